From an optimization exercise on the open Yosys and OpenROAD flow, aimed at a short achievable clock period and few clock cycles; shortcuts taken in it are not production practice. Function was checked by simulation only, so behaviour that the tests miss may differ from the original. Runs are listed by start time; runs that overlapped did not see each other's results, and the first one shown may already differ from the original design. Not every run is shown, and edits may drop behaviour that the tests do not exercise. Power is estimated from default activity; no workload was simulated.

--- flow/run.sh ---
#!/bin/bash
# synth_recipe.tcl (not shown) runs the flow's synth.tcl, then flattens the netlist and writes it again
# the make line also repeats each setting of config.mk as NAME=value (left out here)
make -C /OpenROAD-flow-scripts/flow DESIGN_CONFIG=/design/flow/config.mk WORK_HOME=/design/flow/orfs CLKGATE_MAP_FILE= SYNTH_SCRIPT=/design/flow/synth_recipe.tcl finish
--- flow/config.mk ---
export PLATFORM = sky130hd
export DESIGN_NAME = c1fc
export DESIGN_NICKNAME = c1fc
export VERILOG_FILES = /design/flow/design.v
export SDC_FILE = /design/flow/constraint.sdc
export NUM_CORES = 4
export LEC_CHECK = 0
export CAP_MARGIN = 20
export CORE_MARGIN = 2
export CORE_UTILIZATION = 40
export SLEW_MARGIN = 20
--- flow/constraint.sdc ---
create_clock -name core_clock -period 10.0 [get_ports {clk}]
set_input_delay 2.0000 -clock core_clock [delete_from_list [all_inputs] [get_ports {clk}]]
set_output_delay 2.0000 -clock core_clock [all_outputs]
set_load 0.01 [all_outputs]
--- flow/design.v ---
module c1_filter (
    input  wire [47:0] s,
    output wire        ks
);
    wire a0, b1, b2, a3, b4;
    assign a0 = ((s[9]  | s[11]) ^ (s[9]  & s[15])) ^ (s[13] & ((s[9]  ^ s[11]) | s[15]));
    assign b1 = ((s[17] & s[19]) | s[21]) ^ ((s[17] ^ s[19]) & (s[21] | s[23]));
    assign b2 = ((s[25] & s[27]) | s[29]) ^ ((s[25] ^ s[27]) & (s[29] | s[31]));
    assign a3 = ((s[33] | s[35]) ^ (s[33] & s[39])) ^ (s[37] & ((s[33] ^ s[35]) | s[39]));
    assign b4 = ((s[41] & s[43]) | s[45]) ^ ((s[41] ^ s[43]) & (s[45] | s[47]));
    assign ks = (a0 | ((b1 | b4) & (a3 ^ b4))) ^ ((a0 ^ (b1 & a3)) & ((b2 ^ a3) | (b1 & b4)));
endmodule
module c1fc #(
    parameter SHORT_FRAME_PARITY = 0
) (
    input  wire       clk,
    input  wire       rst,           
    input  wire       cmd_valid,
    input  wire [7:0] cmd_data,
    input  wire       cmd_last,
    output wire       cmd_ready,
    output wire       rsp_valid,
    output wire [7:0] rsp_data,
    output wire       rsp_last,
    input  wire       rsp_ready
);
    localparam CMD_BYTES = 40;           
    localparam RSP_BYTES = 39;           
    localparam [47:0] TAPS = 48'h0E882B0AD621;
    localparam [15:0] CRC_POLY = 16'h8408;
    localparam [15:0] CRC_INIT = 16'h6363;
    localparam [2:0] ST_OK       = 3'd0,
                     ST_ILLEGAL  = 3'd1,
                     ST_RESERVED = 3'd2,
                     ST_LENGTH   = 3'd3,
                     ST_NOTKEYED = 3'd4,
                     ST_PARITY   = 3'd5,
                     ST_CRC      = 3'd6;
    localparam [1:0] S_RX = 2'd0, S_EXEC = 2'd1, S_FIN = 2'd2, S_TX = 2'd3;
    localparam       S_CHECK_BIT = 1'b1;
    localparam [2:0] K_C1  = 3'd0,    
                     K_CRC = 3'd1,    
                     K_NH  = 3'd2,    
                     K_ENC = 3'd3,    
                     K_DEC = 3'd4;    
    reg  [47:0] lfsr;
    reg         keyed;
    reg  [31:0] clkcnt;
    reg  [15:0] crcacc;
    reg  [5:0]  errsticky;
    reg  [2:0]  lastst;
    reg  [1:0]  state;
    reg         check;                   
    reg  [8*CMD_BYTES-1:0] cmd_bits;     
    reg  [15:0] rx_cnt;                  
    reg  [8*RSP_BYTES-1:0] rsp_bits;     
    reg  [5:0]  rsp_len;
    reg  [5:0]  tx_idx;
    reg  [2:0]  kind;
    reg  [8:0]  step;                    
    reg  [8:0]  nsteps;                  
    reg  [8:0]  rd_ptr;                  
    reg  [8:0]  wr_ptr;                  
    reg  [3:0]  bit_i;                   
    reg  [5:0]  byte_j;                  
    reg  [5:0]  nbytes;                  
    reg  [15:0] crcw;                    
    reg  [31:0] work;                    
    reg         par;                     
    reg         bad;                     
    wire [7:0]  op  = cmd_bits[7:0];
    wire [7:0]  b1  = cmd_bits[15:8];
    wire [7:0]  b2  = cmd_bits[23:16];
    wire [7:0]  b3  = cmd_bits[31:24];
    wire [7:0]  b4  = cmd_bits[39:32];
    wire [15:0] nb  = {b3, b2};
    wire        m   = op[0];
    wire        cflag = b1[0];
    wire is_nop    = (op == 8'h00);
    wire is_status = (op == 8'h01);
    wire is_clrerr = (op == 8'h02);
    wire is_breset = (op == 8'h03);
    wire is_par    = (op == 8'h10);
    wire is_short  = (op == 8'h11);
    wire is_encstd = (op == 8'h12);
    wire is_decstd = (op == 8'h13);
    wire is_enc4   = (op == 8'h14);
    wire is_dec4   = (op == 8'h15);
    wire is_crc    = (op == 8'h16);
    wire is_crcchk = (op == 8'h17);
    wire is_crcini = (op == 8'h18);
    wire is_crcupd = (op == 8'h19);
    wire is_crcrd  = (op == 8'h1A);
    wire is_disc   = (op == 8'h20);
    wire is_load   = (op == 8'h21);
    wire is_peek   = (op == 8'h22);
    wire is_rdst   = (op == 8'h23);
    wire is_bit    = (op[7:1] == 7'h12);    
    wire is_nib    = (op[7:1] == 7'h13);    
    wire is_byte   = (op[7:1] == 7'h14);    
    wire is_word   = (op[7:1] == 7'h15);    
    wire is_encb   = (op[7:1] == 7'h16);    
    wire is_decb   = (op[7:1] == 7'h17);    
    wire is_cfenc  = (op[7:1] == 7'h18);    
    wire is_cfdec  = (op[7:1] == 7'h19);    
    wire is_nh     = (op == 8'h40);
    wire fmt_a = is_nop | is_status | is_clrerr | is_breset | is_crcini | is_crcrd |
                 is_disc | is_peek | is_rdst;
    wire fmt_b = is_par | is_short | is_enc4 | is_crcupd | is_bit | is_nib | is_byte |
                 is_encb | is_decb;
    wire fmt_w = is_word;
    wire fmt_n = is_nh;
    wire fmt_k = is_load;
    wire fmt_l = is_crc | is_crcchk;
    wire fmt_f = is_encstd | is_cfenc;
    wire fmt_s = is_decstd | is_dec4 | is_cfdec;
    wire legal = fmt_a | fmt_b | fmt_w | fmt_n | fmt_k | fmt_l | fmt_f | fmt_s;
    wire [16:0] s_len = 17'd4 + ((nb + 17'd7) >> 3);
    wire len_ok = fmt_a ? (rx_cnt == 16'd1) :
                  fmt_b ? (rx_cnt == 16'd2) :
                  fmt_w ? (rx_cnt == 16'd5) :
                  fmt_n ? (rx_cnt == 16'd6) :
                  fmt_k ? (rx_cnt == 16'd7) :
                  fmt_l ? (rx_cnt >= 16'd2 && {1'b0, rx_cnt} == 17'd2 + b1) :
                  fmt_f ? (rx_cnt >= 16'd3 && {1'b0, rx_cnt} == 17'd3 + b2) :
                  fmt_s ? (rx_cnt >= 16'd4 && {1'b0, rx_cnt} == s_len) :
                          1'b0;
    wire rsv_bad = (is_short & b1[7]) |
                   ((is_enc4 | is_nib) & (b1[7:4] != 4'd0)) |
                   (is_bit & (b1[7:1] != 7'd0)) |
                   ((is_encstd | is_decstd | is_cfenc | is_cfdec) & (b1[7:1] != 7'd0)) |
                   (is_dec4 & (b1 != 8'd0));
    reg        nb_mul9;
    reg  [5:0] nb_n;
    integer    q;
    always @* begin
        nb_mul9 = 1'b0;
        nb_n    = 6'd0;
        for (q = 1; q <= 32; q = q + 1) begin
            if (nb == 9 * q) begin
                nb_mul9 = 1'b1;
                nb_n    = q;
            end
        end
    end
    wire [8:0] f_tot = {1'b0, b2} + {7'd0, cflag, 1'b0};    
    wire range_bad = (is_crc & (b1 > 8'd32)) |
                     (is_crcchk & ((b1 < 8'd2) | (b1 > 8'd32))) |
                     ((is_encstd | is_cfenc) & ((b2 == 8'd0) | (f_tot > 9'd32))) |
                     ((is_decstd | is_cfdec) & (~nb_mul9 | (cflag & (nb_n < 6'd3)))) |
                     (is_dec4 & (nb != 16'd4));
    wire needs_key = is_peek | is_bit | is_nib | is_byte | is_word | is_encb | is_decb |
                     is_cfenc | is_cfdec;
    wire [2:0] chk_status = ~legal     ? ST_ILLEGAL  :
                            ~len_ok    ? ST_LENGTH   :
                            rsv_bad    ? ST_RESERVED :
                            range_bad  ? ST_LENGTH   :
                            (needs_key & ~keyed) ? ST_NOTKEYED :
                                         ST_OK;
    wire ks;
    c1_filter u_filter (.s(lfsr), .ks(ks));
    wire lin = ^(lfsr & TAPS);
    wire in_bit = cmd_bits[rd_ptr];
    reg  c1_in, c1_e, c1_clk;
    reg  crc_bit, crc_en, crc_shift;
    reg  w0_en, w0_bit, w1_en, w1_bit;
    reg  t_bit;
    reg  par_bit;
    wire is_parity_step = (kind == K_ENC || kind == K_DEC) && (bit_i == 4'd8);
    wire enc_crc_byte   = (byte_j >= nbytes);
    wire cf_mode        = (op[7:4] == 4'h3);
    always @* begin
        c1_in = 1'b0; c1_e = 1'b0; c1_clk = 1'b0;
        crc_bit = 1'b0; crc_en = 1'b0; crc_shift = 1'b0;
        w0_en = 1'b0; w0_bit = 1'b0; w1_en = 1'b0; w1_bit = 1'b0;
        t_bit = 1'b0; par_bit = 1'b0;
        case (kind)
        K_C1: begin
            c1_clk = 1'b1;
            w0_en  = 1'b1;
            if (is_encb) begin
                c1_in  = m & in_bit;
                w0_bit = in_bit ^ ks;
                w1_en  = 1'b1;
                w1_bit = ks;
            end else if (is_decb) begin
                c1_in  = m & in_bit;
                c1_e   = m;
                w0_bit = in_bit ^ ks;
                w1_en  = 1'b1;
                w1_bit = ks;
            end else begin
                c1_in  = in_bit;
                c1_e   = m;
                w0_bit = ks;
            end
        end
        K_CRC: begin
            crc_en  = 1'b1;
            crc_bit = in_bit;
        end
        K_ENC: begin
            w0_en = 1'b1;
            if (is_parity_step) begin
                w0_bit = ~par ^ (cf_mode & ks);
            end else begin
                t_bit     = enc_crc_byte ? crcw[0] : in_bit;
                crc_en    = ~enc_crc_byte;
                crc_shift = enc_crc_byte;
                crc_bit   = t_bit;
                c1_clk    = cf_mode;
                c1_in     = m & t_bit;
                w0_bit    = t_bit ^ (cf_mode & ks);
            end
        end
        K_DEC: begin
            if (is_parity_step) begin
                par_bit = in_bit ^ (cf_mode & ks);
            end else begin
                t_bit   = in_bit ^ (cf_mode & ks);
                c1_clk  = cf_mode;
                c1_in   = m & in_bit;
                c1_e    = m;
                crc_en  = 1'b1;
                crc_bit = t_bit;
                w0_en   = 1'b1;
                w0_bit  = t_bit;
            end
        end
        default: ;
        endcase
    end
    wire        c1_new   = lin ^ c1_in ^ (c1_e & ks);
    wire        crc_fb   = crcw[0] ^ crc_bit;
    wire [15:0] crc_next = (crcw >> 1) ^ (crc_fb ? CRC_POLY : 16'h0000);
    wire        nh_fb    = work[16] ^ work[18] ^ work[19] ^ work[21];
    wire        last_step = (step + 9'd1 == nsteps);
    wire [8:0]  enc_nt    = {3'd0, b2} + {7'd0, cflag, 1'b0};        
    wire [11:0] enc_nb    = enc_nt * 9;                              
    wire [8:0]  enc_nby   = (enc_nb + 12'd7) >> 3;                   
    wire [7:0]  short_byte = SHORT_FRAME_PARITY ? {~^b1[6:0], b1[6:0]} : {1'b0, b1[6:0]};
    wire [7:0]  short_nb   = SHORT_FRAME_PARITY ? 8'd8 : 8'd7;
    reg        fin;             
    reg  [2:0] fin_status;
    assign cmd_ready = (state == S_RX) & ~check;
    assign rsp_valid = (state == S_TX);
    assign rsp_data  = rsp_bits[tx_idx*8 +: 8];
    assign rsp_last  = (tx_idx == rsp_len - 6'd1);
    always @(posedge clk) begin
        fin        <= 1'b0;
        fin_status <= ST_OK;
        if (rst) begin
            state     <= S_RX;
            check     <= 1'b0;
            rx_cnt    <= 16'd0;
            tx_idx    <= 6'd0;
            rsp_len   <= 6'd0;
            lfsr      <= 48'd0;
            keyed     <= 1'b0;
            clkcnt    <= 32'd0;
            crcacc    <= CRC_INIT;
        end else begin
            case (state)
            S_RX: begin
                if (check) begin
                    check   <= 1'b0;
                    rx_cnt  <= 16'd0;
                    tx_idx  <= 6'd0;
                    rsp_bits <= {{(8*RSP_BYTES-8){1'b0}}, 5'd0, chk_status};
                    rsp_len <= 6'd1;
                    state   <= S_TX;
                    fin     <= 1'b1;
                    fin_status <= chk_status;
                    step    <= 9'd0;
                    bit_i   <= 4'd0;
                    byte_j  <= 6'd0;
                    par     <= 1'b0;
                    bad     <= 1'b0;
                    if (chk_status == ST_OK) begin
                        if (is_status) begin
                            rsp_bits[63:8] <= {clkcnt, 5'd0, lastst, 2'd0, errsticky, 7'd0, keyed};
                            rsp_len <= 6'd8;
                        end
                        if (is_breset) begin
                            lfsr   <= 48'd0;
                            keyed  <= 1'b0;
                            clkcnt <= 32'd0;
                            crcacc <= CRC_INIT;
                        end
                        if (is_par) begin
                            rsp_bits[15:8] <= {7'd0, ~^b1};
                            rsp_len <= 6'd2;
                        end
                        if (is_short) begin
                            rsp_bits[31:8] <= {short_byte, 8'd0, short_nb};
                            rsp_len <= 6'd4;
                        end
                        if (is_enc4) begin
                            rsp_bits[31:8] <= {4'd0, b1[3:0], 8'd0, 8'd4};
                            rsp_len <= 6'd4;
                        end
                        if (is_dec4) begin
                            rsp_bits[15:8] <= {4'd0, b4[3:0]};
                            rsp_len <= 6'd2;
                        end
                        if (is_crcini)
                            crcacc <= CRC_INIT;
                        if (is_crcrd) begin
                            rsp_bits[23:8] <= crcacc;
                            rsp_len <= 6'd3;
                        end
                        if (is_disc) begin
                            lfsr   <= 48'd0;
                            keyed  <= 1'b0;
                            clkcnt <= 32'd0;
                        end
                        if (is_load) begin
                            lfsr   <= cmd_bits[55:8];
                            keyed  <= 1'b1;
                            clkcnt <= 32'd0;
                        end
                        if (is_peek) begin
                            rsp_bits[15:8] <= {7'd0, ks};
                            rsp_len <= 6'd2;
                        end
                        if (is_rdst) begin
                            rsp_bits[55:8] <= lfsr;
                            rsp_len <= 6'd7;
                        end
                        if (is_bit | is_nib | is_byte | is_word | is_encb | is_decb) begin
                            kind   <= K_C1;
                            nsteps <= is_bit ? 9'd1 : is_nib ? 9'd4 : is_word ? 9'd32 : 9'd8;
                            rd_ptr <= 9'd8;
                            wr_ptr <= 9'd8;
                            rsp_len <= is_word ? 6'd5 : (is_encb | is_decb) ? 6'd3 : 6'd2;
                            fin    <= 1'b0;
                            state  <= S_EXEC;
                        end
                        if (is_crcupd) begin
                            kind   <= K_CRC;
                            crcw   <= crcacc;
                            nsteps <= 9'd8;
                            rd_ptr <= 9'd8;
                            fin    <= 1'b0;
                            state  <= S_EXEC;
                        end
                        if (is_crc | is_crcchk) begin
                            kind   <= K_CRC;
                            crcw   <= CRC_INIT;
                            nsteps <= {b1, 3'd0};
                            rd_ptr <= 9'd16;
                            rsp_len <= is_crc ? 6'd3 : 6'd2;
                            fin    <= 1'b0;
                            state  <= (b1 == 8'd0) ? S_FIN : S_EXEC;
                        end
                        if (is_nh) begin
                            kind   <= K_NH;
                            work   <= cmd_bits[47:16];
                            nsteps <= {1'b0, b1};
                            rsp_len <= 6'd5;
                            fin    <= 1'b0;
                            state  <= (b1 == 8'd0) ? S_FIN : S_EXEC;
                        end
                        if (is_encstd | is_cfenc) begin
                            kind   <= K_ENC;
                            crcw   <= CRC_INIT;
                            nbytes <= b2[5:0];
                            nsteps <= enc_nb[8:0];
                            rd_ptr <= 9'd24;
                            wr_ptr <= 9'd24;
                            rsp_bits[23:8] <= {4'd0, enc_nb};
                            rsp_len <= 6'd3 + enc_nby[5:0];
                            fin    <= 1'b0;
                            state  <= S_EXEC;
                        end
                        if (is_decstd | is_cfdec) begin
                            kind   <= K_DEC;
                            crcw   <= CRC_INIT;
                            nbytes <= nb_n;
                            nsteps <= nb[8:0];
                            rd_ptr <= 9'd32;
                            wr_ptr <= 9'd8;
                            rsp_len <= 6'd1 + (cflag ? nb_n - 6'd2 : nb_n);
                            fin    <= 1'b0;
                            state  <= S_EXEC;
                        end
                    end
                end else if (cmd_valid) begin
                    if (rx_cnt < CMD_BYTES)
                        cmd_bits[rx_cnt*8 +: 8] <= cmd_data;
                    if (rx_cnt != 16'hFFFF)
                        rx_cnt <= rx_cnt + 16'd1;
                    if (cmd_last)
                        check <= 1'b1;
                end
            end
            S_EXEC: begin
                step <= step + 9'd1;
                if (last_step)
                    state <= S_FIN;
                if (c1_clk) begin
                    lfsr   <= {c1_new, lfsr[47:1]};
                    clkcnt <= clkcnt + 32'd1;
                end
                if (crc_en)
                    crcw <= crc_next;
                else if (crc_shift)
                    crcw <= crcw >> 1;
                if (kind == K_NH)
                    work <= {nh_fb, work[31:1]};
                if (w0_en)
                    rsp_bits[wr_ptr] <= w0_bit;
                if (w1_en)
                    rsp_bits[wr_ptr + 9'd8] <= w1_bit;
                if (w0_en)
                    wr_ptr <= wr_ptr + 9'd1;
                if (!(kind == K_ENC && (is_parity_step || enc_crc_byte)))
                    rd_ptr <= rd_ptr + 9'd1;
                if (kind == K_ENC || kind == K_DEC) begin
                    if (is_parity_step) begin
                        bit_i  <= 4'd0;
                        byte_j <= byte_j + 6'd1;
                        par    <= 1'b0;
                        if (kind == K_DEC && (par_bit != ~par))
                            bad <= 1'b1;
                    end else begin
                        bit_i <= bit_i + 4'd1;
                        par   <= par ^ t_bit;
                    end
                end
            end
            S_FIN: begin
                state <= S_TX;
                fin   <= 1'b1;
                case (kind)
                K_CRC: begin
                    if (is_crcupd)
                        crcacc <= crcw;
                    else if (is_crc)
                        rsp_bits[23:8] <= crcw;
                    else
                        rsp_bits[15:8] <= {7'd0, (crcw == 16'h0000)};
                end
                K_NH:
                    rsp_bits[39:8] <= work;
                K_DEC: begin
                    if (bad || (cflag && crcw != 16'h0000)) begin
                        rsp_bits[7:0] <= {5'd0, bad ? ST_PARITY : ST_CRC};
                        rsp_len       <= 6'd1;
                        fin_status    <= bad ? ST_PARITY : ST_CRC;
                        if (cf_mode) begin
                            lfsr   <= 48'd0;
                            keyed  <= 1'b0;
                            clkcnt <= 32'd0;
                        end
                    end
                end
                default: ;
                endcase
            end
            S_TX: begin
                if (rsp_ready) begin
                    tx_idx <= tx_idx + 6'd1;
                    if (rsp_last)
                        state <= S_RX;
                end
            end
            endcase
        end
    end
    always @(posedge clk) begin
        if (rst) begin
            errsticky <= 6'd0;
            lastst    <= ST_OK;
        end else if (fin) begin
            if (fin_status == ST_OK && (is_clrerr || is_breset))
                errsticky <= 6'd0;
            else if (fin_status != ST_OK)
                errsticky <= errsticky | (6'd1 << (fin_status - 3'd1));
            if (!is_status)
                lastst <= fin_status;
        end
    end
endmodule
==> results of run 1 <==
[through the flow]
step	cells	area (um^2)	worst slack, ns	power, mW	hold slack (ns)
after floorplan	5830	58000	-0.792	8.48	0.441
after global placement	7414	60000	3.71	9.68	0.452
after detailed placement	7414	60000	3.68	9.77	0.454
after CTS	7606	63300	3.39	13.5	0.468
after global routing	7608	63300	3.04	14.1	0.487
final	7608	63300	3.37	13.6	0.469
[where the power goes]
part	internal [mW]	switching, mW	leakage (nW)
clock	2.09	1.68	1.60
combinational	1.56	2.59	10.2
sequential	5.07	0.611	7.97
total	8.72	4.88	19.7
[worst reg2reg max path, cell delays in order (launching register included)]
cell and delay [ns]:
edfxtp_1 0.64, inv_1 0.24, ha_1 0.28, nor2b_1 0.57, or3_1 0.22, nand2_1 0.08, ha_1 0.32, xor2_1 0.15
nor4_1 0.21, o211ai_1 0.13, nor4_1 0.24, o211ai_1 0.12, or4_1 0.42, or4_4 0.59, a2111oi_4 0.65, o21bai_1 0.31
a311oi_2 0.98
[cell usage in the layout (no fill, tap or decap), drive strengths merged, types with 57 or more instances in the layout]
master,Yosys,layout
a21oi,278,278
buf,73,154
a31oi,88,88
o22ai,71,71
dfxtp,141,141
nor2b,57,57
xnor2,124,124
clkbuf,412,145
mux2i,187,187
mux4,146,146
ha,65,65
nor3,109,109
a22oi,139,139
o21ai,379,379
nor2,634,634
inv,81,86
a211oi,90,90
o32ai,74,74
nand2,583,583
edfxtp,737,737
xor2,71,71
nand3,164,164
mux2,349,349
[registers in the layout (all words and copies together) (netlist names), 9 cells and up]
| register | flops |
|---|---|
| clkcnt | 32 |
| rd_ptr | 9 |
| nsteps | 9 |
| wr_ptr | 9 |
| crcw | 16 |
| work | 32 |
| lfsr | 48 |
| rx_cnt | 16 |
| step | 9 |
| crcacc | 16 |
| cmd_bits | 320 |
| rsp_bits | 312 |
[cell usage after synthesis, types with 105 or more instances]
cell type  count  share of area
nand2_1      582          0.038
nand3_1      163          0.014
clkbuf_1     412          0.027
mux2_2       349          0.068
xnor2_1      124          0.019
a22oi_1      139          0.018
nor2_1       634          0.041
edfxtp_1     737           0.38
mux4_2       146          0.057
o21ai_0      377          0.033
a21oi_1      278          0.024
dfxtp_1      141          0.049
nor3_1       105         0.0091
mux2i_1      187          0.032
[worst min-delay path by stage]
stage                        end  slack, ns  depth (start not counted)
floorplan           errsticky[3]       0.44                          1
global placement    errsticky[3]       0.45                          1
detailed placement  errsticky[3]       0.45                          1
CTS                 errsticky[3]       0.47                          1
global route        errsticky[3]       0.49                          1
finish              errsticky[3]       0.47                          1
[routing by layer]
layer / share of wire / global-route usage / vias up
met2: 0.45 / 0.438 / 3246
met3: 0.10 / 0.0546 / 666
met5: 0.00023 / 0 / -
met1: 0.39 / 0.382 / 25000
li1: - / - / 21900
met4: 0.057 / 0.145 / 8
[area by class of cell]
cell class,count,area (um^2),area share
multi-input cells,4385,31000,0.490
flip-flops and latches,878,25000,0.394
well taps,1903,2380,0.0376
clock inverters,47,400,0.00632
inverters,82,309,0.00488
repair buffers,168,1350,0.0213
clock buffers,145,2880,0.0455
[cell families (layout without fill, tap and decap cells)]
logic type      Yosys count  count (layout)  synth area share
flops                   878             878             0.431
mux                     682             682             0.157
simple gates           1886            1886             0.149
xor+xnor                198             198            0.0308
buf+inv                 567             442            0.0376
fa+ha+maj                67              67            0.0146
compound gates         1552            1552             0.180
==> impl_metrics.ini, run 1 <==
[placed_design]
globalplace.congestion = 0.997
numPortBuffers = 23
dpl.hpwl_um = 145000

[worst_setup_path]
r2r_cells = 16
setup.worst_path.start = tx_idx[0]
worstReg2RegEnd = rd_ptr[3]
reg2reg_slack_ns = 3.46
worstPathBufferInverterCount = 2
setup.worst_path.class = flip-flop to output port
worstSetupPathDepth = 7
critical_path.reg2reg.startpoint = cmd_bits[17]
critPathMaxFanout = 35
critPathCapture = rsp_data[6]
cpPeakStageDelay_ns = 0.89
nature_of_the_critical_path_startpoint = flip-flop
cp_top_family = buffers and inverters
critical_path_at_ns = 4.63
critical_path_required_ns = 8.00
critPathCaptureType = output port
ordered_list_of_cells_on_the_worst_path = buf_4, nor2b_2, a21oi_1, a211oi_1, mux2i_1, o21ai_0, clkdlybuf4s50_1
slowest_stage = nor2b_2

[pwr]
p_leak_nw = 19.7
power_density_nw_per_um2 = 215
max-vdd-ir-drop_v = 0.000237

[synth]
synthesis.area_um2 = 57900
syn_nets = 5909
proportion_of_synthesized_flip_flops_having_asynchronous_set_or_reset = 0
synth-seq-cells = 878
ys_seq_area_frac = 0.431
synth_enable_flop_cells = 737
yosys_warnings = 1
post_syn_instances = 5830
synth.distinct_cells = 97
syn_area_per_cell_um2 = 9.94
synthFlopType = edfxtp_1

[timing]
setup-violations-final = 0
final.period_utilization = 0.663
tns_ns = 0
max_slew.worst_pin.slew_ns = 1.21
final.min_clock_period_ns = 6.63
fmax_ghz = 0.151
rsz0062_at_grt = false
hold_viol_final = 0
drv_slew = 0
finClkSkew_ns = 0.0705
timing.max_slew.rel_slack = 0.192

[clock_network]
cts_tree = done
number_of_instances_resized_during_post_cts_repair = 0
ctsHtreeMaxLevel = 3
worst_setup_hold_path_clk_slew_ns = 0.06
postCtsSetupRepairBufs = 0
bufs_on_longest_clock_path = 3
clock_tree.root_cell = clkbuf_16
tritoncts_num_sinks = 878
cts_buffers = 106
ctsHoldBuffers = 0
insertion_delay_of_the_later_clocked_pin_in_the_worst_skew_pair_ns = 0.78

[grt]
largest_net_degree_at_the_start_of_global_routing = 173
grt_pass1_vias = 47400
globalRouteTotalUtil = 0.285
globalRoute.totalOverflow = 0
grt_antenna_before_repair = 4
grt_pass1_wl_um = 320000

[status]
outcome = no timing/DRC/antenna violations

[drt]
drtIter0Drc = 7818
remaining_drc_errors = 0
detail_route.wl_per_cell_um = 28.5
routed-via-count = 50800
route.final.wire_length_um = 217000
antenna_violating_nets_post_route = 0
detail_route.first_pass.iterations = 19
drt-vias-per-instance = 6.68

[floorplanning]
die_x_extent_um = 385
top_level_ports = 24
dieHeight_um = 385
initial_utilization = 0.403
std_cell_rows = 139
floorplan.core_area_um2 = 144000
dieArea_um2 = 148000

[worst_hold_path]
holdCritPathClass = flip-flop to flip-flop
timing.hold.worst.start = errsticky[3]

[run]
max_cap_viol_count = 0

[layout]
antennaDiodeCount = 0
flow.area_growth_from_synthesis_pct = 9.29
final_core_utilization = 0.441
final_net_count = 5700
nFillCells = 13600
drive_gt1_frac = 0.159
Testbench counts, summed over its fixed seeds: cycles 148,020.
==> run 2, diff against run 1 <==
==> flow/design.v (replaced) <==
module c1_filter (
    input  wire [47:0] s,
    output wire        ks
);
    wire a0, b1, b2, a3, b4;
    assign a0 = ((s[9]  | s[11]) ^ (s[9]  & s[15])) ^ (s[13] & ((s[9]  ^ s[11]) | s[15]));
    assign b1 = ((s[17] & s[19]) | s[21]) ^ ((s[17] ^ s[19]) & (s[21] | s[23]));
    assign b2 = ((s[25] & s[27]) | s[29]) ^ ((s[25] ^ s[27]) & (s[29] | s[31]));
    assign a3 = ((s[33] | s[35]) ^ (s[33] & s[39])) ^ (s[37] & ((s[33] ^ s[35]) | s[39]));
    assign b4 = ((s[41] & s[43]) | s[45]) ^ ((s[41] ^ s[43]) & (s[45] | s[47]));
    assign ks = (a0 | ((b1 | b4) & (a3 ^ b4))) ^ ((a0 ^ (b1 & a3)) & ((b2 ^ a3) | (b1 & b4)));
endmodule
module c1_nhseq (
    input  wire [31:0]  y,
    output wire [286:0] s
);
    assign s[0] = y[0];
    assign s[1] = y[1];
    assign s[2] = y[2];
    assign s[3] = y[3];
    assign s[4] = y[4];
    assign s[5] = y[5];
    assign s[6] = y[6];
    assign s[7] = y[7];
    assign s[8] = y[8];
    assign s[9] = y[9];
    assign s[10] = y[10];
    assign s[11] = y[11];
    assign s[12] = y[12];
    assign s[13] = y[13];
    assign s[14] = y[14];
    assign s[15] = y[15];
    assign s[16] = y[16];
    assign s[17] = y[17];
    assign s[18] = y[18];
    assign s[19] = y[19];
    assign s[20] = y[20];
    assign s[21] = y[21];
    assign s[22] = y[22];
    assign s[23] = y[23];
    assign s[24] = y[24];
    assign s[25] = y[25];
    assign s[26] = y[26];
    assign s[27] = y[27];
    assign s[28] = y[28];
    assign s[29] = y[29];
    assign s[30] = y[30];
    assign s[31] = y[31];
    assign s[32] = y[16] ^ y[18] ^ y[19] ^ y[21];
    assign s[33] = y[17] ^ y[19] ^ y[20] ^ y[22];
    assign s[34] = y[18] ^ y[20] ^ y[21] ^ y[23];
    assign s[35] = y[19] ^ y[21] ^ y[22] ^ y[24];
    assign s[36] = y[20] ^ y[22] ^ y[23] ^ y[25];
    assign s[37] = y[21] ^ y[23] ^ y[24] ^ y[26];
    assign s[38] = y[22] ^ y[24] ^ y[25] ^ y[27];
    assign s[39] = y[23] ^ y[25] ^ y[26] ^ y[28];
    assign s[40] = y[24] ^ y[26] ^ y[27] ^ y[29];
    assign s[41] = y[25] ^ y[27] ^ y[28] ^ y[30];
    assign s[42] = y[26] ^ y[28] ^ y[29] ^ y[31];
    assign s[43] = y[16] ^ y[18] ^ y[19] ^ y[21] ^ y[27] ^ y[29] ^ y[30];
    assign s[44] = y[17] ^ y[19] ^ y[20] ^ y[22] ^ y[28] ^ y[30] ^ y[31];
    assign s[45] = y[16] ^ y[19] ^ y[20] ^ y[23] ^ y[29] ^ y[31];
    assign s[46] = y[16] ^ y[17] ^ y[18] ^ y[19] ^ y[20] ^ y[24] ^ y[30];
    assign s[47] = y[17] ^ y[18] ^ y[19] ^ y[20] ^ y[21] ^ y[25] ^ y[31];
    assign s[48] = y[16] ^ y[20] ^ y[22] ^ y[26];
    assign s[49] = y[17] ^ y[21] ^ y[23] ^ y[27];
    assign s[50] = y[18] ^ y[22] ^ y[24] ^ y[28];
    assign s[51] = y[19] ^ y[23] ^ y[25] ^ y[29];
    assign s[52] = y[20] ^ y[24] ^ y[26] ^ y[30];
    assign s[53] = y[21] ^ y[25] ^ y[27] ^ y[31];
    assign s[54] = y[16] ^ y[18] ^ y[19] ^ y[21] ^ y[22] ^ y[26] ^ y[28];
    assign s[55] = y[17] ^ y[19] ^ y[20] ^ y[22] ^ y[23] ^ y[27] ^ y[29];
    assign s[56] = y[18] ^ y[20] ^ y[21] ^ y[23] ^ y[24] ^ y[28] ^ y[30];
    assign s[57] = y[19] ^ y[21] ^ y[22] ^ y[24] ^ y[25] ^ y[29] ^ y[31];
    assign s[58] = y[16] ^ y[18] ^ y[19] ^ y[20] ^ y[21] ^ y[22] ^ y[23] ^ y[25] ^ y[26] ^ y[30];
    assign s[59] = y[17] ^ y[19] ^ y[20] ^ y[21] ^ y[22] ^ y[23] ^ y[24] ^ y[26] ^ y[27] ^ y[31];
    assign s[60] = y[16] ^ y[19] ^ y[20] ^ y[22] ^ y[23] ^ y[24] ^ y[25] ^ y[27] ^ y[28];
    assign s[61] = y[17] ^ y[20] ^ y[21] ^ y[23] ^ y[24] ^ y[25] ^ y[26] ^ y[28] ^ y[29];
    assign s[62] = y[18] ^ y[21] ^ y[22] ^ y[24] ^ y[25] ^ y[26] ^ y[27] ^ y[29] ^ y[30];
    assign s[63] = y[19] ^ y[22] ^ y[23] ^ y[25] ^ y[26] ^ y[27] ^ y[28] ^ y[30] ^ y[31];
    assign s[64] = y[16] ^ y[18] ^ y[19] ^ y[20] ^ y[21] ^ y[23] ^ y[24] ^ y[26] ^ y[27] ^ y[28] ^ y[29] ^ y[31];
    assign s[65] = y[16] ^ y[17] ^ y[18] ^ y[20] ^ y[22] ^ y[24] ^ y[25] ^ y[27] ^ y[28] ^ y[29] ^ y[30];
    assign s[66] = y[17] ^ y[18] ^ y[19] ^ y[21] ^ y[23] ^ y[25] ^ y[26] ^ y[28] ^ y[29] ^ y[30] ^ y[31];
    assign s[67] = y[16] ^ y[20] ^ y[21] ^ y[22] ^ y[24] ^ y[26] ^ y[27] ^ y[29] ^ y[30] ^ y[31];
    assign s[68] = y[16] ^ y[17] ^ y[18] ^ y[19] ^ y[22] ^ y[23] ^ y[25] ^ y[27] ^ y[28] ^ y[30] ^ y[31];
    assign s[69] = y[16] ^ y[17] ^ y[20] ^ y[21] ^ y[23] ^ y[24] ^ y[26] ^ y[28] ^ y[29] ^ y[31];
    assign s[70] = y[16] ^ y[17] ^ y[19] ^ y[22] ^ y[24] ^ y[25] ^ y[27] ^ y[29] ^ y[30];
    assign s[71] = y[17] ^ y[18] ^ y[20] ^ y[23] ^ y[25] ^ y[26] ^ y[28] ^ y[30] ^ y[31];
    assign s[72] = y[16] ^ y[24] ^ y[26] ^ y[27] ^ y[29] ^ y[31];
    assign s[73] = y[16] ^ y[17] ^ y[18] ^ y[19] ^ y[21] ^ y[25] ^ y[27] ^ y[28] ^ y[30];
    assign s[74] = y[17] ^ y[18] ^ y[19] ^ y[20] ^ y[22] ^ y[26] ^ y[28] ^ y[29] ^ y[31];
    assign s[75] = y[16] ^ y[20] ^ y[23] ^ y[27] ^ y[29] ^ y[30];
    assign s[76] = y[17] ^ y[21] ^ y[24] ^ y[28] ^ y[30] ^ y[31];
    assign s[77] = y[16] ^ y[19] ^ y[21] ^ y[22] ^ y[25] ^ y[29] ^ y[31];
    assign s[78] = y[16] ^ y[17] ^ y[18] ^ y[19] ^ y[20] ^ y[21] ^ y[22] ^ y[23] ^ y[26] ^ y[30];
    assign s[79] = y[17] ^ y[18] ^ y[19] ^ y[20] ^ y[21] ^ y[22] ^ y[23] ^ y[24] ^ y[27] ^ y[31];
    assign s[80] = y[16] ^ y[20] ^ y[22] ^ y[23] ^ y[24] ^ y[25] ^ y[28];
    assign s[81] = y[17] ^ y[21] ^ y[23] ^ y[24] ^ y[25] ^ y[26] ^ y[29];
    assign s[82] = y[18] ^ y[22] ^ y[24] ^ y[25] ^ y[26] ^ y[27] ^ y[30];
    assign s[83] = y[19] ^ y[23] ^ y[25] ^ y[26] ^ y[27] ^ y[28] ^ y[31];
    assign s[84] = y[16] ^ y[18] ^ y[19] ^ y[20] ^ y[21] ^ y[24] ^ y[26] ^ y[27] ^ y[28] ^ y[29];
    assign s[85] = y[17] ^ y[19] ^ y[20] ^ y[21] ^ y[22] ^ y[25] ^ y[27] ^ y[28] ^ y[29] ^ y[30];
    assign s[86] = y[18] ^ y[20] ^ y[21] ^ y[22] ^ y[23] ^ y[26] ^ y[28] ^ y[29] ^ y[30] ^ y[31];
    assign s[87] = y[16] ^ y[18] ^ y[22] ^ y[23] ^ y[24] ^ y[27] ^ y[29] ^ y[30] ^ y[31];
    assign s[88] = y[16] ^ y[17] ^ y[18] ^ y[21] ^ y[23] ^ y[24] ^ y[25] ^ y[28] ^ y[30] ^ y[31];
    assign s[89] = y[16] ^ y[17] ^ y[21] ^ y[22] ^ y[24] ^ y[25] ^ y[26] ^ y[29] ^ y[31];
    assign s[90] = y[16] ^ y[17] ^ y[19] ^ y[21] ^ y[22] ^ y[23] ^ y[25] ^ y[26] ^ y[27] ^ y[30];
    assign s[91] = y[17] ^ y[18] ^ y[20] ^ y[22] ^ y[23] ^ y[24] ^ y[26] ^ y[27] ^ y[28] ^ y[31];
    assign s[92] = y[16] ^ y[23] ^ y[24] ^ y[25] ^ y[27] ^ y[28] ^ y[29];
    assign s[93] = y[17] ^ y[24] ^ y[25] ^ y[26] ^ y[28] ^ y[29] ^ y[30];
    assign s[94] = y[18] ^ y[25] ^ y[26] ^ y[27] ^ y[29] ^ y[30] ^ y[31];
    assign s[95] = y[16] ^ y[18] ^ y[21] ^ y[26] ^ y[27] ^ y[28] ^ y[30] ^ y[31];
    assign s[96] = y[16] ^ y[17] ^ y[18] ^ y[21] ^ y[22] ^ y[27] ^ y[28] ^ y[29] ^ y[31];
    assign s[97] = y[16] ^ y[17] ^ y[21] ^ y[22] ^ y[23] ^ y[28] ^ y[29] ^ y[30];
    assign s[98] = y[17] ^ y[18] ^ y[22] ^ y[23] ^ y[24] ^ y[29] ^ y[30] ^ y[31];
    assign s[99] = y[16] ^ y[21] ^ y[23] ^ y[24] ^ y[25] ^ y[30] ^ y[31];
    assign s[100] = y[16] ^ y[17] ^ y[18] ^ y[19] ^ y[21] ^ y[22] ^ y[24] ^ y[25] ^ y[26] ^ y[31];
    assign s[101] = y[16] ^ y[17] ^ y[20] ^ y[21] ^ y[22] ^ y[23] ^ y[25] ^ y[26] ^ y[27];
    assign s[102] = y[17] ^ y[18] ^ y[21] ^ y[22] ^ y[23] ^ y[24] ^ y[26] ^ y[27] ^ y[28];
    assign s[103] = y[18] ^ y[19] ^ y[22] ^ y[23] ^ y[24] ^ y[25] ^ y[27] ^ y[28] ^ y[29];
    assign s[104] = y[19] ^ y[20] ^ y[23] ^ y[24] ^ y[25] ^ y[26] ^ y[28] ^ y[29] ^ y[30];
    assign s[105] = y[20] ^ y[21] ^ y[24] ^ y[25] ^ y[26] ^ y[27] ^ y[29] ^ y[30] ^ y[31];
    assign s[106] = y[16] ^ y[18] ^ y[19] ^ y[22] ^ y[25] ^ y[26] ^ y[27] ^ y[28] ^ y[30] ^ y[31];
    assign s[107] = y[16] ^ y[17] ^ y[18] ^ y[20] ^ y[21] ^ y[23] ^ y[26] ^ y[27] ^ y[28] ^ y[29] ^ y[31];
    assign s[108] = y[16] ^ y[17] ^ y[22] ^ y[24] ^ y[27] ^ y[28] ^ y[29] ^ y[30];
    assign s[109] = y[17] ^ y[18] ^ y[23] ^ y[25] ^ y[28] ^ y[29] ^ y[30] ^ y[31];
    assign s[110] = y[16] ^ y[21] ^ y[24] ^ y[26] ^ y[29] ^ y[30] ^ y[31];
    assign s[111] = y[16] ^ y[17] ^ y[18] ^ y[19] ^ y[21] ^ y[22] ^ y[25] ^ y[27] ^ y[30] ^ y[31];
    assign s[112] = y[16] ^ y[17] ^ y[20] ^ y[21] ^ y[22] ^ y[23] ^ y[26] ^ y[28] ^ y[31];
    assign s[113] = y[16] ^ y[17] ^ y[19] ^ y[22] ^ y[23] ^ y[24] ^ y[27] ^ y[29];
    assign s[114] = y[17] ^ y[18] ^ y[20] ^ y[23] ^ y[24] ^ y[25] ^ y[28] ^ y[30];
    assign s[115] = y[18] ^ y[19] ^ y[21] ^ y[24] ^ y[25] ^ y[26] ^ y[29] ^ y[31];
    assign s[116] = y[16] ^ y[18] ^ y[20] ^ y[21] ^ y[22] ^ y[25] ^ y[26] ^ y[27] ^ y[30];
    assign s[117] = y[17] ^ y[19] ^ y[21] ^ y[22] ^ y[23] ^ y[26] ^ y[27] ^ y[28] ^ y[31];
    assign s[118] = y[16] ^ y[19] ^ y[20] ^ y[21] ^ y[22] ^ y[23] ^ y[24] ^ y[27] ^ y[28] ^ y[29];
    assign s[119] = y[17] ^ y[20] ^ y[21] ^ y[22] ^ y[23] ^ y[24] ^ y[25] ^ y[28] ^ y[29] ^ y[30];
    assign s[120] = y[18] ^ y[21] ^ y[22] ^ y[23] ^ y[24] ^ y[25] ^ y[26] ^ y[29] ^ y[30] ^ y[31];
    assign s[121] = y[16] ^ y[18] ^ y[21] ^ y[22] ^ y[23] ^ y[24] ^ y[25] ^ y[26] ^ y[27] ^ y[30] ^ y[31];
    assign s[122] = y[16] ^ y[17] ^ y[18] ^ y[21] ^ y[22] ^ y[23] ^ y[24] ^ y[25] ^ y[26] ^ y[27] ^ y[28] ^ y[31];
    assign s[123] = y[16] ^ y[17] ^ y[21] ^ y[22] ^ y[23] ^ y[24] ^ y[25] ^ y[26] ^ y[27] ^ y[28] ^ y[29];
    assign s[124] = y[17] ^ y[18] ^ y[22] ^ y[23] ^ y[24] ^ y[25] ^ y[26] ^ y[27] ^ y[28] ^ y[29] ^ y[30];
    assign s[125] = y[18] ^ y[19] ^ y[23] ^ y[24] ^ y[25] ^ y[26] ^ y[27] ^ y[28] ^ y[29] ^ y[30] ^ y[31];
    assign s[126] = y[16] ^ y[18] ^ y[20] ^ y[21] ^ y[24] ^ y[25] ^ y[26] ^ y[27] ^ y[28] ^ y[29] ^ y[30] ^ y[31];
    assign s[127] = y[16] ^ y[17] ^ y[18] ^ y[22] ^ y[25] ^ y[26] ^ y[27] ^ y[28] ^ y[29] ^ y[30] ^ y[31];
    assign s[128] = y[16] ^ y[17] ^ y[21] ^ y[23] ^ y[26] ^ y[27] ^ y[28] ^ y[29] ^ y[30] ^ y[31];
    assign s[129] = y[16] ^ y[17] ^ y[19] ^ y[21] ^ y[22] ^ y[24] ^ y[27] ^ y[28] ^ y[29] ^ y[30] ^ y[31];
    assign s[130] = y[16] ^ y[17] ^ y[19] ^ y[20] ^ y[21] ^ y[22] ^ y[23] ^ y[25] ^ y[28] ^ y[29] ^ y[30] ^ y[31];
    assign s[131] = y[16] ^ y[17] ^ y[19] ^ y[20] ^ y[22] ^ y[23] ^ y[24] ^ y[26] ^ y[29] ^ y[30] ^ y[31];
    assign s[132] = y[16] ^ y[17] ^ y[19] ^ y[20] ^ y[23] ^ y[24] ^ y[25] ^ y[27] ^ y[30] ^ y[31];
    assign s[133] = y[16] ^ y[17] ^ y[19] ^ y[20] ^ y[24] ^ y[25] ^ y[26] ^ y[28] ^ y[31];
    assign s[134] = y[16] ^ y[17] ^ y[19] ^ y[20] ^ y[25] ^ y[26] ^ y[27] ^ y[29];
    assign s[135] = y[17] ^ y[18] ^ y[20] ^ y[21] ^ y[26] ^ y[27] ^ y[28] ^ y[30];
    assign s[136] = y[18] ^ y[19] ^ y[21] ^ y[22] ^ y[27] ^ y[28] ^ y[29] ^ y[31];
    assign s[137] = y[16] ^ y[18] ^ y[20] ^ y[21] ^ y[22] ^ y[23] ^ y[28] ^ y[29] ^ y[30];
    assign s[138] = y[17] ^ y[19] ^ y[21] ^ y[22] ^ y[23] ^ y[24] ^ y[29] ^ y[30] ^ y[31];
    assign s[139] = y[16] ^ y[19] ^ y[20] ^ y[21] ^ y[22] ^ y[23] ^ y[24] ^ y[25] ^ y[30] ^ y[31];
    assign s[140] = y[16] ^ y[17] ^ y[18] ^ y[19] ^ y[20] ^ y[22] ^ y[23] ^ y[24] ^ y[25] ^ y[26] ^ y[31];
    assign s[141] = y[16] ^ y[17] ^ y[20] ^ y[23] ^ y[24] ^ y[25] ^ y[26] ^ y[27];
    assign s[142] = y[17] ^ y[18] ^ y[21] ^ y[24] ^ y[25] ^ y[26] ^ y[27] ^ y[28];
    assign s[143] = y[18] ^ y[19] ^ y[22] ^ y[25] ^ y[26] ^ y[27] ^ y[28] ^ y[29];
    assign s[144] = y[19] ^ y[20] ^ y[23] ^ y[26] ^ y[27] ^ y[28] ^ y[29] ^ y[30];
    assign s[145] = y[20] ^ y[21] ^ y[24] ^ y[27] ^ y[28] ^ y[29] ^ y[30] ^ y[31];
    assign s[146] = y[16] ^ y[18] ^ y[19] ^ y[22] ^ y[25] ^ y[28] ^ y[29] ^ y[30] ^ y[31];
    assign s[147] = y[16] ^ y[17] ^ y[18] ^ y[20] ^ y[21] ^ y[23] ^ y[26] ^ y[29] ^ y[30] ^ y[31];
    assign s[148] = y[16] ^ y[17] ^ y[22] ^ y[24] ^ y[27] ^ y[30] ^ y[31];
    assign s[149] = y[16] ^ y[17] ^ y[19] ^ y[21] ^ y[23] ^ y[25] ^ y[28] ^ y[31];
    assign s[150] = y[16] ^ y[17] ^ y[19] ^ y[20] ^ y[21] ^ y[22] ^ y[24] ^ y[26] ^ y[29];
    assign s[151] = y[17] ^ y[18] ^ y[20] ^ y[21] ^ y[22] ^ y[23] ^ y[25] ^ y[27] ^ y[30];
    assign s[152] = y[18] ^ y[19] ^ y[21] ^ y[22] ^ y[23] ^ y[24] ^ y[26] ^ y[28] ^ y[31];
    assign s[153] = y[16] ^ y[18] ^ y[20] ^ y[21] ^ y[22] ^ y[23] ^ y[24] ^ y[25] ^ y[27] ^ y[29];
    assign s[154] = y[17] ^ y[19] ^ y[21] ^ y[22] ^ y[23] ^ y[24] ^ y[25] ^ y[26] ^ y[28] ^ y[30];
    assign s[155] = y[18] ^ y[20] ^ y[22] ^ y[23] ^ y[24] ^ y[25] ^ y[26] ^ y[27] ^ y[29] ^ y[31];
    assign s[156] = y[16] ^ y[18] ^ y[23] ^ y[24] ^ y[25] ^ y[26] ^ y[27] ^ y[28] ^ y[30];
    assign s[157] = y[17] ^ y[19] ^ y[24] ^ y[25] ^ y[26] ^ y[27] ^ y[28] ^ y[29] ^ y[31];
    assign s[158] = y[16] ^ y[19] ^ y[20] ^ y[21] ^ y[25] ^ y[26] ^ y[27] ^ y[28] ^ y[29] ^ y[30];
    assign s[159] = y[17] ^ y[20] ^ y[21] ^ y[22] ^ y[26] ^ y[27] ^ y[28] ^ y[29] ^ y[30] ^ y[31];
    assign s[160] = y[16] ^ y[19] ^ y[22] ^ y[23] ^ y[27] ^ y[28] ^ y[29] ^ y[30] ^ y[31];
    assign s[161] = y[16] ^ y[17] ^ y[18] ^ y[19] ^ y[20] ^ y[21] ^ y[23] ^ y[24] ^ y[28] ^ y[29] ^ y[30] ^ y[31];
    assign s[162] = y[16] ^ y[17] ^ y[20] ^ y[22] ^ y[24] ^ y[25] ^ y[29] ^ y[30] ^ y[31];
    assign s[163] = y[16] ^ y[17] ^ y[19] ^ y[23] ^ y[25] ^ y[26] ^ y[30] ^ y[31];
    assign s[164] = y[16] ^ y[17] ^ y[19] ^ y[20] ^ y[21] ^ y[24] ^ y[26] ^ y[27] ^ y[31];
    assign s[165] = y[16] ^ y[17] ^ y[19] ^ y[20] ^ y[22] ^ y[25] ^ y[27] ^ y[28];
    assign s[166] = y[17] ^ y[18] ^ y[20] ^ y[21] ^ y[23] ^ y[26] ^ y[28] ^ y[29];
    assign s[167] = y[18] ^ y[19] ^ y[21] ^ y[22] ^ y[24] ^ y[27] ^ y[29] ^ y[30];
    assign s[168] = y[19] ^ y[20] ^ y[22] ^ y[23] ^ y[25] ^ y[28] ^ y[30] ^ y[31];
    assign s[169] = y[16] ^ y[18] ^ y[19] ^ y[20] ^ y[23] ^ y[24] ^ y[26] ^ y[29] ^ y[31];
    assign s[170] = y[16] ^ y[17] ^ y[18] ^ y[20] ^ y[24] ^ y[25] ^ y[27] ^ y[30];
    assign s[171] = y[17] ^ y[18] ^ y[19] ^ y[21] ^ y[25] ^ y[26] ^ y[28] ^ y[31];
    assign s[172] = y[16] ^ y[20] ^ y[21] ^ y[22] ^ y[26] ^ y[27] ^ y[29];
    assign s[173] = y[17] ^ y[21] ^ y[22] ^ y[23] ^ y[27] ^ y[28] ^ y[30];
    assign s[174] = y[18] ^ y[22] ^ y[23] ^ y[24] ^ y[28] ^ y[29] ^ y[31];
    assign s[175] = y[16] ^ y[18] ^ y[21] ^ y[23] ^ y[24] ^ y[25] ^ y[29] ^ y[30];
    assign s[176] = y[17] ^ y[19] ^ y[22] ^ y[24] ^ y[25] ^ y[26] ^ y[30] ^ y[31];
    assign s[177] = y[16] ^ y[19] ^ y[20] ^ y[21] ^ y[23] ^ y[25] ^ y[26] ^ y[27] ^ y[31];
    assign s[178] = y[16] ^ y[17] ^ y[18] ^ y[19] ^ y[20] ^ y[22] ^ y[24] ^ y[26] ^ y[27] ^ y[28];
    assign s[179] = y[17] ^ y[18] ^ y[19] ^ y[20] ^ y[21] ^ y[23] ^ y[25] ^ y[27] ^ y[28] ^ y[29];
    assign s[180] = y[18] ^ y[19] ^ y[20] ^ y[21] ^ y[22] ^ y[24] ^ y[26] ^ y[28] ^ y[29] ^ y[30];
    assign s[181] = y[19] ^ y[20] ^ y[21] ^ y[22] ^ y[23] ^ y[25] ^ y[27] ^ y[29] ^ y[30] ^ y[31];
    assign s[182] = y[16] ^ y[18] ^ y[19] ^ y[20] ^ y[22] ^ y[23] ^ y[24] ^ y[26] ^ y[28] ^ y[30] ^ y[31];
    assign s[183] = y[16] ^ y[17] ^ y[18] ^ y[20] ^ y[23] ^ y[24] ^ y[25] ^ y[27] ^ y[29] ^ y[31];
    assign s[184] = y[16] ^ y[17] ^ y[24] ^ y[25] ^ y[26] ^ y[28] ^ y[30];
    assign s[185] = y[17] ^ y[18] ^ y[25] ^ y[26] ^ y[27] ^ y[29] ^ y[31];
    assign s[186] = y[16] ^ y[21] ^ y[26] ^ y[27] ^ y[28] ^ y[30];
    assign s[187] = y[17] ^ y[22] ^ y[27] ^ y[28] ^ y[29] ^ y[31];
    assign s[188] = y[16] ^ y[19] ^ y[21] ^ y[23] ^ y[28] ^ y[29] ^ y[30];
    assign s[189] = y[17] ^ y[20] ^ y[22] ^ y[24] ^ y[29] ^ y[30] ^ y[31];
    assign s[190] = y[16] ^ y[19] ^ y[23] ^ y[25] ^ y[30] ^ y[31];
    assign s[191] = y[16] ^ y[17] ^ y[18] ^ y[19] ^ y[20] ^ y[21] ^ y[24] ^ y[26] ^ y[31];
    assign s[192] = y[16] ^ y[17] ^ y[20] ^ y[22] ^ y[25] ^ y[27];
    assign s[193] = y[17] ^ y[18] ^ y[21] ^ y[23] ^ y[26] ^ y[28];
    assign s[194] = y[18] ^ y[19] ^ y[22] ^ y[24] ^ y[27] ^ y[29];
    assign s[195] = y[19] ^ y[20] ^ y[23] ^ y[25] ^ y[28] ^ y[30];
    assign s[196] = y[20] ^ y[21] ^ y[24] ^ y[26] ^ y[29] ^ y[31];
    assign s[197] = y[16] ^ y[18] ^ y[19] ^ y[22] ^ y[25] ^ y[27] ^ y[30];
    assign s[198] = y[17] ^ y[19] ^ y[20] ^ y[23] ^ y[26] ^ y[28] ^ y[31];
    assign s[199] = y[16] ^ y[19] ^ y[20] ^ y[24] ^ y[27] ^ y[29];
    assign s[200] = y[17] ^ y[20] ^ y[21] ^ y[25] ^ y[28] ^ y[30];
    assign s[201] = y[18] ^ y[21] ^ y[22] ^ y[26] ^ y[29] ^ y[31];
    assign s[202] = y[16] ^ y[18] ^ y[21] ^ y[22] ^ y[23] ^ y[27] ^ y[30];
    assign s[203] = y[17] ^ y[19] ^ y[22] ^ y[23] ^ y[24] ^ y[28] ^ y[31];
    assign s[204] = y[16] ^ y[19] ^ y[20] ^ y[21] ^ y[23] ^ y[24] ^ y[25] ^ y[29];
    assign s[205] = y[17] ^ y[20] ^ y[21] ^ y[22] ^ y[24] ^ y[25] ^ y[26] ^ y[30];
    assign s[206] = y[18] ^ y[21] ^ y[22] ^ y[23] ^ y[25] ^ y[26] ^ y[27] ^ y[31];
    assign s[207] = y[16] ^ y[18] ^ y[21] ^ y[22] ^ y[23] ^ y[24] ^ y[26] ^ y[27] ^ y[28];
    assign s[208] = y[17] ^ y[19] ^ y[22] ^ y[23] ^ y[24] ^ y[25] ^ y[27] ^ y[28] ^ y[29];
    assign s[209] = y[18] ^ y[20] ^ y[23] ^ y[24] ^ y[25] ^ y[26] ^ y[28] ^ y[29] ^ y[30];
    assign s[210] = y[19] ^ y[21] ^ y[24] ^ y[25] ^ y[26] ^ y[27] ^ y[29] ^ y[30] ^ y[31];
    assign s[211] = y[16] ^ y[18] ^ y[19] ^ y[20] ^ y[21] ^ y[22] ^ y[25] ^ y[26] ^ y[27] ^ y[28] ^ y[30] ^ y[31];
    assign s[212] = y[16] ^ y[17] ^ y[18] ^ y[20] ^ y[22] ^ y[23] ^ y[26] ^ y[27] ^ y[28] ^ y[29] ^ y[31];
    assign s[213] = y[16] ^ y[17] ^ y[23] ^ y[24] ^ y[27] ^ y[28] ^ y[29] ^ y[30];
    assign s[214] = y[17] ^ y[18] ^ y[24] ^ y[25] ^ y[28] ^ y[29] ^ y[30] ^ y[31];
    assign s[215] = y[16] ^ y[21] ^ y[25] ^ y[26] ^ y[29] ^ y[30] ^ y[31];
    assign s[216] = y[16] ^ y[17] ^ y[18] ^ y[19] ^ y[21] ^ y[22] ^ y[26] ^ y[27] ^ y[30] ^ y[31];
    assign s[217] = y[16] ^ y[17] ^ y[20] ^ y[21] ^ y[22] ^ y[23] ^ y[27] ^ y[28] ^ y[31];
    assign s[218] = y[16] ^ y[17] ^ y[19] ^ y[22] ^ y[23] ^ y[24] ^ y[28] ^ y[29];
    assign s[219] = y[17] ^ y[18] ^ y[20] ^ y[23] ^ y[24] ^ y[25] ^ y[29] ^ y[30];
    assign s[220] = y[18] ^ y[19] ^ y[21] ^ y[24] ^ y[25] ^ y[26] ^ y[30] ^ y[31];
    assign s[221] = y[16] ^ y[18] ^ y[20] ^ y[21] ^ y[22] ^ y[25] ^ y[26] ^ y[27] ^ y[31];
    assign s[222] = y[16] ^ y[17] ^ y[18] ^ y[22] ^ y[23] ^ y[26] ^ y[27] ^ y[28];
    assign s[223] = y[17] ^ y[18] ^ y[19] ^ y[23] ^ y[24] ^ y[27] ^ y[28] ^ y[29];
    assign s[224] = y[18] ^ y[19] ^ y[20] ^ y[24] ^ y[25] ^ y[28] ^ y[29] ^ y[30];
    assign s[225] = y[19] ^ y[20] ^ y[21] ^ y[25] ^ y[26] ^ y[29] ^ y[30] ^ y[31];
    assign s[226] = y[16] ^ y[18] ^ y[19] ^ y[20] ^ y[22] ^ y[26] ^ y[27] ^ y[30] ^ y[31];
    assign s[227] = y[16] ^ y[17] ^ y[18] ^ y[20] ^ y[23] ^ y[27] ^ y[28] ^ y[31];
    assign s[228] = y[16] ^ y[17] ^ y[24] ^ y[28] ^ y[29];
    assign s[229] = y[17] ^ y[18] ^ y[25] ^ y[29] ^ y[30];
    assign s[230] = y[18] ^ y[19] ^ y[26] ^ y[30] ^ y[31];
    assign s[231] = y[16] ^ y[18] ^ y[20] ^ y[21] ^ y[27] ^ y[31];
    assign s[232] = y[16] ^ y[17] ^ y[18] ^ y[22] ^ y[28];
    assign s[233] = y[17] ^ y[18] ^ y[19] ^ y[23] ^ y[29];
    assign s[234] = y[18] ^ y[19] ^ y[20] ^ y[24] ^ y[30];
    assign s[235] = y[19] ^ y[20] ^ y[21] ^ y[25] ^ y[31];
    assign s[236] = y[16] ^ y[18] ^ y[19] ^ y[20] ^ y[22] ^ y[26];
    assign s[237] = y[17] ^ y[19] ^ y[20] ^ y[21] ^ y[23] ^ y[27];
    assign s[238] = y[18] ^ y[20] ^ y[21] ^ y[22] ^ y[24] ^ y[28];
    assign s[239] = y[19] ^ y[21] ^ y[22] ^ y[23] ^ y[25] ^ y[29];
    assign s[240] = y[20] ^ y[22] ^ y[23] ^ y[24] ^ y[26] ^ y[30];
    assign s[241] = y[21] ^ y[23] ^ y[24] ^ y[25] ^ y[27] ^ y[31];
    assign s[242] = y[16] ^ y[18] ^ y[19] ^ y[21] ^ y[22] ^ y[24] ^ y[25] ^ y[26] ^ y[28];
    assign s[243] = y[17] ^ y[19] ^ y[20] ^ y[22] ^ y[23] ^ y[25] ^ y[26] ^ y[27] ^ y[29];
    assign s[244] = y[18] ^ y[20] ^ y[21] ^ y[23] ^ y[24] ^ y[26] ^ y[27] ^ y[28] ^ y[30];
    assign s[245] = y[19] ^ y[21] ^ y[22] ^ y[24] ^ y[25] ^ y[27] ^ y[28] ^ y[29] ^ y[31];
    assign s[246] = y[16] ^ y[18] ^ y[19] ^ y[20] ^ y[21] ^ y[22] ^ y[23] ^ y[25] ^ y[26] ^ y[28] ^ y[29] ^ y[30];
    assign s[247] = y[17] ^ y[19] ^ y[20] ^ y[21] ^ y[22] ^ y[23] ^ y[24] ^ y[26] ^ y[27] ^ y[29] ^ y[30] ^ y[31];
    assign s[248] = y[16] ^ y[19] ^ y[20] ^ y[22] ^ y[23] ^ y[24] ^ y[25] ^ y[27] ^ y[28] ^ y[30] ^ y[31];
    assign s[249] = y[16] ^ y[17] ^ y[18] ^ y[19] ^ y[20] ^ y[23] ^ y[24] ^ y[25] ^ y[26] ^ y[28] ^ y[29] ^ y[31];
    assign s[250] = y[16] ^ y[17] ^ y[20] ^ y[24] ^ y[25] ^ y[26] ^ y[27] ^ y[29] ^ y[30];
    assign s[251] = y[17] ^ y[18] ^ y[21] ^ y[25] ^ y[26] ^ y[27] ^ y[28] ^ y[30] ^ y[31];
    assign s[252] = y[16] ^ y[21] ^ y[22] ^ y[26] ^ y[27] ^ y[28] ^ y[29] ^ y[31];
    assign s[253] = y[16] ^ y[17] ^ y[18] ^ y[19] ^ y[21] ^ y[22] ^ y[23] ^ y[27] ^ y[28] ^ y[29] ^ y[30];
    assign s[254] = y[17] ^ y[18] ^ y[19] ^ y[20] ^ y[22] ^ y[23] ^ y[24] ^ y[28] ^ y[29] ^ y[30] ^ y[31];
    assign s[255] = y[16] ^ y[20] ^ y[23] ^ y[24] ^ y[25] ^ y[29] ^ y[30] ^ y[31];
    assign s[256] = y[16] ^ y[17] ^ y[18] ^ y[19] ^ y[24] ^ y[25] ^ y[26] ^ y[30] ^ y[31];
    assign s[257] = y[16] ^ y[17] ^ y[20] ^ y[21] ^ y[25] ^ y[26] ^ y[27] ^ y[31];
    assign s[258] = y[16] ^ y[17] ^ y[19] ^ y[22] ^ y[26] ^ y[27] ^ y[28];
    assign s[259] = y[17] ^ y[18] ^ y[20] ^ y[23] ^ y[27] ^ y[28] ^ y[29];
    assign s[260] = y[18] ^ y[19] ^ y[21] ^ y[24] ^ y[28] ^ y[29] ^ y[30];
    assign s[261] = y[19] ^ y[20] ^ y[22] ^ y[25] ^ y[29] ^ y[30] ^ y[31];
    assign s[262] = y[16] ^ y[18] ^ y[19] ^ y[20] ^ y[23] ^ y[26] ^ y[30] ^ y[31];
    assign s[263] = y[16] ^ y[17] ^ y[18] ^ y[20] ^ y[24] ^ y[27] ^ y[31];
    assign s[264] = y[16] ^ y[17] ^ y[25] ^ y[28];
    assign s[265] = y[17] ^ y[18] ^ y[26] ^ y[29];
    assign s[266] = y[18] ^ y[19] ^ y[27] ^ y[30];
    assign s[267] = y[19] ^ y[20] ^ y[28] ^ y[31];
    assign s[268] = y[16] ^ y[18] ^ y[19] ^ y[20] ^ y[29];
    assign s[269] = y[17] ^ y[19] ^ y[20] ^ y[21] ^ y[30];
    assign s[270] = y[18] ^ y[20] ^ y[21] ^ y[22] ^ y[31];
    assign s[271] = y[16] ^ y[18] ^ y[22] ^ y[23];
    assign s[272] = y[17] ^ y[19] ^ y[23] ^ y[24];
    assign s[273] = y[18] ^ y[20] ^ y[24] ^ y[25];
    assign s[274] = y[19] ^ y[21] ^ y[25] ^ y[26];
    assign s[275] = y[20] ^ y[22] ^ y[26] ^ y[27];
    assign s[276] = y[21] ^ y[23] ^ y[27] ^ y[28];
    assign s[277] = y[22] ^ y[24] ^ y[28] ^ y[29];
    assign s[278] = y[23] ^ y[25] ^ y[29] ^ y[30];
    assign s[279] = y[24] ^ y[26] ^ y[30] ^ y[31];
    assign s[280] = y[16] ^ y[18] ^ y[19] ^ y[21] ^ y[25] ^ y[27] ^ y[31];
    assign s[281] = y[16] ^ y[17] ^ y[18] ^ y[20] ^ y[21] ^ y[22] ^ y[26] ^ y[28];
    assign s[282] = y[17] ^ y[18] ^ y[19] ^ y[21] ^ y[22] ^ y[23] ^ y[27] ^ y[29];
    assign s[283] = y[18] ^ y[19] ^ y[20] ^ y[22] ^ y[23] ^ y[24] ^ y[28] ^ y[30];
    assign s[284] = y[19] ^ y[20] ^ y[21] ^ y[23] ^ y[24] ^ y[25] ^ y[29] ^ y[31];
    assign s[285] = y[16] ^ y[18] ^ y[19] ^ y[20] ^ y[22] ^ y[24] ^ y[25] ^ y[26] ^ y[30];
    assign s[286] = y[17] ^ y[19] ^ y[20] ^ y[21] ^ y[23] ^ y[25] ^ y[26] ^ y[27] ^ y[31];
endmodule
module c1fc #(
    parameter SHORT_FRAME_PARITY = 0
) (
    input  wire       clk,
    input  wire       rst,           
    input  wire       cmd_valid,
    input  wire [7:0] cmd_data,
    input  wire       cmd_last,
    output wire       cmd_ready,
    output wire       rsp_valid,
    output wire [7:0] rsp_data,
    output wire       rsp_last,
    input  wire       rsp_ready
);
    localparam [47:0] TAPS     = 48'h0E882B0AD621;
    localparam [15:0] CRC_INIT = 16'h6363;
    localparam        K1       = 2;         
    localparam [2:0] ST_OK       = 3'd0,
                     ST_ILLEGAL  = 3'd1,
                     ST_RESERVED = 3'd2,
                     ST_LENGTH   = 3'd3,
                     ST_NOTKEYED = 3'd4,
                     ST_PARITY   = 3'd5,
                     ST_CRC      = 3'd6;
    localparam [1:0] PK_KS1 = 2'd0, PK_KS2 = 2'd1, PK_ENC = 2'd2, PK_DEC = 2'd3;
    function ff(input [47:0] s);
        reg a0, b1, b2, a3, b4;
        begin
            a0 = ((s[9]  | s[11]) ^ (s[9]  & s[15])) ^ (s[13] & ((s[9]  ^ s[11]) | s[15]));
            b1 = ((s[17] & s[19]) | s[21]) ^ ((s[17] ^ s[19]) & (s[21] | s[23]));
            b2 = ((s[25] & s[27]) | s[29]) ^ ((s[25] ^ s[27]) & (s[29] | s[31]));
            a3 = ((s[33] | s[35]) ^ (s[33] & s[39])) ^ (s[37] & ((s[33] ^ s[35]) | s[39]));
            b4 = ((s[41] & s[43]) | s[45]) ^ ((s[41] ^ s[43]) & (s[45] | s[47]));
            ff = (a0 | ((b1 | b4) & (a3 ^ b4))) ^ ((a0 ^ (b1 & a3)) & ((b2 ^ a3) | (b1 & b4)));
        end
    endfunction
    function [15:0] crc8(input [15:0] c, input [7:0] b);
        integer i;
        reg [15:0] x;
        begin
            x = c;
            for (i = 0; i < 8; i = i + 1)
                x = (x[0] ^ b[i]) ? ((x >> 1) ^ 16'h8408) : (x >> 1);
            crc8 = x;
        end
    endfunction
    integer i, j, e;
    reg  [47:0] lfsr;
    reg         keyed;
    reg  [31:0] clkcnt;
    reg  [15:0] crcacc;
    reg  [5:0]  errsticky;
    reg  [2:0]  lastst;
    reg  [47:0] snap;           
    reg  [31:0] snapcnt;
    reg  [511:0] rbuf;
    reg  [63:0]  rlast;
    reg  [6:0]   wbase;         
    reg  [6:0]   cmt;           
    reg  [6:0]   o_rd;
    reg          o_v, o_l;
    reg  [7:0]   o_d;
    wire [6:0] used = wbase - o_rd;
    assign rsp_valid = o_v;
    assign rsp_data  = o_d;
    assign rsp_last  = o_l;
    reg  [8:0] q0, q1;
    reg        qv0, qv1, crdy;
    assign cmd_ready = crdy;
    wire       push = cmd_valid & crdy;
    wire       pop;
    reg  [8:0] q0n, q1n;
    reg        qv0n, qv1n;
    always @* begin
        q0n = q0; q1n = q1; qv0n = qv0; qv1n = qv1;
        if (pop) begin
            q0n = q1; qv0n = qv1; qv1n = 1'b0;
        end
        if (push) begin
            if (!qv0n) begin q0n = {cmd_last, cmd_data}; qv0n = 1'b1; end
            else       begin q1n = {cmd_last, cmd_data}; qv1n = 1'b1; end
        end
    end
    always @(posedge clk) begin
        q0 <= q0n;
        q1 <= q1n;
        if (rst) begin
            qv0 <= 1'b0; qv1 <= 1'b0; crdy <= 1'b1;
        end else begin
            qv0 <= qv0n; qv1 <= qv1n; crdy <= ~(qv0n & qv1n);
        end
    end
    wire       hv = qv0;
    wire [7:0] hd = q0[7:0];
    wire       hl = q0[8];
    reg  [7:0]  a_op;
    reg  [15:0] a_cnt;          
    reg  [7:0]  a_b1, a_b2, a_b3, a_b4;
    reg  [47:0] a_kreg;         
    reg  [15:0] a_crc;
    reg  [3:0]  a_r;            
    reg  [8:0]  a_bits;         
    reg         a_stp;          
    reg  [1:0]  a_tail;         
    reg  [1:0]  a_sub;          
    reg  [8:0]  a_ksacc;
    reg         a_pf;           
    reg         bq_v;
    reg  [7:0]  bq_op;
    reg  [15:0] bq_cnt;
    reg  [7:0]  bq_b1, bq_b2, bq_b3, bq_b4;
    reg  [47:0] bq_key;
    reg  [15:0] bq_crc;
    reg         p_v;
    reg  [1:0]  p_kind;
    reg         p_first, p_last;
    reg  [8:0]  p_ks;
    reg  [7:0]  p_dat;
    reg  [3:0]  p_n, p_r, p_jp;
    reg         p_hp, p_cpar;
    reg  [5:0]  p_off;
    reg  [7:0]  p_acc;
    reg  [2:0]  p_accn;
    reg  [7:0]  p_pb;
    reg  [15:0] p_crc;
    reg         p_bad;
    reg         nh_v;           
    wire        b_fire;
    wire       first  = (a_cnt == 16'd0);
    wire [7:0] o      = a_op;
    wire       m      = o[0];
    wire       o_c1   = (o[7:4] == 4'h2) && (o[3:2] != 2'b00);    
    wire       o_bit  = (o[7:1] == 7'h12);
    wire       o_nib  = (o[7:1] == 7'h13);
    wire       o_word = (o[7:1] == 7'h15);
    wire       o_encb = (o[7:1] == 7'h16);
    wire       o_decb = (o[7:1] == 7'h17);
    wire       o_enc  = (o == 8'h12) || (o[7:1] == 7'h18);
    wire       o_dec  = (o == 8'h13) || (o[7:1] == 7'h19);
    wire       o_cf   = (o[7:4] == 4'h3);
    wire       o_crcl = (o == 8'h16) || (o == 8'h17);
    wire       in_tail = (a_tail != 2'd0);
    wire w_c1  = o_c1 && (o_word ? (a_cnt >= 16'd1 && a_cnt <= 16'd4) : (a_cnt == 16'd1));
    wire w_enc = o_enc && (a_cnt >= 16'd3) && (a_cnt < 16'd35);
    wire [15:0] nbw   = {a_b3, a_b2};
    wire [8:0]  nbe   = (nbw > 16'd288) ? 9'd288 : nbw[8:0];
    wire [8:0]  left  = nbe - a_bits;
    wire [3:0]  vb    = (left >= 9'd8) ? 4'd8 : left[3:0];
    wire        w_dec = o_dec && (a_cnt >= 16'd4) && (vb != 4'd0);
    wire [3:0]  jp    = 4'd8 - a_r;
    wire        hp    = (a_r != 4'd0) && (jp < vb);
    wire [3:0]  nd    = vb - {3'd0, hp};
    wire [4:0]  rsum  = {1'b0, a_r} + {1'b0, vb};
    wire [3:0]  r_nx  = (rsum >= 5'd9) ? rsum[3:0] - 4'd9 : rsum[3:0];
    reg  [7:0]  dcmp;
    always @* begin
        for (i = 0; i < 8; i = i + 1)
            dcmp[i] = (i < jp) ? hd[i] : ((i < 7) ? hd[(i + 1) & 7] : 1'b0);
    end
    wire        cpar = hd[jp[2:0]];
    wire        b1_cflag = a_b1[0];
    wire        tail_starts = o_enc && b1_cflag && (a_cnt >= 16'd3) && (a_cnt <= 16'd32) && hl;
    wire [7:0]  tbyte = in_tail ? ((a_tail == 2'd2) ? a_crc[7:0] : a_crc[15:8]) : hd;
    reg  [7:0] cin;
    reg  [3:0] cn;
    reg        ce, cstep;
    always @* begin
        cin = 8'd0; cn = 4'd0; ce = 1'b0; cstep = 1'b0;
        if (in_tail || w_enc) begin
            cin = m ? tbyte : 8'd0; cn = 4'd8; cstep = o_cf;
        end else if (w_c1) begin
            cin   = (o_encb | o_decb) ? (m ? hd : 8'd0) : hd;
            cn    = o_bit ? 4'd1 : o_nib ? 4'd4 : 4'd8;
            ce    = o_encb ? 1'b0 : m;
            cstep = 1'b1;
        end else if (w_dec) begin
            cin = m ? dcmp : 8'd0; cn = nd; ce = m; cstep = o_cf;
        end
    end
    wire produce = in_tail || (!first && (w_c1 || w_enc || w_dec));
    wire slow    = cstep && ce;
    reg [48*9-1:0] st0;
    reg [8:0]      ks0;
    always @* begin
        st0[47:0] = lfsr;
        for (j = 0; j < 8; j = j + 1) begin
            ks0[j] = ff(st0[48*j +: 48]);
            st0[48*(j+1) +: 48] = {(^(st0[48*j +: 48] & TAPS)) ^ cin[j], st0[48*j+1 +: 47]};
        end
        ks0[8] = ff(st0[48*8 +: 48]);
    end
    wire [7:0] cin1 = cin >> (a_sub * K1);
    reg [48*(K1+1)-1:0] st1;
    reg [K1:0]          ks1;
    always @* begin
        st1[47:0] = lfsr;
        for (j = 0; j < K1; j = j + 1) begin
            ks1[j] = ff(st1[48*j +: 48]);
            st1[48*(j+1) +: 48] = {(^(st1[48*j +: 48] & TAPS)) ^ cin1[j] ^ ks1[j], st1[48*j+1 +: 47]};
        end
        ks1[K1] = ff(st1[48*K1 +: 48]);
    end
    wire [3:0] subbase = a_sub * K1;
    wire [3:0] nrem    = cn - subbase;
    wire [3:0] n1      = (nrem > K1) ? K1 : nrem;
    wire [3:0] nsub    = (cn <= K1) ? 4'd1 : ((cn + K1 - 1) / K1);
    wire       last_sub = !slow || ({2'd0, a_sub} + 4'd1 >= nsub);
    reg [8:0] ksv;
    always @* begin
        ksv = a_ksacc;
        for (j = 0; j <= K1; j = j + 1)
            if (subbase + j <= 8)
                ksv[subbase + j] = ks1[j];
        if (!slow) ksv = ks0;
        if (!cstep) ksv = 9'd0;
    end
    wire [47:0] lfsr_a = slow ? st1[48*n1 +: 48] : st0[48*cn +: 48];
    wire [3:0]  ncnt   = slow ? n1 : cn;
    reg  [6:0] need;
    always @* begin
        need = 7'd8;
        if (o_enc) need = 7'd39;
        if (o_dec) need = 7'd33;
    end
    wire hazard   = produce && bq_v;
    wire nospace  = produce && ({1'b0, used} + {1'b0, need} > 8'd64);
    wire finishing = in_tail ? (a_tail == 2'd1) : (hl && !tail_starts && last_sub);
    wire hand_ok  = !bq_v || b_fire;
    wire act      = (in_tail || hv) && !hazard && !nospace && !(finishing && !hand_ok);
    wire a_step   = act && cstep && produce;
    assign pop    = hv && !in_tail && act && last_sub;
    wire [7:0]  op_n  = first ? hd : a_op;
    wire [15:0] cnt_n = (a_cnt == 16'hFFFF) ? a_cnt : a_cnt + 16'd1;
    wire [7:0]  b1_n  = (a_cnt == 16'd1) ? hd : a_b1;
    wire [7:0]  b2_n  = (a_cnt == 16'd2) ? hd : a_b2;
    wire [7:0]  b3_n  = (a_cnt == 16'd3) ? hd : a_b3;
    wire [7:0]  b4_n  = (a_cnt == 16'd4) ? hd : a_b4;
    wire [47:0] key_n = first ? a_kreg : {hd, a_kreg[47:8]};
    wire [15:0] crc_n = (!first && (w_enc || (o_crcl && a_cnt >= 16'd2))) ? crc8(a_crc, hd) : a_crc;
    always @(posedge clk) begin
        if (rst) begin
            a_cnt  <= 16'd0;
            a_tail <= 2'd0;
            a_sub  <= 2'd0;
            a_stp  <= 1'b0;
            bq_v   <= 1'b0;
            p_v    <= 1'b0;
        end else begin
            if (b_fire) bq_v <= 1'b0;
            p_v <= 1'b0;
            if (act) begin
                if (slow && !last_sub) begin
                    a_sub   <= a_sub + 2'd1;
                    a_ksacc <= ksv;
                end else begin
                    a_sub <= 2'd0;
                end
                if (a_step) a_stp <= 1'b1;
                if (pop) begin
                    if (first) begin
                        a_op   <= hd;
                        a_cnt  <= 16'd1;
                        a_bits <= 9'd0;
                        a_r    <= 4'd0;
                        a_crc  <= CRC_INIT;
                        a_pf   <= 1'b1;
                    end else begin
                        a_cnt  <= cnt_n;
                        a_b1   <= b1_n;
                        a_b2   <= b2_n;
                        a_b3   <= b3_n;
                        a_b4   <= b4_n;
                        a_kreg <= key_n;
                        a_crc  <= crc_n;
                        if (w_dec) begin
                            a_bits <= a_bits + {5'd0, vb};
                            a_r    <= r_nx;
                        end
                    end
                    if (tail_starts && !first)
                        a_tail <= 2'd2;
                end else if (in_tail) begin
                    a_tail <= a_tail - 2'd1;
                end
                if (produce && last_sub) begin
                    p_v     <= 1'b1;
                    a_pf    <= 1'b0;
                    p_first <= a_pf;
                    p_kind  <= o_c1 ? ((o_encb | o_decb) ? PK_KS2 : PK_KS1) : o_enc ? PK_ENC : PK_DEC;
                    p_last  <= in_tail ? (a_tail == 2'd1) : (hl && !tail_starts);
                    p_ks    <= ksv;
                    p_dat   <= w_dec ? dcmp : tbyte;
                    p_n     <= cn;
                    p_r     <= a_r;
                    p_jp    <= jp;
                    p_hp    <= hp;
                    p_cpar  <= cpar;
                end
                if (finishing) begin
                    a_cnt  <= 16'd0;
                    a_tail <= 2'd0;
                    a_stp  <= 1'b0;
                    bq_v   <= 1'b1;
                    bq_op  <= op_n;
                    bq_cnt <= in_tail ? a_cnt : (first ? 16'd1 : cnt_n);
                    bq_b1  <= in_tail ? a_b1 : b1_n;
                    bq_b2  <= in_tail ? a_b2 : b2_n;
                    bq_b3  <= in_tail ? a_b3 : b3_n;
                    bq_b4  <= in_tail ? a_b4 : b4_n;
                    bq_key <= in_tail ? a_kreg : key_n;
                    bq_crc <= in_tail ? a_crc : crc_n;
                end
            end
        end
    end
    reg  [5:0]  pc_off;
    reg  [7:0]  pc_acc, pc_pb;
    reg  [2:0]  pc_accn;
    reg  [15:0] pc_crc;
    reg         pc_bad;
    reg         pw0, pw1;
    reg  [7:0]  pd0, pd1;
    reg  [6:0]  ppos;
    reg  [5:0]  pn_off;
    reg  [7:0]  pn_acc, pn_pb;
    reg  [2:0]  pn_accn;
    reg  [15:0] pn_crc;
    reg         pn_bad;
    reg  [8:0]  u9;
    reg  [15:0] comb;
    reg  [7:0]  plain, pshift, fbyte;
    reg         pexp;
    always @* begin
        pc_off  = p_first ? 6'd0     : p_off;
        pc_acc  = p_first ? 8'd0     : p_acc;
        pc_accn = p_first ? 3'd0     : p_accn;
        pc_pb   = p_first ? 8'd0     : p_pb;
        pc_crc  = p_first ? CRC_INIT : p_crc;
        pc_bad  = p_first ? 1'b0     : p_bad;
        pn_off = pc_off; pn_acc = pc_acc; pn_accn = pc_accn; pn_pb = pc_pb;
        pn_crc = pc_crc; pn_bad = pc_bad;
        pw0 = 1'b0; pw1 = 1'b0; pd0 = 8'd0; pd1 = 8'd0;
        ppos = wbase + ((p_kind == PK_ENC) ? 7'd3 : 7'd1) + {1'b0, pc_off};
        u9 = 9'd0; comb = 16'd0; plain = 8'd0; pshift = 8'd0; fbyte = 8'd0; pexp = 1'b0;
        if (p_v) begin
            case (p_kind)
            PK_KS1: begin
                pw0 = 1'b1;
                pd0 = p_ks[7:0] & ((p_n == 4'd1) ? 8'h01 : (p_n == 4'd4) ? 8'h0F : 8'hFF);
                pn_off = pc_off + 6'd1;
            end
            PK_KS2: begin
                pw0 = 1'b1; pw1 = 1'b1;
                pd0 = p_dat ^ p_ks[7:0];
                pd1 = p_ks[7:0];
            end
            PK_ENC: begin
                u9   = {(~^p_dat) ^ p_ks[8], p_dat ^ p_ks[7:0]};
                comb = {8'd0, pc_acc} | ({7'd0, u9} << pc_accn);
                pw0  = 1'b1;
                pd0  = comb[7:0];
                if (pc_accn == 3'd7 || p_last) begin
                    pw1    = 1'b1;
                    pd1    = comb[15:8];
                    pn_off = pc_off + 6'd2;
                    pn_acc = 8'd0;
                end else begin
                    pn_off = pc_off + 6'd1;
                    pn_acc = comb[15:8];
                end
                pn_accn = pc_accn + 3'd1;
            end
            PK_DEC: begin
                plain  = p_dat ^ p_ks[7:0];
                pshift = plain << p_r;
                for (i = 0; i < 8; i = i + 1)
                    fbyte[i] = (i < p_r) ? pc_pb[i] : pshift[i];
                if (p_hp) begin
                    pexp   = p_cpar ^ p_ks[p_jp];
                    pw0    = 1'b1;
                    pd0    = fbyte;
                    pn_off = pc_off + 6'd1;
                    pn_crc = crc8(pc_crc, fbyte);
                    pn_bad = pc_bad | (pexp != ~^fbyte);
                    pn_pb  = plain >> p_jp;
                end else begin
                    pn_pb  = fbyte;
                end
            end
            endcase
        end
    end
    always @(posedge clk) begin
        if (p_v) begin
            p_off  <= pn_off;
            p_acc  <= pn_acc;
            p_accn <= pn_accn;
            p_pb   <= pn_pb;
            p_crc  <= pn_crc;
            p_bad  <= pn_bad;
        end
    end
    wire [7:0]  op  = bq_op;
    wire [7:0]  b1  = bq_b1;
    wire [7:0]  b2  = bq_b2;
    wire [7:0]  b3  = bq_b3;
    wire [7:0]  b4  = bq_b4;
    wire [15:0] nb  = {b3, b2};
    wire [15:0] rx_cnt = bq_cnt;
    wire        bm  = op[0];
    wire        cflag = b1[0];
    wire is_nop    = (op == 8'h00);
    wire is_status = (op == 8'h01);
    wire is_clrerr = (op == 8'h02);
    wire is_breset = (op == 8'h03);
    wire is_par    = (op == 8'h10);
    wire is_short  = (op == 8'h11);
    wire is_encstd = (op == 8'h12);
    wire is_decstd = (op == 8'h13);
    wire is_enc4   = (op == 8'h14);
    wire is_dec4   = (op == 8'h15);
    wire is_crc    = (op == 8'h16);
    wire is_crcchk = (op == 8'h17);
    wire is_crcini = (op == 8'h18);
    wire is_crcupd = (op == 8'h19);
    wire is_crcrd  = (op == 8'h1A);
    wire is_disc   = (op == 8'h20);
    wire is_load   = (op == 8'h21);
    wire is_peek   = (op == 8'h22);
    wire is_rdst   = (op == 8'h23);
    wire is_bit    = (op[7:1] == 7'h12);
    wire is_nib    = (op[7:1] == 7'h13);
    wire is_byte   = (op[7:1] == 7'h14);
    wire is_word   = (op[7:1] == 7'h15);
    wire is_encb   = (op[7:1] == 7'h16);
    wire is_decb   = (op[7:1] == 7'h17);
    wire is_cfenc  = (op[7:1] == 7'h18);
    wire is_cfdec  = (op[7:1] == 7'h19);
    wire is_nh     = (op == 8'h40);
    wire fmt_a = is_nop | is_status | is_clrerr | is_breset | is_crcini | is_crcrd |
                 is_disc | is_peek | is_rdst;
    wire fmt_b = is_par | is_short | is_enc4 | is_crcupd | is_bit | is_nib | is_byte |
                 is_encb | is_decb;
    wire fmt_w = is_word;
    wire fmt_n = is_nh;
    wire fmt_k = is_load;
    wire fmt_l = is_crc | is_crcchk;
    wire fmt_f = is_encstd | is_cfenc;
    wire fmt_s = is_decstd | is_dec4 | is_cfdec;
    wire legal = fmt_a | fmt_b | fmt_w | fmt_n | fmt_k | fmt_l | fmt_f | fmt_s;
    wire [16:0] s_len = 17'd4 + ((nb + 17'd7) >> 3);
    wire len_ok = fmt_a ? (rx_cnt == 16'd1) :
                  fmt_b ? (rx_cnt == 16'd2) :
                  fmt_w ? (rx_cnt == 16'd5) :
                  fmt_n ? (rx_cnt == 16'd6) :
                  fmt_k ? (rx_cnt == 16'd7) :
                  fmt_l ? (rx_cnt >= 16'd2 && {1'b0, rx_cnt} == 17'd2 + b1) :
                  fmt_f ? (rx_cnt >= 16'd3 && {1'b0, rx_cnt} == 17'd3 + b2) :
                  fmt_s ? (rx_cnt >= 16'd4 && {1'b0, rx_cnt} == s_len) :
                          1'b0;
    wire rsv_bad = (is_short & b1[7]) |
                   ((is_enc4 | is_nib) & (b1[7:4] != 4'd0)) |
                   (is_bit & (b1[7:1] != 7'd0)) |
                   ((is_encstd | is_decstd | is_cfenc | is_cfdec) & (b1[7:1] != 7'd0)) |
                   (is_dec4 & (b1 != 8'd0));
    reg        nb_mul9;
    reg  [5:0] nb_n;
    integer    q;
    always @* begin
        nb_mul9 = 1'b0;
        nb_n    = 6'd0;
        for (q = 1; q <= 32; q = q + 1) begin
            if (nb == 9 * q) begin
                nb_mul9 = 1'b1;
                nb_n    = q;
            end
        end
    end
    wire [8:0] f_tot = {1'b0, b2} + {7'd0, cflag, 1'b0};
    wire range_bad = (is_crc & (b1 > 8'd32)) |
                     (is_crcchk & ((b1 < 8'd2) | (b1 > 8'd32))) |
                     ((is_encstd | is_cfenc) & ((b2 == 8'd0) | (f_tot > 9'd32))) |
                     ((is_decstd | is_cfdec) & (~nb_mul9 | (cflag & (nb_n < 6'd3)))) |
                     (is_dec4 & (nb != 16'd4));
    wire needs_key = is_peek | is_bit | is_nib | is_byte | is_word | is_encb | is_decb |
                     is_cfenc | is_cfdec;
    wire [2:0] chk_status = ~legal     ? ST_ILLEGAL  :
                            ~len_ok    ? ST_LENGTH   :
                            rsv_bad    ? ST_RESERVED :
                            range_bad  ? ST_LENGTH   :
                            (needs_key & ~keyed) ? ST_NOTKEYED :
                                         ST_OK;
    wire chk_ok  = (chk_status == ST_OK);
    wire is_dec  = is_decstd | is_cfdec;
    wire dec_bad = is_dec & p_bad;
    wire dec_crc = is_dec & cflag & (p_crc != 16'h0000);
    wire [2:0] fin_status = !chk_ok ? chk_status : dec_bad ? ST_PARITY : dec_crc ? ST_CRC : ST_OK;
    wire fin_ok = (fin_status == ST_OK);
    wire [8:0]  enc_nt  = {1'b0, b2} + {7'd0, cflag, 1'b0};
    wire [11:0] enc_nb  = enc_nt * 9;
    wire [8:0]  enc_nby = (enc_nb + 12'd7) >> 3;
    wire pk = ff(lfsr);
    reg  [63:0] bvec;
    reg  [3:0]  bwn;
    reg  [6:0]  blen;
    always @* begin
        bvec = {56'd0, 5'd0, fin_status};
        bwn  = 4'd1;
        blen = 7'd1;
        if (fin_ok) begin
            if (is_status) begin
                bvec[63:8] = {clkcnt, 5'd0, lastst, 2'd0, errsticky, 7'd0, keyed};
                bwn = 4'd8; blen = 7'd8;
            end
            if (is_par)    begin bvec[15:8] = {7'd0, ~^b1}; bwn = 4'd2; blen = 7'd2; end
            if (is_short)  begin bvec[31:8] = {1'b0, b1[6:0], 8'd0, 8'd7}; bwn = 4'd4; blen = 7'd4; end
            if (is_enc4)   begin bvec[31:8] = {4'd0, b1[3:0], 8'd0, 8'd4}; bwn = 4'd4; blen = 7'd4; end
            if (is_dec4)   begin bvec[15:8] = {4'd0, b4[3:0]}; bwn = 4'd2; blen = 7'd2; end
            if (is_crc)    begin bvec[23:8] = bq_crc; bwn = 4'd3; blen = 7'd3; end
            if (is_crcchk) begin bvec[15:8] = {7'd0, (bq_crc == 16'h0000)}; bwn = 4'd2; blen = 7'd2; end
            if (is_crcrd)  begin bvec[23:8] = crcacc; bwn = 4'd3; blen = 7'd3; end
            if (is_peek)   begin bvec[15:8] = {7'd0, pk}; bwn = 4'd2; blen = 7'd2; end
            if (is_rdst)   begin bvec[55:8] = lfsr; bwn = 4'd7; blen = 7'd7; end
            if (is_bit | is_nib | is_byte) blen = 7'd2;
            if (is_word)   blen = 7'd5;
            if (is_encb | is_decb) blen = 7'd3;
            if (is_nh)     begin bwn = 4'd0; blen = 7'd5; end
            if (is_encstd | is_cfenc) begin
                bvec[23:8] = {4'd0, enc_nb}; bwn = 4'd3; blen = 7'd3 + {1'b0, enc_nby[5:0]};
            end
            if (is_dec) blen = 7'd1 + {1'b0, (cflag ? nb_n - 6'd2 : nb_n)};
        end
    end
    assign b_fire = bq_v && !nh_v && !(is_dec && p_v) && ({1'b0, used} + 8'd8 <= 8'd64);
    wire [286:0] nhs;
    c1_nhseq u_nhseq (.y(bq_key[47:16]), .s(nhs));
    reg  [46:0] nh_win;
    reg  [3:0]  nh_fine;
    reg  [6:0]  nh_slot;
    wire [31:0] nh_out = nh_win[nh_fine +: 32];
    reg         bw_en;
    reg  [6:0]  bw_slot;
    reg  [3:0]  bw_n;
    reg  [63:0] bw_vec;
    reg         bl_en;
    reg  [6:0]  bl_pos;
    always @* begin
        bw_en = 1'b0; bw_slot = wbase; bw_n = bwn; bw_vec = bvec;
        bl_en = 1'b0; bl_pos = wbase + blen - 7'd1;
        if (nh_v) begin
            bw_en = 1'b1; bw_slot = nh_slot; bw_n = 4'd5; bw_vec = {24'd0, nh_out, 8'd0};
            bl_en = 1'b1; bl_pos = nh_slot + 7'd4;
        end else if (b_fire) begin
            bw_en = (bwn != 4'd0);
            bl_en = (bwn != 4'd0);
        end
    end
    always @(posedge clk) begin
        if (rst) begin
            lfsr      <= 48'd0;
            keyed     <= 1'b0;
            clkcnt    <= 32'd0;
            crcacc    <= CRC_INIT;
            errsticky <= 6'd0;
            lastst    <= ST_OK;
            wbase     <= 7'd0;
            cmt       <= 7'd0;
            nh_v      <= 1'b0;
        end else begin
            nh_v <= 1'b0;
            if (nh_v)
                cmt <= nh_slot + 7'd5;
            if (a_step) begin
                lfsr   <= lfsr_a;
                clkcnt <= clkcnt + {28'd0, ncnt};
            end
            if (b_fire) begin
                wbase <= wbase + blen;
                if (!(fin_ok && is_nh))
                    cmt <= wbase + blen;
                if (fin_ok && is_nh) begin
                    nh_v    <= 1'b1;
                    nh_slot <= wbase;
                    nh_win  <= nhs[{bq_key[15:12], 4'd0} +: 47];
                    nh_fine <= bq_key[11:8];
                end
                if (!chk_ok) begin
                    lfsr   <= snap;
                    clkcnt <= snapcnt;
                end else begin
                    if (is_breset) begin
                        lfsr <= 48'd0; keyed <= 1'b0; clkcnt <= 32'd0; crcacc <= CRC_INIT;
                    end
                    if (is_crcini) crcacc <= CRC_INIT;
                    if (is_crcupd) crcacc <= crc8(crcacc, b1);
                    if (is_disc) begin
                        lfsr <= 48'd0; keyed <= 1'b0; clkcnt <= 32'd0;
                    end
                    if (is_load) begin
                        lfsr <= bq_key; keyed <= 1'b1; clkcnt <= 32'd0;
                    end
                    if (is_cfdec && (dec_bad || dec_crc)) begin
                        lfsr <= 48'd0; keyed <= 1'b0; clkcnt <= 32'd0;
                    end
                end
                if (fin_ok && (is_clrerr || is_breset))
                    errsticky <= 6'd0;
                else if (!fin_ok)
                    errsticky <= errsticky | (6'd1 << (fin_status - 3'd1));
                if (!is_status)
                    lastst <= fin_status;
            end
        end
    end
    wire [47:0] lfsr_nx;
    wire [31:0] clkcnt_nx;
    always @(posedge clk) begin
        if (!a_stp && (!bq_v || b_fire)) begin
            snap    <= a_step ? lfsr   : lfsr_nx;
            snapcnt <= a_step ? clkcnt : clkcnt_nx;
        end
    end
    reg [47:0] lfsr_b;
    reg [31:0] cnt_b;
    always @* begin
        lfsr_b = lfsr; cnt_b = clkcnt;
        if (b_fire) begin
            if (!chk_ok) begin
                lfsr_b = snap; cnt_b = snapcnt;
            end else if (is_breset || is_disc || (is_cfdec && (dec_bad || dec_crc))) begin
                lfsr_b = 48'd0; cnt_b = 32'd0;
            end else if (is_load) begin
                lfsr_b = bq_key; cnt_b = 32'd0;
            end
        end
    end
    assign lfsr_nx   = lfsr_b;
    assign clkcnt_nx = cnt_b;
    wire o_can  = (o_rd != cmt);
    wire o_take = (!o_v || rsp_ready);
    always @(posedge clk) begin
        for (e = 0; e < 64; e = e + 1) begin
            if (bw_en && ((e - bw_slot) & 63) < bw_n)
                rbuf[8*e +: 8] <= bw_vec[8*((e - bw_slot) & 7) +: 8];
            if (pw0 && ppos[5:0] == e)
                rbuf[8*e +: 8] <= pd0;
            if (pw1 && ((ppos + 7'd1) & 7'h3F) == e)
                rbuf[8*e +: 8] <= pd1;
        end
        if (rst) begin
            rlast <= 64'd0;
            o_v   <= 1'b0;
            o_rd  <= 7'd0;
        end else begin
            if (o_take) begin
                o_v <= o_can;
                if (o_can) begin
                    o_d  <= rbuf[8*o_rd[5:0] +: 8];
                    o_l  <= rlast[o_rd[5:0]];
                    rlast[o_rd[5:0]] <= 1'b0;
                    o_rd <= o_rd + 7'd1;
                end
            end
            if (bl_en)
                rlast[bl_pos[5:0]] <= 1'b1;
        end
    end
endmodule
==> run 2 against run 1 <==
Compared with the run above: wire length increased by 110%; sequential cell count is 333 higher; global-route usage rose by 7.1 points; largest cell class unchanged; clock power is 54% higher.
==> impl_metrics.ini, run 2 <==
[timing]
rsz0062_at_grt = false
setup-violations-final = 0
timing.max_slew.rel_slack = 0.115
fmax_ghz = 0.108
drv_slew = 0
tns_ns = 0
max_slew.worst_pin.slew_ns = 1.33
hold_viol_final = 0
final.min_clock_period_ns = 9.26
final.period_utilization = 0.926
finClkSkew_ns = 0.0628
fin_ws_ns = 0.740

[clock_network]
clock_tree.root_cell = clkbuf_16
cts_buffers = 146
cts_tree = done
worst_setup_hold_path_clk_slew_ns = 0.07
ctsHoldBuffers = 0
ctsHtreeMaxLevel = 4
bufs_on_longest_clock_path = 3
tritoncts_num_sinks = 1211
insertion_delay_of_the_later_clocked_pin_in_the_worst_skew_pair_ns = 0.87

[drt]
antenna_violating_nets_post_route = 0
remaining_drc_errors = 0
drtIter0Drc = 14700
routed-via-count = 90500
detail_route.wl_per_cell_um = 33.0
detail_route.first_pass.iterations = 19
drt-vias-per-instance = 6.69
route.final.wire_length_um = 446000

[layout]
mostFrequentLayoutCells = nand2_1 (1523), nor2_1 (1032), edfxtp_1 (983), a21oi_1 (785), xnor2_1 (761)
area_of_the_multi_input_gates_um2 = 57800
mostFrequentLayoutCell = nand2_1
largest_registers = rbuf (512), rlast (64)
regMostFlops = rbuf
drive_gt1_frac = 0.114
final_net_count = 10500
register_area_um2 = 34100
flow.area_growth_from_synthesis_pct = 10.2
layout.cell_area.non_filler_um2 = 105000
nFillCells = 22700
instances_no_fill = 13500
largest_register_ff_count = 512

[worst_hold_path]
min_delay_worst_endpoint = clkcnt[29]
holdCritPathClass = flip-flop to flip-flop
timing.hold.worst.start = snapcnt[29]
worstHoldPathCells = 1

[grt]
globalRouteTotalUtil = 0.356
largest_net_degree_at_the_start_of_global_routing = 175
globalRoute.totalOverflow = 0
grt_pass1_vias = 84000
grt_antenna_before_repair = 38
grt_pass1_wl_um = 627000

[pwr]
power.net_switching_mw = 15.9
p_clk_frac = 0.177
p_int_mw = 17.0
p_leak_nw = 36.5
max-vdd-ir-drop_v = 0.000500
power_density_nw_per_um2 = 314
part_of_the_power_in_registers = 0.210
p_sw_frac = 0.483
combinationalPowerShare = 0.613

[synth]
proportion_of_synthesized_flip_flops_having_asynchronous_set_or_reset = 0
yosys.cell_count.top_type = nand2_1
post_syn_instances = 10500
synthesis.area_um2 = 95000
synth_enable_flop_cells = 983
ys_seq_area_frac = 0.359
yosys.area.top_type_share = 0.311
yosys.area_share.simple = 0.159
syn_nets = 10800
post_synth_mux_area_share = 0.114
synth_fa_ha_area_frac = 0.0309
synth_comb_area_leader = compound AO/OA/AOI/OAI gates
top_cells_by_area_synth = edfxtp_1 (31%), mux4_2 (7.4%), xnor2_1 (7.1%)
synthFlopType = edfxtp_1
synth.distinct_cells = 117
yosys_warnings = 1
synth-xor-area-share = 0.104
synth.cells.most_frequent = nand2_1 (1528), nor2_1 (1048), edfxtp_1 (983), a21oi_1 (791), xnor2_1 (774)
syn_area_per_cell_um2 = 9.01
synth_largest_area_cell = edfxtp_1
synth-seq-cells = 1211
synth_compound_area_frac = 0.192

[worst_setup_path]
critPathMaxFanout = 10
nature_of_the_critical_path_startpoint = flip-flop
slowest_stage = or4_1
critPathCaptureType = flip-flop
reg2reg_slack_ns = 0.74
critical_path_at_ns = 9.98
critPathMostFrequentCell = ha_1
worstReg2RegEnd = clkcnt[28]
critical_path_required_ns = 10.72
setup.worst_path.class = flip-flop to flip-flop
r2r_cells = 36
cpPeakStageDelay_ns = 0.56
critical_path.reg2reg.startpoint = a_b2[0]

[floorplanning]
top_level_ports = 24
dieHeight_um = 491
floorplan.core_area_um2 = 236000
die_x_extent_um = 491
dieArea_um2 = 241000
std_cell_rows = 178
initial_utilization = 0.403

[run]
max_cap_viol_count = 0

[placed_design]
numPortBuffers = 23
dpl.hpwl_um = 316000
globalplace.congestion = 1.09
placed_inst_area_um2 = 99400
place_ws_ns = 0.717
placed_cells_incl_taps = 13200

[status]
outcome = no timing/DRC/antenna violations
## run 2: changes by cell type after synthesis, sizes merged, moves of 264 or more
| cell | previous run | this run |
|---|---|---|
| mux2 | 349 | 85 |
| nand2 | 583 | 1531 |
| xnor2 | 124 | 776 |
| a21oi | 278 | 792 |
| nor2 | 634 | 1051 |
| xor2 | 71 | 341 |
## run 2: area by class of cell
| type | instances | share of cell area |
|---|---|---|
| repair buffers | 353 | 0.0267 |
| diodes | 17 | 0.000406 |
| clock buffers | 184 | 0.0373 |
| clock inverters | 87 | 0.0121 |
| flip-flops and latches | 1211 | 0.326 |
| inverters | 210 | 0.00757 |
| multi-input cells | 8318 | 0.553 |
| well taps | 3150 | 0.0376 |
## run 2: through the flow
step                hold slack [ns]   util  total power, mW
floorplan                     0.400      -             19.6
global placement              0.459  0.421             26.1
detailed placement            0.460  0.422             26.3
CTS                           0.463  0.444             32.1
global route                  0.489  0.444             34.0
finish                        0.451  0.444             32.9
## run 2: how the worst max path moves through the flow
| stage | from | endpoint | slack [ns] | depth (start not counted) |
|---|---|---|---|---|
| final | a_b2[0] | clkcnt[28] | 0.74 | 36 |
| after global routing | a_b2[0] | clkcnt[28] | 0.04 | 39 |
| after CTS | a_b2[0] | clkcnt[28] | 0.66 | 39 |
| after detailed placement | a_b2[0] | clkcnt[28] | 0.72 | 39 |
| after global placement | a_b2[0] | clkcnt[28] | 0.72 | 39 |
| after floorplan | a_b2[0] | p_cpar | 0.62 | 37 |
## run 2: repair_timing
action,CTS,global route
setup buffers,0,0
gates resized for setup,0,2
endpoints found under the setup margin,0,19
## run 2: cells by family (layout without fill, tap and decap cells)
family | Yosys count | after routing
simple gates | 3463 | 3463
compound gates | 2831 | 2831
flops | 1211 | 1211
xor+xnor | 1121 | 1121
buf+inv | 1014 | 834
mux | 675 | 675
fa+ha+maj | 228 | 228
other cells | 0 | 17
## run 2: power by group through the flow
stage	clock network [mW]	registers, mW	logic, mW
2_1_floorplan	0	6.65	13.0
3_3_place_gp	0	6.98	19.1
3_5_place_dp	0	6.99	19.3
4_1_cts	5.85	6.89	19.4
5_1_grt	6.03	6.94	21.1
6_report	5.82	6.92	20.1
## run 2: metal layers
metal / up-vias / GRT usage / part of all wire
met1: 44100 / 0.462 / 0.38
met4: 26 / 0.221 / 0.076
met3: 1531 / 0.106 / 0.12
met2: 6681 / 0.517 / 0.42
li1: 38200 / - / -
met5: - / 0 / 0.00039
## run 2: critical path, delay by kind of cell (launching register included)
family	cells	cell delay (ns)
buf+inv	3	0.29
xor+xnor	1	0.13
flops	1	0.45
compound gates	11	2.40
simple gates	13	3.53
fa+ha+maj	8	2.30
Testbench counts for the RTL of run 2, summed over its fixed seeds: cycles 22,018.
==> run 3, diff against run 2 <==
--- a/flow/design.v
+++ b/flow/design.v
@@ -350,3 +350,9 @@
     endfunction
-    integer i, j, e;
+    integer i, j, e, q;
+    function [63:0] rotl(input [63:0] x, input integer k);
+        rotl = (x << k) | (x >> (64 - k));
+    endfunction
+    function [1:0] nsm1(input [3:0] n);
+        nsm1 = (n <= 4'd2) ? 2'd0 : (n <= 4'd4) ? 2'd1 : (n <= 4'd6) ? 2'd2 : 2'd3;
+    endfunction
     reg  [47:0] lfsr;
@@ -359,4 +365,7 @@
     reg  [31:0] snapcnt;
+    reg  [3:0]  cinc;           
     reg  [511:0] rbuf;
-    reg  [63:0]  rlast;
+    reg  [63:0]  rfirst;        
+    reg  [63:0]  wb_oh;         
+    reg  [6:0]   p_pos;         
     reg  [6:0]   wbase;         
@@ -366,3 +375,3 @@
     reg  [7:0]   o_d;
-    wire [6:0] used = wbase - o_rd;
+    reg        sp_25, sp_31, sp_56;
     assign rsp_valid = o_v;
@@ -370,17 +379,23 @@
     assign rsp_last  = o_l;
-    reg  [8:0] q0, q1;
-    reg        qv0, qv1, crdy;
+    localparam QD = 8;
+    reg  [9*QD-1:0] qe;
+    reg  [QD-1:0]   qv;         
+    reg             crdy;
     assign cmd_ready = crdy;
-    wire       push = cmd_valid & crdy;
-    wire       pop;
-    reg  [8:0] q0n, q1n;
-    reg        qv0n, qv1n;
-    always @* begin
-        q0n = q0; q1n = q1; qv0n = qv0; qv1n = qv1;
-        if (pop) begin
-            q0n = q1; qv0n = qv1; qv1n = 1'b0;
+    wire            push = cmd_valid & crdy;
+    wire            pop, pop2;
+    reg  [9*QD-1:0] qen;
+    reg  [QD-1:0]   qvn;
+    always @* begin
+        qen = qe; qvn = qv;
+        if (pop2) begin
+            qen = qe >> 18; qvn = qv >> 2;
+        end else if (pop) begin
+            qen = qe >> 9; qvn = qv >> 1;
         end
         if (push) begin
-            if (!qv0n) begin q0n = {cmd_last, cmd_data}; qv0n = 1'b1; end
-            else       begin q1n = {cmd_last, cmd_data}; qv1n = 1'b1; end
+            for (i = 0; i < QD; i = i + 1)
+                if (!qvn[i] && (i == 0 || qvn[(i + QD - 1) % QD]))
+                    qen[9*i +: 9] = {cmd_last, cmd_data};
+            qvn = {qvn[QD-2:0], 1'b1};
         end
@@ -388,15 +403,19 @@
     always @(posedge clk) begin
-        q0 <= q0n;
-        q1 <= q1n;
+        qe <= qen;
         if (rst) begin
-            qv0 <= 1'b0; qv1 <= 1'b0; crdy <= 1'b1;
+            qv <= {QD{1'b0}}; crdy <= 1'b1;
         end else begin
-            qv0 <= qv0n; qv1 <= qv1n; crdy <= ~(qv0n & qv1n);
+            qv <= qvn; crdy <= ~qvn[QD-1];
         end
     end
-    wire       hv = qv0;
-    wire [7:0] hd = q0[7:0];
-    wire       hl = q0[8];
+    wire       hv = qv[0];
+    wire [7:0] hd = qe[7:0];
+    wire       hl = qe[8];
+    wire       hv1 = qv[1];
+    wire [7:0] hd1 = qe[16:9];
+    wire       hl1 = qe[17];
     reg  [7:0]  a_op;
     reg  [15:0] a_cnt;          
+    reg  [5:0]  a_idx;          
+    reg         a_busy;         
     reg  [7:0]  a_b1, a_b2, a_b3, a_b4;
@@ -404,6 +423,5 @@
     reg  [15:0] a_crc;
-    reg  [3:0]  a_r;            
-    reg  [8:0]  a_bits;         
     reg         a_stp;          
-    reg  [1:0]  a_tail;         
+    reg         a_tl, a_t1;     
+    reg  [7:0]  a_tb, a_tbh;    
     reg  [1:0]  a_sub;          
@@ -411,9 +429,26 @@
     reg         a_pf;           
+    reg  [5:0]  a_nf;           
+    reg  [2:0]  a_rem;          
+    reg         a_nfnz;         
+    reg  [3:0]  a_r;            
+    reg  [3:0]  d_vb, d_jp, d_nd;
+    reg  [1:0]  d_nsm1;         
+    reg         d_hp;
+    reg         c_legal, c_rsv, c_rng, c_nk;
+    reg  [16:0] c_exp;          
+    reg  [6:0]  c_len;          
+    reg  [3:0]  c_wn;           
+    reg  [11:0] c_nb;           
     reg         bq_v;
     reg  [7:0]  bq_op;
-    reg  [15:0] bq_cnt;
-    reg  [7:0]  bq_b1, bq_b2, bq_b3, bq_b4;
+    reg  [7:0]  bq_b1, bq_b4;
     reg  [47:0] bq_key;
     reg  [15:0] bq_crc;
+    reg         bq_legal, bq_lenok, bq_rsv, bq_rng, bq_nk, bq_isdec, bq_isnh, bq_pre;
+    reg         bq_brst, bq_disc, bq_load, bq_cfdec;
+    reg  [6:0]  bq_len;
+    reg  [3:0]  bq_wn;
+    reg  [11:0] bq_nb;
     reg         p_v;
+    reg         p_vd;           
     reg  [1:0]  p_kind;
@@ -429,31 +464,23 @@
     reg  [15:0] p_crc;
+    reg         p_crcnz;
     reg         p_bad;
-    reg         nh_v;           
     wire        b_fire;
-    wire       first  = (a_cnt == 16'd0);
+    wire       first  = !a_busy || a_t1;
     wire [7:0] o      = a_op;
-    wire       m      = o[0];
-    wire       o_c1   = (o[7:4] == 4'h2) && (o[3:2] != 2'b00);    
-    wire       o_bit  = (o[7:1] == 7'h12);
-    wire       o_nib  = (o[7:1] == 7'h13);
-    wire       o_word = (o[7:1] == 7'h15);
-    wire       o_encb = (o[7:1] == 7'h16);
-    wire       o_decb = (o[7:1] == 7'h17);
-    wire       o_enc  = (o == 8'h12) || (o[7:1] == 7'h18);
-    wire       o_dec  = (o == 8'h13) || (o[7:1] == 7'h19);
-    wire       o_cf   = (o[7:4] == 4'h3);
-    wire       o_crcl = (o == 8'h16) || (o == 8'h17);
-    wire       in_tail = (a_tail != 2'd0);
-    wire w_c1  = o_c1 && (o_word ? (a_cnt >= 16'd1 && a_cnt <= 16'd4) : (a_cnt == 16'd1));
-    wire w_enc = o_enc && (a_cnt >= 16'd3) && (a_cnt < 16'd35);
-    wire [15:0] nbw   = {a_b3, a_b2};
-    wire [8:0]  nbe   = (nbw > 16'd288) ? 9'd288 : nbw[8:0];
-    wire [8:0]  left  = nbe - a_bits;
-    wire [3:0]  vb    = (left >= 9'd8) ? 4'd8 : left[3:0];
-    wire        w_dec = o_dec && (a_cnt >= 16'd4) && (vb != 4'd0);
-    wire [3:0]  jp    = 4'd8 - a_r;
-    wire        hp    = (a_r != 4'd0) && (jp < vb);
-    wire [3:0]  nd    = vb - {3'd0, hp};
-    wire [4:0]  rsum  = {1'b0, a_r} + {1'b0, vb};
-    wire [3:0]  r_nx  = (rsum >= 5'd9) ? rsum[3:0] - 4'd9 : rsum[3:0];
+    reg        m, o_c1, o_bit, o_nib, o_word, o_encb, o_decb, o_enc, o_dec, o_cf, o_crcl;
+    reg        o_slow, o_d33;
+    reg  [1:0] o_nsm1;
+    reg  [3:0] o_cn;
+    wire       h_c1   = (hd[7:4] == 4'h2) && (hd[3:2] != 2'b00);
+    wire       h_bit  = (hd[7:1] == 7'h12);
+    wire       h_nib  = (hd[7:1] == 7'h13);
+    wire       h_word = (hd[7:1] == 7'h15);
+    wire       h_encb = (hd[7:1] == 7'h16);
+    wire       h_decb = (hd[7:1] == 7'h17);
+    wire       in_tail = a_tl;
+    reg        i_1, i_2, i_3, i_1to4, i_3to34, i_ge4, i_3to32;
+    reg        w_c1, w_enc, w_dec, r_slow, r_ts, r_cstep;
+    reg  [1:0] r_nsm1;
+    reg  [3:0] r_cn;
+    reg  [8:0] r_cnoh;          
     reg  [7:0]  dcmp;
@@ -461,8 +488,8 @@
         for (i = 0; i < 8; i = i + 1)
-            dcmp[i] = (i < jp) ? hd[i] : ((i < 7) ? hd[(i + 1) & 7] : 1'b0);
+            dcmp[i] = (i < d_jp) ? hd[i] : ((i < 7) ? hd[(i + 1) & 7] : 1'b0);
     end
-    wire        cpar = hd[jp[2:0]];
+    wire        cpar = hd[d_jp[2:0]];
     wire        b1_cflag = a_b1[0];
-    wire        tail_starts = o_enc && b1_cflag && (a_cnt >= 16'd3) && (a_cnt <= 16'd32) && hl;
-    wire [7:0]  tbyte = in_tail ? ((a_tail == 2'd2) ? a_crc[7:0] : a_crc[15:8]) : hd;
+    wire        tail_starts = r_ts && hl;
+    wire [7:0]  tbyte = in_tail ? a_tb : hd;
     reg  [7:0] cin;
@@ -471,16 +498,16 @@
     always @* begin
-        cin = 8'd0; cn = 4'd0; ce = 1'b0; cstep = 1'b0;
+        cin = 8'd0; ce = 1'b0;
+        cn    = r_cn;
+        cstep = r_cstep;
         if (in_tail || w_enc) begin
-            cin = m ? tbyte : 8'd0; cn = 4'd8; cstep = o_cf;
+            cin = m ? tbyte : 8'd0;
         end else if (w_c1) begin
             cin   = (o_encb | o_decb) ? (m ? hd : 8'd0) : hd;
-            cn    = o_bit ? 4'd1 : o_nib ? 4'd4 : 4'd8;
             ce    = o_encb ? 1'b0 : m;
-            cstep = 1'b1;
         end else if (w_dec) begin
-            cin = m ? dcmp : 8'd0; cn = nd; ce = m; cstep = o_cf;
+            cin = m ? dcmp : 8'd0; ce = m;
         end
     end
-    wire produce = in_tail || (!first && (w_c1 || w_enc || w_dec));
-    wire slow    = cstep && ce;
+    wire produce = in_tail || w_c1 || w_enc || w_dec;
+    wire slow    = r_slow;
     reg [48*9-1:0] st0;
@@ -495,18 +522,19 @@
     end
-    wire [7:0] cin1 = cin >> (a_sub * K1);
-    reg [48*(K1+1)-1:0] st1;
-    reg [K1:0]          ks1;
-    always @* begin
-        st1[47:0] = lfsr;
-        for (j = 0; j < K1; j = j + 1) begin
-            ks1[j] = ff(st1[48*j +: 48]);
-            st1[48*(j+1) +: 48] = {(^(st1[48*j +: 48] & TAPS)) ^ cin1[j] ^ ks1[j], st1[48*j+1 +: 47]};
-        end
-        ks1[K1] = ff(st1[48*K1 +: 48]);
-    end
-    wire [3:0] subbase = a_sub * K1;
-    wire [3:0] nrem    = cn - subbase;
-    wire [3:0] n1      = (nrem > K1) ? K1 : nrem;
-    wire [3:0] nsub    = (cn <= K1) ? 4'd1 : ((cn + K1 - 1) / K1);
-    wire       last_sub = !slow || ({2'd0, a_sub} + 4'd1 >= nsub);
+    reg  [5:0] sl_in;           
+    reg  [3:0] a_suboh;         
+    reg  [1:0] r_nlast;         
+    wire [1:0] cin1 = a_suboh[0] ? cin[1:0] : sl_in[1:0];
+    reg [48*3-1:0] st1;
+    reg [2:0]      ks1;
+    reg            sn0, sn1;
+    always @* begin
+        ks1[0] = ff(lfsr);
+        sn0    = (^(lfsr & TAPS)) ^ cin1[0] ^ ks1[0];
+        ks1[1] = sn0 ? ff({1'b1, lfsr[47:1]}) : ff({1'b0, lfsr[47:1]});
+        sn1    = (^({1'b0, lfsr[47:1]} & TAPS)) ^ cin1[1] ^ ks1[1];
+        ks1[2] = sn1 ? ff({2'b10, lfsr[47:2]}) : ff({2'b00, lfsr[47:2]});
+        st1    = {sn1, sn0, lfsr[47:2], sn0, lfsr[47:1], lfsr};
+    end
+    wire       last_sub = !slow || (a_sub == r_nsm1);
+    wire [1:0] n1      = last_sub ? r_nlast : 2'd2;
     reg [8:0] ksv;
@@ -514,5 +542,8 @@
         ksv = a_ksacc;
-        for (j = 0; j <= K1; j = j + 1)
-            if (subbase + j <= 8)
-                ksv[subbase + j] = ks1[j];
+        for (i = 0; i < 4; i = i + 1)
+            if (a_suboh[i]) begin
+                ksv[2*i]     = ks1[0];
+                ksv[2*i + 1] = ks1[1];
+                ksv[2*i + 2] = ks1[2];
+            end
         if (!slow) ksv = ks0;
@@ -520,4 +551,10 @@
     end
-    wire [47:0] lfsr_a = slow ? st1[48*n1 +: 48] : st0[48*cn +: 48];
-    wire [3:0]  ncnt   = slow ? n1 : cn;
+    reg  [47:0] st0_sel;
+    always @* begin
+        st0_sel = 48'd0;
+        for (j = 0; j <= 8; j = j + 1)
+            st0_sel = st0_sel | (st0[48*j +: 48] & {48{r_cnoh[j]}});
+    end
+    wire [47:0] lfsr_a = slow ? st1[48*n1 +: 48] : st0_sel;
+    wire [3:0]  ncnt   = slow ? {2'd0, n1} : cn;
     reg  [6:0] need;
@@ -529,90 +566,351 @@
     wire hazard   = produce && bq_v;
-    wire nospace  = produce && ({1'b0, used} + {1'b0, need} > 8'd64);
-    wire finishing = in_tail ? (a_tail == 2'd1) : (hl && !tail_starts && last_sub);
+    wire nospace  = produce && (o_enc ? !sp_25 : o_dec ? !sp_31 : !sp_56);
+    wire finishing = in_tail ? a_t1 : (hl && !tail_starts && last_sub);
     wire hand_ok  = !bq_v || b_fire;
     wire act      = (in_tail || hv) && !hazard && !nospace && !(finishing && !hand_ok);
-    wire a_step   = act && cstep && produce;
-    assign pop    = hv && !in_tail && act && last_sub;
+    wire sp_ok    = o_enc ? sp_25 : o_dec ? sp_31 : sp_56;
+    wire a_step   = cstep && produce && (in_tail || hv) && !bq_v && sp_ok;    
+    assign pop    = hv && act && last_sub && (!in_tail || (a_t1 && !hl));
+    wire       h_enc  = (hd == 8'h12) || (hd[7:1] == 7'h18);
+    wire       h_dec  = (hd == 8'h13) || (hd[7:1] == 7'h19);
+    wire       h_crcl = (hd == 8'h16) || (hd == 8'h17);
+    wire       mg_ok  = !a_busy && !a_tl && hv1 && !hl && !h_c1 && (!hl1 || hand_ok);
+    assign     pop2   = pop && mg_ok;
+    wire       finishing2 = pop2 && hl1;
+    wire       m_rsv  = ((hd == 8'h11) & hd1[7]) |
+                        ((hd == 8'h14) & (hd1[7:4] != 4'd0)) |
+                        ((h_enc | h_dec) & (hd1[7:1] != 7'd0)) |
+                        ((hd == 8'h15) & (hd1 != 8'd0));
+    wire [16:0] m_exp = h_crcl ? 17'd2 + {9'd0, hd1} : t_exp;
+    wire       m_rng  = h_crcl & ((hd1 > 8'd32) | ((hd == 8'h17) & (hd1 < 8'd2)));
+    wire       m_lenok = h_crcl ? (hd1 == 8'd0) : (t_exp == 17'd2);
+    wire       m_rngh = h_crcl & (hd == 8'h17);
+    reg        t_legal, t_nk;
+    reg [16:0] t_exp;
+    reg [6:0]  t_len;
+    reg [3:0]  t_wn;
+    always @* begin
+        t_legal = 1'b1; t_nk = 1'b0; t_exp = 17'd0; t_len = 7'd1; t_wn = 4'd1;
+        case (hd)
+        8'h00, 8'h02, 8'h03, 8'h18, 8'h20: t_exp = 17'd1;
+        8'h01: begin t_exp = 17'd1; t_len = 7'd8; t_wn = 4'd8; end
+        8'h1A: begin t_exp = 17'd1; t_len = 7'd3; t_wn = 4'd3; end
+        8'h22: begin t_exp = 17'd1; t_len = 7'd2; t_wn = 4'd2; t_nk = 1'b1; end
+        8'h23: begin t_exp = 17'd1; t_len = 7'd7; t_wn = 4'd7; end
+        8'h10: begin t_exp = 17'd2; t_len = 7'd2; t_wn = 4'd2; end
+        8'h11, 8'h14: begin t_exp = 17'd2; t_len = 7'd4; t_wn = 4'd4; end
+        8'h19: t_exp = 17'd2;
+        8'h24, 8'h25, 8'h26, 8'h27, 8'h28, 8'h29:
+               begin t_exp = 17'd2; t_len = 7'd2; t_nk = 1'b1; end
+        8'h2C, 8'h2D, 8'h2E, 8'h2F:
+               begin t_exp = 17'd2; t_len = 7'd3; t_nk = 1'b1; end
+        8'h2A, 8'h2B: begin t_exp = 17'd5; t_len = 7'd5; t_nk = 1'b1; end
+        8'h40: begin t_exp = 17'd6; t_len = 7'd5; t_wn = 4'd0; end
+        8'h21: t_exp = 17'd7;
+        8'h16: begin t_len = 7'd3; t_wn = 4'd3; end
+        8'h17: begin t_len = 7'd2; t_wn = 4'd2; end
+        8'h15: begin t_len = 7'd2; t_wn = 4'd2; end
+        8'h12, 8'h13: ;
+        8'h30, 8'h31, 8'h32, 8'h33: t_nk = 1'b1;
+        default: t_legal = 1'b0;
+        endcase
+    end
+    wire [8:0]  f_tot   = {1'b0, hd} + {7'd0, b1_cflag, 1'b0};    
+    wire [11:0] f_nb    = f_tot * 9;
+    wire [8:0]  f_nby   = (f_nb + 12'd7) >> 3;
+    wire [15:0] s_nb    = {hd, a_b2};                               
+    wire [16:0] s_len   = 17'd4 + ((s_nb + 17'd7) >> 3);
+    reg         s_mul9;
+    reg  [5:0]  s_n;
+    always @* begin
+        s_mul9 = 1'b0;
+        s_n    = 6'd0;
+        for (q = 1; q <= 32; q = q + 1) begin
+            if (s_nb == 9 * q) begin
+                s_mul9 = 1'b1;
+                s_n    = q;
+            end
+        end
+    end
+    wire [8:0]  s_nbe   = (s_nb > 16'd288) ? 9'd288 : s_nb[8:0];
+    reg        c_legal_n, c_rsv_n, c_rng_n, c_nk_n;
+    reg [16:0] c_exp_n;
+    reg [6:0]  c_len_n;
+    reg [3:0]  c_wn_n;
+    reg [11:0] c_nb_n;
+    always @* begin
+        c_legal_n = c_legal; c_rsv_n = c_rsv; c_rng_n = c_rng; c_nk_n = c_nk;
+        c_exp_n = c_exp; c_len_n = c_len; c_wn_n = c_wn; c_nb_n = c_nb;
+        if (first) begin
+            c_legal_n = t_legal; c_nk_n = t_nk; c_exp_n = t_exp; c_len_n = t_len; c_wn_n = t_wn;
+            c_rsv_n = 1'b0; c_rng_n = 1'b0;
+        end else if (i_1) begin
+            c_rsv_n = ((o == 8'h11) & hd[7]) |
+                      (((o == 8'h14) | o_nib) & (hd[7:4] != 4'd0)) |
+                      (o_bit & (hd[7:1] != 7'd0)) |
+                      ((o_enc | o_dec) & (hd[7:1] != 7'd0)) |
+                      ((o == 8'h15) & (hd != 8'd0));
+            if (o_crcl) begin
+                c_exp_n = 17'd2 + {9'd0, hd};
+                c_rng_n = (hd > 8'd32) | ((o == 8'h17) & (hd < 8'd2));
+            end
+        end else if (i_2) begin
+            if (o_enc) begin
+                c_exp_n = 17'd3 + {9'd0, hd};
+                c_rng_n = (hd == 8'd0) | (f_tot > 9'd32);
+                c_len_n = 7'd3 + {1'b0, f_nby[5:0]};
+                c_wn_n  = 4'd3;
+                c_nb_n  = f_nb;
+            end
+        end else if (i_3) begin
+            if (o_dec || o == 8'h15) begin
+                c_exp_n = s_len;
+            end
+            if (o_dec) begin
+                c_rng_n = ~s_mul9 | (b1_cflag & (s_n < 6'd3));
+                c_len_n = 7'd1 + {1'b0, (b1_cflag ? s_n - 6'd2 : s_n)};
+            end
+            if (o == 8'h15)
+                c_rng_n = (s_nb != 16'd4);
+        end
+    end
     wire [7:0]  op_n  = first ? hd : a_op;
-    wire [15:0] cnt_n = (a_cnt == 16'hFFFF) ? a_cnt : a_cnt + 16'd1;
-    wire [7:0]  b1_n  = (a_cnt == 16'd1) ? hd : a_b1;
-    wire [7:0]  b2_n  = (a_cnt == 16'd2) ? hd : a_b2;
-    wire [7:0]  b3_n  = (a_cnt == 16'd3) ? hd : a_b3;
-    wire [7:0]  b4_n  = (a_cnt == 16'd4) ? hd : a_b4;
+    wire [15:0] cnt_n = first ? 16'd1 : (a_cnt == 16'hFFFF) ? a_cnt : a_cnt + 16'd1;
+    wire [7:0]  b1_n  = i_1 ? hd : a_b1;
+    wire [7:0]  b4_n  = (a_idx == 6'd4) ? hd : a_b4;
     wire [47:0] key_n = first ? a_kreg : {hd, a_kreg[47:8]};
-    wire [15:0] crc_n = (!first && (w_enc || (o_crcl && a_cnt >= 16'd2))) ? crc8(a_crc, hd) : a_crc;
+    wire [15:0] crc_n = (!first && (w_enc || (o_crcl && !i_1))) ? crc8(a_crc, hd) : a_crc;
+    reg  [16:0] c_expm1;        
+    wire        sets_exp = (i_1 && o_crcl) || (i_2 && o_enc) || (i_3 && (o_dec || o == 8'h15));
+    wire        rng_h   = first ? 1'b0 : sets_exp ? (o_crcl ? (o == 8'h17) : 1'b1) : c_rng;
+    wire        lenok_n = in_tail  ? ({1'b0, a_cnt} == c_exp) :
+                          first    ? (t_exp == 17'd1) :
+                          sets_exp ? ((hd == 8'd0) && (!i_3 || a_b2 == 8'd0)) :
+                                     ({1'b0, a_cnt} == c_expm1);
+    wire        ge0   = (hd != 8'd0) || (a_b2[7:3] != 5'd0);        
+    wire [3:0]  vb0   = ge0 ? 4'd8 : {1'b0, a_b2[2:0]};
+    wire [5:0]  nf0   = ge0 ? s_nbe[8:3] - 6'd1 : 6'd0;
+    wire [3:0]  vb1   = a_nfnz ? 4'd8 : {1'b0, a_rem};
+    wire [3:0]  r1    = (a_r == 4'd0) ? 4'd8 : a_r - 4'd1;
+    wire [3:0]  jp1   = (d_jp == 4'd8) ? 4'd0 : d_jp + 4'd1;
+    wire        hp1   = (d_jp != 4'd7) && (a_nfnz || (jp1 < {1'b0, a_rem}));
+    wire [3:0]  nd1   = vb1 - {3'd0, hp1};
+    wire       nx_c1   = first ? h_c1 : o_c1;
+    wire       nx_word = first ? h_word : o_word;
+    wire       nx_enc  = first ? ((hd == 8'h12) || (hd[7:1] == 7'h18)) : o_enc;
+    wire       nx_dec  = first ? ((hd == 8'h13) || (hd[7:1] == 7'h19)) : o_dec;
+    wire       nx_cf   = first ? (hd[7:4] == 4'h3) : o_cf;
+    wire       nx_slow = first ? (h_c1 && !h_encb && hd[0]) : o_slow;
+    wire       nx_d33  = first ? (hd == 8'h33) : o_d33;
+    wire [1:0] nx_onsm1 = first ? (h_bit ? 2'd0 : h_nib ? 2'd1 : 2'd3) : o_nsm1;
+    wire [3:0] nx_ocn  = first ? (h_bit ? 4'd1 : h_nib ? 4'd4 : 4'd8) : o_cn;
+    wire       nx_i1to4  = first || (i_1to4 && !(a_idx == 6'd4));
+    wire       nx_i3to34 = !first && (i_2 || (i_3to34 && !(a_idx == 6'd34)));
+    wire       nx_i3to32 = !first && (i_2 || (i_3to32 && !(a_idx == 6'd32)));
+    wire       nx_ige4   = !first && (i_3 || i_ge4);
+    wire [3:0] nx_vb   = i_3 ? vb0 : w_dec ? vb1 : d_vb;
+    wire [3:0] nx_nd   = i_3 ? vb0 : w_dec ? nd1 : d_nd;
+    wire       nx_wc1  = nx_c1 && (nx_word ? nx_i1to4 : first);
+    wire       nx_wenc = nx_enc && nx_i3to34;
+    wire       nx_wdec = nx_dec && nx_ige4 && (nx_vb != 4'd0);
+    wire [3:0] nx_cn   = nx_wenc ? 4'd8 : nx_wc1 ? nx_ocn : nx_wdec ? nx_nd : 4'd0;
     always @(posedge clk) begin
+        if (pop) begin
+            w_c1    <= nx_wc1;
+            w_enc   <= nx_wenc;
+            w_dec   <= nx_wdec;
+            r_slow  <= (nx_slow && nx_wc1) || (nx_d33 && nx_wdec);
+            r_nsm1  <= nx_wdec ? nsm1(nx_nd) : nx_onsm1;
+            r_nlast <= (nx_cn == 4'd0) ? 2'd0 : nx_cn[0] ? 2'd1 : 2'd2;
+            r_ts    <= nx_enc && b1_n[0] && nx_i3to32;
+            r_cn    <= nx_cn;
+            r_cnoh  <= 9'd1 << nx_cn;
+            r_cstep <= nx_wenc ? nx_cf : nx_wc1 ? 1'b1 : nx_wdec ? nx_cf : 1'b0;
+        end
+        if (act && (tail_starts || (finishing && !(in_tail && pop)))) begin
+            w_c1 <= 1'b0; w_enc <= 1'b0; w_dec <= 1'b0; r_slow <= 1'b0; r_ts <= 1'b0;
+            r_cn    <= tail_starts ? 4'd8 : 4'd0;
+            r_cnoh  <= tail_starts ? 9'h100 : 9'h001;
+            r_cstep <= tail_starts && o_cf;
+        end
         if (rst) begin
-            a_cnt  <= 16'd0;
-            a_tail <= 2'd0;
-            a_sub  <= 2'd0;
-            a_stp  <= 1'b0;
-            bq_v   <= 1'b0;
-            p_v    <= 1'b0;
-        end else begin
-            if (b_fire) bq_v <= 1'b0;
-            p_v <= 1'b0;
-            if (act) begin
-                if (slow && !last_sub) begin
-                    a_sub   <= a_sub + 2'd1;
-                    a_ksacc <= ksv;
+            w_c1 <= 1'b0; w_enc <= 1'b0; w_dec <= 1'b0; r_slow <= 1'b0; r_ts <= 1'b0;
+            r_cn <= 4'd0; r_cnoh <= 9'h001; r_cstep <= 1'b0;
+        end
+    end
+    always @(posedge clk) begin
+        if (b_fire) bq_v <= 1'b0;
+        p_v <= 1'b0;
+        p_vd <= 1'b0;
+        if (act) begin
+            if (slow && !last_sub) begin
+                a_sub   <= a_sub + 2'd1;
+                a_suboh <= {a_suboh[2:0], 1'b0};
+                a_ksacc <= ksv;
+                sl_in   <= a_suboh[0] ? cin[7:2] : {2'd0, sl_in[5:2]};
+            end else begin
+                a_sub   <= 2'd0;
+                a_suboh <= 4'd1;
+            end
+            if (a_step) a_stp <= 1'b1;
+            if (pop) begin
+                c_legal <= c_legal_n; c_rsv <= c_rsv_n; c_rng <= c_rng_n; c_nk <= c_nk_n;
+                c_exp <= c_exp_n; c_expm1 <= c_exp_n - 17'd1; c_len <= c_len_n; c_wn <= c_wn_n; c_nb <= c_nb_n;
+                a_cnt <= cnt_n;
+                i_1 <= first; i_2 <= !first && i_1; i_3 <= !first && i_2;
+                i_1to4  <= first || (i_1to4 && !(a_idx == 6'd4));
+                i_3to34 <= !first && (i_2 || (i_3to34 && !(a_idx == 6'd34)));
+                i_3to32 <= !first && (i_2 || (i_3to32 && !(a_idx == 6'd32)));
+                i_ge4   <= !first && (i_3 || i_ge4);
+                if (first) begin
+                    a_busy <= 1'b1;
+                    a_op   <= hd;
+                    m      <= hd[0];
+                    o_c1   <= h_c1;
+                    o_bit  <= h_bit;
+                    o_nib  <= h_nib;
+                    o_word <= h_word;
+                    o_encb <= h_encb;
+                    o_decb <= h_decb;
+                    o_enc  <= (hd == 8'h12) || (hd[7:1] == 7'h18);
+                    o_dec  <= (hd == 8'h13) || (hd[7:1] == 7'h19);
+                    o_cf   <= (hd[7:4] == 4'h3);
+                    o_crcl <= (hd == 8'h16) || (hd == 8'h17);
+                    o_slow <= h_c1 && !h_encb && hd[0];
+                    o_d33  <= (hd == 8'h33);
+                    o_nsm1 <= h_bit ? 2'd0 : h_nib ? 2'd1 : 2'd3;
+                    o_cn   <= h_bit ? 4'd1 : h_nib ? 4'd4 : 4'd8;
+                    a_idx  <= 6'd1;
+                    a_crc  <= CRC_INIT;
+                    a_pf   <= 1'b1;
                 end else begin
-                    a_sub <= 2'd0;
-                end
-                if (a_step) a_stp <= 1'b1;
-                if (pop) begin
-                    if (first) begin
-                        a_op   <= hd;
-                        a_cnt  <= 16'd1;
-                        a_bits <= 9'd0;
+                    if (a_idx != 6'd63) a_idx <= a_idx + 6'd1;
+                    a_b1   <= b1_n;
+                    if (i_2) a_b2 <= hd;
+                    if (i_3) a_b3 <= hd;
+                    a_b4   <= b4_n;
+                    a_kreg <= key_n;
+                    a_crc  <= crc_n;
+                    if (i_3) begin
+                        a_nf   <= nf0;
+                        a_rem  <= ge0 ? s_nbe[2:0] : 3'd0;
+                        a_nfnz <= (s_nbe >= 9'd16);
                         a_r    <= 4'd0;
-                        a_crc  <= CRC_INIT;
-                        a_pf   <= 1'b1;
-                    end else begin
-                        a_cnt  <= cnt_n;
-                        a_b1   <= b1_n;
-                        a_b2   <= b2_n;
-                        a_b3   <= b3_n;
-                        a_b4   <= b4_n;
-                        a_kreg <= key_n;
-                        a_crc  <= crc_n;
-                        if (w_dec) begin
-                            a_bits <= a_bits + {5'd0, vb};
-                            a_r    <= r_nx;
-                        end
+                        d_vb   <= vb0;
+                        d_jp   <= 4'd8;
+                        d_hp   <= 1'b0;
+                        d_nd   <= vb0;
+                        d_nsm1 <= nsm1(vb0);
+                    end
+                    if (w_dec) begin
+                        a_nf   <= a_nfnz ? a_nf - 6'd1 : 6'd0;
+                        a_rem  <= a_nfnz ? a_rem : 3'd0;
+                        a_nfnz <= a_nfnz && (a_nf != 6'd1);
+                        a_r    <= r1;
+                        d_vb   <= vb1;
+                        d_jp   <= jp1;
+                        d_hp   <= hp1;
+                        d_nd   <= nd1;
+                        d_nsm1 <= nsm1(nd1);
                     end
-                    if (tail_starts && !first)
-                        a_tail <= 2'd2;
-                end else if (in_tail) begin
-                    a_tail <= a_tail - 2'd1;
-                end
-                if (produce && last_sub) begin
-                    p_v     <= 1'b1;
-                    a_pf    <= 1'b0;
-                    p_first <= a_pf;
-                    p_kind  <= o_c1 ? ((o_encb | o_decb) ? PK_KS2 : PK_KS1) : o_enc ? PK_ENC : PK_DEC;
-                    p_last  <= in_tail ? (a_tail == 2'd1) : (hl && !tail_starts);
-                    p_ks    <= ksv;
-                    p_dat   <= w_dec ? dcmp : tbyte;
-                    p_n     <= cn;
-                    p_r     <= a_r;
-                    p_jp    <= jp;
-                    p_hp    <= hp;
-                    p_cpar  <= cpar;
                 end
-                if (finishing) begin
-                    a_cnt  <= 16'd0;
-                    a_tail <= 2'd0;
-                    a_stp  <= 1'b0;
-                    bq_v   <= 1'b1;
-                    bq_op  <= op_n;
-                    bq_cnt <= in_tail ? a_cnt : (first ? 16'd1 : cnt_n);
-                    bq_b1  <= in_tail ? a_b1 : b1_n;
-                    bq_b2  <= in_tail ? a_b2 : b2_n;
-                    bq_b3  <= in_tail ? a_b3 : b3_n;
-                    bq_b4  <= in_tail ? a_b4 : b4_n;
-                    bq_key <= in_tail ? a_kreg : key_n;
-                    bq_crc <= in_tail ? a_crc : crc_n;
+                if (tail_starts) begin
+                    a_tl  <= 1'b1;
+                    a_tb  <= crc_n[7:0];
+                    a_tbh <= crc_n[15:8];
                 end
             end
+            if (in_tail && !a_t1) begin
+                a_t1 <= 1'b1;
+                a_tb <= a_tbh;
+            end
+            if (produce && last_sub) begin
+                p_v     <= 1'b1;
+                p_vd    <= w_dec;
+                a_pf    <= pop && first;
+                p_first <= a_pf;
+                p_kind  <= o_c1 ? ((o_encb | o_decb) ? PK_KS2 : PK_KS1) : o_enc ? PK_ENC : PK_DEC;
+                p_last  <= in_tail ? a_t1 : (hl && !tail_starts);
+                p_ks    <= ksv;
+                p_dat   <= w_dec ? dcmp : tbyte;
+                p_n     <= cn;
+                p_r     <= a_r;
+                p_jp    <= d_jp;
+                p_hp    <= d_hp;
+                p_cpar  <= cpar;
+            end
+            if (pop2) begin
+                a_cnt   <= 16'd2;
+                a_idx   <= 6'd2;
+                i_1 <= 1'b0; i_2 <= 1'b1; i_3 <= 1'b0; i_1to4 <= 1'b1;
+                i_3to34 <= 1'b0; i_3to32 <= 1'b0; i_ge4 <= 1'b0;
+                a_b1    <= hd1;
+                a_kreg  <= {hd1, a_kreg[47:8]};
+                c_rsv   <= m_rsv;
+                c_exp   <= m_exp;
+                c_expm1 <= m_exp - 17'd1;
+                c_rng   <= m_rng;
+            end
+            if (finishing2) begin
+                a_busy   <= 1'b0;
+                bq_v     <= 1'b1;
+                bq_op    <= hd;
+                bq_brst  <= 1'b0;
+                bq_disc  <= 1'b0;
+                bq_load  <= (hd == 8'h21);
+                bq_cfdec <= (hd[7:1] == 7'h19);
+                bq_isdec <= h_dec;
+                bq_isnh  <= (hd == 8'h40);
+                bq_b1    <= hd1;
+                bq_b4    <= a_b4;
+                bq_key   <= {hd1, a_kreg[47:8]};
+                bq_crc   <= CRC_INIT;
+                bq_legal <= t_legal;
+                bq_pre   <= t_legal & m_lenok & ~m_rsv & ~m_rngh;
+                bq_lenok <= m_lenok;
+                bq_rsv   <= m_rsv;
+                bq_rng   <= m_rngh;
+                bq_nk    <= t_nk;
+                bq_len   <= t_len;
+                bq_wn    <= t_wn;
+                bq_nb    <= c_nb;
+            end
+            if (finishing) begin
+                a_busy   <= in_tail && pop;
+                a_tl     <= 1'b0;
+                a_t1     <= 1'b0;
+                a_stp    <= 1'b0;
+                bq_v     <= 1'b1;
+                bq_op    <= in_tail ? a_op : op_n;
+                bq_brst  <= first && !in_tail && (hd == 8'h03);
+                bq_disc  <= first && !in_tail && (hd == 8'h20);
+                bq_load  <= !first && (a_op == 8'h21);
+                bq_cfdec <= !first && (a_op[7:1] == 7'h19);
+                bq_isdec <= (first && !in_tail) ? 1'b0 : o_dec;
+                bq_isnh  <= (first && !in_tail) ? 1'b0 : (a_op == 8'h40);
+                bq_b1    <= b1_n;
+                bq_b4    <= b4_n;
+                bq_key   <= key_n;
+                bq_crc   <= crc_n;
+                bq_legal <= in_tail ? c_legal : c_legal_n;
+                bq_pre   <= (in_tail ? (c_legal & ~c_rsv & ~c_rng) : (c_legal_n & ~c_rsv_n & ~rng_h)) & lenok_n;
+                bq_lenok <= lenok_n;
+                bq_rsv   <= in_tail ? c_rsv : c_rsv_n;
+                bq_rng   <= in_tail ? c_rng : rng_h;
+                bq_nk    <= in_tail ? c_nk : c_nk_n;
+                bq_len   <= (first && !in_tail) ? t_len : c_len;
+                bq_wn    <= (first && !in_tail) ? t_wn : c_wn;
+                bq_nb    <= c_nb;
+            end
+        end
+        if (rst) begin
+            a_busy <= 1'b0;
+            a_tl   <= 1'b0;
+            a_t1   <= 1'b0;
+            a_sub  <= 2'd0;
+            a_suboh <= 4'd1;
+            a_stp  <= 1'b0;
+            bq_v   <= 1'b0;
+            p_v    <= 1'b0;
+            p_vd   <= 1'b0;
         end
@@ -626,3 +924,3 @@
     reg  [7:0]  pd0, pd1;
-    reg  [6:0]  ppos;
+    reg  [6:0]  pc_pos;
     reg  [5:0]  pn_off;
@@ -646,3 +944,3 @@
         pw0 = 1'b0; pw1 = 1'b0; pd0 = 8'd0; pd1 = 8'd0;
-        ppos = wbase + ((p_kind == PK_ENC) ? 7'd3 : 7'd1) + {1'b0, pc_off};
+        pc_pos = p_first ? (wbase + ((p_kind == PK_ENC) ? 7'd3 : 7'd1)) : p_pos;
         u9 = 9'd0; comb = 16'd0; plain = 8'd0; pshift = 8'd0; fbyte = 8'd0; pexp = 1'b0;
@@ -698,3 +996,3 @@
         if (p_v) begin
-            p_off  <= pn_off;
+            p_pos  <= pc_pos + {5'd0, pw1, pw0 & !pw1};
             p_acc  <= pn_acc;
@@ -703,2 +1001,3 @@
             p_crc  <= pn_crc;
+            p_crcnz <= (pn_crc != 16'h0000);
             p_bad  <= pn_bad;
@@ -708,17 +1007,9 @@
     wire [7:0]  b1  = bq_b1;
-    wire [7:0]  b2  = bq_b2;
-    wire [7:0]  b3  = bq_b3;
     wire [7:0]  b4  = bq_b4;
-    wire [15:0] nb  = {b3, b2};
-    wire [15:0] rx_cnt = bq_cnt;
-    wire        bm  = op[0];
     wire        cflag = b1[0];
-    wire is_nop    = (op == 8'h00);
     wire is_status = (op == 8'h01);
     wire is_clrerr = (op == 8'h02);
-    wire is_breset = (op == 8'h03);
+    wire is_breset = bq_brst;
     wire is_par    = (op == 8'h10);
     wire is_short  = (op == 8'h11);
-    wire is_encstd = (op == 8'h12);
-    wire is_decstd = (op == 8'h13);
     wire is_enc4   = (op == 8'h14);
@@ -730,110 +1021,53 @@
     wire is_crcrd  = (op == 8'h1A);
-    wire is_disc   = (op == 8'h20);
-    wire is_load   = (op == 8'h21);
+    wire is_disc   = bq_disc;
+    wire is_load   = bq_load;
     wire is_peek   = (op == 8'h22);
     wire is_rdst   = (op == 8'h23);
-    wire is_bit    = (op[7:1] == 7'h12);
-    wire is_nib    = (op[7:1] == 7'h13);
-    wire is_byte   = (op[7:1] == 7'h14);
-    wire is_word   = (op[7:1] == 7'h15);
-    wire is_encb   = (op[7:1] == 7'h16);
-    wire is_decb   = (op[7:1] == 7'h17);
-    wire is_cfenc  = (op[7:1] == 7'h18);
-    wire is_cfdec  = (op[7:1] == 7'h19);
-    wire is_nh     = (op == 8'h40);
-    wire fmt_a = is_nop | is_status | is_clrerr | is_breset | is_crcini | is_crcrd |
-                 is_disc | is_peek | is_rdst;
-    wire fmt_b = is_par | is_short | is_enc4 | is_crcupd | is_bit | is_nib | is_byte |
-                 is_encb | is_decb;
-    wire fmt_w = is_word;
-    wire fmt_n = is_nh;
-    wire fmt_k = is_load;
-    wire fmt_l = is_crc | is_crcchk;
-    wire fmt_f = is_encstd | is_cfenc;
-    wire fmt_s = is_decstd | is_dec4 | is_cfdec;
-    wire legal = fmt_a | fmt_b | fmt_w | fmt_n | fmt_k | fmt_l | fmt_f | fmt_s;
-    wire [16:0] s_len = 17'd4 + ((nb + 17'd7) >> 3);
-    wire len_ok = fmt_a ? (rx_cnt == 16'd1) :
-                  fmt_b ? (rx_cnt == 16'd2) :
-                  fmt_w ? (rx_cnt == 16'd5) :
-                  fmt_n ? (rx_cnt == 16'd6) :
-                  fmt_k ? (rx_cnt == 16'd7) :
-                  fmt_l ? (rx_cnt >= 16'd2 && {1'b0, rx_cnt} == 17'd2 + b1) :
-                  fmt_f ? (rx_cnt >= 16'd3 && {1'b0, rx_cnt} == 17'd3 + b2) :
-                  fmt_s ? (rx_cnt >= 16'd4 && {1'b0, rx_cnt} == s_len) :
-                          1'b0;
-    wire rsv_bad = (is_short & b1[7]) |
-                   ((is_enc4 | is_nib) & (b1[7:4] != 4'd0)) |
-                   (is_bit & (b1[7:1] != 7'd0)) |
-                   ((is_encstd | is_decstd | is_cfenc | is_cfdec) & (b1[7:1] != 7'd0)) |
-                   (is_dec4 & (b1 != 8'd0));
-    reg        nb_mul9;
-    reg  [5:0] nb_n;
-    integer    q;
-    always @* begin
-        nb_mul9 = 1'b0;
-        nb_n    = 6'd0;
-        for (q = 1; q <= 32; q = q + 1) begin
-            if (nb == 9 * q) begin
-                nb_mul9 = 1'b1;
-                nb_n    = q;
-            end
-        end
-    end
-    wire [8:0] f_tot = {1'b0, b2} + {7'd0, cflag, 1'b0};
-    wire range_bad = (is_crc & (b1 > 8'd32)) |
-                     (is_crcchk & ((b1 < 8'd2) | (b1 > 8'd32))) |
-                     ((is_encstd | is_cfenc) & ((b2 == 8'd0) | (f_tot > 9'd32))) |
-                     ((is_decstd | is_cfdec) & (~nb_mul9 | (cflag & (nb_n < 6'd3)))) |
-                     (is_dec4 & (nb != 16'd4));
-    wire needs_key = is_peek | is_bit | is_nib | is_byte | is_word | is_encb | is_decb |
-                     is_cfenc | is_cfdec;
-    wire [2:0] chk_status = ~legal     ? ST_ILLEGAL  :
-                            ~len_ok    ? ST_LENGTH   :
-                            rsv_bad    ? ST_RESERVED :
-                            range_bad  ? ST_LENGTH   :
-                            (needs_key & ~keyed) ? ST_NOTKEYED :
+    wire is_cfdec  = bq_cfdec;
+    wire is_nh     = bq_isnh;
+    wire is_dec    = bq_isdec;
+    wire [2:0] chk_status = ~bq_legal  ? ST_ILLEGAL  :
+                            ~bq_lenok  ? ST_LENGTH   :
+                            bq_rsv     ? ST_RESERVED :
+                            bq_rng     ? ST_LENGTH   :
+                            (bq_nk & ~keyed) ? ST_NOTKEYED :
                                          ST_OK;
-    wire chk_ok  = (chk_status == ST_OK);
-    wire is_dec  = is_decstd | is_cfdec;
+    wire chk_ok  = bq_pre & ~(bq_nk & ~keyed);
     wire dec_bad = is_dec & p_bad;
-    wire dec_crc = is_dec & cflag & (p_crc != 16'h0000);
+    wire dec_crc = is_dec & cflag & p_crcnz;
     wire [2:0] fin_status = !chk_ok ? chk_status : dec_bad ? ST_PARITY : dec_crc ? ST_CRC : ST_OK;
-    wire fin_ok = (fin_status == ST_OK);
-    wire [8:0]  enc_nt  = {1'b0, b2} + {7'd0, cflag, 1'b0};
-    wire [11:0] enc_nb  = enc_nt * 9;
-    wire [8:0]  enc_nby = (enc_nb + 12'd7) >> 3;
+    wire fin_ok = chk_ok & ~dec_bad & ~dec_crc;
     wire pk = ff(lfsr);
-    reg  [63:0] bvec;
-    reg  [3:0]  bwn;
-    reg  [6:0]  blen;
-    always @* begin
-        bvec = {56'd0, 5'd0, fin_status};
-        bwn  = 4'd1;
-        blen = 7'd1;
-        if (fin_ok) begin
-            if (is_status) begin
-                bvec[63:8] = {clkcnt, 5'd0, lastst, 2'd0, errsticky, 7'd0, keyed};
-                bwn = 4'd8; blen = 7'd8;
-            end
-            if (is_par)    begin bvec[15:8] = {7'd0, ~^b1}; bwn = 4'd2; blen = 7'd2; end
-            if (is_short)  begin bvec[31:8] = {1'b0, b1[6:0], 8'd0, 8'd7}; bwn = 4'd4; blen = 7'd4; end
-            if (is_enc4)   begin bvec[31:8] = {4'd0, b1[3:0], 8'd0, 8'd4}; bwn = 4'd4; blen = 7'd4; end
-            if (is_dec4)   begin bvec[15:8] = {4'd0, b4[3:0]}; bwn = 4'd2; blen = 7'd2; end
-            if (is_crc)    begin bvec[23:8] = bq_crc; bwn = 4'd3; blen = 7'd3; end
-            if (is_crcchk) begin bvec[15:8] = {7'd0, (bq_crc == 16'h0000)}; bwn = 4'd2; blen = 7'd2; end
-            if (is_crcrd)  begin bvec[23:8] = crcacc; bwn = 4'd3; blen = 7'd3; end
-            if (is_peek)   begin bvec[15:8] = {7'd0, pk}; bwn = 4'd2; blen = 7'd2; end
-            if (is_rdst)   begin bvec[55:8] = lfsr; bwn = 4'd7; blen = 7'd7; end
-            if (is_bit | is_nib | is_byte) blen = 7'd2;
-            if (is_word)   blen = 7'd5;
-            if (is_encb | is_decb) blen = 7'd3;
-            if (is_nh)     begin bwn = 4'd0; blen = 7'd5; end
-            if (is_encstd | is_cfenc) begin
-                bvec[23:8] = {4'd0, enc_nb}; bwn = 4'd3; blen = 7'd3 + {1'b0, enc_nby[5:0]};
-            end
-            if (is_dec) blen = 7'd1 + {1'b0, (cflag ? nb_n - 6'd2 : nb_n)};
+    reg  [55:0] bpay;
+    always @* begin
+        bpay = 56'd0;
+        if (is_status) bpay = {clkcnt, 5'd0, lastst, 2'd0, errsticky, 7'd0, keyed};
+        if (is_par)    bpay[7:0]  = {7'd0, ~^b1};
+        if (is_short)  bpay[23:0] = {1'b0, b1[6:0], 8'd0, 8'd7};
+        if (is_enc4)   bpay[23:0] = {4'd0, b1[3:0], 8'd0, 8'd4};
+        if (is_dec4)   bpay[7:0]  = {4'd0, b4[3:0]};
+        if (is_crc)    bpay[15:0] = bq_crc;
+        if (is_crcchk) bpay[7:0]  = {7'd0, (bq_crc == 16'h0000)};
+        if (is_crcrd)  bpay[15:0] = crcacc;
+        if (is_peek)   bpay[7:0]  = {7'd0, pk};
+        if (is_rdst)   bpay[47:0] = lfsr;
+        if (op == 8'h12 || op[7:1] == 7'h18) bpay[15:0] = {4'd0, bq_nb};
+    end
+    wire [63:0] bvec = {bpay, 5'd0, fin_status};
+    wire [3:0]  bwn  = fin_ok ? bq_wn : 4'd1;
+    wire [6:0]  blen = fin_ok ? bq_len : 7'd1;
+    assign b_fire = bq_v && !(is_dec && p_vd) && sp_56 && !(b2_v && (b2_nh || b2_two));
+    wire [6:0] u_hold = wbase - o_rd;
+    wire [6:0] u_ok   = wbase + bq_len - o_rd;
+    wire [6:0] u_fail = wbase + 7'd1 - o_rd;
+    wire [6:0] u_nx   = !b_fire ? u_hold : fin_ok ? u_ok : u_fail;
+    always @(posedge clk) begin
+        if (rst) begin
+            sp_25 <= 1'b1; sp_31 <= 1'b1; sp_56 <= 1'b1;
+        end else begin
+            sp_25 <= (u_nx <= 7'd25);
+            sp_31 <= (u_nx <= 7'd31);
+            sp_56 <= (u_nx <= 7'd56);
         end
     end
-    assign b_fire = bq_v && !nh_v && !(is_dec && p_v) && ({1'b0, used} + 8'd8 <= 8'd64);
     wire [286:0] nhs;
@@ -842,22 +1076,80 @@
     reg  [3:0]  nh_fine;
-    reg  [6:0]  nh_slot;
     wire [31:0] nh_out = nh_win[nh_fine +: 32];
-    reg         bw_en;
-    reg  [6:0]  bw_slot;
-    reg  [3:0]  bw_n;
-    reg  [63:0] bw_vec;
-    reg         bl_en;
-    reg  [6:0]  bl_pos;
-    always @* begin
-        bw_en = 1'b0; bw_slot = wbase; bw_n = bwn; bw_vec = bvec;
-        bl_en = 1'b0; bl_pos = wbase + blen - 7'd1;
-        if (nh_v) begin
-            bw_en = 1'b1; bw_slot = nh_slot; bw_n = 4'd5; bw_vec = {24'd0, nh_out, 8'd0};
-            bl_en = 1'b1; bl_pos = nh_slot + 7'd4;
-        end else if (b_fire) begin
-            bw_en = (bwn != 4'd0);
-            bl_en = (bwn != 4'd0);
-        end
+    reg         b2_v, b2_nh, b2_first;
+    reg  [7:0]  b2_lane;
+    reg  [63:0] b2_oh;
+    reg  [63:0] b2_vec;
+    reg  [6:0]  b2_cmt;
+    wire        b2_two  = (b2_lane[7:4] != 4'd0);
+    wire [3:0]  bw_lane = (b2_v && !b2_nh) ? b2_lane[3:0] : 4'd0;
+    wire [63:0] bw_oh   = b2_oh;
+    wire [63:0] bw_vec  = b2_vec;
+    reg  [7:0]  b_lanes;
+    always @* begin
+        for (j = 0; j < 8; j = j + 1)
+            b_lanes[j] = (j < bwn);
+        if (fin_ok && is_nh) b_lanes = 8'h1F;
+    end
+    wire [6:0]  wb_ok  = wbase + bq_len;
+    reg  [63:0] wb_okoh;
+    always @* begin
+        wb_okoh = 64'd0;
+        wb_okoh[wb_ok[5:0]] = 1'b1;
     end
     always @(posedge clk) begin
+        b2_v <= b_fire || (b2_v && (b2_nh || b2_two));
+        if (b2_v && b2_nh) begin
+            b2_nh  <= 1'b0;
+            b2_vec <= {24'd0, nh_out, 8'd0};
+        end else if (b2_v && b2_two) begin
+            b2_oh    <= rotl(b2_oh, 4);
+            b2_vec   <= b2_vec >> 32;
+            b2_lane  <= b2_lane >> 4;
+            b2_first <= 1'b0;
+        end
+        if (b2_v && !b2_nh && !b2_two)
+            cmt <= b2_cmt;
+        if (b_fire) begin
+            b2_first <= 1'b1;
+            b2_nh   <= fin_ok && is_nh;
+            b2_lane <= b_lanes;
+            b2_oh   <= wb_oh;
+            b2_vec  <= bvec;
+            b2_cmt  <= wbase + blen;
+            nh_win  <= nhs[{bq_key[15:12], 4'd0} +: 47];
+            nh_fine <= bq_key[11:8];
+        end
+        cinc   <= a_step ? ncnt : 4'd0;
+        clkcnt <= clkcnt + {28'd0, cinc};
+        if (a_step)
+            lfsr   <= lfsr_a;
+        if (b_fire) begin
+            wbase <= wbase + blen;
+            wb_oh <= fin_ok ? wb_okoh : rotl(wb_oh, 1);
+            if (!chk_ok) begin
+                lfsr   <= snap;
+                clkcnt <= snapcnt;
+            end else begin
+                if (is_breset) begin
+                    lfsr <= 48'd0; keyed <= 1'b0; clkcnt <= 32'd0; crcacc <= CRC_INIT;
+                end
+                if (is_crcini) crcacc <= CRC_INIT;
+                if (is_crcupd) crcacc <= crc8(crcacc, b1);
+                if (is_disc) begin
+                    lfsr <= 48'd0; keyed <= 1'b0; clkcnt <= 32'd0;
+                end
+                if (is_load) begin
+                    lfsr <= bq_key; keyed <= 1'b1; clkcnt <= 32'd0;
+                end
+                if (is_cfdec && (dec_bad || dec_crc)) begin
+                    lfsr <= 48'd0; keyed <= 1'b0; clkcnt <= 32'd0;
+                end
+            end
+            if (fin_ok && (is_clrerr || is_breset))
+                errsticky <= 6'd0;
+            else if (!fin_ok)
+                errsticky <= errsticky | (6'd1 << (fin_status - 3'd1));
+            if (!is_status)
+                lastst <= fin_status;
+        end
         if (rst) begin
@@ -870,56 +1162,6 @@
             wbase     <= 7'd0;
+            wb_oh     <= 64'd1;
             cmt       <= 7'd0;
-            nh_v      <= 1'b0;
-        end else begin
-            nh_v <= 1'b0;
-            if (nh_v)
-                cmt <= nh_slot + 7'd5;
-            if (a_step) begin
-                lfsr   <= lfsr_a;
-                clkcnt <= clkcnt + {28'd0, ncnt};
-            end
-            if (b_fire) begin
-                wbase <= wbase + blen;
-                if (!(fin_ok && is_nh))
-                    cmt <= wbase + blen;
-                if (fin_ok && is_nh) begin
-                    nh_v    <= 1'b1;
-                    nh_slot <= wbase;
-                    nh_win  <= nhs[{bq_key[15:12], 4'd0} +: 47];
-                    nh_fine <= bq_key[11:8];
-                end
-                if (!chk_ok) begin
-                    lfsr   <= snap;
-                    clkcnt <= snapcnt;
-                end else begin
-                    if (is_breset) begin
-                        lfsr <= 48'd0; keyed <= 1'b0; clkcnt <= 32'd0; crcacc <= CRC_INIT;
-                    end
-                    if (is_crcini) crcacc <= CRC_INIT;
-                    if (is_crcupd) crcacc <= crc8(crcacc, b1);
-                    if (is_disc) begin
-                        lfsr <= 48'd0; keyed <= 1'b0; clkcnt <= 32'd0;
-                    end
-                    if (is_load) begin
-                        lfsr <= bq_key; keyed <= 1'b1; clkcnt <= 32'd0;
-                    end
-                    if (is_cfdec && (dec_bad || dec_crc)) begin
-                        lfsr <= 48'd0; keyed <= 1'b0; clkcnt <= 32'd0;
-                    end
-                end
-                if (fin_ok && (is_clrerr || is_breset))
-                    errsticky <= 6'd0;
-                else if (!fin_ok)
-                    errsticky <= errsticky | (6'd1 << (fin_status - 3'd1));
-                if (!is_status)
-                    lastst <= fin_status;
-            end
-        end
-    end
-    wire [47:0] lfsr_nx;
-    wire [31:0] clkcnt_nx;
-    always @(posedge clk) begin
-        if (!a_stp && (!bq_v || b_fire)) begin
-            snap    <= a_step ? lfsr   : lfsr_nx;
-            snapcnt <= a_step ? clkcnt : clkcnt_nx;
+            b2_v      <= 1'b0;
+            cinc      <= 4'd0;
         end
@@ -929,3 +1171,3 @@
     always @* begin
-        lfsr_b = lfsr; cnt_b = clkcnt;
+        lfsr_b = lfsr; cnt_b = clkcnt + {28'd0, cinc};
         if (b_fire) begin
@@ -940,31 +1182,62 @@
     end
-    assign lfsr_nx   = lfsr_b;
-    assign clkcnt_nx = cnt_b;
+    always @(posedge clk) begin
+        if (!a_stp && (!bq_v || b_fire)) begin
+            snap    <= a_step ? lfsr   : lfsr_b;
+            snapcnt <= cnt_b;
+        end
+    end
+    reg        w_e0, w_e1;
+    reg  [7:0] w_d0, w_d1;
+    reg  [5:0] w_pos;
+    always @(posedge clk) begin
+        w_e0  <= pw0 && !rst;
+        w_e1  <= pw1 && !rst;
+        w_d0  <= pd0;
+        w_d1  <= pd1;
+        w_pos <= pc_pos[5:0];
+    end
     wire o_can  = (o_rd != cmt);
     wire o_take = (!o_v || rsp_ready);
+    wire [6:0] o_nx = o_rd + 7'd1;
+    reg  [63:0] o_oh;           
+    reg  [7:0]  o_rdat;
+    reg         o_rfn;
+    always @* begin
+        o_rdat = 8'd0;
+        o_rfn  = 1'b0;
+        for (e = 0; e < 64; e = e + 1) begin
+            o_rdat = o_rdat | (rbuf[8*e +: 8] & {8{o_oh[e]}});
+            o_rfn  = o_rfn | (rfirst[(e + 1) & 63] & o_oh[e]);
+        end
+    end
     always @(posedge clk) begin
         for (e = 0; e < 64; e = e + 1) begin
-            if (bw_en && ((e - bw_slot) & 63) < bw_n)
-                rbuf[8*e +: 8] <= bw_vec[8*((e - bw_slot) & 7) +: 8];
-            if (pw0 && ppos[5:0] == e)
-                rbuf[8*e +: 8] <= pd0;
-            if (pw1 && ((ppos + 7'd1) & 7'h3F) == e)
-                rbuf[8*e +: 8] <= pd1;
+            for (j = 0; j < 4; j = j + 1)
+                if (bw_lane[j] && bw_oh[(e - j) & 63]) begin
+                    rbuf[8*e +: 8] <= bw_vec[8*j +: 8];
+                    rfirst[e]      <= (j == 0) && b2_first;
+                end
+            if (w_e0 && w_pos == e) begin
+                rbuf[8*e +: 8] <= w_d0;
+                rfirst[e]      <= 1'b0;
+            end
+            if (w_e1 && ((w_pos + 6'd1) & 6'h3F) == e) begin
+                rbuf[8*e +: 8] <= w_d1;
+                rfirst[e]      <= 1'b0;
+            end
+        end
+        if (o_take && o_can) begin
+            o_d <= o_rdat;
+            o_l <= (o_nx == cmt) || o_rfn;
         end
         if (rst) begin
-            rlast <= 64'd0;
             o_v   <= 1'b0;
             o_rd  <= 7'd0;
-        end else begin
-            if (o_take) begin
-                o_v <= o_can;
-                if (o_can) begin
-                    o_d  <= rbuf[8*o_rd[5:0] +: 8];
-                    o_l  <= rlast[o_rd[5:0]];
-                    rlast[o_rd[5:0]] <= 1'b0;
-                    o_rd <= o_rd + 7'd1;
-                end
+            o_oh  <= 64'd1;
+        end else if (o_take) begin
+            o_v <= o_can;
+            if (o_can) begin
+                o_rd <= o_nx;
+                o_oh <= rotl(o_oh, 1);
             end
-            if (bl_en)
-                rlast[bl_pos[5:0]] <= 1'b1;
         end
--- a/flow/config.mk
+++ b/flow/config.mk
@@ -7,2 +7,3 @@
 export LEC_CHECK = 0
+export ABC_CLOCK_PERIOD_IN_PS = 3000
 export CAP_MARGIN = 20
==> run 3 against run 2 <==
Compared with the run above: first-iteration DRC count rose by 53%; largest cell class unchanged; sequential share of layout area rose by 1.8 points; still clean; total power fell by 8.9%.
==> impl_metrics.ini, run 3 <==
[pwr]
p_leak_nw = 51.8
max-vdd-ir-drop_v = 0.000178
power_density_nw_per_um2 = 217
totalPowerFinal_mw = 29.9

[worst_hold_path]
holdCritPathClass = flip-flop to flip-flop

[synth]
yosys.cell_count.top_type = nand2_1
synth.cells.most_frequent = nand2_1 (2648), nor2_1 (1573), a21oi_1 (1496), clkbuf_1 (1391), o21ai_0 (1297)
yosys.area.top_type_share = 0.295
synth_enable_flop_cells = 1252
post_syn_instances = 15600
synthesis.area_um2 = 128000
top_cells_by_area_synth = edfxtp_1 (29%), nand2_1 (7.8%), dfxtp_1 (7.6%)
yosys_warnings = 1
ys_seq_area_frac = 0.370
synth.distinct_cells = 109
synth_largest_area_cell = edfxtp_1
synthFlopType = edfxtp_1
syn_nets = 15800
synth-seq-cells = 1735
syn_area_per_cell_um2 = 8.17
proportion_of_synthesized_flip_flops_having_asynchronous_set_or_reset = 0

[worst_setup_path]
cpPeakStageDelay_ns = 0.85
slowest_stage = edfxtp_1
critPathMaxFanout = 65
setup.worst_path.class = flip-flop to flip-flop
critPathCaptureType = flip-flop
ordered_list_of_cells_on_the_worst_path = inv_1, a211oi_1, o211a_1, o211ai_1, buf_4, nor2_1, a21oi_1, nor2_4, buf_4
critPathMostFrequentCell = buf_4
critical_path_required_ns = 10.54
nature_of_the_critical_path_startpoint = flip-flop
critical_path_at_ns = 5.75

[drt]
remaining_drc_errors = 0
routed-via-count = 127000
antenna_violating_nets_post_route = 0
drt-vias-per-instance = 6.66
drtIter0Drc = 22400
detail_route.wl_per_cell_um = 34.0
detail_route.first_pass.iterations = 13
route.final.wire_length_um = 649000

[layout]
flow.area_growth_from_synthesis_pct = 8.08
drive_gt1_frac = 0.0774
area_of_the_multi_input_gates_um2 = 73900
final_core_utilization = 0.434
largest_register_ff_count = 512
mostFrequentLayoutCell = nand2_1
nFillCells = 31500
register_area_um2 = 47400
mostFrequentLayoutCells = nand2_1 (2645), nor2_1 (1564), a21oi_1 (1489), o21ai_0 (1294), edfxtp_1 (1252)
final_net_count = 14800
largest_registers = rbuf (512), qe (72)
regMostFlops = rbuf

[grt]
grt_pass1_wl_um = 894000
grt_antenna_before_repair = 72
globalRouteTotalUtil = 0.384
largest_net_degree_at_the_start_of_global_routing = 185
globalRoute.totalOverflow = 0
grt_pass1_vias = 113000

[clock_network]
worst_setup_hold_path_clk_slew_ns = 0.06
number_of_instances_resized_during_post_cts_repair = 0
ctsHoldBuffers = 0
clock_tree.root_cell = clkbuf_16
insertion_delay_of_the_later_clocked_pin_in_the_worst_skew_pair_ns = 0.95
tritoncts_num_sinks = 1735
bufs_on_longest_clock_path = 4
ctsHtreeMaxLevel = 4
cts_buffers = 205
cts_tree = done
postCtsSetupRepairBufs = 0

[timing]
setup-violations-final = 0
tns_ns = 0
rsz0062_at_grt = false
hold_viol_final = 0
fmax_ghz = 0.192
finClkSkew_ns = 0.0672
final.period_utilization = 0.521
max_slew.worst_pin.slew_ns = 1.32
timing.max_slew.rel_slack = 0.111
final.min_clock_period_ns = 5.21
drv_slew = 0

[floorplanning]
dieHeight_um = 569
dieArea_um2 = 324000
initial_utilization = 0.402
top_level_ports = 24
std_cell_rows = 207
die_x_extent_um = 569
floorplan.core_area_um2 = 318000

[placed_design]
numPortBuffers = 23
globalplace.congestion = 1.16
dpl.hpwl_um = 427000

[status]
outcome = no timing/DRC/antenna violations

[run]
max_cap_viol_count = 0
-- run 3: cell count changes after synthesis, moves of 211 or more --
| cell | previous run | this run |
|---|---|---|
| a211oi_1 | 129 | 586 |
| a21oi_1 | 791 | 1496 |
| a221oi_1 | 35 | 299 |
| clkbuf_1 | 634 | 1391 |
| dfxtp_1 | 228 | 483 |
| edfxtp_1 | 983 | 1252 |
| mux2i_1 | 274 | 670 |
| mux4_2 | 314 | 103 |
| nand2_1 | 1528 | 2648 |
| nor2_1 | 1048 | 1573 |
| o21ai_0 | 592 | 1297 |
-- run 3: metrics by stage --
stage / hold slack (ns) / instance area (um^2) / setup WS (ns) / cells
after floorplan: 0.400 / 128000 / 2.34 / 15600
after global routing: 0.428 / 138000 / 4.53 / 19000
after detailed placement: 0.405 / 131000 / 4.90 / 18600
after CTS: 0.423 / 138000 / 4.85 / 19000
after global placement: 0.403 / 131000 / 4.95 / 18600
final: 0.420 / 138000 / 4.79 / 19100
-- run 3: routing by layer --
| layer | global-route usage | vias to the layer above | routed length, um |
|---|---|---|---|
| met5 | 0 | - | 409 |
| met4 | 0.288 | 42 | 60900 |
| met3 | 0.125 | 2837 | 89800 |
| met2 | 0.556 | 10000 | 265000 |
| met1 | 0.475 | 59700 | 233000 |
| li1 | - | 54300 | - |
-- run 3: report_power, final --
part           internal [mW]  switching, mW
Combinational           3.86           7.42
Clock                   4.85           3.41
Sequential              9.00           1.40
-- run 3: cell type report --
class,instances,area share
Antenna cell,53,0.000961
Clock buffer,275,0.0418
Timing Repair Buffer,436,0.0251
Inverter,197,0.00544
Tap cell,4180,0.0379
Clock inverter,105,0.0101
Sequential cell,1735,0.343
Multi-Input combinational cell,12100,0.535
-- run 3: logic make-up after synthesis --
| logic type | count (synthesis) | share of synthesized area |
|---|---|---|
| AND/OR/NAND/NOR | 5353 | 0.178 |
| multiplexers | 861 | 0.0786 |
| buffers and inverters | 1801 | 0.0539 |
| adder cells (fa/ha/maj) | 146 | 0.0150 |
| AO/OA/AOI/OAI | 4631 | 0.226 |
| flip-flops | 1735 | 0.370 |
| XOR/XNOR | 1099 | 0.0784 |
-- run 3: path summary, 6_finish.rpt --
check	slack, ns	endpoint	depth (start not counted)	from
setup / recovery	4.79	bq_key[36]	9	o_enc
setup reg to reg	4.79	bq_key[36]	9	o_enc
hold reg to reg	0.42	p_hp	0	d_hp
hold / removal	0.42	p_hp	0	d_hp
-- run 3: critical path: cells and delay by family (launching register included) --
family	cells	cell delay, ns
buf+inv	3	1.42
compound gates	4	1.40
simple gates	2	1.01
flops	1	0.85
Testbench counts for the RTL of run 3, summed over its fixed seeds: cycles 20,595.
==> run 4, diff against run 3 <==
--- a/flow/design.v
+++ b/flow/design.v
@@ -1058,3 +1058,3 @@
     wire [6:0]  blen = fin_ok ? bq_len : 7'd1;
-    assign b_fire = bq_v && !(is_dec && p_vd) && sp_56 && !(b2_v && (b2_nh || b2_two));
+    assign b_fire = bq_v && !(is_dec && p_vd) && sp_56 && !b2_blk;
     wire [6:0] u_hold = wbase - o_rd;
@@ -1078,2 +1078,3 @@
     reg         b2_v, b2_nh, b2_first;
+    reg         b2_blk;         
     reg  [7:0]  b2_lane;
@@ -1100,2 +1101,3 @@
         b2_v <= b_fire || (b2_v && (b2_nh || b2_two));
+        b2_blk <= b_fire ? ((fin_ok && is_nh) || b_lanes[4]) : (b2_v && b2_nh);
         if (b2_v && b2_nh) begin
@@ -1165,2 +1167,3 @@
             b2_v      <= 1'b0;
+            b2_blk    <= 1'b0;
             cinc      <= 4'd0;
--- a/flow/config.mk
+++ b/flow/config.mk
@@ -11,2 +11,3 @@
 export CORE_UTILIZATION = 40
+export PLACE_DENSITY = 0.45
 export SLEW_MARGIN = 20
==> run 4 against run 3 <==
Compared with the run above: area after synthesis up 0.21%; final cell count down 0.17%; sequential share of layout area shrank 0.24 points; highest routed layer unchanged.
==> impl_metrics.ini, run 4 <==
[status]
outcome = no timing/DRC/antenna violations

[grt]
largest_net_degree_at_the_start_of_global_routing = 157
globalRouteTotalUtil = 0.439
grt_pass1_wl_um = 995000
grt_pass1_vias = 115000
grt_antenna_before_repair = 82
globalRoute.totalOverflow = 0

[pwr]
power_density_nw_per_um2 = 221
p_leak_nw = 52.4
max-vdd-ir-drop_v = 0.000167

[worst_setup_path]
slowest_stage = nand2_2
critPathMaxFanout = 119
cpPeakStageDelay_ns = 0.59
nature_of_the_critical_path_startpoint = flip-flop
critical_path_at_ns = 6.25
critPathMostFrequentCell = nand2_1
critPathCaptureType = flip-flop
critical_path_required_ns = 10.70
ordered_list_of_cells_on_the_worst_path = buf_4, nor2_1, nand2_1, o21a_2, o211ai_4, buf_12, inv_2, nand2_1, buf_4, nand2_2, inv_2, a221o_1, nor4_1, nand2_1, o31ai_1, o31ai_1
setup.worst_path.class = flip-flop to flip-flop

[synth]
synth_enable_flop_cells = 1252
top_cells_by_area_synth = edfxtp_1 (29%), dfxtp_1 (7.6%), nand2_1 (7.1%)
yosys.cell_count.top_type = nand2_1
yosys.area.top_type_share = 0.294
ys_seq_area_frac = 0.370
synth-seq-cells = 1736
synth_largest_area_cell = edfxtp_1
syn_area_per_cell_um2 = 8.25
synth.cells.most_frequent = nand2_1 (2421), nor2_1 (1609), a21oi_1 (1498), clkbuf_1 (1331), edfxtp_1 (1252)
synthesis.area_um2 = 128000
yosys_warnings = 1
syn_nets = 15700
post_syn_instances = 15500
synth.distinct_cells = 108
synthFlopType = edfxtp_1
proportion_of_synthesized_flip_flops_having_asynchronous_set_or_reset = 0

[clock_network]
tritoncts_num_sinks = 1736
cts_buffers = 216
bufs_on_longest_clock_path = 4
postCtsSetupRepairBufs = 0
ctsHoldBuffers = 0
clock_tree.root_cell = clkbuf_16
number_of_instances_resized_during_post_cts_repair = 0
cts_tree = done
insertion_delay_of_the_later_clocked_pin_in_the_worst_skew_pair_ns = 0.97
worst_setup_hold_path_clk_slew_ns = 0.06
ctsHtreeMaxLevel = 4

[layout]
final_net_count = 14800
flow.area_growth_from_synthesis_pct = 8.68
mostFrequentLayoutCell = nand2_1
drive_gt1_frac = 0.0865
final_core_utilization = 0.437
regMostFlops = rbuf
largest_registers = rbuf (512), qe (72)
instances_no_fill = 19000
largest_register_ff_count = 512
mostFrequentLayoutCells = nand2_1 (2413), nor2_1 (1589), a21oi_1 (1495), edfxtp_1 (1252), o21ai_0 (1208)

[floorplanning]
initial_utilization = 0.402
die_x_extent_um = 569
dieHeight_um = 569
top_level_ports = 24
dieArea_um2 = 324000
floorplan.core_area_um2 = 318000
std_cell_rows = 207

[drt]
drtIter0Drc = 20300
routed-via-count = 129000
remaining_drc_errors = 0
detail_route.first_pass.iterations = 7
antenna_violating_nets_post_route = 0
drt-vias-per-instance = 6.75
route.final.wire_length_um = 733000
detail_route.wl_per_cell_um = 38.5

[timing]
tns_ns = 0
final.period_utilization = 0.555
final.min_clock_period_ns = 5.55
rsz0062_at_grt = false
finClkSkew_ns = 0.0842
fmax_ghz = 0.180
setup-violations-final = 0
timing.max_slew.rel_slack = 0.0138
drv_slew = 0
max_slew.worst_pin.slew_ns = 1.48
hold_viol_final = 0

[placed_design]
placed_cells_incl_taps = 18500
numPortBuffers = 23
globalplace.congestion = 1.12
dpl.hpwl_um = 492000

[run]
max_cap_viol_count = 0

[worst_hold_path]
holdCritPathClass = flip-flop to flip-flop
[run 4: cell count changes in the layout (fill, tap and decap cells not counted), sizes merged, moves of 49 or more]
cell,delta
a22oi,+70
buf,+49
mux2i,+52
nand2,-227
o21ai,-69
xnor2,-65
xor2,+61
[run 4: metal layers]
layer | GRT usage | wire length [um] | vias to the layer above
met3 | 0.137 | 85700 | 2748
met5 | 0 | 186 | -
met2 | 0.645 | 308000 | 9595
met4 | 0.338 | 69900 | 30
li1 | - | - | 54100
met1 | 0.533 | 269000 | 62100
[run 4: worst paths after layout]
check / startpoint / slack (ns) / cells after the start / end
worst max-delay path: a_tl / 4.45 / 16 / c_expm1[14]
worst min-delay path: c_nb[8] / 0.42 / 0 / bq_nb[8]
worst max register to register: a_tl / 4.45 / 16 / c_expm1[14]
worst min register to register: c_nb[8] / 0.42 / 0 / bq_nb[8]
[run 4: worst max-delay path: cells and delay by family (launching register included)]
family	cells	cell delay (ns)
flip-flops	1	0.48
AO/OA/AOI/OAI	5	1.56
AND/OR/NAND/NOR	6	1.65
buffers and inverters	5	1.45
[run 4: where the power goes]
| part | total (mW) | internal, mW | leakage, nW | switching (mW) |
|---|---|---|---|---|
| Sequential | 10.2 | 8.89 | 15.6 | 1.32 |
| Combinational | 12.1 | 4.15 | 33.2 | 7.98 |
| Clock | 8.36 | 4.84 | 3.60 | 3.52 |
[run 4: metrics by stage]
| stage | hold WS (ns) | instance area [um^2] | worst slack (ns) | power, mW |
|---|---|---|---|---|
| CTS | 0.428 | 139000 | 4.49 | 30.1 |
| detailed placement | 0.417 | 131000 | 4.50 | 21.8 |
| global placement | 0.405 | 131000 | 4.34 | 21.7 |
| finish | 0.420 | 139000 | 4.45 | 30.7 |
| global route | 0.440 | 139000 | 4.07 | 31.5 |
| floorplan | 0.400 | 128000 | 4.83 | 17.1 |
[run 4: layout make-up]
cell class | count | area [um^2]
antenna | 76 | 190
clock buffer | 302 | 6110
clock inverter | 101 | 1220
fill | 31200 | 179000
inverter | 207 | 791
multi-input combinational | 11900 | 74200
sequential | 1736 | 47400
tap | 4180 | 5230
timing repair buffer | 487 | 3930
[run 4: cells by family (layout without fill, tap and decap cells)]
family | Yosys count | count (layout) | share of synthesized area
buffers and inverters | 1813 | 1097 | 0.0541
other | 0 | 76 | 0
and+or+nand+nor | 5191 | 5191 | 0.174
xor gates and xnor gates | 1093 | 1093 | 0.0779
muxes | 957 | 957 | 0.0880
AOI/OAI and AO/OA | 4562 | 4562 | 0.221
DFF | 1736 | 1736 | 0.370
adders and majority gates | 146 | 146 | 0.0150
Testbench counts for the RTL of run 4, summed over its fixed seeds: cycles 20,595.
==> run 5, diff against run 4 <==
--- a/flow/design.v
+++ b/flow/design.v
@@ -473,2 +473,3 @@
     reg  [3:0] o_cn;
+    reg  [1:0] o_spc;           
     wire       h_c1   = (hd[7:4] == 4'h2) && (hd[3:2] != 2'b00);
@@ -570,3 +571,3 @@
     wire act      = (in_tail || hv) && !hazard && !nospace && !(finishing && !hand_ok);
-    wire sp_ok    = o_enc ? sp_25 : o_dec ? sp_31 : sp_56;
+    wire sp_ok    = !o_spc[0] ? sp_56 : o_spc[1] ? sp_25 : sp_31;
     wire a_step   = cstep && produce && (in_tail || hv) && !bq_v && sp_ok;    
@@ -617,22 +618,28 @@
     end
-    wire [8:0]  f_tot   = {1'b0, hd} + {7'd0, b1_cflag, 1'b0};    
-    wire [11:0] f_nb    = f_tot * 9;
-    wire [8:0]  f_nby   = (f_nb + 12'd7) >> 3;
-    wire [15:0] s_nb    = {hd, a_b2};                               
-    wire [16:0] s_len   = 17'd4 + ((s_nb + 17'd7) >> 3);
-    reg         s_mul9;
-    reg  [5:0]  s_n;
+    reg  [5:0]  c_nt;
+    wire [11:0] f_nb    = {6'd0, c_nt} * 9;
+    wire [5:0]  f_c8    = (c_nt + 6'd7) >> 3;
+    wire [6:0]  f_len   = 7'd3 + {1'b0, c_nt} + {1'b0, f_c8};
+    reg         c_m90, c_m91, c_nlt3;
+    reg  [5:0]  c_n0, c_n1;
+    reg  [4:0]  c_b2hi;
+    reg         c_b2r;
+    reg         h_m90, h_m91;
+    reg  [5:0]  h_n0, h_n1;
     always @* begin
-        s_mul9 = 1'b0;
-        s_n    = 6'd0;
-        for (q = 1; q <= 32; q = q + 1) begin
-            if (s_nb == 9 * q) begin
-                s_mul9 = 1'b1;
-                s_n    = q;
-            end
-        end
+        h_m90 = 1'b0; h_m91 = 1'b0; h_n0 = 6'd0; h_n1 = 6'd0;
+        for (q = 1; q <= 28; q = q + 1)
+            if (hd == 9 * q) begin h_m90 = 1'b1; h_n0 = q; end
+        for (q = 29; q <= 32; q = q + 1)
+            if (hd == 9 * q - 256) begin h_m91 = 1'b1; h_n1 = q; end
     end
+    wire [15:0] s_nb    = {hd, a_b2};                               
+    wire [13:0] s_ceil  = {1'b0, hd, c_b2hi} + {13'd0, c_b2r};       
+    wire [16:0] s_len   = 17'd4 + {3'd0, s_ceil};
+    wire        s_mul9  = ((hd == 8'd0) & c_m90) | ((hd == 8'd1) & c_m91);
+    wire [5:0]  s_n     = (hd == 8'd0) ? c_n0 : c_n1;
+    wire        s_nlt3  = (hd == 8'd0) & c_nlt3;
     wire [8:0]  s_nbe   = (s_nb > 16'd288) ? 9'd288 : s_nb[8:0];
     reg        c_legal_n, c_rsv_n, c_rng_n, c_nk_n;
-    reg [16:0] c_exp_n;
+    reg [16:0] c_exp_n, c_expm1_n;
     reg [6:0]  c_len_n;
@@ -642,5 +649,6 @@
         c_legal_n = c_legal; c_rsv_n = c_rsv; c_rng_n = c_rng; c_nk_n = c_nk;
-        c_exp_n = c_exp; c_len_n = c_len; c_wn_n = c_wn; c_nb_n = c_nb;
+        c_exp_n = c_exp; c_expm1_n = c_expm1; c_len_n = c_len; c_wn_n = c_wn; c_nb_n = c_nb;
         if (first) begin
-            c_legal_n = t_legal; c_nk_n = t_nk; c_exp_n = t_exp; c_len_n = t_len; c_wn_n = t_wn;
+            c_legal_n = t_legal; c_nk_n = t_nk; c_exp_n = t_exp; c_expm1_n = t_exp - 17'd1;
+            c_len_n = t_len; c_wn_n = t_wn;
             c_rsv_n = 1'b0; c_rng_n = 1'b0;
@@ -654,2 +662,3 @@
                 c_exp_n = 17'd2 + {9'd0, hd};
+                c_expm1_n = 17'd1 + {9'd0, hd};
                 c_rng_n = (hd > 8'd32) | ((o == 8'h17) & (hd < 8'd2));
@@ -659,13 +668,17 @@
                 c_exp_n = 17'd3 + {9'd0, hd};
-                c_rng_n = (hd == 8'd0) | (f_tot > 9'd32);
-                c_len_n = 7'd3 + {1'b0, f_nby[5:0]};
+                c_expm1_n = 17'd2 + {9'd0, hd};
+                c_rng_n = (hd == 8'd0) | (hd > (b1_cflag ? 8'd30 : 8'd32));
                 c_wn_n  = 4'd3;
-                c_nb_n  = f_nb;
             end
         end else if (i_3) begin
+            if (o_enc) begin
+                c_len_n = f_len;
+                c_nb_n  = f_nb;
+            end
             if (o_dec || o == 8'h15) begin
                 c_exp_n = s_len;
+                c_expm1_n = 17'd3 + {3'd0, s_ceil};
             end
             if (o_dec) begin
-                c_rng_n = ~s_mul9 | (b1_cflag & (s_n < 6'd3));
+                c_rng_n = ~s_mul9 | (b1_cflag & s_nlt3);
                 c_len_n = 7'd1 + {1'b0, (b1_cflag ? s_n - 6'd2 : s_n)};
@@ -757,3 +770,3 @@
                 c_legal <= c_legal_n; c_rsv <= c_rsv_n; c_rng <= c_rng_n; c_nk <= c_nk_n;
-                c_exp <= c_exp_n; c_expm1 <= c_exp_n - 17'd1; c_len <= c_len_n; c_wn <= c_wn_n; c_nb <= c_nb_n;
+                c_exp <= c_exp_n; c_expm1 <= c_expm1_n; c_len <= c_len_n; c_wn <= c_wn_n; c_nb <= c_nb_n;
                 a_cnt <= cnt_n;
@@ -778,2 +791,3 @@
                     o_crcl <= (hd == 8'h16) || (hd == 8'h17);
+                    o_spc  <= {h_enc && !h_dec, h_enc || h_dec};
                     o_slow <= h_c1 && !h_encb && hd[0];
@@ -788,3 +802,13 @@
                     a_b1   <= b1_n;
-                    if (i_2) a_b2 <= hd;
+                    if (i_2) begin
+                        a_b2   <= hd;
+                        c_nt   <= hd[5:0] + {4'd0, b1_cflag, 1'b0};
+                        c_m90  <= h_m90;
+                        c_m91  <= h_m91;
+                        c_n0   <= h_n0;
+                        c_n1   <= h_n1;
+                        c_nlt3 <= (hd == 8'd9) || (hd == 8'd18);
+                        c_b2hi <= hd[7:3];
+                        c_b2r  <= (hd[2:0] != 3'd0);
+                    end
                     if (i_3) a_b3 <= hd;
@@ -850,3 +874,3 @@
                 c_exp   <= m_exp;
-                c_expm1 <= m_exp - 17'd1;
+                c_expm1 <= h_crcl ? 17'd1 + {9'd0, hd1} : t_exp - 17'd1;
                 c_rng   <= m_rng;
@@ -856,2 +880,26 @@
                 bq_v     <= 1'b1;
+            end
+            if (finishing) begin
+                a_busy   <= in_tail && pop;
+                a_tl     <= 1'b0;
+                a_t1     <= 1'b0;
+                a_stp    <= 1'b0;
+                bq_v     <= 1'b1;
+            end
+        end
+        if (rst) begin
+            a_busy <= 1'b0;
+            a_tl   <= 1'b0;
+            a_t1   <= 1'b0;
+            a_sub  <= 2'd0;
+            a_suboh <= 4'd1;
+            a_stp  <= 1'b0;
+            bq_v   <= 1'b0;
+            p_v    <= 1'b0;
+            p_vd   <= 1'b0;
+        end
+    end
+    always @(posedge clk) begin
+        if (hand_ok) begin
+            if (mg_ok) begin
                 bq_op    <= hd;
@@ -876,9 +924,3 @@
                 bq_nb    <= c_nb;
-            end
-            if (finishing) begin
-                a_busy   <= in_tail && pop;
-                a_tl     <= 1'b0;
-                a_t1     <= 1'b0;
-                a_stp    <= 1'b0;
-                bq_v     <= 1'b1;
+            end else begin
                 bq_op    <= in_tail ? a_op : op_n;
@@ -900,18 +942,7 @@
                 bq_nk    <= in_tail ? c_nk : c_nk_n;
-                bq_len   <= (first && !in_tail) ? t_len : c_len;
+                bq_len   <= (first && !in_tail) ? t_len : in_tail ? c_len : c_len_n;
                 bq_wn    <= (first && !in_tail) ? t_wn : c_wn;
-                bq_nb    <= c_nb;
+                bq_nb    <= in_tail ? c_nb : c_nb_n;
             end
         end
-        if (rst) begin
-            a_busy <= 1'b0;
-            a_tl   <= 1'b0;
-            a_t1   <= 1'b0;
-            a_sub  <= 2'd0;
-            a_suboh <= 4'd1;
-            a_stp  <= 1'b0;
-            bq_v   <= 1'b0;
-            p_v    <= 1'b0;
-            p_vd   <= 1'b0;
-        end
     end
--- a/flow/config.mk
+++ b/flow/config.mk
@@ -11,3 +11,3 @@
 export CORE_UTILIZATION = 40
-export PLACE_DENSITY = 0.45
+export SETUP_SLACK_MARGIN = 5
 export SLEW_MARGIN = 20
==> run 5 against run 4 <==
Compared with the run above: still clean; sequential power barely moved; clock-buffer cell count fell by 14; non-clock buffer count fell by 48; synthesized cell count fell by 0.13%; clock power fell by 5.3%; critical path depth fell by 2; sequential share of layout area rose by 0.59 points; area after synthesis rose by 0.11%; setup slack improved by 0.74 ns; worst hold slack improved by 0.018 ns; clock skew fell by 0.0095 ns; global-route usage fell by 4.6 points.
==> impl_metrics.ini, run 5 <==
[status]
outcome = no timing/DRC/antenna violations

[placed_design]
placed_cells_incl_taps = 18500
dpl.hpwl_um = 436000
globalplace.congestion = 1.14
numPortBuffers = 23

[timing]
hold_viol_final = 0
rsz0062_at_grt = true
tns_ns = 0
timing.max_slew.rel_slack = 0.0953
setup-violations-final = 0
max_slew.worst_pin.slew_ns = 1.35
final.period_utilization = 0.481
fmax_ghz = 0.208
drv_slew = 0
final.min_clock_period_ns = 4.81
finClkSkew_ns = 0.0747

[synth]
synthesis.area_um2 = 128000
synthFlopType = edfxtp_1
proportion_of_synthesized_flip_flops_having_asynchronous_set_or_reset = 0
syn_area_per_cell_um2 = 8.27
top_cells_by_area_synth = edfxtp_1 (30%), dfxtp_1 (7.6%), nand2_1 (6.8%)
post_syn_instances = 15500
yosys_warnings = 1
ys_seq_area_frac = 0.373
synth_largest_area_cell = edfxtp_1
yosys.cell_count.top_type = nand2_1
synth-seq-cells = 1754
yosys.area.top_type_share = 0.298
synth.cells.most_frequent = nand2_1 (2317), nor2_1 (1731), a21oi_1 (1541), clkbuf_1 (1384), edfxtp_1 (1270)
synth.distinct_cells = 95
synth_enable_flop_cells = 1270
syn_nets = 15700

[grt]
grt_antenna_before_repair = 83
grt_pass1_vias = 112000
largest_net_degree_at_the_start_of_global_routing = 236
globalRouteTotalUtil = 0.393
grt_pass1_wl_um = 909000
globalRoute.totalOverflow = 0

[drt]
drt-vias-per-instance = 6.73
antenna_violating_nets_post_route = 0
detail_route.wl_per_cell_um = 35.0
remaining_drc_errors = 0
routed-via-count = 128000
detail_route.first_pass.iterations = 10
drtIter0Drc = 22400
route.final.wire_length_um = 663000

[floorplanning]
std_cell_rows = 207
floorplan.core_area_um2 = 318000
top_level_ports = 24
dieHeight_um = 570
dieArea_um2 = 325000
die_x_extent_um = 570
initial_utilization = 0.402

[pwr]
totalPowerFinal_mw = 30.1
power_density_nw_per_um2 = 218
p_leak_nw = 51.8
max-vdd-ir-drop_v = 0.000189

[layout]
mostFrequentLayoutCell = nand2_1
largest_register_ff_count = 512
nFillCells = 31900
instances_no_fill = 19000
area_of_the_multi_input_gates_um2 = 73800
register_area_um2 = 47900
largest_registers = rbuf (512), qe (72)
flow.area_growth_from_synthesis_pct = 7.94
mostFrequentLayoutCells = nand2_1 (2309), nor2_1 (1719), a21oi_1 (1538), edfxtp_1 (1270), o21ai_0 (1139)
drive_gt1_frac = 0.0808
final_core_utilization = 0.434
final_net_count = 14700
regMostFlops = rbuf

[clock_network]
cts_buffers = 209
worst_setup_hold_path_clk_slew_ns = 0.06
cts_tree = done
tritoncts_num_sinks = 1754
ctsHtreeMaxLevel = 4
clock_tree.root_cell = clkbuf_16
ctsHoldBuffers = 0
bufs_on_longest_clock_path = 4
postCtsSetupRepairBufs = 0
insertion_delay_of_the_later_clocked_pin_in_the_worst_skew_pair_ns = 0.99

[worst_hold_path]
min_delay_worst_endpoint = p_hp
worstHoldPathCells = 0
holdCritPathClass = flip-flop to flip-flop
timing.hold.worst.start = d_hp

[worst_setup_path]
critical_path_at_ns = 5.69
reg2reg_slack_ns = 5.19
critPathMaxFanout = 72
critPathCaptureType = flip-flop
nature_of_the_critical_path_startpoint = flip-flop
slowest_stage = nor2b_1
cpPeakStageDelay_ns = 0.51
setup.worst_path.class = flip-flop to flip-flop
r2r_cells = 14
critical_path_required_ns = 10.88
ordered_list_of_cells_on_the_worst_path = inv_1, buf_4, a21oi_1, nor2b_1, nand3_4, inv_2, buf_6, mux2i_1, inv_1, o31ai_1, nor2b_1, and2_1, a21oi_1, o311ai_0
critical_path.reg2reg.startpoint = r_slow

[run]
max_cap_viol_count = 0
run 5: what timing repair did:
| item | in CTS | in global routing |
|---|---|---|
| pin swaps | 0 | 1 |
| gates resized for setup | 2 | 14 |
| cloned | 0 | 1 |
| endpoints found under the setup margin | 22 | 87 |
run 5: layout make-up:
cell class / count / area share
multi-input cells: 11900 / 0.534
clock inverters: 102 / 0.00720
clock buffers: 288 / 0.0425
repair buffers: 439 / 0.0248
diodes: 65 / 0.00118
inverters: 194 / 0.00539
flip-flops and latches: 1754 / 0.347
well taps: 4180 / 0.0378
run 5: logic make-up after synthesis:
group,synth area share
and+or+nand+nor,0.172
AOI/OAI and AO/OA,0.222
other,0.0000293
xor gates and xnor gates,0.0759
buffers and inverters,0.0527
DFF,0.373
muxes,0.0871
adders and majority gates,0.0163
run 5: worst max-delay path by stage:
stage | start | to | slack (ns) | cells past startpoint
after detailed placement | cmd_valid | flip-flop | 4.66 | 9
after CTS | lfsr[29] | a_ksacc[2] | 5.10 | 13
after global routing | r_slow | flip-flop | 4.83 | 14
after floorplan | p_v | p_crcnz | 5.57 | 9
after global placement | cmd_valid | flip-flop | 4.62 | 9
final | r_slow | flip-flop | 5.19 | 14
run 5: layer usage:
layer | wire length [um] | part of all wire | track usage
met1 | 237000 | 0.36 | 0.480
met2 | 271000 | 0.41 | 0.561
met4 | 63500 | 0.096 | 0.304
met3 | 91200 | 0.14 | 0.139
met5 | 301 | 0.00045 | 0.000595
run 5: per-stage QoR:
step	hold WS [ns]	cell area, um^2	setup slack [ns]
final	0.437	138000	5.19
after global routing	0.453	138000	4.83
after CTS	0.440	138000	5.10
after detailed placement	0.419	131000	4.66
after global placement	0.405	131000	4.62
after floorplan	0.400	128000	5.57
run 5: critical path, delay by kind of cell (launching register included):
kind | cells | cell delay [ns]
AO/OA/AOI/OAI | 4 | 1.08
buffers and inverters | 5 | 1.25
flip-flops | 1 | 0.50
multiplexers | 1 | 0.37
AND/OR/NAND/NOR | 4 | 1.43
run 5: report_power, final:
group | switching (mW) | internal [mW]
Sequential | 1.19 | 8.82
Clock | 3.44 | 4.48
Combinational | 7.62 | 4.52
Total | 12.2 | 17.8
Testbench counts for the RTL of run 5, summed over its fixed seeds: cycles 20,595.
==> run 6, diff against run 5 <==
--- a/flow/design.v
+++ b/flow/design.v
@@ -458,3 +458,3 @@
     reg  [3:0]  p_n, p_r, p_jp;
-    reg         p_hp, p_cpar;
+    reg         p_hp, p_cpar, p_cs;
     reg  [5:0]  p_off;
@@ -521,3 +521,3 @@
         end
-        ks0[8] = ff(st0[48*8 +: 48]);
+        ks0[8] = 1'b0;
     end
@@ -535,6 +535,7 @@
         sn1    = (^({1'b0, lfsr[47:1]} & TAPS)) ^ cin1[1] ^ ks1[1];
-        ks1[2] = sn1 ? ff({2'b10, lfsr[47:2]}) : ff({2'b00, lfsr[47:2]});
+        ks1[2] = 1'b0;      
         st1    = {sn1, sn0, lfsr[47:2], sn0, lfsr[47:1], lfsr};
     end
-    wire       last_sub = !slow || (a_sub == r_nsm1);
+    reg        r_lsub;          
+    wire       last_sub = r_lsub;
     wire [1:0] n1      = last_sub ? r_nlast : 2'd2;
@@ -547,3 +548,2 @@
                 ksv[2*i + 1] = ks1[1];
-                ksv[2*i + 2] = ks1[2];
             end
@@ -625,3 +625,4 @@
     reg  [4:0]  c_b2hi;
-    reg         c_b2r;
+    reg         c_b2r, c_b2nz, c_b2hinz;
+    reg  [7:0]  c_b2looh;       
     reg         h_m90, h_m91;
@@ -702,3 +703,4 @@
                                      ({1'b0, a_cnt} == c_expm1);
-    wire        ge0   = (hd != 8'd0) || (a_b2[7:3] != 5'd0);        
+    wire        hdnz  = (hd != 8'd0);
+    wire        ge0   = hdnz || c_b2hinz;                            
     wire [3:0]  vb0   = ge0 ? 4'd8 : {1'b0, a_b2[2:0]};
@@ -727,3 +729,10 @@
     wire       nx_wenc = nx_enc && nx_i3to34;
-    wire       nx_wdec = nx_dec && nx_ige4 && (nx_vb != 4'd0);
+    wire       nx_vbnz = i_3 ? (hdnz || c_b2nz) : w_dec ? (a_nfnz || (a_rem != 3'd0)) : (d_vb != 4'd0);
+    wire       nx_wdec = nx_dec && nx_ige4 && nx_vbnz;
+    wire [8:0] oh_i3   = ge0 ? 9'h100 : {1'b0, c_b2looh};
+    wire [8:0] oh_wd   = a_nfnz ? (hp1 ? 9'h080 : 9'h100) : (9'd1 << nd1);
+    wire [8:0] oh_c1   = first ? (h_bit ? 9'h002 : h_nib ? 9'h010 : 9'h100) :
+                                 (o_bit ? 9'h002 : o_nib ? 9'h010 : 9'h100);
+    wire [8:0] nx_cnoh = nx_wenc ? 9'h100 : nx_wc1 ? oh_c1 :
+                         nx_wdec ? (i_3 ? oh_i3 : w_dec ? oh_wd : (9'd1 << d_nd)) : 9'h001;
     wire [3:0] nx_cn   = nx_wenc ? 4'd8 : nx_wc1 ? nx_ocn : nx_wdec ? nx_nd : 4'd0;
@@ -736,2 +745,4 @@
             r_nsm1  <= nx_wdec ? nsm1(nx_nd) : nx_onsm1;
+            r_lsub  <= !((nx_slow && nx_wc1) || (nx_d33 && nx_wdec)) ||
+                       ((nx_wdec ? nsm1(nx_nd) : nx_onsm1) == 2'd0);
             r_nlast <= (nx_cn == 4'd0) ? 2'd0 : nx_cn[0] ? 2'd1 : 2'd2;
@@ -739,4 +750,6 @@
             r_cn    <= nx_cn;
-            r_cnoh  <= 9'd1 << nx_cn;
+            r_cnoh  <= nx_cnoh;
             r_cstep <= nx_wenc ? nx_cf : nx_wc1 ? 1'b1 : nx_wdec ? nx_cf : 1'b0;
+        end else if (act && slow && !last_sub) begin
+            r_lsub  <= (a_sub + 2'd1 == r_nsm1);
         end
@@ -744,2 +757,3 @@
             w_c1 <= 1'b0; w_enc <= 1'b0; w_dec <= 1'b0; r_slow <= 1'b0; r_ts <= 1'b0;
+            r_lsub <= 1'b1;
             r_cn    <= tail_starts ? 4'd8 : 4'd0;
@@ -750,2 +764,3 @@
             w_c1 <= 1'b0; w_enc <= 1'b0; w_dec <= 1'b0; r_slow <= 1'b0; r_ts <= 1'b0;
+            r_lsub <= 1'b1;
             r_cn <= 4'd0; r_cnoh <= 9'h001; r_cstep <= 1'b0;
@@ -812,2 +827,5 @@
                         c_b2r  <= (hd[2:0] != 3'd0);
+                        c_b2nz   <= (hd != 8'd0);
+                        c_b2hinz <= (hd[7:3] != 5'd0);
+                        c_b2looh <= 8'd1 << hd[2:0];
                     end
@@ -864,2 +882,3 @@
                 p_cpar  <= cpar;
+                p_cs    <= cstep;
             end
@@ -948,2 +967,3 @@
     end
+    wire pk = ff(lfsr);         
     reg  [5:0]  pc_off;
@@ -990,3 +1010,3 @@
             PK_ENC: begin
-                u9   = {(~^p_dat) ^ p_ks[8], p_dat ^ p_ks[7:0]};
+                u9   = {(~^p_dat) ^ (p_cs & pk), p_dat ^ p_ks[7:0]};
                 comb = {8'd0, pc_acc} | ({7'd0, u9} << pc_accn);
@@ -1011,3 +1031,3 @@
                 if (p_hp) begin
-                    pexp   = p_cpar ^ p_ks[p_jp];
+                    pexp   = p_cpar ^ ((p_jp == p_n) ? (p_cs & pk) : p_ks[p_jp]);
                     pw0    = 1'b1;
@@ -1070,3 +1090,2 @@
     wire fin_ok = chk_ok & ~dec_bad & ~dec_crc;
-    wire pk = ff(lfsr);
     reg  [55:0] bpay;
==> run 6 against run 5 <==
Compared with the run above: worst hold slack lost 0.015 ns; core utilization is 0.13 points higher; final cell count grew 0.65%; critical path depth shrank 1; sequential cell count is 12 higher; wire length up 0.89%; die area grew 0.56%; via count is 0.12% lower; global-route usage grew 0.22 points; final area up 1.0%; sequential power barely moved; area after synthesis grew 0.56%; critical path type unchanged.
==> impl_metrics.ini, run 6 <==
[status]
outcome = no timing/DRC/antenna violations

[timing]
fin_ws_ns = 5.26
setup-violations-final = 0
final.min_clock_period_ns = 4.74
fmax_ghz = 0.211
drv_slew = 0
finClkSkew_ns = 0.0823
final.period_utilization = 0.474
tns_ns = 0
rsz0062_at_grt = false
timing.max_slew.rel_slack = 0.0751
hold_viol_final = 0
max_slew.worst_pin.slew_ns = 1.39

[clock_network]
ctsHtreeMaxLevel = 4
cts_tree = done
worst_setup_hold_path_clk_slew_ns = 0.07
bufs_on_longest_clock_path = 4
insertion_delay_of_the_later_clocked_pin_in_the_worst_skew_pair_ns = 0.96
tritoncts_num_sinks = 1766
ctsHoldBuffers = 0
clock_tree.root_cell = clkbuf_16
number_of_instances_resized_during_post_cts_repair = 0
postCtsSetupRepairBufs = 0
cts_buffers = 214

[drt]
remaining_drc_errors = 0
antenna_violating_nets_post_route = 0
drt-vias-per-instance = 6.68
drtIter0Drc = 21900
route.final.wire_length_um = 669000
detail_route.first_pass.iterations = 9
routed-via-count = 127000
detail_route.wl_per_cell_um = 35.1

[floorplanning]
die_x_extent_um = 571
std_cell_rows = 208
floorplan.core_area_um2 = 321000
dieHeight_um = 571
top_level_ports = 24
initial_utilization = 0.402
dieArea_um2 = 326000

[run]
max_cap_viol_count = 0

[synth]
yosys.area_share.simple = 0.166
synth.cells.most_frequent = nand2_1 (2286), nor2_1 (1761), a21oi_1 (1482), clkbuf_1 (1290), o21ai_0 (1284)
synth_comb_area_leader = compound AO/OA/AOI/OAI gates
proportion_of_synthesized_flip_flops_having_asynchronous_set_or_reset = 0
yosys_warnings = 1
top_cells_by_area_synth = edfxtp_1 (30%), dfxtp_1 (7.5%), nand2_1 (6.7%)
synthesis.area_um2 = 129000
synth_enable_flop_cells = 1281
synth-seq-cells = 1766
post_syn_instances = 15500
syn_nets = 15600
synth.distinct_cells = 98
syn_area_per_cell_um2 = 8.32
yosys.cell_count.top_type = nand2_1
synth_largest_area_cell = edfxtp_1
synthFlopType = edfxtp_1
ys_seq_area_frac = 0.374
synth_compound_area_frac = 0.221
post_synth_mux_area_share = 0.0905
yosys.area.top_type_share = 0.299
synth-xor-area-share = 0.0784
synth_fa_ha_area_frac = 0.0158

[worst_setup_path]
critical_path_at_ns = 5.60
ordered_list_of_cells_on_the_worst_path = clkinv_1, ha_1, or3b_2, nor2_1, buf_4, clkinv_1, o22ai_1, or4_1, a211oi_1, a21oi_1, a311oi_1, nor2_1, nor2_1
nature_of_the_critical_path_startpoint = flip-flop
setup.worst_path.class = flip-flop to flip-flop
critPathMaxFanout = 13
worstPathBufferInverterCount = 3
critical_path_required_ns = 10.87
critPathCaptureType = flip-flop
critPathMostFrequentCell = nor2_1
cp_top_family = compound AO/OA/AOI/OAI gates
cpPeakStageDelay_ns = 0.87
slowest_stage = a211oi_1
reg2reg_slack_ns = 5.26

[pwr]
power_density_nw_per_um2 = 241
max-vdd-ir-drop_v = 0.000209
p_leak_nw = 52.8

[placed_design]
globalplace.congestion = 1.14
dpl.hpwl_um = 441000
placed_inst_area_um2 = 132000
numPortBuffers = 23
placed_cells_incl_taps = 18600
place_ws_ns = 4.56

[layout]
final_core_utilization = 0.435
mostFrequentLayoutCells = nand2_1 (2284), nor2_1 (1743), a21oi_1 (1478), o21ai_0 (1283), edfxtp_1 (1281)
layout.cell_area.non_filler_um2 = 140000
largest_registers = rbuf (512), qe (72)
instances_no_fill = 19100
regMostFlops = rbuf
flow.area_growth_from_synthesis_pct = 8.44
drive_gt1_frac = 0.0840
largest_register_ff_count = 512
final_net_count = 14700
mostFrequentLayoutCell = nand2_1

[grt]
grt_antenna_before_repair = 64
largest_net_degree_at_the_start_of_global_routing = 150
globalRoute.totalOverflow = 0
grt_pass1_wl_um = 915000
grt_pass1_vias = 112000
globalRouteTotalUtil = 0.395

[worst_hold_path]
holdCritPathClass = flip-flop to flip-flop
## run 6: where the power goes
part           internal, mW  total, mW  switching (mW)
logic                  5.38       14.8            9.40
clock network          5.00       8.59            3.59
registers              9.03       10.3            1.24
## run 6: logic make-up after synthesis
| kind of cell | after synthesis |
|---|---|
| XOR/XNOR | 1095 |
| AND/OR/NAND/NOR | 5056 |
| other | 1 |
| flip-flops | 1766 |
| multiplexers | 1000 |
| adder cells (fa/ha/maj) | 155 |
| buffers and inverters | 1798 |
| AO/OA/AOI/OAI | 4599 |
## run 6: stage by stage
step / power [mW] / hold WS [ns]
after floorplan: 19.4 / 0.400
after global placement: 24.3 / 0.408
after detailed placement: 24.4 / 0.408
after CTS: 32.9 / 0.425
after global routing: 34.6 / 0.444
final: 33.6 / 0.423
## run 6: per-layer routing
layer	GRT usage	routed length, um	up-vias
met4	0.306	64000	32
met3	0.128	89400	2762
met5	0	214	-
met1	0.485	240000	60600
li1	-	-	53900
met2	0.571	275000	10200
## run 6: path summary, 6_finish.rpt
check,from,end,cells past startpoint
max,qe[1],r_cn[3],13
min,d_hp,p_hp,0
max reg2reg,qe[1],r_cn[3],13
min reg2reg,d_hp,p_hp,0
## run 6: cell type report
type	count	area [um^2]
Inverter	203	772
Clock inverter	119	1390
Tap cell	4305	5390
Clock buffer	282	6160
Sequential cell	1766	48300
Antenna cell	60	150
Fill cell	32100	181000
Timing Repair Buffer	442	3500
Multi-Input combinational cell	11900	74000
## run 6: worst register-to-register path: cells and delay by family, from the launching register on
kind	cells	cell delay, ns
simple gates	5	1.22
buf+inv	3	0.96
fa+ha+maj	1	0.57
compound gates	4	1.58
flops	1	0.33
Testbench counts for the RTL of run 6, summed over its fixed seeds: cycles 20,595.
==> run 7, diff against run 6 <==
--- a/flow/design.v
+++ b/flow/design.v
@@ -619,5 +619,8 @@
     reg  [5:0]  c_nt;
-    wire [11:0] f_nb    = {6'd0, c_nt} * 9;
-    wire [5:0]  f_c8    = (c_nt + 6'd7) >> 3;
-    wire [6:0]  f_len   = 7'd3 + {1'b0, c_nt} + {1'b0, f_c8};
+    reg  [11:0] f_nb;
+    reg  [6:0]  f_len;
+    always @(posedge clk) begin
+        f_nb  <= {6'd0, c_nt} * 9;
+        f_len <= 7'd3 + {1'b0, c_nt} + {4'd0, ((c_nt + 6'd7) >> 3)};
+    end
     reg         c_m90, c_m91, c_nlt3;
@@ -674,6 +677,2 @@
         end else if (i_3) begin
-            if (o_enc) begin
-                c_len_n = f_len;
-                c_nb_n  = f_nb;
-            end
             if (o_dec || o == 8'h15) begin
@@ -961,5 +960,7 @@
                 bq_nk    <= in_tail ? c_nk : c_nk_n;
-                bq_len   <= (first && !in_tail) ? t_len : in_tail ? c_len : c_len_n;
+                bq_len   <= (first && !in_tail) ? t_len :
+                            o_enc ? ((i_3 && c_nt == 6'd1) ? 7'd5 : f_len) :
+                            in_tail ? c_len : c_len_n;
                 bq_wn    <= (first && !in_tail) ? t_wn : c_wn;
-                bq_nb    <= in_tail ? c_nb : c_nb_n;
+                bq_nb    <= (i_3 && c_nt == 6'd1) ? 12'd9 : f_nb;
             end
==> run 7 against run 6 <==
Compared with the run above: clock power is 4.2% lower; core utilization is 0.18 points lower; largest power group unchanged; critical path depth is the same; die area is 0.29% lower; sequential cell count is 3 higher; still clean on timing, DRC and antenna.
==> impl_metrics.ini, run 7 <==
[status]
outcome = no timing/DRC/antenna violations

[timing]
timing.max_slew.rel_slack = 0.0944
setup-violations-final = 0
max_slew.worst_pin.slew_ns = 1.36
drv_slew = 0
final.period_utilization = 0.478
rsz0062_at_grt = false
holdWs_ns = 0.434
tns_ns = 0
fmax_ghz = 0.209
finClkSkew_ns = 0.0864
final.min_clock_period_ns = 4.78
hold_viol_final = 0

[pwr]
p_clk_frac = 0.244
max-vdd-ir-drop_v = 0.000171
p_sw_frac = 0.428
combinationalPowerShare = 0.446
p_int_mw = 19.3
part_of_the_power_in_registers = 0.310
p_leak_nw = 52.2
power.net_switching_mw = 14.4
power_density_nw_per_um2 = 243

[run]
max_cap_viol_count = 0

[grt]
globalRouteTotalUtil = 0.399
grt_pass1_vias = 112000
grt_pass1_wl_um = 921000
largest_net_degree_at_the_start_of_global_routing = 129
grt_antenna_before_repair = 76
globalRoute.totalOverflow = 0

[layout]
mostFrequentLayoutCells = nand2_1 (2250), nor2_1 (1648), a21oi_1 (1498), edfxtp_1 (1267), o21ai_0 (1199)
largest_registers = rbuf (512), qe (72)
final_core_utilization = 0.434
largest_register_ff_count = 512
regMostFlops = rbuf
final_net_count = 14600
area_of_the_multi_input_gates_um2 = 73800
register_area_um2 = 48200
mostFrequentLayoutCell = nand2_1
flow.area_growth_from_synthesis_pct = 8.22
nFillCells = 32000
drive_gt1_frac = 0.0820
layout.cell_area.non_filler_um2 = 139000

[synth]
synth_largest_area_cell = edfxtp_1
post_syn_instances = 15400
synth-seq-cells = 1769
ys_seq_area_frac = 0.375
synth.distinct_cells = 107
proportion_of_synthesized_flip_flops_having_asynchronous_set_or_reset = 0
yosys.cell_count.top_type = nand2_1
synthFlopType = edfxtp_1
top_cells_by_area_synth = edfxtp_1 (30%), dfxtp_1 (7.8%), nand2_1 (6.6%)
yosys.area.top_type_share = 0.296
syn_area_per_cell_um2 = 8.33
syn_nets = 15600
synth_enable_flop_cells = 1267
yosys_warnings = 1
synthesis.area_um2 = 128000
synth.cells.most_frequent = nand2_1 (2256), nor2_1 (1674), a21oi_1 (1501), clkbuf_1 (1386), edfxtp_1 (1267)

[clock_network]
tritoncts_num_sinks = 1769
ctsHtreeMaxLevel = 4
clock_tree.root_cell = clkbuf_16
cts_buffers = 212
insertion_delay_of_the_later_clocked_pin_in_the_worst_skew_pair_ns = 0.98
cts_tree = done
worst_setup_hold_path_clk_slew_ns = 0.06
bufs_on_longest_clock_path = 4

[worst_setup_path]
slowest_stage = or4b_4
critPathMaxFanout = 50
critPathCaptureType = flip-flop
worstPathBufferInverterCount = 3
critical_path_required_ns = 10.90
setup.worst_path.class = flip-flop to flip-flop
critPathMostFrequentCell = buf_4
nature_of_the_critical_path_startpoint = flip-flop
critical_path_at_ns = 5.68
cpPeakStageDelay_ns = 0.57
ordered_list_of_cells_on_the_worst_path = buf_6, or4b_4, nor2_4, a211o_4, buf_4, buf_4, mux2i_1, o21ai_0, mux2_2, nor2_1, nand2_1, a211o_1, o211ai_1
cp_top_family = buffers and inverters

[drt]
detail_route.first_pass.iterations = 9
drt-vias-per-instance = 6.67
detail_route.wl_per_cell_um = 35.5
routed-via-count = 127000
drtIter0Drc = 20700
antenna_violating_nets_post_route = 0
route.final.wire_length_um = 674000
remaining_drc_errors = 0

[worst_hold_path]
holdCritPathClass = flip-flop to flip-flop

[floorplanning]
initial_utilization = 0.401
floorplan.core_area_um2 = 320000
die_x_extent_um = 571
dieArea_um2 = 326000
top_level_ports = 24
std_cell_rows = 208
dieHeight_um = 571

[placed_design]
globalplace.congestion = 1.13
dpl.hpwl_um = 449000
placed_inst_area_um2 = 131000
numPortBuffers = 23
-- run 7: cells by family after synthesis --
| logic type | Yosys count | share of synthesized area |
|---|---|---|
| multiplexers | 1000 | 0.0909 |
| flip-flops | 1769 | 0.375 |
| XOR/XNOR | 1075 | 0.0767 |
| buffers and inverters | 1818 | 0.0539 |
| other | 1 | 0.0000292 |
| AND/OR/NAND/NOR | 5014 | 0.166 |
| adder cells (fa/ha/maj) | 155 | 0.0159 |
| AO/OA/AOI/OAI | 4580 | 0.222 |
-- run 7: cell type report --
| cell class | count | share of cell area |
|---|---|---|
| Antenna cell | 54 | 0.000972 |
| Clock buffer | 270 | 0.0420 |
| Clock inverter | 126 | 0.00936 |
| Inverter | 218 | 0.00600 |
| Multi-Input combinational cell | 11800 | 0.531 |
| Sequential cell | 1769 | 0.347 |
| Tap cell | 4305 | 0.0388 |
| Timing Repair Buffer | 440 | 0.0251 |
-- run 7: per-stage QoR --
step	total power [mW]	instances	setup WS [ns]
6_report	33.7	19000	5.22
5_1_grt	34.7	19000	5.03
4_1_cts	33.0	18900	5.11
3_5_place_dp	24.9	18500	4.69
3_3_place_gp	24.8	18500	4.64
2_1_floorplan	19.7	15400	5.01
-- run 7: power by group through the flow --
stage	registers [mW]	logic, mW	clock network (mW)
2_1_floorplan	9.51	10.2	0
4_1_cts	10.3	14.4	8.21
3_5_place_dp	10.5	14.4	0
3_3_place_gp	10.5	14.3	0
5_1_grt	10.4	15.8	8.48
6_report	10.5	15.0	8.23
-- run 7: what timing repair did --
item / 4_1_cts / 5_1_grt
resized for setup: 1 / 10
endpoints found under the setup margin: 4 / 45
pin swaps: 0 / 1
hold buffers: 0 / 0
cloned: 0 / 0
setup buffers: 0 / 3
-- run 7: path summary, 6_finish.rpt --
kind | depth (start not counted) | to | slack, ns | from
min | 0 | p_hp | 0.43 | d_hp
max | 13 | flip-flop | 5.22 | qe[5]
min reg2reg | 0 | p_hp | 0.43 | d_hp
max reg2reg | 13 | flip-flop | 5.22 | qe[5]
-- run 7: routing by layer --
metal  track usage  routed length [um]
met1         0.485              242000
met4         0.303               64500
met3         0.133               87700
met5       0.00294                 335
met2         0.583              279000
Testbench counts for the RTL of run 7, summed over its fixed seeds: cycles 20,595.

[separate check: timing with driven ports]
The flow's constraints put no driver on any port. The routed layouts listed below were extracted and timed again, unchanged, in two steps.
Step 1, drivers: a clkbuf_16 drives clk and a buf_2 each remaining input, both assumed.
Step 2, shift: input delay + t, output delay - t, t = (earliest + latest rising clock arrival at the registers) / 2. This alone moves slack from input paths to output paths.
Slacks: ideal ports / drivers / drivers and shift; pairs: ideal ports / drivers.
run | t, ns | setup slack, ns | clock arrival spread, ns | pins driven straight from the clock port
run 1 | 0.817 | 3.366 / 3.294 / 3.458 | 0.074 / 0.074 | 1
run 2 | 0.924 | 0.740 / 0.740 / 0.740 | 0.068 / 0.069 | 1
run 3 | 1.027 | 4.788 / 4.788 / 4.788 | 0.078 / 0.078 | 1
run 4 | 1.028 | 4.451 / 4.451 / 4.451 | 0.085 / 0.085 | 1
run 5 | 1.044 | 5.193 / 5.193 / 4.848 | 0.079 / 0.079 | 1
run 6 | 1.034 | 5.265 / 5.265 / 4.666 | 0.087 / 0.087 | 1
run 7 | 1.061 | 5.217 / 5.217 / 5.097 | 0.094 / 0.094 | 1
After both steps every run listed still meets setup and hold. The setup slack of run 6, which loses most, moves by 0.000 ns with the drivers and by -0.599 ns with both steps.
